What follows belongs to an exercise in optimizing a design on an open flow for small area, a short achievable clock period and few clock cycles; a production flow would make more cautious choices.
At most, simulation tests tie the RTL to the original design; equivalence was not proved.
The runs stand in the order in which they began. Some may have run side by side, so a run need not build on the results above it, and the first need not be the original design.
Some runs may be left out. An edit can pass the tests and still lose a function that they never use.
No functional check of the RTL was part of run 1.
No activity file was given, so power comes from the tool's default toggle rates.

$ cat flow/design.v
module fmma (
    input  wire        clk,
    input  wire        rst,
    input  wire [4:0]  cfg_vc0,
    input  wire [1:0]  cfg_vc1,
    input  wire [1:0]  cfg_vc2,
    input  wire [19:0] cfg_clk0,
    input  wire [19:0] cfg_clk1,
    input  wire [19:0] cfg_clk2,
    input  wire [15:0] cfg_ref,
    input  wire        cmd_valid,
    output wire        cmd_ready,
    input  wire [15:0] cmd_dur,
    input  wire [5:0]  cmd_count,
    input  wire        peak_valid,
    output wire        peak_ready,
    input  wire [19:0] peak_freq,
    input  wire [15:0] peak_mag,
    output wire        ev_valid,
    input  wire        ev_ready,
    output wire        ev_wait,
    output wire [1:0]  ev_inst,
    output wire [8:0]  ev_addr,
    output wire [7:0]  ev_data,
    output wire [15:0] ev_count,
    output wire        err
);
    localparam NS = 24;                    
    localparam [4:0] ITERF = 5'd11;        
    localparam [3:0] S_IDLE   = 4'd0,
                     S_LOAD   = 4'd1,
                     S_MATCH  = 4'd2,
                     S_PLACE  = 4'd3,
                     S_SLOT   = 4'd4,
                     S_F2C    = 4'd5,
                     S_DIVF   = 4'd6,
                     S_M2T    = 4'd7,
                     S_DIVM   = 4'd8,
                     S_TL     = 4'd9,
                     S_EMIT   = 4'd10,
                     S_WAIT   = 4'd11,
                     S_F2CN   = 4'd12;
    localparam [2:0] OP_RLEVEL = 3'd0,     
                     OP_KEYOFF = 3'd1,     
                     OP_LEVEL  = 3'd2,     
                     OP_PITCHA = 3'd3,     
                     OP_PITCHB = 3'd4,     
                     OP_KEYON  = 3'd5;     
    function [1:0] slot_inst(input [4:0] s);
        slot_inst = (s < 5'd18) ? 2'd0 : (s < 5'd21) ? 2'd1 : 2'd2;
    endfunction
    function [4:0] slot_voice(input [4:0] s);
        slot_voice = (s < 5'd18) ? s : (s < 5'd21) ? s - 5'd18 : s - 5'd21;
    endfunction
    function [7:0] opl3_car(input [3:0] c);
        case (c)
            4'd0: opl3_car = 8'h03;
            4'd1: opl3_car = 8'h04;
            4'd2: opl3_car = 8'h05;
            4'd3: opl3_car = 8'h0B;
            4'd4: opl3_car = 8'h0C;
            4'd5: opl3_car = 8'h0D;
            4'd6: opl3_car = 8'h13;
            4'd7: opl3_car = 8'h14;
            default: opl3_car = 8'h15;
        endcase
    endfunction
    function [23:0] tl_thr(input [6:0] k);
        case (k)
      7'd1: tl_thr = 24'd16068298;
      7'd2: tl_thr = 24'd14739063;
      7'd3: tl_thr = 24'd13519788;
      7'd4: tl_thr = 24'd12401376;
      7'd5: tl_thr = 24'd11375484;
      7'd6: tl_thr = 24'd10434458;
      7'd7: tl_thr = 24'd9571277;
      7'd8: tl_thr = 24'd8779502;
      7'd9: tl_thr = 24'd8053226;
      7'd10: tl_thr = 24'd7387030;
      7'd11: tl_thr = 24'd6775945;
      7'd12: tl_thr = 24'd6215411;
      7'd13: tl_thr = 24'd5701247;
      7'd14: tl_thr = 24'd5229617;
      7'd15: tl_thr = 24'd4797001;
      7'd16: tl_thr = 24'd4400174;
      7'd17: tl_thr = 24'd4036174;
      7'd18: tl_thr = 24'd3702285;
      7'd19: tl_thr = 24'd3396017;
      7'd20: tl_thr = 24'd3115084;
      7'd21: tl_thr = 24'd2857392;
      7'd22: tl_thr = 24'd2621017;
      7'd23: tl_thr = 24'd2404196;
      7'd24: tl_thr = 24'd2205311;
      7'd25: tl_thr = 24'd2022878;
      7'd26: tl_thr = 24'd1855538;
      7'd27: tl_thr = 24'd1702040;
      7'd28: tl_thr = 24'd1561240;
      7'd29: tl_thr = 24'd1432088;
      7'd30: tl_thr = 24'd1313620;
      7'd31: tl_thr = 24'd1204952;
      7'd32: tl_thr = 24'd1105273;
      7'd33: tl_thr = 24'd1013841;
      7'd34: tl_thr = 24'd929972;
      7'd35: tl_thr = 24'd853040;
      7'd36: tl_thr = 24'd782473;
      7'd37: tl_thr = 24'd717744;
      7'd38: tl_thr = 24'd658369;
      7'd39: tl_thr = 24'd603906;
      7'd40: tl_thr = 24'd553949;
      7'd41: tl_thr = 24'd508124;
      7'd42: tl_thr = 24'd466090;
      7'd43: tl_thr = 24'd427533;
      7'd44: tl_thr = 24'd392165;
      7'd45: tl_thr = 24'd359724;
      7'd46: tl_thr = 24'd329966;
      7'd47: tl_thr = 24'd302670;
      7'd48: tl_thr = 24'd277632;
      7'd49: tl_thr = 24'd254665;
      7'd50: tl_thr = 24'd233598;
      7'd51: tl_thr = 24'd214274;
      7'd52: tl_thr = 24'd196548;
      7'd53: tl_thr = 24'd180289;
      7'd54: tl_thr = 24'd165375;
      7'd55: tl_thr = 24'd151694;
      7'd56: tl_thr = 24'd139145;
      7'd57: tl_thr = 24'd127635;
      7'd58: tl_thr = 24'd117076;
      7'd59: tl_thr = 24'd107391;
      7'd60: tl_thr = 24'd98507;
      7'd61: tl_thr = 24'd90358;
      7'd62: tl_thr = 24'd82883;
      7'd63: tl_thr = 24'd76027;
      7'd64: tl_thr = 24'd69738;
      7'd65: tl_thr = 24'd63969;
      7'd66: tl_thr = 24'd58677;
      7'd67: tl_thr = 24'd53823;
      7'd68: tl_thr = 24'd49370;
      7'd69: tl_thr = 24'd45286;
      7'd70: tl_thr = 24'd41540;
      7'd71: tl_thr = 24'd38103;
      7'd72: tl_thr = 24'd34951;
      7'd73: tl_thr = 24'd32060;
      7'd74: tl_thr = 24'd29408;
      7'd75: tl_thr = 24'd26975;
      7'd76: tl_thr = 24'd24743;
      7'd77: tl_thr = 24'd22697;
      7'd78: tl_thr = 24'd20819;
      7'd79: tl_thr = 24'd19097;
      7'd80: tl_thr = 24'd17517;
      7'd81: tl_thr = 24'd16068;
      7'd82: tl_thr = 24'd14739;
      7'd83: tl_thr = 24'd13519;
      7'd84: tl_thr = 24'd12401;
      7'd85: tl_thr = 24'd11375;
      7'd86: tl_thr = 24'd10434;
      7'd87: tl_thr = 24'd9571;
      7'd88: tl_thr = 24'd8779;
      7'd89: tl_thr = 24'd8053;
      7'd90: tl_thr = 24'd7387;
      7'd91: tl_thr = 24'd6775;
      7'd92: tl_thr = 24'd6215;
      7'd93: tl_thr = 24'd5701;
      7'd94: tl_thr = 24'd5229;
      7'd95: tl_thr = 24'd4797;
      7'd96: tl_thr = 24'd4400;
      7'd97: tl_thr = 24'd4036;
      7'd98: tl_thr = 24'd3702;
      7'd99: tl_thr = 24'd3396;
      7'd100: tl_thr = 24'd3115;
      7'd101: tl_thr = 24'd2857;
      7'd102: tl_thr = 24'd2621;
      7'd103: tl_thr = 24'd2404;
      7'd104: tl_thr = 24'd2205;
      7'd105: tl_thr = 24'd2022;
      7'd106: tl_thr = 24'd1855;
      7'd107: tl_thr = 24'd1702;
      7'd108: tl_thr = 24'd1561;
      7'd109: tl_thr = 24'd1432;
      7'd110: tl_thr = 24'd1313;
      7'd111: tl_thr = 24'd1204;
      7'd112: tl_thr = 24'd1105;
      7'd113: tl_thr = 24'd1013;
      7'd114: tl_thr = 24'd929;
      7'd115: tl_thr = 24'd853;
      7'd116: tl_thr = 24'd782;
      7'd117: tl_thr = 24'd717;
      7'd118: tl_thr = 24'd658;
      7'd119: tl_thr = 24'd603;
      7'd120: tl_thr = 24'd553;
      7'd121: tl_thr = 24'd508;
      7'd122: tl_thr = 24'd466;
      7'd123: tl_thr = 24'd427;
      7'd124: tl_thr = 24'd392;
      7'd125: tl_thr = 24'd359;
      7'd126: tl_thr = 24'd329;
      7'd127: tl_thr = 24'd302;
            default: tl_thr = 24'd16777215;
        endcase
    endfunction
    reg  [4:0]  vc0;
    reg  [1:0]  vc1, vc2;
    reg  [19:0] clk0, clk1, clk2;
    reg  [15:0] ref_mag;
    reg         err_r;
    wire cfg_ok = (cfg_vc0 <= 5'd18) && (cfg_ref != 16'd0) &&
                  (cfg_clk0 != 20'd0) && (cfg_clk1 != 20'd0) && (cfg_clk2 != 20'd0);
    wire [4:0] nvoices = vc0 + {3'd0, vc1} + {3'd0, vc2};
    function [19:0] inst_clock(input [1:0] i);
        inst_clock = (i == 2'd0) ? clk0 : (i == 2'd1) ? clk1 : clk2;
    endfunction
    reg [NS-1:0] en;
    integer e;
    always @(*) begin
        for (e = 0; e < NS; e = e + 1) begin
            case (slot_inst(e[4:0]))
                2'd0:    en[e] = slot_voice(e[4:0]) < vc0;
                2'd1:    en[e] = slot_voice(e[4:0]) < {3'd0, vc1};
                default: en[e] = slot_voice(e[4:0]) < {3'd0, vc2};
            endcase
        end
    end
    reg  [3:0]  state;
    reg  [15:0] dur_r;
    reg  [5:0]  left_r;           
    reg  [5:0]  ld_idx;           
    reg         discard;          
    reg  [4:0]  npk;              
    reg  [19:0] pk_f [0:NS-1];
    reg  [15:0] pk_m [0:NS-1];
    reg  [NS-1:0] active;
    reg  [19:0] vf   [0:NS-1];    
    reg  [6:0]  vtl  [0:NS-1];    
    reg  [10:0] vfn  [0:NS-1];    
    reg  [2:0]  vblk [0:NS-1];    
    reg  [NS-1:0] claimed;
    reg  [NS-1:0] cont;           
    reg  [4:0]  assign_k [0:NS-1];
    reg  [NS-1:0] matched;        
    reg  [4:0]  k;                
    reg  [4:0]  s;                
    reg  [4:0]  best_s;
    reg  [19:0] best_d;
    reg         found;
    reg  [1:0]  cur_i;
    reg  [19:0] cur_f;
    reg  [15:0] cur_m;
    reg  [10:0] new_fn;
    reg  [2:0]  new_blk;
    reg  [6:0]  new_tl;
    reg  [39:0] rem;
    reg  [38:0] dsh;
    reg  [23:0] quo;
    reg  [4:0]  iter;
    reg  [2:0]  op;
    reg         fit_r;
    wire [1:0]  m_i    = slot_inst(s);
    wire [19:0] m_pf   = pk_f[k];
    wire [19:0] m_vf   = vf[s];
    wire [19:0] m_dist = (m_pf >= m_vf) ? (m_pf - m_vf) : (m_vf - m_pf);
    wire [37:0] m_lhs  = (m_i == 2'd0) ? ({18'd0, m_dist} << 16) : ({18'd0, m_dist} << 17);
    wire [37:0] m_rhs  = {18'd0, inst_clock(m_i)} << vblk[s];
    wire        m_cand = en[s] && active[s] && !claimed[s] && (m_lhs <= m_rhs);
    wire        m_take = m_cand && (!found || m_dist < best_d);
    wire        m_found_n = found || m_cand;
    wire [4:0]  m_best_n  = m_take ? s : best_s;
    reg  [4:0] idle_s, act_s;
    reg        idle_any;
    integer p;
    always @(*) begin
        idle_s = 5'd0; act_s = 5'd0; idle_any = 1'b0;
        for (p = NS - 1; p >= 0; p = p - 1) begin
            if (en[p] && !claimed[p] && !active[p]) begin
                idle_s = p[4:0]; idle_any = 1'b1;
            end
            if (en[p] && !claimed[p] && active[p])
                act_s = p[4:0];
        end
    end
    wire [4:0] place_s = idle_any ? idle_s : act_s;
    wire        c_opl3  = (cur_i == 2'd0);
    wire [19:0] c_clock = inst_clock(cur_i);
    wire [38:0] c_lhs   = c_opl3 ? ({19'd0, cur_f} << 17) : ({19'd0, cur_f} << 18);
    wire [31:0] c_lim   = c_opl3 ? ({12'd0, c_clock} * 32'd2047) : ({12'd0, c_clock} * 32'd4095);
    reg  [2:0]  c_blk;
    reg         c_fit;
    integer b;
    always @(*) begin
        c_blk = 3'd7; c_fit = 1'b0;
        for (b = 7; b >= 0; b = b - 1) begin
            if (c_lhs < ({7'd0, c_lim} << b)) begin
                c_blk = b[2:0]; c_fit = 1'b1;
            end
        end
    end
    wire [4:0]  c_sh    = (c_opl3 ? 5'd17 : 5'd18) - {2'd0, new_blk};
    wire [39:0] c_num   = ({20'd0, cur_f} << c_sh) + {20'd0, c_clock};
    wire [1:0]  e_i     = slot_inst(s);
    wire [4:0]  e_v     = slot_voice(s);
    wire        e_opl3  = (e_i == 2'd0);
    wire [6:0]  e_max   = e_opl3 ? 7'd63 : 7'd127;
    wire        e_hi    = (e_v >= 5'd9);
    wire [3:0]  e_c     = e_hi ? e_v[3:0] - 4'd9 : e_v[3:0];
    wire [8:0]  e_bank  = e_hi ? 9'h100 : 9'h000;
    wire        e_start = claimed[s] && !cont[s];
    wire        e_rel   = active[s] && !(claimed[s] && cont[s]);
    wire        e_cont  = claimed[s] && cont[s];
    wire        e_tlchg = (new_tl != vtl[s]);
    wire        e_cdchg = (new_fn != vfn[s]) || (new_blk != vblk[s]);
    reg op_en;
    always @(*) begin
        case (op)
            OP_RLEVEL: op_en = e_rel && (vtl[s] != e_max);
            OP_KEYOFF: op_en = e_rel;
            OP_LEVEL:  op_en = e_start || (e_cont && e_tlchg);
            OP_PITCHA: op_en = e_start || (e_cont && e_cdchg);
            OP_PITCHB: op_en = e_start || (e_cont && e_cdchg);
            OP_KEYON:  op_en = e_start && !e_opl3;
            default:   op_en = 1'b0;
        endcase
    end
    reg [8:0] ev_a;
    reg [7:0] ev_d;
    always @(*) begin
        ev_a = 9'd0; ev_d = 8'd0;
        if (e_opl3) begin
            case (op)
                OP_RLEVEL: begin ev_a = e_bank + 9'h040 + {1'b0, opl3_car(e_c)}; ev_d = 8'd63; end
                OP_KEYOFF: begin ev_a = e_bank + 9'h0B0 + {5'd0, e_c};
                                 ev_d = {3'b000, vblk[s], vfn[s][9:8]}; end
                OP_LEVEL:  begin ev_a = e_bank + 9'h040 + {1'b0, opl3_car(e_c)}; ev_d = {1'b0, new_tl}; end
                OP_PITCHA: begin ev_a = e_bank + 9'h0A0 + {5'd0, e_c}; ev_d = new_fn[7:0]; end
                default:   begin ev_a = e_bank + 9'h0B0 + {5'd0, e_c};
                                 ev_d = {3'b001, new_blk, new_fn[9:8]}; end
            endcase
        end else begin
            case (op)
                OP_RLEVEL: begin ev_a = 9'h04C + {5'd0, e_c}; ev_d = 8'd127; end
                OP_KEYOFF: begin ev_a = 9'h028; ev_d = {4'h0, e_c}; end
                OP_LEVEL:  begin ev_a = 9'h04C + {5'd0, e_c}; ev_d = {1'b0, new_tl}; end
                OP_PITCHA: begin ev_a = 9'h0A4 + {5'd0, e_c}; ev_d = {2'b00, new_blk, new_fn[10:8]}; end
                OP_PITCHB: begin ev_a = 9'h0A0 + {5'd0, e_c}; ev_d = new_fn[7:0]; end
                default:   begin ev_a = 9'h028; ev_d = {4'hF, e_c}; end
            endcase
        end
    end
    assign cmd_ready  = (state == S_IDLE);
    assign peak_ready = (state == S_LOAD);
    assign ev_valid   = (state == S_WAIT) || (state == S_EMIT && op_en);
    assign ev_wait    = (state == S_WAIT);
    assign ev_inst    = e_i;
    assign ev_addr    = ev_a;
    assign ev_data    = ev_d;
    assign ev_count   = dur_r;
    assign err        = err_r;
    wire [4:0] last_k = npk - 5'd1;
    wire [6:0] tl_try = {new_tl | (7'd1 << iter[2:0])};
    integer j;
    always @(posedge clk) begin
        if (rst) begin
            vc0     <= cfg_vc0;
            vc1     <= cfg_vc1;
            vc2     <= cfg_vc2;
            clk0    <= cfg_clk0;
            clk1    <= cfg_clk1;
            clk2    <= cfg_clk2;
            ref_mag <= cfg_ref;
            err_r   <= !cfg_ok;
            state   <= S_IDLE;
            active  <= {NS{1'b0}};
            for (j = 0; j < NS; j = j + 1)
                vtl[j] <= (j < 18) ? 7'd63 : 7'd127;
        end else begin
            case (state)
            S_IDLE: if (cmd_valid) begin
                dur_r   <= cmd_dur;
                left_r  <= cmd_count;
                ld_idx  <= 6'd0;
                npk     <= ({1'b0, nvoices} < cmd_count) ? nvoices : cmd_count[4:0];
                discard <= err_r || (cmd_dur == 16'd0);
                if (cmd_dur == 16'd0)
                    err_r <= 1'b1;
                claimed <= {NS{1'b0}};
                cont    <= {NS{1'b0}};
                matched <= {NS{1'b0}};
                k       <= 5'd0;
                s       <= 5'd0;
                found   <= 1'b0;
                if (cmd_count != 6'd0)
                    state <= S_LOAD;
                else if (!err_r && cmd_dur != 16'd0)
                    state <= S_SLOT;
            end
            S_LOAD: if (peak_valid) begin
                if (ld_idx < {1'b0, nvoices}) begin
                    pk_f[ld_idx[4:0]] <= peak_freq;
                    pk_m[ld_idx[4:0]] <= peak_mag;
                end
                ld_idx <= ld_idx + 6'd1;
                left_r <= left_r - 6'd1;
                if (left_r == 6'd1) begin
                    if (discard)
                        state <= S_IDLE;
                    else if (npk == 5'd0)
                        state <= S_SLOT;
                    else
                        state <= S_MATCH;
                end
            end
            S_MATCH: begin
                if (s == NS - 1) begin
                    if (m_found_n) begin
                        claimed[m_best_n]  <= 1'b1;
                        cont[m_best_n]     <= 1'b1;
                        assign_k[m_best_n] <= k;
                        matched[k]         <= 1'b1;
                    end
                    found <= 1'b0;
                    s     <= 5'd0;
                    k     <= k + 5'd1;
                    if (k == last_k) begin
                        k     <= 5'd0;
                        state <= S_PLACE;
                    end
                end else begin
                    found  <= m_found_n;
                    best_s <= m_best_n;
                    if (m_take)
                        best_d <= m_dist;
                    s <= s + 5'd1;
                end
            end
            S_PLACE: begin
                if (!matched[k]) begin
                    claimed[place_s]  <= 1'b1;
                    assign_k[place_s] <= k;
                end
                k <= k + 5'd1;
                if (k == last_k) begin
                    s     <= 5'd0;
                    state <= S_SLOT;
                end
            end
            S_SLOT: begin
                op    <= OP_RLEVEL;
                cur_i <= slot_inst(s);
                cur_f <= pk_f[assign_k[s]];
                cur_m <= pk_m[assign_k[s]];
                if (en[s] && claimed[s])
                    state <= S_F2C;
                else if (en[s] && active[s])
                    state <= S_EMIT;
                else if (s == NS - 1)
                    state <= S_WAIT;
                else
                    s <= s + 5'd1;
            end
            S_F2C: begin
                new_blk <= c_blk;
                fit_r   <= c_fit;
                state   <= S_F2CN;
            end
            S_F2CN: begin
                if (fit_r) begin
                    rem     <= c_num;
                    dsh     <= {7'd0, c_clock, 12'd0};     
                    quo     <= 24'd0;
                    iter    <= ITERF;
                    state   <= S_DIVF;
                end else begin
                    new_fn  <= c_opl3 ? 11'd1023 : 11'd2047;
                    state   <= S_M2T;
                end
            end
            S_DIVF: begin
                if (rem >= {1'b0, dsh}) begin
                    rem <= rem - {1'b0, dsh};
                    quo <= {quo[22:0], 1'b1};
                end else begin
                    quo <= {quo[22:0], 1'b0};
                end
                dsh  <= dsh >> 1;
                iter <= iter - 5'd1;
                if (iter == 5'd0) begin
                    new_fn <= (rem >= {1'b0, dsh}) ? {quo[9:0], 1'b1} : {quo[9:0], 1'b0};
                    state  <= S_M2T;
                end
            end
            S_M2T: begin
                if (cur_m == 16'd0) begin
                    new_tl <= c_opl3 ? 7'd63 : 7'd127;
                    state  <= S_EMIT;
                end else if (cur_m >= ref_mag) begin
                    new_tl <= 7'd0;
                    state  <= S_EMIT;
                end else begin
                    rem   <= {cur_m, 24'd0};
                    dsh   <= {ref_mag, 23'd0};
                    quo   <= 24'd0;
                    iter  <= 5'd23;
                    state <= S_DIVM;
                end
            end
            S_DIVM: begin
                if (rem >= {1'b0, dsh}) begin
                    rem <= rem - {1'b0, dsh};
                    quo <= {quo[22:0], 1'b1};
                end else begin
                    quo <= {quo[22:0], 1'b0};
                end
                dsh  <= dsh >> 1;
                iter <= iter - 5'd1;
                if (iter == 5'd0) begin
                    new_tl <= 7'd0;
                    iter   <= 5'd6;
                    state  <= S_TL;
                end
            end
            S_TL: begin
                if (tl_try <= (c_opl3 ? 7'd63 : 7'd127) && quo <= tl_thr(tl_try))
                    new_tl <= tl_try;
                iter <= iter - 5'd1;
                if (iter == 5'd0)
                    state <= S_EMIT;
            end
            S_EMIT: begin
                if (!op_en || ev_ready) begin
                    op <= op + 3'd1;
                    if (op == OP_KEYON) begin
                        if (claimed[s]) begin
                            active[s] <= 1'b1;
                            vf[s]     <= cur_f;
                            vtl[s]    <= new_tl;
                            vfn[s]    <= new_fn;
                            vblk[s]   <= new_blk;
                        end else begin
                            active[s] <= 1'b0;
                            vtl[s]    <= e_max;
                        end
                        if (s == NS - 1) begin
                            state <= S_WAIT;
                        end else begin
                            s     <= s + 5'd1;
                            state <= S_SLOT;
                        end
                    end
                end
            end
            S_WAIT: if (ev_ready)
                state <= S_IDLE;
            default: state <= S_IDLE;
            endcase
        end
    end
endmodule
$ cat flow/run.sh
#!/bin/bash
# synth_recipe.tcl (not shown) runs the flow's synth.tcl, then flattens the netlist and writes it again
# the make line also repeats each setting of config.mk as NAME=value (left out here)
make -C /OpenROAD-flow-scripts/flow DESIGN_CONFIG=/design/flow/config.mk WORK_HOME=/design/flow/orfs CLKGATE_MAP_FILE= SYNTH_SCRIPT=/design/flow/synth_recipe.tcl finish
$ cat flow/config.mk
export PLATFORM = sky130hd
export DESIGN_NAME = fmma
export DESIGN_NICKNAME = fmma
export VERILOG_FILES = /design/flow/design.v
export SDC_FILE = /design/flow/constraint.sdc
export NUM_CORES = 4
export LEC_CHECK = 0
export CAP_MARGIN = 20
export CORE_MARGIN = 2
export CORE_UTILIZATION = 40
export SLEW_MARGIN = 20
$ cat flow/constraint.sdc
create_clock -name core_clock -period 14.0 [get_ports {clk}]
set_input_delay 2.8000 -clock core_clock [delete_from_list [all_inputs] [get_ports {clk}]]
set_output_delay 2.8000 -clock core_clock [all_outputs]
set_load 0.01 [all_outputs]
==> out/metrics.cfg, run 1 <==
[setup_path]
crit_path_frequent_cell = buf_4
crit_chain = buf_4 -> buf_4 -> buf_4 -> buf_4 -> mux4_2 -> mux4_2 -> mux2i_1 -> xnor2_1 -> nor4_1 -> a41oi_1 -> o31a_1 -> o221ai_1 -> o21ai_0 -> clkdlybuf4s50_1
cp.required_ns = 11.20
slowest_stage = dfxtp_4
crit_family = buffers and inverters
critPathLaunchType = flop
critPathKind = flop to primary output
crit_fanout = 39
ff2ff_path_depth = 35
worst_r2r_endpoint = cont[3]
cp.arrival_ns = 8.70
regToRegSetupSlack_ns = 2.68
cp-end-kind = primary output
crit_buf_inv = 5
slowest_delay_ns = 0.80

[clock_network]
hold_buffers = 0
h-tree-depth = 4
insertion_delay_ns = 0.93
cts_buffers = 248
cts_resized = 0
clock_path_buffers = 4
cts_tree = done
clk_pin_slew_worst_paths_ns = 0.07
postCtsSetupBuffers = 0
clock-sinks = 2461
cts_root_buffer = clkbuf_16

[global_routing]
grt_pass1_vias = 82610
grt_pass1_wl_mm = 561.6
antenna_found_initial = 29
grt_overflow = 0
grt_util_all_layers = 0.2278
grt_max_degree = 121

[yosys]
yosysWarnings = 1
syn-cell-area_um2 = 129800
synth_async_sr_flop_share = 0
yosys_most_used_dff = edfxtp_1
yosysUniqueCellTypes = 106
ys_seq_area_frac = 0.5662
syn_area_per_cell_um2 = 14.18
synth_edf_count = 2423
ys_ff_latch = 2461
synthCells = 9160

[worst_hold_path]
hold_end = cont[6]
hp-class = flop to flop
hp-start = cont[6]
hold_depth = 2

[final_layout]
mostFrequentLayoutCell = edfxtp_1
final_util = 0.4503
area_growth_pct = 12.17
fillers = 28330
most-common-layout-cells = edfxtp_1 (2,423), mux4_2 (724), inv_1 (555), nor2_1 (484), nand2_1 (484)
stdcell_count = 13860
drive_above_1_share = 0.1657
regArea_um2 = 73550
multi_input_area_um2 = 52460
nets = 10100

[timing]
finalHoldViolCount = 0
drv_slew = 0
setup_viol = 0
grt_setup_unrepaired = no
period_share = 0.8212
worst_pin_slew_ns = 1.217
slew_headroom = 0.1816
finalSetupTns_ns = 0
fin_crit_ns = 11.50
hold_ws_ns = 0.5510
fmax_mhz = 86.98
final.setup_skew_ns = 0.1005

[placed_design]
dp.cells = 13370
port_buffers = 187
dp_hpwl_mm = 248.8
gp_congestion = 0.9345

[die]
die_width_um = 573.8
dieArea_um2 = 329200
core_area_um2 = 323500
floorplan.initialDensity = 0.4014
rows = 209
die_h_um = 573.8
io_pins = 188

[detailed_routing]
first_iter_violations = 9360
drt-total-wl_mm = 385.5
antenna_left = 0
wl_per_cell_um = 27.82
drt_drc_violations_left = 0
via_per_inst = 6.008
dr_total_vias = 83240
first_pass_iters = 9

[run_status]
outcome = finished clean

[run]
max-cap-violations = 0

==> tightest hold or removal path: stages, from the launching register on <==
cell	delay [ns]
edfxtp_1	0.34
nand2_1	0.05
o21ai_0	0.06
==> registers in the layout, indices dropped and copies added (netlist names), 20 cells and up, named ones only <==
name and count:
cur_f 20, vtl 224, quo 24, vfn 264
clk1 20, cont 24, claimed 24, rem 40
pk_m 384, vblk 72, assign_k 120, clk0 20
matched 24, clk2 20, best_d 20, vf 480
pk_f 480, dsh 39
==> final cells by class <==
cell class / instances / area share
Antenna cell: 32 / 0.0005498
Clock buffer: 294 / 0.04436
Clock inverter: 155 / 0.01220
Inverter: 569 / 0.01469
Multi-Input combinational cell: 5595 / 0.3602
Sequential cell: 2461 / 0.5049
Tap cell: 4325 / 0.03715
Timing Repair Buffer: 424 / 0.02595
==> cell usage after synthesis, types with 43 or more instances <==
master | instances | area [um2]
a211oi_1 | 73 | 548.0
a21o_1 | 203 | 1524
a21oi_1 | 394 | 1972
a22oi_1 | 43 | 322.8
a31oi_1 | 50 | 312.8
and2_1 | 67 | 419.2
and3_1 | 51 | 319.1
buf_1 | 90 | 337.8
buf_2 | 89 | 445.4
clkbuf_1 | 309 | 1160
edfxtp_1 | 2423 | 72760
fa_1 | 178 | 3563
ha_1 | 477 | 5968
inv_1 | 557 | 2091
mux2_2 | 80 | 900.9
mux2i_1 | 296 | 2963
mux4_2 | 724 | 16310
nand2_1 | 485 | 1821
nand2b_1 | 66 | 412.9
nand3_1 | 289 | 1446
nand4_1 | 52 | 325.3
nor2_1 | 534 | 2004
nor2b_1 | 61 | 381.6
nor3_1 | 144 | 720.7
nor4_1 | 64 | 400.4
o211ai_1 | 93 | 698.2
o21a_1 | 52 | 390.4
o21ai_0 | 374 | 1872
o22ai_1 | 55 | 344.1
xnor2_1 | 103 | 902.1
xor2_1 | 58 | 508.0
==> layer usage <==
layer,GRT usage,routed length [um],up-vias
li1,-,-,35990
met1,0.3056,156600,43070
met2,0.3832,187400,3562
met3,0.02914,26810,604
met4,0.07584,14490,14
met5,0,89,-
==> worst max path at each step <==
| stage | from | to | slack (ns) | cells after the start |
|---|---|---|---|---|
| finish | flop | ev_valid | 2.50 | 14 |
| global route | flop | cont[3] | 1.74 | 35 |
| CTS | flop | ev_valid | 2.38 | 14 |
| detailed placement | flop | claimed[20] | 2.74 | 35 |
| global placement | flop | claimed[2] | 2.94 | 36 |
| floorplan | flop | cont[0] | 2.15 | 39 |
==> through the flow <==
step / instance area [um2] / worst slack [ns]
after detailed placement: 137300 / 2.741
after floorplan: 129800 / 2.149
after global placement: 137200 / 2.935
final: 145700 / 2.503
after global routing: 145600 / 1.744
after CTS: 145500 / 2.380
==> logic make-up after synthesis <==
kind of cell               Yosys count  share of synthesized area
AOI/OAI and AO/OA                 1687                    0.08516
DFF                               2461                     0.5662
and+or+nand+nor                   1977                    0.07311
muxes                             1106                     0.1559
adders and majority gates          664                    0.07411
buffers and inverters             1104                    0.03463
xor gates and xnor gates           161                    0.01086
Power of run 1 is left out: the tool's default activity adds up to more than one toggle a clock period on the data nets, which glitch-free logic cannot reach.
==> run 2, diff against run 1 <==
==> flow/design.v (replaced) <==
module fmma (
    input  wire        clk,
    input  wire        rst,
    input  wire [4:0]  cfg_vc0,
    input  wire [1:0]  cfg_vc1,
    input  wire [1:0]  cfg_vc2,
    input  wire [19:0] cfg_clk0,
    input  wire [19:0] cfg_clk1,
    input  wire [19:0] cfg_clk2,
    input  wire [15:0] cfg_ref,
    input  wire        cmd_valid,
    output wire        cmd_ready,
    input  wire [15:0] cmd_dur,
    input  wire [5:0]  cmd_count,
    input  wire        peak_valid,
    output wire        peak_ready,
    input  wire [19:0] peak_freq,
    input  wire [15:0] peak_mag,
    output wire        ev_valid,
    input  wire        ev_ready,
    output wire        ev_wait,
    output wire [1:0]  ev_inst,
    output wire [8:0]  ev_addr,
    output wire [7:0]  ev_data,
    output wire [15:0] ev_count,
    output wire        err
);
    localparam NS = 24;
    integer p_3;
    integer i_4;
    reg [23:0] lq_4;
    reg [15:0] lr_4;
    reg [16:0] ls_4;
    integer i_5;
    reg [23:0] lq_5;
    reg [15:0] lr_5;
    reg [16:0] ls_5;
    integer i_6;
    reg [23:0] lq_6;
    reg [15:0] lr_6;
    reg [16:0] ls_6;
    integer i_7;
    reg [23:0] lq_7;
    reg [15:0] lr_7;
    reg [16:0] ls_7;
    integer i_8;
    reg [23:0] lq_8;
    reg [15:0] lr_8;
    reg [16:0] ls_8;
    integer i_9;
    reg [23:0] lq_9;
    reg [15:0] lr_9;
    reg [16:0] ls_9;
    integer i_10;
    reg [6:0] lt_10;
    reg [6:0] ltry_10;
    integer i_11;
    reg [6:0] lt_11;
    reg [6:0] ltry_11;
    integer p_12;
    integer p_13;
    reg [20:0] fp_15;
    reg [21:0] fs_15;
    reg [20:0] fp_16;
    reg [21:0] fs_16;
    reg [20:0] fp_17;
    reg [21:0] fs_17;
    reg [20:0] fp_18;
    reg [21:0] fs_18;
    localparam [2:0] S_IDLE = 3'd0,
                     S_LOAD = 3'd1,
                     S_DISC = 3'd2,
                     S_MDR  = 3'd3,
                     S_WALK = 3'd4;
    function is_opl3(input [4:0] v);
        is_opl3 = (v < 5'd18);
    endfunction
    function [1:0] v_inst(input [4:0] v);
        v_inst = (v < 5'd18) ? 2'd0 : (v < 5'd21) ? 2'd1 : 2'd2;
    endfunction
    function [3:0] v_chan(input [4:0] v);
        v_chan = (v < 5'd9)  ? v[3:0] :
                 (v < 5'd18) ? v[3:0] - 4'd9 :
                 (v < 5'd21) ? v[3:0] - 4'd2 :       
                               v[3:0] - 4'd5;        
    endfunction
    function [7:0] opl3_car(input [3:0] c);
        case (c)
            4'd0: opl3_car = 8'h03;
            4'd1: opl3_car = 8'h04;
            4'd2: opl3_car = 8'h05;
            4'd3: opl3_car = 8'h0B;
            4'd4: opl3_car = 8'h0C;
            4'd5: opl3_car = 8'h0D;
            4'd6: opl3_car = 8'h13;
            4'd7: opl3_car = 8'h14;
            default: opl3_car = 8'h15;
        endcase
    endfunction
    function [23:0] tl_thr(input [6:0] k);
        case (k)
      7'd1: tl_thr = 24'd16068298;
      7'd2: tl_thr = 24'd14739063;
      7'd3: tl_thr = 24'd13519788;
      7'd4: tl_thr = 24'd12401376;
      7'd5: tl_thr = 24'd11375484;
      7'd6: tl_thr = 24'd10434458;
      7'd7: tl_thr = 24'd9571277;
      7'd8: tl_thr = 24'd8779502;
      7'd9: tl_thr = 24'd8053226;
      7'd10: tl_thr = 24'd7387030;
      7'd11: tl_thr = 24'd6775945;
      7'd12: tl_thr = 24'd6215411;
      7'd13: tl_thr = 24'd5701247;
      7'd14: tl_thr = 24'd5229617;
      7'd15: tl_thr = 24'd4797001;
      7'd16: tl_thr = 24'd4400174;
      7'd17: tl_thr = 24'd4036174;
      7'd18: tl_thr = 24'd3702285;
      7'd19: tl_thr = 24'd3396017;
      7'd20: tl_thr = 24'd3115084;
      7'd21: tl_thr = 24'd2857392;
      7'd22: tl_thr = 24'd2621017;
      7'd23: tl_thr = 24'd2404196;
      7'd24: tl_thr = 24'd2205311;
      7'd25: tl_thr = 24'd2022878;
      7'd26: tl_thr = 24'd1855538;
      7'd27: tl_thr = 24'd1702040;
      7'd28: tl_thr = 24'd1561240;
      7'd29: tl_thr = 24'd1432088;
      7'd30: tl_thr = 24'd1313620;
      7'd31: tl_thr = 24'd1204952;
      7'd32: tl_thr = 24'd1105273;
      7'd33: tl_thr = 24'd1013841;
      7'd34: tl_thr = 24'd929972;
      7'd35: tl_thr = 24'd853040;
      7'd36: tl_thr = 24'd782473;
      7'd37: tl_thr = 24'd717744;
      7'd38: tl_thr = 24'd658369;
      7'd39: tl_thr = 24'd603906;
      7'd40: tl_thr = 24'd553949;
      7'd41: tl_thr = 24'd508124;
      7'd42: tl_thr = 24'd466090;
      7'd43: tl_thr = 24'd427533;
      7'd44: tl_thr = 24'd392165;
      7'd45: tl_thr = 24'd359724;
      7'd46: tl_thr = 24'd329966;
      7'd47: tl_thr = 24'd302670;
      7'd48: tl_thr = 24'd277632;
      7'd49: tl_thr = 24'd254665;
      7'd50: tl_thr = 24'd233598;
      7'd51: tl_thr = 24'd214274;
      7'd52: tl_thr = 24'd196548;
      7'd53: tl_thr = 24'd180289;
      7'd54: tl_thr = 24'd165375;
      7'd55: tl_thr = 24'd151694;
      7'd56: tl_thr = 24'd139145;
      7'd57: tl_thr = 24'd127635;
      7'd58: tl_thr = 24'd117076;
      7'd59: tl_thr = 24'd107391;
      7'd60: tl_thr = 24'd98507;
      7'd61: tl_thr = 24'd90358;
      7'd62: tl_thr = 24'd82883;
      7'd63: tl_thr = 24'd76027;
      7'd64: tl_thr = 24'd69738;
      7'd65: tl_thr = 24'd63969;
      7'd66: tl_thr = 24'd58677;
      7'd67: tl_thr = 24'd53823;
      7'd68: tl_thr = 24'd49370;
      7'd69: tl_thr = 24'd45286;
      7'd70: tl_thr = 24'd41540;
      7'd71: tl_thr = 24'd38103;
      7'd72: tl_thr = 24'd34951;
      7'd73: tl_thr = 24'd32060;
      7'd74: tl_thr = 24'd29408;
      7'd75: tl_thr = 24'd26975;
      7'd76: tl_thr = 24'd24743;
      7'd77: tl_thr = 24'd22697;
      7'd78: tl_thr = 24'd20819;
      7'd79: tl_thr = 24'd19097;
      7'd80: tl_thr = 24'd17517;
      7'd81: tl_thr = 24'd16068;
      7'd82: tl_thr = 24'd14739;
      7'd83: tl_thr = 24'd13519;
      7'd84: tl_thr = 24'd12401;
      7'd85: tl_thr = 24'd11375;
      7'd86: tl_thr = 24'd10434;
      7'd87: tl_thr = 24'd9571;
      7'd88: tl_thr = 24'd8779;
      7'd89: tl_thr = 24'd8053;
      7'd90: tl_thr = 24'd7387;
      7'd91: tl_thr = 24'd6775;
      7'd92: tl_thr = 24'd6215;
      7'd93: tl_thr = 24'd5701;
      7'd94: tl_thr = 24'd5229;
      7'd95: tl_thr = 24'd4797;
      7'd96: tl_thr = 24'd4400;
      7'd97: tl_thr = 24'd4036;
      7'd98: tl_thr = 24'd3702;
      7'd99: tl_thr = 24'd3396;
      7'd100: tl_thr = 24'd3115;
      7'd101: tl_thr = 24'd2857;
      7'd102: tl_thr = 24'd2621;
      7'd103: tl_thr = 24'd2404;
      7'd104: tl_thr = 24'd2205;
      7'd105: tl_thr = 24'd2022;
      7'd106: tl_thr = 24'd1855;
      7'd107: tl_thr = 24'd1702;
      7'd108: tl_thr = 24'd1561;
      7'd109: tl_thr = 24'd1432;
      7'd110: tl_thr = 24'd1313;
      7'd111: tl_thr = 24'd1204;
      7'd112: tl_thr = 24'd1105;
      7'd113: tl_thr = 24'd1013;
      7'd114: tl_thr = 24'd929;
      7'd115: tl_thr = 24'd853;
      7'd116: tl_thr = 24'd782;
      7'd117: tl_thr = 24'd717;
      7'd118: tl_thr = 24'd658;
      7'd119: tl_thr = 24'd603;
      7'd120: tl_thr = 24'd553;
      7'd121: tl_thr = 24'd508;
      7'd122: tl_thr = 24'd466;
      7'd123: tl_thr = 24'd427;
      7'd124: tl_thr = 24'd392;
      7'd125: tl_thr = 24'd359;
      7'd126: tl_thr = 24'd329;
      7'd127: tl_thr = 24'd302;
            default: tl_thr = 24'd16777215;
        endcase
    endfunction
    function [16:0] lv_step(input [15:0] r, input [15:0] d);
        reg [16:0] r2;
        reg [17:0] df;
        begin
            r2 = {r, 1'b0};
            df = {1'b0, r2} - {2'b00, d};
            if (!df[17]) lv_step = {df[15:0], 1'b1};
            else         lv_step = {r2[15:0], 1'b0};
        end
    endfunction
    function [21:0] fn_step(input [20:0] p, input b, input [20:0] d);
        reg [21:0] p2;
        reg [22:0] df;
        begin
            p2 = {p, b};
            df = {1'b0, p2} - {2'b00, d};
            if (!df[22]) fn_step = {df[20:0], 1'b1};
            else         fn_step = {p2[20:0], 1'b0};
        end
    endfunction
    reg  [19:0] clk0, clk1, clk2;
    reg  [15:0] ref_mag;
    reg         err_r;
    reg  [NS-1:0] en;
    reg  [4:0]  nv;
    wire cfg_ok = (cfg_vc0 <= 5'd18) && (cfg_ref != 16'd0) &&
                  (cfg_clk0 != 20'd0) && (cfg_clk1 != 20'd0) && (cfg_clk2 != 20'd0);
    reg [NS-1:0] en_cfg;
    integer e;
    always @(*) begin
        for (e = 0; e < NS; e = e + 1) begin
            if (e < 18)      en_cfg[e] = (e < cfg_vc0);
            else if (e < 21) en_cfg[e] = (e - 18 < cfg_vc1);
            else             en_cfg[e] = (e - 21 < cfg_vc2);
        end
    end
    function [19:0] inst_clock(input [1:0] i);
        inst_clock = (i == 2'd0) ? clk0 : (i == 2'd1) ? clk1 : clk2;
    endfunction
    reg  [2:0]  state;
    reg  [15:0] dur_r;
    reg  [5:0]  left_r;
    reg  [5:0]  ld_idx;
    reg  [NS-1:0] act;
    reg  [19:0] vf   [0:NS-1];    
    reg  [6:0]  vtl  [0:NS-1];    
    reg  [2:0]  vblk [0:NS-1];    
    reg         vpar [0:NS-1];    
    reg  [1:0]  vhi  [0:NS-1];    
    reg  [10:0] vtol [0:NS-1];    
    reg  [NS-1:0] claimed;
    reg  [NS-1:0] cont;
    reg  [4:0]  ak [0:NS-1];      
    reg  [NS-1:0] pend;           
    reg  [NS-1:0] wdone;          
    reg  [19:0] pk_f  [0:NS-1];
    reg  [6:0]  pk_tl [0:NS-1];   
    wire take_peak = peak_valid && (state == S_LOAD || state == S_DISC);
    wire use_peak  = (state == S_LOAD) && (ld_idx < {1'b0, nv});
    reg         p0_v;
    reg  [19:0] p0_f;
    reg  [4:0]  p0_k;
    reg         m1_v;
    reg  [4:0]  m1_k;
    reg  [NS-1:0] m1_cand;
    reg  [10:0] m1_d [0:NS-1];
    reg  [NS-1:0] cand_c;
    reg  [10:0] dist_c [0:NS-1];
    reg  [20:0] df_c;
    reg  [19:0] ad_c;
    integer v;
    always @(*) begin
        for (v = 0; v < NS; v = v + 1) begin
            df_c = {1'b0, p0_f} - {1'b0, vf[v]};
            ad_c = df_c[20] ? (vf[v] - p0_f) : df_c[19:0];
            dist_c[v] = ad_c[10:0];
            cand_c[v] = en[v] && act[v] && (ad_c[19:11] == 9'd0) && (ad_c[10:0] <= vtol[v]);
        end
    end
    reg         t_v [1:63];
    reg  [10:0] t_d [1:63];
    reg  [4:0]  t_i [1:63];
    integer n;
    always @(*) begin
        for (n = 32; n < 64; n = n + 1) begin
            if (n - 32 < NS) begin
                t_v[n] = m1_cand[n - 32] && !claimed[n - 32];
                t_d[n] = m1_d[n - 32];
            end else begin
                t_v[n] = 1'b0;
                t_d[n] = 11'd0;
            end
            t_i[n] = n - 32;
        end
        for (n = 31; n >= 1; n = n - 1) begin
            if (t_v[2*n] && (!t_v[2*n+1] || t_d[2*n] <= t_d[2*n+1])) begin
                t_v[n] = t_v[2*n]; t_d[n] = t_d[2*n]; t_i[n] = t_i[2*n];
            end else begin
                t_v[n] = t_v[2*n+1]; t_d[n] = t_d[2*n+1]; t_i[n] = t_i[2*n+1];
            end
        end
    end
    wire       mt_found = t_v[1];
    wire [4:0] mt_s     = t_i[1];
    wire [NS-1:0] idle_m = en & ~act & ~claimed;
    reg  [4:0] idle_s;
    always @(*) begin
        idle_s = 5'd0;
        for (p_3 = NS - 1; p_3 >= 0; p_3 = p_3 - 1)
            if (idle_m[p_3]) idle_s = p_3[4:0];
    end
    wire idle_any = |idle_m;
    reg         l0_v, l1_v, l2_v, l3_v, l4_v, l5_v, l6_v;
    reg  [4:0]  l0_k, l1_k, l2_k, l3_k, l4_k, l5_k, l6_k;
    reg  [1:0]  l0_c, l1_c, l2_c, l3_c, l4_c, l5_c, l6_c;    
    reg  [15:0] l0_r, l1_r, l2_r, l3_r, l4_r;
    reg  [23:0] l0_q, l1_q, l2_q, l3_q, l4_q, l5_q, l6_q;
    reg  [6:0]  l6_t;
    reg  [15:0] l0_r_c;
    reg  [23:0] l0_q_c;
    always @(*) begin
        lr_4 = peak_mag; lq_4 = 24'd0;
        for (i_4 = 0; i_4 < 2; i_4 = i_4 + 1) begin
            ls_4 = lv_step(lr_4, ref_mag); lr_4 = ls_4[16:1]; lq_4 = {lq_4[22:0], ls_4[0]};
        end
        l0_r_c = lr_4; l0_q_c = lq_4;
    end
    reg [15:0] l1_r_c, l2_r_c, l3_r_c, l4_r_c;
    reg [23:0] l1_q_c, l2_q_c, l3_q_c, l4_q_c, l5_q_c;
    always @(*) begin
        lr_5 = l0_r; lq_5 = l0_q;
        for (i_5 = 0; i_5 < 4; i_5 = i_5 + 1) begin
            ls_5 = lv_step(lr_5, ref_mag); lr_5 = ls_5[16:1]; lq_5 = {lq_5[22:0], ls_5[0]};
        end
        l1_r_c = lr_5; l1_q_c = lq_5;
    end
    always @(*) begin
        lr_6 = l1_r; lq_6 = l1_q;
        for (i_6 = 0; i_6 < 4; i_6 = i_6 + 1) begin
            ls_6 = lv_step(lr_6, ref_mag); lr_6 = ls_6[16:1]; lq_6 = {lq_6[22:0], ls_6[0]};
        end
        l2_r_c = lr_6; l2_q_c = lq_6;
    end
    always @(*) begin
        lr_7 = l2_r; lq_7 = l2_q;
        for (i_7 = 0; i_7 < 4; i_7 = i_7 + 1) begin
            ls_7 = lv_step(lr_7, ref_mag); lr_7 = ls_7[16:1]; lq_7 = {lq_7[22:0], ls_7[0]};
        end
        l3_r_c = lr_7; l3_q_c = lq_7;
    end
    always @(*) begin
        lr_8 = l3_r; lq_8 = l3_q;
        for (i_8 = 0; i_8 < 5; i_8 = i_8 + 1) begin
            ls_8 = lv_step(lr_8, ref_mag); lr_8 = ls_8[16:1]; lq_8 = {lq_8[22:0], ls_8[0]};
        end
        l4_r_c = lr_8; l4_q_c = lq_8;
    end
    always @(*) begin
        lr_9 = l4_r; lq_9 = l4_q;
        for (i_9 = 0; i_9 < 5; i_9 = i_9 + 1) begin
            ls_9 = lv_step(lr_9, ref_mag); lr_9 = ls_9[16:1]; lq_9 = {lq_9[22:0], ls_9[0]};
        end
        l5_q_c = lq_9;
    end
    reg [6:0] l6_t_c, l7_t_c;
    always @(*) begin
        lt_10 = 7'd0;
        for (i_10 = 6; i_10 >= 3; i_10 = i_10 - 1) begin
            ltry_10 = lt_10 | (7'd1 << i_10);
            if (l5_q <= tl_thr(ltry_10)) lt_10 = ltry_10;
        end
        l6_t_c = lt_10;
    end
    always @(*) begin
        lt_11 = l6_t;
        for (i_11 = 2; i_11 >= 0; i_11 = i_11 - 1) begin
            ltry_11 = lt_11 | (7'd1 << i_11);
            if (l6_q <= tl_thr(ltry_11)) lt_11 = ltry_11;
        end
        l7_t_c = l6_c[1] ? 7'd127 : l6_c[0] ? 7'd0 : lt_11;
    end
    always @(posedge clk) begin
        l0_v <= take_peak && use_peak && !rst;
        l0_k <= ld_idx[4:0];
        l0_c <= {peak_mag == 16'd0, peak_mag >= ref_mag};
        l0_r <= l0_r_c; l0_q <= l0_q_c;
        l1_v <= l0_v && !rst; l1_k <= l0_k; l1_c <= l0_c; l1_r <= l1_r_c; l1_q <= l1_q_c;
        l2_v <= l1_v && !rst; l2_k <= l1_k; l2_c <= l1_c; l2_r <= l2_r_c; l2_q <= l2_q_c;
        l3_v <= l2_v && !rst; l3_k <= l2_k; l3_c <= l2_c; l3_r <= l3_r_c; l3_q <= l3_q_c;
        l4_v <= l3_v && !rst; l4_k <= l3_k; l4_c <= l3_c; l4_r <= l4_r_c; l4_q <= l4_q_c;
        l5_v <= l4_v && !rst; l5_k <= l4_k; l5_c <= l4_c; l5_q <= l5_q_c;
        l6_v <= l5_v && !rst; l6_k <= l5_k; l6_c <= l5_c; l6_q <= l5_q; l6_t <= l6_t_c;
        if (l6_v)
            pk_tl[l6_k] <= l7_t_c;
    end
    wire [NS-1:0] wrem = en & (claimed | act) & ~wdone;
    reg  [4:0] ws;
    always @(*) begin
        ws = 5'd0;
        for (p_12 = NS - 1; p_12 >= 0; p_12 = p_12 - 1)
            if (wrem[p_12]) ws = p_12[4:0];
    end
    wire wany = |wrem;
    reg  [4:0] pl;
    always @(*) begin
        pl = 5'd0;
        for (p_13 = NS - 1; p_13 >= 0; p_13 = p_13 - 1)
            if (pend[p_13]) pl = p_13[4:0];
    end
    wire pend_any = |pend;
    wire walk_en = (state == S_WALK) || (state == S_MDR && !p0_v && !m1_v);
    reg        w1_v, w2_v, w3_v, w4_v, w5_v, w6_v;
    reg [4:0]  w1_v_s, w2_s, w3_s, w4_s, w5_s, w6_s;
    reg [4:0]  w1_k, w2_k, w3_k, w4_k, w5_k, w6_k;
    reg [2:0]  w1_t, w2_t, w3_t, w4_t, w5_t, w6_t;      
    reg [19:0] w2_f;
    reg [2:0]  w2_b, w3_b, w4_b, w5_b, w6_b;
    reg        w2_fit, w3_fit, w4_fit, w5_fit, w6_fit;
    reg [20:0] w3_p, w4_p, w5_p;
    reg [8:0]  w3_lo;
    reg [5:0]  w4_lo;
    reg [2:0]  w5_lo;
    reg [10:0] w3_q, w4_q, w5_q, w6_q;
    wire [19:0] w1_f    = pk_f[w1_k];
    wire        w1_opl3 = is_opl3(w1_v_s);
    wire [19:0] w1_clk  = inst_clock(v_inst(w1_v_s));
    wire [31:0] w1_lim  = w1_opl3 ? (({12'd0, w1_clk} << 11) - {12'd0, w1_clk})
                                  : (({12'd0, w1_clk} << 12) - {12'd0, w1_clk});
    wire [39:0] w1_lhs  = w1_opl3 ? ({20'd0, w1_f} << 17) : ({20'd0, w1_f} << 18);
    reg  [2:0]  w1_b;
    reg         w1_fit;
    integer b;
    always @(*) begin
        w1_b = 3'd7; w1_fit = 1'b0;
        for (b = 7; b >= 0; b = b - 1) begin
            if (w1_lhs < ({8'd0, w1_lim} << b)) begin
                w1_b = b[2:0]; w1_fit = 1'b1;
            end
        end
    end
    wire        w2_opl3 = is_opl3(w2_s);
    wire [19:0] w2_clk  = inst_clock(v_inst(w2_s));
    wire [20:0] w2_d    = {w2_clk, 1'b0};
    wire [4:0]  w2_sh   = (w2_opl3 ? 5'd17 : 5'd18) - {2'd0, w2_b};
    wire [31:0] w2_num  = ({12'd0, w2_f} << w2_sh) + {12'd0, w2_clk};
    reg  [20:0] w3_p_c;
    reg  [1:0]  w3_q_c;
    always @(*) begin
        fp_15 = w2_num[31:11];
        fs_15 = fn_step(fp_15, w2_num[10], w2_d); fp_15 = fs_15[21:1]; w3_q_c[1] = fs_15[0];
        fs_15 = fn_step(fp_15, w2_num[9],  w2_d); fp_15 = fs_15[21:1]; w3_q_c[0] = fs_15[0];
        w3_p_c = fp_15;
    end
    wire [20:0] w3_d = {inst_clock(v_inst(w3_s)), 1'b0};
    reg  [20:0] w4_p_c;
    reg  [2:0]  w4_q_c;
    always @(*) begin
        fp_16 = w3_p;
        fs_16 = fn_step(fp_16, w3_lo[8], w3_d); fp_16 = fs_16[21:1]; w4_q_c[2] = fs_16[0];
        fs_16 = fn_step(fp_16, w3_lo[7], w3_d); fp_16 = fs_16[21:1]; w4_q_c[1] = fs_16[0];
        fs_16 = fn_step(fp_16, w3_lo[6], w3_d); fp_16 = fs_16[21:1]; w4_q_c[0] = fs_16[0];
        w4_p_c = fp_16;
    end
    wire [20:0] w4_d = {inst_clock(v_inst(w4_s)), 1'b0};
    reg  [20:0] w5_p_c;
    reg  [2:0]  w5_q_c;
    always @(*) begin
        fp_17 = w4_p;
        fs_17 = fn_step(fp_17, w4_lo[5], w4_d); fp_17 = fs_17[21:1]; w5_q_c[2] = fs_17[0];
        fs_17 = fn_step(fp_17, w4_lo[4], w4_d); fp_17 = fs_17[21:1]; w5_q_c[1] = fs_17[0];
        fs_17 = fn_step(fp_17, w4_lo[3], w4_d); fp_17 = fs_17[21:1]; w5_q_c[0] = fs_17[0];
        w5_p_c = fp_17;
    end
    wire [20:0] w5_d = {inst_clock(v_inst(w5_s)), 1'b0};
    reg  [2:0]  w6_q_c;
    always @(*) begin
        fp_18 = w5_p;
        fs_18 = fn_step(fp_18, w5_lo[2], w5_d); fp_18 = fs_18[21:1]; w6_q_c[2] = fs_18[0];
        fs_18 = fn_step(fp_18, w5_lo[1], w5_d); fp_18 = fs_18[21:1]; w6_q_c[1] = fs_18[0];
        fs_18 = fn_step(fp_18, w5_lo[0], w5_d); fp_18 = fs_18[21:1]; w6_q_c[0] = fs_18[0];
    end
    wire        f_opl3 = is_opl3(w6_s);
    wire [1:0]  f_inst = v_inst(w6_s);
    wire [6:0]  f_max  = f_opl3 ? 7'd63 : 7'd127;
    wire [10:0] f_n    = w6_fit ? w6_q : (f_opl3 ? 11'd1023 : 11'd2047);
    wire [2:0]  f_b    = w6_fit ? w6_b : 3'd7;
    wire [6:0]  f_k    = pk_tl[w6_k];
    wire [6:0]  f_tl   = (f_opl3 && f_k > 7'd63) ? 7'd63 : f_k;
    wire [6:0]  f_tl0  = vtl[w6_s];
    wire [2:0]  f_b0   = vblk[w6_s];
    wire        f_rel  = w6_t[2];
    wire        f_st   = w6_t[1];
    wire        f_ct   = w6_t[0];
    wire        f_lc   = (f_tl != f_tl0);
    wire        f_pc   = (f_b != f_b0) || (f_n[0] != vpar[w6_s]);
    wire [5:0]  f_ops;
    assign f_ops[0] = f_rel && (f_tl0 != f_max);
    assign f_ops[1] = f_rel;
    assign f_ops[2] = f_st || (f_ct && f_lc);
    assign f_ops[3] = f_st || (f_ct && f_pc);
    assign f_ops[4] = f_st || (f_ct && f_pc);
    assign f_ops[5] = f_st && !f_opl3;
    wire [19:0] f_clk = inst_clock(f_inst);
    wire [10:0] f_t   = f_opl3 ? f_clk[19:9] : {1'b0, f_clk[19:10]};
    wire [10:0] f_tol = f_t >> (3'd7 - f_b);
    reg        e_v;
    reg [5:0]  e_ops;
    reg [4:0]  e_s;
    reg [6:0]  e_tl;
    reg [10:0] e_n;
    reg [2:0]  e_b;
    reg [4:0]  e_kd;
    reg        o_v, o_w;
    reg [1:0]  o_inst;
    reg [8:0]  o_addr;
    reg [7:0]  o_data;
    reg [15:0] o_cnt;
    wire out_free = !o_v || ev_ready;
    wire e_last   = e_v && ((e_ops & (e_ops - 6'd1)) == 6'd0);
    wire e_take   = out_free && (!e_v || e_last);
    wire f_has    = w6_v && (f_ops != 6'd0);
    wire adv      = !f_has || e_take;
    wire wall_empty = !wany && !w1_v && !w2_v && !w3_v && !w4_v && !w5_v && !w6_v && !e_v;
    wire emit_wait  = (state == S_WALK) && wall_empty && out_free;
    wire [5:0]  e_op   = e_ops & (~e_ops + 6'd1);
    wire        e_opl3 = is_opl3(e_s);
    wire [3:0]  e_c    = v_chan(e_s);
    wire [8:0]  e_bank = (e_s >= 5'd9 && e_s < 5'd18) ? 9'h100 : 9'h000;
    reg  [8:0]  ea;
    reg  [7:0]  ed;
    always @(*) begin
        if (e_opl3) begin
            if (e_op[0]) begin
                ea = e_bank + 9'h040 + {1'b0, opl3_car(e_c)}; ed = 8'd63;
            end else if (e_op[1]) begin
                ea = e_bank + 9'h0B0 + {5'd0, e_c}; ed = {3'b000, e_kd};
            end else if (e_op[2]) begin
                ea = e_bank + 9'h040 + {1'b0, opl3_car(e_c)}; ed = {1'b0, e_tl};
            end else if (e_op[3]) begin
                ea = e_bank + 9'h0A0 + {5'd0, e_c}; ed = e_n[7:0];
            end else begin
                ea = e_bank + 9'h0B0 + {5'd0, e_c}; ed = {3'b001, e_b, e_n[9:8]};
            end
        end else begin
            if (e_op[0]) begin
                ea = 9'h04C + {5'd0, e_c}; ed = 8'd127;
            end else if (e_op[1]) begin
                ea = 9'h028; ed = {4'h0, e_c};
            end else if (e_op[2]) begin
                ea = 9'h04C + {5'd0, e_c}; ed = {1'b0, e_tl};
            end else if (e_op[3]) begin
                ea = 9'h0A4 + {5'd0, e_c}; ed = {2'b00, e_b, e_n[10:8]};
            end else if (e_op[4]) begin
                ea = 9'h0A0 + {5'd0, e_c}; ed = e_n[7:0];
            end else begin
                ea = 9'h028; ed = {4'hF, e_c};
            end
        end
    end
    assign cmd_ready  = (state == S_IDLE);
    assign peak_ready = (state == S_LOAD) || (state == S_DISC);
    assign ev_valid   = o_v;
    assign ev_wait    = o_w;
    assign ev_inst    = o_inst;
    assign ev_addr    = o_addr;
    assign ev_data    = o_data;
    assign ev_count   = o_cnt;
    assign err        = err_r;
    integer j;
    always @(posedge clk) begin
        if (rst) begin
            clk0    <= cfg_clk0;
            clk1    <= cfg_clk1;
            clk2    <= cfg_clk2;
            ref_mag <= cfg_ref;
            err_r   <= !cfg_ok;
            en      <= en_cfg;
            nv      <= cfg_vc0 + {3'd0, cfg_vc1} + {3'd0, cfg_vc2};
            state   <= S_IDLE;
            act     <= {NS{1'b0}};
            p0_v    <= 1'b0;
            m1_v    <= 1'b0;
            w1_v <= 1'b0; w2_v <= 1'b0; w3_v <= 1'b0;
            w4_v <= 1'b0; w5_v <= 1'b0; w6_v <= 1'b0;
            e_v     <= 1'b0;
            o_v     <= 1'b0;
            o_w     <= 1'b0;
        end else begin
            case (state)
            S_IDLE: if (cmd_valid) begin
                dur_r   <= cmd_dur;
                left_r  <= cmd_count;
                ld_idx  <= 6'd0;
                claimed <= {NS{1'b0}};
                cont    <= {NS{1'b0}};
                pend    <= {NS{1'b0}};
                wdone   <= {NS{1'b0}};
                if (cmd_dur == 16'd0)
                    err_r <= 1'b1;
                if (err_r || cmd_dur == 16'd0)
                    state <= (cmd_count != 6'd0) ? S_DISC : S_IDLE;
                else
                    state <= (cmd_count != 6'd0) ? S_LOAD : S_MDR;
            end
            S_LOAD, S_DISC: if (peak_valid) begin
                ld_idx <= ld_idx + 6'd1;
                left_r <= left_r - 6'd1;
                if (left_r == 6'd1)
                    state <= (state == S_DISC) ? S_IDLE : S_MDR;
            end
            S_MDR: if (!p0_v && !m1_v)
                state <= S_WALK;
            S_WALK: if (emit_wait)
                state <= S_IDLE;
            default: state <= S_IDLE;
            endcase
            p0_v <= take_peak && use_peak;
            p0_f <= peak_freq;
            p0_k <= ld_idx[4:0];
            if (p0_v)
                pk_f[p0_k] <= p0_f;
            m1_v    <= p0_v;
            m1_k    <= p0_k;
            m1_cand <= cand_c;
            for (j = 0; j < NS; j = j + 1)
                m1_d[j] <= dist_c[j];
            if (m1_v) begin
                if (mt_found) begin
                    claimed[mt_s] <= 1'b1;
                    cont[mt_s]    <= 1'b1;
                    ak[mt_s]      <= m1_k;
                end else if (idle_any) begin
                    claimed[idle_s] <= 1'b1;
                    ak[idle_s]      <= m1_k;
                end else begin
                    pend[m1_k] <= 1'b1;
                end
            end
            if (adv) begin
                w1_v <= walk_en && wany;
                if (walk_en && wany) begin
                    wdone[ws] <= 1'b1;
                    w1_v_s <= ws;
                    if (claimed[ws]) begin
                        w1_k <= ak[ws];
                        w1_t <= cont[ws] ? 3'b001 : 3'b010;
                    end else begin
                        w1_k <= pl;
                        w1_t <= pend_any ? 3'b110 : 3'b100;
                        if (pend_any)
                            pend[pl] <= 1'b0;
                    end
                end
                w2_v <= w1_v; w2_s <= w1_v_s; w2_k <= w1_k; w2_t <= w1_t;
                w2_f <= w1_f; w2_b <= w1_b; w2_fit <= w1_fit;
                if (w1_v) begin
                    act[w1_v_s] <= w1_t[1] || w1_t[0];
                    if (w1_t[1] || w1_t[0])
                        vf[w1_v_s] <= w1_f;
                end
                w3_v <= w2_v; w3_s <= w2_s; w3_k <= w2_k; w3_t <= w2_t;
                w3_b <= w2_b; w3_fit <= w2_fit;
                w3_p <= w3_p_c; w3_lo <= w2_num[8:0]; w3_q <= {w3_q_c, 9'd0};
                w4_v <= w3_v; w4_s <= w3_s; w4_k <= w3_k; w4_t <= w3_t;
                w4_b <= w3_b; w4_fit <= w3_fit;
                w4_p <= w4_p_c; w4_lo <= w3_lo[5:0]; w4_q <= {w3_q[10:9], w4_q_c, 6'd0};
                w5_v <= w4_v; w5_s <= w4_s; w5_k <= w4_k; w5_t <= w4_t;
                w5_b <= w4_b; w5_fit <= w4_fit;
                w5_p <= w5_p_c; w5_lo <= w4_lo[2:0]; w5_q <= {w4_q[10:6], w5_q_c, 3'd0};
                w6_v <= w5_v; w6_s <= w5_s; w6_k <= w5_k; w6_t <= w5_t;
                w6_b <= w5_b; w6_fit <= w5_fit;
                w6_q <= {w5_q[10:3], w6_q_c};
                if (w6_v && (f_st || f_ct)) begin
                    vtl[w6_s]  <= f_tl;
                    vblk[w6_s] <= f_b;
                    vpar[w6_s] <= f_n[0];
                    vhi[w6_s]  <= f_n[9:8];
                    vtol[w6_s] <= f_tol;
                end
            end
            if (out_free) begin
                if (e_v) begin
                    o_v    <= 1'b1;
                    o_w    <= 1'b0;
                    o_inst <= v_inst(e_s);
                    o_addr <= ea;
                    o_data <= ed;
                    e_ops  <= e_ops & ~e_op;
                end else if (emit_wait) begin
                    o_v   <= 1'b1;
                    o_w   <= 1'b1;
                    o_cnt <= dur_r;
                end else begin
                    o_v <= 1'b0;
                end
            end
            if (e_take) begin
                e_v   <= f_has;
                e_ops <= f_ops;
                e_s   <= w6_s;
                e_tl  <= f_tl;
                e_n   <= f_n;
                e_b   <= f_b;
                e_kd  <= {vblk[w6_s], vhi[w6_s]};
            end
        end
    end
endmodule
==> out/metrics.cfg, run 2 <==
[run_status]
outcome = finished clean  ; unchanged

[global_routing]
grt_util_met3 = 0.05107  ; was 0.02914
grt_pass1_vias = 156900  ; was 82,610
grt_busiest_layer = met2  ; unchanged
grt_util_all_layers = 0.2714  ; was 0.2278
grt_max_degree = 139  ; was 121
grt_overflow = 0  ; unchanged
met1_usage = 0.3614  ; was 0.3056
grt_pass1_wl_mm = 1070  ; was 561.6 mm
globalRouteMet2Util = 0.4244  ; was 0.3832
antenna_found_initial = 88  ; was 29

[yosys]
yosys.area_share.simple = 0.1125  ; was 0.07311
synth_async_sr_flop_share = 0  ; unchanged
syn_area_per_cell_um2 = 10.41  ; was 14.18 um2
yosysMostFrequentCell = edfxtp_1  ; unchanged
yosysTopAreaCellShare = 0.3807  ; was 0.5603
synth_area_leaders = edfxtp_1 (38%), ha_1 (14%), a21oi_1 (3.6%)  ; was edfxtp_1 (56%), mux4_2 (13%), ha_1 (4.6%)
synthMuxAreaShare = 0.08156  ; was 0.1559
yosysUniqueCellTypes = 107  ; was 106
ys_seq_area_frac = 0.4085  ; was 0.5662
synth-xor-area-share = 0.03690  ; was 0.01086
syn-cell-area_um2 = 210300  ; was 129,800 um2
ys_ff_latch = 2958  ; was 2,461
synth_compound_area_frac = 0.1705  ; was 0.08516
yosys_most_used_dff = edfxtp_1  ; unchanged
synth.largest_area_cell = edfxtp_1  ; unchanged
synthCells = 20190  ; was 9,160
synth_comb_area_leader = compound AO/OA/AOI/OAI gates  ; was multiplexers
netlist_top_cells_count = edfxtp_1 (2,666), ha_1 (2,413), a21oi_1 (1,507)  ; was edfxtp_1 (2,423), mux4_2 (724), inv_1 (557)
yosysWarnings = 6  ; was 1
synth_edf_count = 2666  ; was 2,423
synthAdderAreaFrac = 0.1502  ; was 0.07411

[final_layout]
most-common-layout-cells = edfxtp_1 (2,666), ha_1 (2,413), a21oi_1 (1,487), inv_1 (1,463), nor2_1 (1,297)  ; was edfxtp_1 (2,423), mux4_2 (724), inv_1 (555), nor2_1 (484), nand2_1 (484)
nets = 23120  ; was 10,100
fillers = 49030  ; was 28,330
final_area_um2 = 234300  ; was 145,700 um2
drive_above_1_share = 0.09620  ; was 0.1657
area_growth_pct = 11.43  ; was 12.17%
mostFrequentLayoutCell = edfxtp_1  ; unchanged
stdcell_count = 27830  ; was 13,860

[die]
dieArea_um2 = 531500  ; was 329,200 um2
core_area_um2 = 524200  ; was 323,500 um2
die_width_um = 729.0  ; was 573.8 um
io_pins = 188  ; unchanged
die_h_um = 729.0  ; was 573.8 um
rows = 266  ; was 209
floorplan.initialDensity = 0.4011  ; was 0.4014

[timing]
setup_viol = 0  ; unchanged
slew_headroom = 0.1981  ; was 0.1816
fin_crit_ns = 13.07  ; was 11.50 ns
grt_setup_unrepaired = no  ; unchanged
fmax_mhz = 76.50  ; was 86.98 MHz
worst_pin_slew_ns = 1.200  ; was 1.217 ns
finalHoldViolCount = 0  ; unchanged
period_share = 0.9337  ; was 0.8212
finalSetupTns_ns = 0  ; unchanged
drv_slew = 0  ; unchanged
final.setup_skew_ns = 0.1269  ; was 0.1005 ns

[setup_path]
crit_start = m1_d[8][1]
critPathKind = flop to flop  ; was flop to primary output
crit_buf_inv = 4  ; was 5
rr_startpoint = m1_d[8][1]
crit_path_frequent_cell = o21a_1  ; was buf_4
slowest_stage = or4b_2  ; was dfxtp_4
crit_fanout = 24  ; was 39
crit_family = compound AO/OA/AOI/OAI gates  ; was buffers and inverters
critPathLaunchType = flop  ; unchanged
cp.arrival_ns = 13.92  ; was 8.70 ns
cp.required_ns = 14.84  ; was 11.20 ns
slowest_delay_ns = 0.71  ; was 0.80 ns
cp-end-kind = flop  ; was primary output

[detailed_routing]
first_pass_iters = 6  ; was 9
dr_total_vias = 166300  ; was 83,240
drt_drc_violations_left = 0  ; unchanged
antenna_left = 0  ; unchanged
via_per_inst = 5.978  ; was 6.008
first_iter_violations = 19320  ; was 9,360
drt-total-wl_mm = 747.4  ; was 385.5 mm
wl_per_cell_um = 26.86  ; was 27.82 um

[placed_design]
dp_hpwl_mm = 542.8  ; was 248.8 mm
gp_congestion = 0.9701  ; was 0.9345
port_buffers = 187  ; unchanged
place_area_um2 = 222400  ; was 137,300 um2
dp.cells = 27110  ; was 13,370

[worst_hold_path]
hp-class = flop to flop  ; unchanged
hp-start = l2_c[0]  ; was cont[6]

[clock_network]
h-tree-depth = 5  ; was 4
clock-sinks = 2958  ; was 2,461
cts_tree = done  ; unchanged
clk_pin_slew_worst_paths_ns = 0.06  ; was 0.07 ns
clock_path_buffers = 4  ; unchanged
cts_buffers = 339  ; was 248
cts_root_buffer = clkbuf_16  ; unchanged
insertion_delay_ns = 1.06  ; was 0.93 ns

[run]
max-cap-violations = 0  ; unchanged

[run 2: final cells by class]
cell class	count	area, um2	area share
timing repair buffer	619	5241	0.02237
clock buffer	399	8812	0.03761
tap	6968	8718	0.03721
inverter	1508	5698	0.02432
antenna	87	217.7	0.0009291
sequential	2958	85930	0.3667
multi-input combinational	15060	116900	0.4988
clock inverter	225	2806	0.01198
[run 2: timing repair]
action                                  in CTS  in global routing
resized for setup                            0                  3
setup buffers                                0                  3
endpoints found under the setup margin       0                 23
hold buffers                                 0                  0
[run 2: logic make-up (layout without fill, tap and decap cells)]
logic type,count (synthesis),after routing
buffers and inverters,2172,2751
other,0,87
flip-flops,2958,2958
adder cells (fa/ha/maj),2483,2483
XOR/XNOR,886,886
AND/OR/NAND/NOR,4909,4909
AO/OA/AOI/OAI,5496,5496
multiplexers,1287,1287
[run 2: routing by layer]
metal / wire [um] / share of wire / up-vias
li1: - / - / 76300
met1: 308700 / 0.41 / 81420
met2: 331300 / 0.44 / 7175
met3: 67580 / 0.090 / 1439
met4: 39490 / 0.053 / 14
met5: 330 / 0.00044 / -
[run 2: final timing paths]
path	cells after the start	to	slack, ns
min reg2reg	0	l3_c[0]	0.30
max	49	claimed[20]	0.93
max reg2reg	49	claimed[20]	0.93
min	0	l3_c[0]	0.30
[run 2: stage by stage]
stage | hold WS [ns] | worst slack [ns] | util
2_1_floorplan | 0.3096 | 2.222 | -
3_3_place_gp | 0.3095 | 0.8100 | 0.4243
5_1_grt | 0.3091 | 0.001091 | 0.4467
6_report | 0.3028 | 0.9281 | 0.4470
4_1_cts | 0.3062 | 0.7895 | 0.4465
3_5_place_dp | 0.3121 | 0.8227 | 0.4243
Testbench counts for the RTL of run 2, summed over its fixed seeds: cycles 41,681.
Power of run 2 is not shown: the default activity estimate is doubtful for this run.
==> run 3, diff against run 2 <==
==> flow/design.v (replaced) <==
module fmma (
    input  wire        clk,
    input  wire        rst,
    input  wire [4:0]  cfg_vc0,
    input  wire [1:0]  cfg_vc1,
    input  wire [1:0]  cfg_vc2,
    input  wire [19:0] cfg_clk0,
    input  wire [19:0] cfg_clk1,
    input  wire [19:0] cfg_clk2,
    input  wire [15:0] cfg_ref,
    input  wire        cmd_valid,
    output wire        cmd_ready,
    input  wire [15:0] cmd_dur,
    input  wire [5:0]  cmd_count,
    input  wire        peak_valid,
    output wire        peak_ready,
    input  wire [19:0] peak_freq,
    input  wire [15:0] peak_mag,
    output wire        ev_valid,
    input  wire        ev_ready,
    output wire        ev_wait,
    output wire [1:0]  ev_inst,
    output wire [8:0]  ev_addr,
    output wire [7:0]  ev_data,
    output wire [15:0] ev_count,
    output wire        err
);
    localparam NS = 24;
    localparam [2:0] S_IDLE  = 3'd0,
                     S_LOAD  = 3'd1,
                     S_DISC  = 3'd2,
                     S_MDR   = 3'd3;
    localparam OP_RLEVEL = 0, OP_KEYOFF = 1, OP_LEVEL = 2,
               OP_PITCHA = 3, OP_PITCHB = 4, OP_KEYON = 5;
    function is_opl3(input [4:0] v);
        is_opl3 = (v < 5'd18);
    endfunction
    function [1:0] v_inst(input [4:0] v);
        v_inst = (v < 5'd18) ? 2'd0 : (v < 5'd21) ? 2'd1 : 2'd2;
    endfunction
    function [3:0] v_chan(input [4:0] v);
        v_chan = (v < 5'd9)  ? v[3:0] :
                 (v < 5'd18) ? v[3:0] - 4'd9 :
                 (v < 5'd21) ? v[3:0] - 4'd2 :       
                               v[3:0] - 4'd5;        
    endfunction
    function [7:0] opl3_car(input [3:0] c);
        case (c)
            4'd0: opl3_car = 8'h03;
            4'd1: opl3_car = 8'h04;
            4'd2: opl3_car = 8'h05;
            4'd3: opl3_car = 8'h0B;
            4'd4: opl3_car = 8'h0C;
            4'd5: opl3_car = 8'h0D;
            4'd6: opl3_car = 8'h13;
            4'd7: opl3_car = 8'h14;
            default: opl3_car = 8'h15;
        endcase
    endfunction
    function [23:0] tl_thr(input [6:0] k);
        case (k)
      7'd1: tl_thr = 24'd16068298;
      7'd2: tl_thr = 24'd14739063;
      7'd3: tl_thr = 24'd13519788;
      7'd4: tl_thr = 24'd12401376;
      7'd5: tl_thr = 24'd11375484;
      7'd6: tl_thr = 24'd10434458;
      7'd7: tl_thr = 24'd9571277;
      7'd8: tl_thr = 24'd8779502;
      7'd9: tl_thr = 24'd8053226;
      7'd10: tl_thr = 24'd7387030;
      7'd11: tl_thr = 24'd6775945;
      7'd12: tl_thr = 24'd6215411;
      7'd13: tl_thr = 24'd5701247;
      7'd14: tl_thr = 24'd5229617;
      7'd15: tl_thr = 24'd4797001;
      7'd16: tl_thr = 24'd4400174;
      7'd17: tl_thr = 24'd4036174;
      7'd18: tl_thr = 24'd3702285;
      7'd19: tl_thr = 24'd3396017;
      7'd20: tl_thr = 24'd3115084;
      7'd21: tl_thr = 24'd2857392;
      7'd22: tl_thr = 24'd2621017;
      7'd23: tl_thr = 24'd2404196;
      7'd24: tl_thr = 24'd2205311;
      7'd25: tl_thr = 24'd2022878;
      7'd26: tl_thr = 24'd1855538;
      7'd27: tl_thr = 24'd1702040;
      7'd28: tl_thr = 24'd1561240;
      7'd29: tl_thr = 24'd1432088;
      7'd30: tl_thr = 24'd1313620;
      7'd31: tl_thr = 24'd1204952;
      7'd32: tl_thr = 24'd1105273;
      7'd33: tl_thr = 24'd1013841;
      7'd34: tl_thr = 24'd929972;
      7'd35: tl_thr = 24'd853040;
      7'd36: tl_thr = 24'd782473;
      7'd37: tl_thr = 24'd717744;
      7'd38: tl_thr = 24'd658369;
      7'd39: tl_thr = 24'd603906;
      7'd40: tl_thr = 24'd553949;
      7'd41: tl_thr = 24'd508124;
      7'd42: tl_thr = 24'd466090;
      7'd43: tl_thr = 24'd427533;
      7'd44: tl_thr = 24'd392165;
      7'd45: tl_thr = 24'd359724;
      7'd46: tl_thr = 24'd329966;
      7'd47: tl_thr = 24'd302670;
      7'd48: tl_thr = 24'd277632;
      7'd49: tl_thr = 24'd254665;
      7'd50: tl_thr = 24'd233598;
      7'd51: tl_thr = 24'd214274;
      7'd52: tl_thr = 24'd196548;
      7'd53: tl_thr = 24'd180289;
      7'd54: tl_thr = 24'd165375;
      7'd55: tl_thr = 24'd151694;
      7'd56: tl_thr = 24'd139145;
      7'd57: tl_thr = 24'd127635;
      7'd58: tl_thr = 24'd117076;
      7'd59: tl_thr = 24'd107391;
      7'd60: tl_thr = 24'd98507;
      7'd61: tl_thr = 24'd90358;
      7'd62: tl_thr = 24'd82883;
      7'd63: tl_thr = 24'd76027;
      7'd64: tl_thr = 24'd69738;
      7'd65: tl_thr = 24'd63969;
      7'd66: tl_thr = 24'd58677;
      7'd67: tl_thr = 24'd53823;
      7'd68: tl_thr = 24'd49370;
      7'd69: tl_thr = 24'd45286;
      7'd70: tl_thr = 24'd41540;
      7'd71: tl_thr = 24'd38103;
      7'd72: tl_thr = 24'd34951;
      7'd73: tl_thr = 24'd32060;
      7'd74: tl_thr = 24'd29408;
      7'd75: tl_thr = 24'd26975;
      7'd76: tl_thr = 24'd24743;
      7'd77: tl_thr = 24'd22697;
      7'd78: tl_thr = 24'd20819;
      7'd79: tl_thr = 24'd19097;
      7'd80: tl_thr = 24'd17517;
      7'd81: tl_thr = 24'd16068;
      7'd82: tl_thr = 24'd14739;
      7'd83: tl_thr = 24'd13519;
      7'd84: tl_thr = 24'd12401;
      7'd85: tl_thr = 24'd11375;
      7'd86: tl_thr = 24'd10434;
      7'd87: tl_thr = 24'd9571;
      7'd88: tl_thr = 24'd8779;
      7'd89: tl_thr = 24'd8053;
      7'd90: tl_thr = 24'd7387;
      7'd91: tl_thr = 24'd6775;
      7'd92: tl_thr = 24'd6215;
      7'd93: tl_thr = 24'd5701;
      7'd94: tl_thr = 24'd5229;
      7'd95: tl_thr = 24'd4797;
      7'd96: tl_thr = 24'd4400;
      7'd97: tl_thr = 24'd4036;
      7'd98: tl_thr = 24'd3702;
      7'd99: tl_thr = 24'd3396;
      7'd100: tl_thr = 24'd3115;
      7'd101: tl_thr = 24'd2857;
      7'd102: tl_thr = 24'd2621;
      7'd103: tl_thr = 24'd2404;
      7'd104: tl_thr = 24'd2205;
      7'd105: tl_thr = 24'd2022;
      7'd106: tl_thr = 24'd1855;
      7'd107: tl_thr = 24'd1702;
      7'd108: tl_thr = 24'd1561;
      7'd109: tl_thr = 24'd1432;
      7'd110: tl_thr = 24'd1313;
      7'd111: tl_thr = 24'd1204;
      7'd112: tl_thr = 24'd1105;
      7'd113: tl_thr = 24'd1013;
      7'd114: tl_thr = 24'd929;
      7'd115: tl_thr = 24'd853;
      7'd116: tl_thr = 24'd782;
      7'd117: tl_thr = 24'd717;
      7'd118: tl_thr = 24'd658;
      7'd119: tl_thr = 24'd603;
      7'd120: tl_thr = 24'd553;
      7'd121: tl_thr = 24'd508;
      7'd122: tl_thr = 24'd466;
      7'd123: tl_thr = 24'd427;
      7'd124: tl_thr = 24'd392;
      7'd125: tl_thr = 24'd359;
      7'd126: tl_thr = 24'd329;
      7'd127: tl_thr = 24'd302;
            default: tl_thr = 24'd16777215;
        endcase
    endfunction
    function [17:0] lv_step(input [16:0] r, input [15:0] d);
        reg [17:0] t;
        begin
            t = {r, 1'b0};
            if (!r[16]) t = t - {2'b00, d};
            else        t = t + {2'b00, d};
            lv_step = {t[16:0], !t[17]};
        end
    endfunction
    function [22:0] fn_step(input [21:0] p, input bi, input [20:0] d);
        reg [22:0] t;
        begin
            t = {p, bi};
            if (!p[21]) t = t - {2'b00, d};
            else        t = t + {2'b00, d};
            fn_step = {t[21:0], !t[22]};
        end
    endfunction
    function [4:0] first24(input [NS-1:0] m);
        integer q;
        begin
            first24 = 5'd0;
            for (q = NS - 1; q >= 0; q = q - 1)
                if (m[q]) first24 = q[4:0];
        end
    endfunction
    reg  [19:0] clk0, clk1, clk2;
    reg  [15:0] ref_mag;
    reg         err_r;
    reg  [NS-1:0] en;
    reg  [4:0]  nv;
    reg  [21:0] thr0;
    reg  [20:0] thr1, thr2;
    wire cfg_ok = (cfg_vc0 <= 5'd18) && (cfg_ref != 16'd0) &&
                  (cfg_clk0 != 20'd0) && (cfg_clk1 != 20'd0) && (cfg_clk2 != 20'd0);
    reg [NS-1:0] en_cfg;
    integer e;
    always @(*) begin
        for (e = 0; e < NS; e = e + 1) begin
            if (e < 18)      en_cfg[e] = (e < cfg_vc0);
            else if (e < 21) en_cfg[e] = (e - 18 < cfg_vc1);
            else             en_cfg[e] = (e - 21 < cfg_vc2);
        end
    end
    wire [31:0] lm0_cfg = ({12'd0, cfg_clk0} << 11) - {12'd0, cfg_clk0} - 32'd1;
    wire [31:0] lm1_cfg = ({12'd0, cfg_clk1} << 12) - {12'd0, cfg_clk1} - 32'd1;
    wire [31:0] lm2_cfg = ({12'd0, cfg_clk2} << 12) - {12'd0, cfg_clk2} - 32'd1;
    function [19:0] inst_clock(input [1:0] i);
        inst_clock = (i == 2'd0) ? clk0 : (i == 2'd1) ? clk1 : clk2;
    endfunction
    reg  [2:0]  state;
    reg  [15:0] dur_r;
    reg  [5:0]  left_r;
    reg  [5:0]  ld_idx;
    reg         pend_emit;        
    reg         pend_par;         
    reg         sp;               
    reg  [15:0] dur_b0, dur_b1;   
    reg  [NS-1:0] wp0, wp1;       
    reg  [NS-1:0] act;
    reg  [19:0] vf   [0:NS-1];    
    reg  [10:0] vtol [0:NS-1];    
    reg  [6:0]  vtl  [0:NS-1];    
    reg  [2:0]  vblk [0:NS-1];    
    reg  [10:0] vn   [0:NS-1];    
    reg  [5:0]  eops [0:NS-1];    
    reg  [4:0]  vkd  [0:17];      
    reg  [NS-1:0] claimed;
    reg  [NS-1:0] pend;           
    reg  [19:0] pk_f  [0:NS-1];
    reg  [6:0]  pk_tl [0:NS-1];   
    reg         e_busy;
    reg         e_par;
    reg  [4:0]  e_pos;
    reg         c9_v;
    reg  [4:0]  c9_s;
    reg  [1:0]  c9_t;
    reg         c9_par;
    wire        f_safe = e_busy ? ((e_par == c9_par) ? !pend_emit : (c9_s < e_pos))
                                : (!pend_emit || pend_par == c9_par);
    wire        stall  = c9_v && !f_safe;
    wire peak_rdy  = (state == S_DISC) || (state == S_LOAD && !stall);
    wire take_peak = peak_valid && peak_rdy;
    wire use_peak  = (state == S_LOAD) && (ld_idx < {1'b0, nv});
    reg         p0_v;
    reg  [19:0] p0_f;
    reg  [4:0]  p0_k;
    reg         m1_v;
    reg  [4:0]  m1_k;
    reg  [NS-1:0] m1_cand;
    reg  [10:0] m1_d [0:NS-1];
    reg  [5:0]  m1_le [0:5];      
    reg  [NS-1:0] cand_c;
    reg  [10:0] dist_c [0:NS-1];
    reg  [5:0]  le_c [0:5];
    reg  [20:0] df_c;
    reg  [10:0] ad_c;
    reg         rng_c;
    integer v, g;
    always @(*) begin
        for (v = 0; v < NS; v = v + 1) begin
            df_c = {1'b0, p0_f} - {1'b0, vf[v]};
            if (!df_c[20]) begin
                rng_c = (df_c[19:11] == 9'd0);
                ad_c  = df_c[10:0];
            end else begin
                rng_c = (df_c[19:11] == 9'h1FF) && (df_c[10:0] != 11'd0);
                ad_c  = ~df_c[10:0] + 11'd1;
            end
            dist_c[v] = ad_c;
            cand_c[v] = en[v] && act[v] && rng_c && (ad_c <= vtol[v]);
        end
        for (g = 0; g < 6; g = g + 1) begin
            le_c[g][0] = dist_c[4*g]   <= dist_c[4*g+1];
            le_c[g][1] = dist_c[4*g]   <= dist_c[4*g+2];
            le_c[g][2] = dist_c[4*g]   <= dist_c[4*g+3];
            le_c[g][3] = dist_c[4*g+1] <= dist_c[4*g+2];
            le_c[g][4] = dist_c[4*g+1] <= dist_c[4*g+3];
            le_c[g][5] = dist_c[4*g+2] <= dist_c[4*g+3];
        end
    end
    reg  [5:0]  gv;
    reg  [10:0] gd [0:5];
    reg  [4:0]  gi [0:5];
    reg  [3:0]  gw;
    reg  [3:0]  gval;
    integer h;
    always @(*) begin
        for (h = 0; h < 6; h = h + 1) begin
            gval[0] = m1_cand[4*h]   && !claimed[4*h];
            gval[1] = m1_cand[4*h+1] && !claimed[4*h+1];
            gval[2] = m1_cand[4*h+2] && !claimed[4*h+2];
            gval[3] = m1_cand[4*h+3] && !claimed[4*h+3];
            gw[0] = gval[0] && (!gval[1] ||  m1_le[h][0]) && (!gval[2] ||  m1_le[h][1]) && (!gval[3] ||  m1_le[h][2]);
            gw[1] = gval[1] && (!gval[0] || !m1_le[h][0]) && (!gval[2] ||  m1_le[h][3]) && (!gval[3] ||  m1_le[h][4]);
            gw[2] = gval[2] && (!gval[0] || !m1_le[h][1]) && (!gval[1] || !m1_le[h][3]) && (!gval[3] ||  m1_le[h][5]);
            gw[3] = gval[3] && (!gval[0] || !m1_le[h][2]) && (!gval[1] || !m1_le[h][4]) && (!gval[2] || !m1_le[h][5]);
            gv[h] = |gval;
            gd[h] = ({11{gw[0]}} & m1_d[4*h])   | ({11{gw[1]}} & m1_d[4*h+1]) |
                    ({11{gw[2]}} & m1_d[4*h+2]) | ({11{gw[3]}} & m1_d[4*h+3]);
            gi[h] = 4*h + (gw[1] ? 1 : gw[2] ? 2 : gw[3] ? 3 : 0);
        end
    end
    function take_left(input lv, input [10:0] ld, input rv, input [10:0] rd);
        take_left = lv && (!rv || ld <= rd);
    endfunction
    wire        ta  = take_left(gv[0], gd[0], gv[1], gd[1]);
    wire        tb  = take_left(gv[2], gd[2], gv[3], gd[3]);
    wire        tc  = take_left(gv[4], gd[4], gv[5], gd[5]);
    wire        av  = gv[0] | gv[1];
    wire [10:0] ad  = ta ? gd[0] : gd[1];
    wire [4:0]  ai  = ta ? gi[0] : gi[1];
    wire        bv  = gv[2] | gv[3];
    wire [10:0] bd  = tb ? gd[2] : gd[3];
    wire [4:0]  bi  = tb ? gi[2] : gi[3];
    wire        cv  = gv[4] | gv[5];
    wire [10:0] cd  = tc ? gd[4] : gd[5];
    wire [4:0]  ci  = tc ? gi[4] : gi[5];
    wire        tab = take_left(av, ad, bv, bd);
    wire        abv = av | bv;
    wire [10:0] abd = tab ? ad : bd;
    wire [4:0]  abi = tab ? ai : bi;
    wire        tfin = take_left(abv, abd, cv, cd);
    wire        mt_found = abv | cv;
    wire [4:0]  mt_s     = tfin ? abi : ci;
    wire [NS-1:0] idle_m   = en & ~act & ~claimed;
    wire [4:0]    idle_s   = first24(idle_m);
    wire          idle_any = |idle_m;
    wire [NS-1:0] uact     = en & act & ~claimed;
    wire [4:0]    steal_s  = first24(uact);
    wire [4:0]    steal_k  = first24(pend);
    wire          pend_any = |pend;
    reg         l0_v, l1_v, l2_v, l3_v, l4_v, l5_v, l6_v, l7_v, l8_v, s1_v;
    reg  [4:0]  l0_k, l1_k, l2_k, l3_k, l4_k, l5_k, l6_k, l7_k, l8_k, s1_k;
    reg  [1:0]  l0_c, l1_c, l2_c, l3_c, l4_c, l5_c, l6_c, l7_c, l8_c, s1_c;    
    reg  [16:0] l0_r, l1_r, l2_r, l3_r, l4_r, l5_r, l6_r, l7_r;
    reg  [23:0] l0_q, l1_q, l2_q, l3_q, l4_q, l5_q, l6_q, l7_q, l8_q, s1_q;
    reg  [6:0]  s1_t;
    wire [17:0] l0_s = lv_step({1'b0, peak_mag}, ref_mag);
    function [40:0] lv_steps3(input [16:0] r, input [23:0] q, input [15:0] d);
        reg [17:0] s;
        reg [16:0] rr;
        reg [23:0] qq;
        integer u;
        begin
            rr = r; qq = q;
            for (u = 0; u < 3; u = u + 1) begin
                s = lv_step(rr, d); rr = s[17:1]; qq = {qq[22:0], s[0]};
            end
            lv_steps3 = {rr, qq};
        end
    endfunction
    function [23:0] lv_last2(input [16:0] r, input [23:0] q, input [15:0] d);
        reg [17:0] s;
        reg [16:0] rr;
        reg [23:0] qq;
        integer u;
        begin
            rr = r; qq = q;
            for (u = 0; u < 2; u = u + 1) begin
                s = lv_step(rr, d); rr = s[17:1]; qq = {qq[22:0], s[0]};
            end
            lv_last2 = qq;
        end
    endfunction
    wire [40:0] l1_n = lv_steps3(l0_r, l0_q, ref_mag);
    wire [40:0] l2_n = lv_steps3(l1_r, l1_q, ref_mag);
    wire [40:0] l3_n = lv_steps3(l2_r, l2_q, ref_mag);
    wire [40:0] l4_n = lv_steps3(l3_r, l3_q, ref_mag);
    wire [40:0] l5_n = lv_steps3(l4_r, l4_q, ref_mag);
    wire [40:0] l6_n = lv_steps3(l5_r, l5_q, ref_mag);
    wire [40:0] l7_n = lv_steps3(l6_r, l6_q, ref_mag);
    wire [23:0] l8_n = lv_last2(l7_r, l7_q, ref_mag);
    function [6:0] tl_search(input [23:0] q, input [6:0] t0, input integer hi, input integer lo);
        reg [6:0] t, tt;
        integer u;
        begin
            t = t0;
            for (u = 6; u >= 0; u = u - 1) begin
                if (u <= hi && u >= lo) begin
                    tt = t | (7'd1 << u);
                    if (q <= tl_thr(tt)) t = tt;
                end
            end
            tl_search = t;
        end
    endfunction
    wire [6:0] s1_n = tl_search(l8_q, 7'd0, 6, 3);
    wire [6:0] s2_n = tl_search(s1_q, s1_t, 2, 0);
    wire [6:0] lv_out = s1_c[1] ? 7'd127 : s1_c[0] ? 7'd0 : s2_n;
    always @(posedge clk) begin
      if (rst) begin
        l0_v <= 1'b0; l1_v <= 1'b0; l2_v <= 1'b0; l3_v <= 1'b0; l4_v <= 1'b0;
        l5_v <= 1'b0; l6_v <= 1'b0; l7_v <= 1'b0; l8_v <= 1'b0; s1_v <= 1'b0;
      end else if (!stall) begin
        l0_v <= take_peak && use_peak;
        l0_k <= ld_idx[4:0];
        l0_c <= {peak_mag == 16'd0, peak_mag >= ref_mag};
        l0_r <= l0_s[17:1];
        l0_q <= {23'd0, l0_s[0]};
        l1_v <= l0_v; l1_k <= l0_k; l1_c <= l0_c; {l1_r, l1_q} <= l1_n;
        l2_v <= l1_v; l2_k <= l1_k; l2_c <= l1_c; {l2_r, l2_q} <= l2_n;
        l3_v <= l2_v; l3_k <= l2_k; l3_c <= l2_c; {l3_r, l3_q} <= l3_n;
        l4_v <= l3_v; l4_k <= l3_k; l4_c <= l3_c; {l4_r, l4_q} <= l4_n;
        l5_v <= l4_v; l5_k <= l4_k; l5_c <= l4_c; {l5_r, l5_q} <= l5_n;
        l6_v <= l5_v; l6_k <= l5_k; l6_c <= l5_c; {l6_r, l6_q} <= l6_n;
        l7_v <= l6_v; l7_k <= l6_k; l7_c <= l6_c; {l7_r, l7_q} <= l7_n;
        l8_v <= l7_v; l8_k <= l7_k; l8_c <= l7_c; l8_q <= l8_n;
        s1_v <= l8_v; s1_k <= l8_k; s1_c <= l8_c; s1_q <= l8_q; s1_t <= s1_n;
        if (s1_v)
            pk_tl[s1_k] <= lv_out;
      end
    end
    reg        c1_v, c2_v, c3_v, c4_v, c5_v, c6_v, c7_v, c8_v;
    reg [4:0]  c1_s, c2_s, c3_s, c4_s, c5_s, c6_s, c7_s, c8_s;
    reg [4:0]  c1_k, c2_k, c3_k, c4_k, c5_k, c6_k, c7_k, c8_k, c9_k;
    reg [1:0]  c1_t, c2_t, c3_t, c4_t, c5_t, c6_t, c7_t, c8_t;   
    reg        c1_par, c2_par, c3_par, c4_par, c5_par, c6_par, c7_par, c8_par;
    reg        c2_fit, c3_fit, c4_fit, c5_fit, c6_fit, c7_fit, c8_fit;
    reg [2:0]  c2_b, c3_b, c4_b, c5_b, c6_b, c7_b, c8_b, c9_b;
    reg [21:0] c2_p, c3_p, c4_p, c5_p, c6_p, c7_p;
    reg [10:0] c2_lo;
    reg [8:0]  c3_lo;
    reg [6:0]  c4_lo;
    reg [4:0]  c5_lo;
    reg [2:0]  c6_lo;
    reg        c7_lo;
    reg [10:0] c3_q, c4_q, c5_q, c6_q, c7_q, c8_q, c9_n;
    reg [6:0]  c9_tl0;
    reg [2:0]  c9_b0;
    reg [10:0] c9_n0;
    wire        c1_opl3 = is_opl3(c1_s);
    wire [1:0]  c1_i    = v_inst(c1_s);
    wire [19:0] c1_f    = pk_f[c1_k];
    wire [19:0] c1_clk  = inst_clock(c1_i);
    wire [21:0] c1_thr  = (c1_i == 2'd0) ? thr0 : (c1_i == 2'd1) ? {1'b0, thr1} : {1'b0, thr2};
    reg  [2:0]  c1_b;
    reg         c1_fit;
    integer bb;
    always @(*) begin
        c1_b = 3'd7; c1_fit = 1'b0;
        for (bb = 7; bb >= 0; bb = bb - 1) begin
            if ({2'b00, c1_f} <= (c1_thr >> (7 - bb))) begin
                c1_b = bb[2:0]; c1_fit = 1'b1;
            end
        end
    end
    reg         cb_v, cb_par, cb_fit;
    reg  [4:0]  cb_s, cb_k;
    reg  [1:0]  cb_t;
    reg  [2:0]  cb_b;
    reg  [19:0] cb_f;
    wire        cb_opl3 = is_opl3(cb_s);
    wire [19:0] cb_clk  = inst_clock(v_inst(cb_s));
    wire [4:0]  cb_sh  = (cb_opl3 ? 5'd17 : 5'd18) - {2'd0, cb_b};
    wire [31:0] cb_num = ({12'd0, cb_f} << cb_sh) + {12'd0, cb_clk};
    wire [2:0]  c1_bf  = c1_fit ? c1_b : 3'd7;
    wire [10:0] c1_tt  = c1_opl3 ? c1_clk[19:9] : {1'b0, c1_clk[19:10]};
    wire [10:0] c1_tol = c1_tt >> (3'd7 - c1_bf);
    function [23:0] fn_steps2(input [21:0] p, input [1:0] bits, input [20:0] d);
        reg [22:0] s;
        reg [21:0] pp;
        reg [1:0]  qq;
        begin
            s = fn_step(p, bits[1], d);  pp = s[22:1]; qq[1] = s[0];
            s = fn_step(pp, bits[0], d); pp = s[22:1]; qq[0] = s[0];
            fn_steps2 = {pp, qq};
        end
    endfunction
    wire [20:0] c2_d = {inst_clock(v_inst(c2_s)), 1'b0};
    wire [20:0] c3_d = {inst_clock(v_inst(c3_s)), 1'b0};
    wire [20:0] c4_d = {inst_clock(v_inst(c4_s)), 1'b0};
    wire [20:0] c5_d = {inst_clock(v_inst(c5_s)), 1'b0};
    wire [20:0] c6_d = {inst_clock(v_inst(c6_s)), 1'b0};
    wire [20:0] c7_d = {inst_clock(v_inst(c7_s)), 1'b0};
    wire [23:0] c3_n = fn_steps2(c2_p, c2_lo[10:9], c2_d);
    wire [23:0] c4_n = fn_steps2(c3_p, c3_lo[8:7], c3_d);
    wire [23:0] c5_n = fn_steps2(c4_p, c4_lo[6:5], c4_d);
    wire [23:0] c6_n = fn_steps2(c5_p, c5_lo[4:3], c5_d);
    wire [23:0] c7_n = fn_steps2(c6_p, c6_lo[2:1], c6_d);
    wire [22:0] c8_n = fn_step(c7_p, c7_lo, c7_d);
    wire        c8_opl3 = is_opl3(c8_s);
    wire [10:0] c8_nf   = c8_fit ? c8_q : (c8_opl3 ? 11'd1023 : 11'd2047);
    wire [2:0]  c8_bf   = c8_fit ? c8_b : 3'd7;
    wire        f_opl3 = is_opl3(c9_s);
    wire [6:0]  f_max  = f_opl3 ? 7'd63 : 7'd127;
    wire [6:0]  f_k    = pk_tl[c9_k];
    wire [6:0]  f_tl   = (f_opl3 && f_k > 7'd63) ? 7'd63 : f_k;
    wire        f_ct   = (c9_t == 2'd1);
    wire        f_st   = c9_t[1];
    wire        f_sl   = (c9_t == 2'd3);
    wire        f_lc   = (f_tl != c9_tl0);
    wire        f_pc   = (c9_b != c9_b0) || (c9_n != c9_n0);
    wire [5:0]  f_ops;
    assign f_ops[OP_RLEVEL] = f_sl && (c9_tl0 != f_max);
    assign f_ops[OP_KEYOFF] = f_sl;
    assign f_ops[OP_LEVEL]  = f_st || (f_ct && f_lc);
    assign f_ops[OP_PITCHA] = f_st || (f_ct && f_pc);
    assign f_ops[OP_PITCHB] = f_st || (f_ct && f_pc);
    assign f_ops[OP_KEYON]  = f_st && !f_opl3;
    reg  [NS-1:0] safe_m;
    integer sm;
    always @(*) begin
        for (sm = 0; sm < NS; sm = sm + 1)
            safe_m[sm] = e_busy ? ((e_par == sp) ? !pend_emit : (sm < e_pos))
                                : (!pend_emit || pend_par == sp);
    end
    reg         o_v, o_w;
    reg  [1:0]  o_inst;
    reg  [8:0]  o_addr;
    reg  [7:0]  o_data;
    reg  [15:0] o_cnt;
    reg  [15:0] e_dur;
    wire out_free = !o_v || ev_ready;
    reg  [NS-1:0] e_any;
    integer a;
    always @(*) begin
        for (a = 0; a < NS; a = a + 1)
            e_any[a] = ((eops[a] != 6'd0) || (e_par ? wp1[a] : wp0[a])) && (a >= e_pos);
    end
    wire        e_has  = |e_any;
    wire [4:0]  e_s    = first24(e_any);
    wire [5:0]  e_ops  = eops[e_s];
    wire        e_wt   = e_par ? wp1[e_s] : wp0[e_s];    
    wire [5:0]  e_op   = e_ops & (~e_ops + 6'd1);
    wire        e_last = ((e_ops & ~e_op) == 6'd0);
    wire        e_opl3 = is_opl3(e_s);
    wire [3:0]  e_c    = v_chan(e_s);
    wire [8:0]  e_bank = (e_s >= 5'd9 && e_s < 5'd18) ? 9'h100 : 9'h000;
    wire [6:0]  e_tl   = vtl[e_s];
    wire [10:0] e_n    = vn[e_s];
    wire [2:0]  e_b    = vblk[e_s];
    wire [4:0]  e_kd   = vkd[e_s];
    reg  [8:0]  ea;
    reg  [7:0]  ed;
    always @(*) begin
        if (e_opl3) begin
            if (e_op[OP_RLEVEL]) begin
                ea = e_bank + 9'h040 + {1'b0, opl3_car(e_c)}; ed = 8'd63;
            end else if (e_op[OP_KEYOFF]) begin
                ea = e_bank + 9'h0B0 + {5'd0, e_c}; ed = {3'b000, e_kd};
            end else if (e_op[OP_LEVEL]) begin
                ea = e_bank + 9'h040 + {1'b0, opl3_car(e_c)}; ed = {1'b0, e_tl};
            end else if (e_op[OP_PITCHA]) begin
                ea = e_bank + 9'h0A0 + {5'd0, e_c}; ed = e_n[7:0];
            end else begin
                ea = e_bank + 9'h0B0 + {5'd0, e_c}; ed = {3'b001, e_b, e_n[9:8]};
            end
        end else begin
            if (e_op[OP_RLEVEL]) begin
                ea = 9'h04C + {5'd0, e_c}; ed = 8'd127;
            end else if (e_op[OP_KEYOFF]) begin
                ea = 9'h028; ed = {4'h0, e_c};
            end else if (e_op[OP_LEVEL]) begin
                ea = 9'h04C + {5'd0, e_c}; ed = {1'b0, e_tl};
            end else if (e_op[OP_PITCHA]) begin
                ea = 9'h0A4 + {5'd0, e_c}; ed = {2'b00, e_b, e_n[10:8]};
            end else if (e_op[OP_PITCHB]) begin
                ea = 9'h0A0 + {5'd0, e_c}; ed = e_n[7:0];
            end else begin
                ea = 9'h028; ed = {4'hF, e_c};
            end
        end
    end
    assign cmd_ready  = (state == S_IDLE) && (!pend_emit || !e_busy);
    assign peak_ready = peak_rdy;
    assign ev_valid   = o_v;
    assign ev_wait    = o_w;
    assign ev_inst    = o_inst;
    assign ev_addr    = o_addr;
    assign ev_data    = o_data;
    assign ev_count   = o_cnt;
    assign err        = err_r;
    wire push_m = m1_v && !stall && (mt_found || idle_any);
    wire m_idle = (state == S_MDR) && !p0_v && !m1_v;    
    wire push_s = m_idle && !stall && pend_any;
    wire prev_done = sp ? (wp0 == {NS{1'b0}}) : (wp1 == {NS{1'b0}});
    wire push_t = m_idle && !pend_any && prev_done && !pend_emit && ((uact & ~safe_m) == {NS{1'b0}});
    wire acc_ok  = (state == S_IDLE) && cmd_valid && cmd_ready && !err_r && (cmd_dur != 16'd0);
    wire e_start = !e_busy && pend_emit;
    integer j;
    always @(posedge clk) begin
        if (rst) begin
            clk0    <= cfg_clk0;
            clk1    <= cfg_clk1;
            clk2    <= cfg_clk2;
            ref_mag <= cfg_ref;
            err_r   <= !cfg_ok;
            en      <= en_cfg;
            nv      <= cfg_vc0 + {3'd0, cfg_vc1} + {3'd0, cfg_vc2};
            thr0    <= lm0_cfg[31:10];
            thr1    <= lm1_cfg[31:11];
            thr2    <= lm2_cfg[31:11];
            state   <= S_IDLE;
            pend_emit <= 1'b0;
            sp      <= 1'b0;
            wp0     <= {NS{1'b0}};
            wp1     <= {NS{1'b0}};
            act     <= {NS{1'b0}};
            for (j = 0; j < NS; j = j + 1)
                eops[j] <= 6'd0;
            p0_v <= 1'b0;
            m1_v <= 1'b0;
            c1_v <= 1'b0; cb_v <= 1'b0; c2_v <= 1'b0; c3_v <= 1'b0; c4_v <= 1'b0; c5_v <= 1'b0;
            c6_v <= 1'b0; c7_v <= 1'b0; c8_v <= 1'b0; c9_v <= 1'b0;
            e_busy <= 1'b0;
            o_v    <= 1'b0;
            o_w    <= 1'b0;
        end else begin
            case (state)
            S_IDLE: if (cmd_valid && cmd_ready) begin
                dur_r   <= cmd_dur;
                left_r  <= cmd_count;
                ld_idx  <= 6'd0;
                claimed <= {NS{1'b0}};
                pend    <= {NS{1'b0}};
                if (acc_ok) begin
                    sp <= !sp;
                    if (sp) dur_b0 <= cmd_dur;
                    else    dur_b1 <= cmd_dur;
                end
                if (cmd_dur == 16'd0)
                    err_r <= 1'b1;
                if (err_r || cmd_dur == 16'd0)
                    state <= (cmd_count != 6'd0) ? S_DISC : S_IDLE;
                else
                    state <= (cmd_count != 6'd0) ? S_LOAD : S_MDR;
            end
            S_LOAD, S_DISC: if (take_peak) begin
                ld_idx <= ld_idx + 6'd1;
                left_r <= left_r - 6'd1;
                if (left_r == 6'd1)
                    state <= (state == S_DISC) ? S_IDLE : S_MDR;
            end
            S_MDR: if (m_idle && !pend_any && prev_done && !pend_emit) begin
                for (j = 0; j < NS; j = j + 1) begin
                    if (uact[j] && safe_m[j]) begin
                        act[j]  <= 1'b0;
                        eops[j] <= {4'b0000, 1'b1, vtl[j] != ((j < 18) ? 7'd63 : 7'd127)};
                        if (j < 18)
                            vkd[j] <= {vblk[j], vn[j][9:8]};
                    end
                end
                if (push_t) begin
                    pend_emit <= 1'b1;
                    pend_par  <= sp;
                    state     <= S_IDLE;
                end
            end
            default: state <= S_IDLE;
            endcase
            if (!stall) begin
                p0_v <= take_peak && use_peak;
                p0_f <= peak_freq;
                p0_k <= ld_idx[4:0];
                m1_v    <= p0_v;
                m1_k    <= p0_k;
                m1_cand <= cand_c;
                for (j = 0; j < NS; j = j + 1)
                    m1_d[j] <= dist_c[j];
                for (j = 0; j < 6; j = j + 1)
                    m1_le[j] <= le_c[j];
            end
            if (p0_v && !stall)
                pk_f[p0_k] <= p0_f;
            if (m1_v && !stall) begin
                if (mt_found) begin
                    claimed[mt_s] <= 1'b1;
                    if (sp) wp1[mt_s] <= 1'b1; else wp0[mt_s] <= 1'b1;
                end else if (idle_any) begin
                    claimed[idle_s] <= 1'b1;
                    if (sp) wp1[idle_s] <= 1'b1; else wp0[idle_s] <= 1'b1;
                end else begin
                    pend[m1_k] <= 1'b1;
                end
            end
            if (push_s) begin
                claimed[steal_s] <= 1'b1;
                pend[steal_k]    <= 1'b0;
                if (sp) wp1[steal_s] <= 1'b1; else wp0[steal_s] <= 1'b1;
            end
            if (!stall) begin
                c1_v <= push_m || push_s;
                c1_par <= sp;
                c1_s <= push_s ? steal_s : mt_found ? mt_s : idle_s;
                c1_k <= push_s ? steal_k : m1_k;
                c1_t <= push_s ? 2'd3 : mt_found ? 2'd1 : 2'd2;
                cb_v <= c1_v; cb_s <= c1_s; cb_k <= c1_k; cb_t <= c1_t; cb_par <= c1_par;
                cb_fit <= c1_fit; cb_b <= c1_b; cb_f <= c1_f;
                c2_v <= cb_v; c2_s <= cb_s; c2_k <= cb_k; c2_t <= cb_t; c2_par <= cb_par;
                c2_fit <= cb_fit; c2_b <= cb_b;
                c2_p <= {1'b0, cb_num[31:11]}; c2_lo <= cb_num[10:0];
                if (c1_v) begin
                    act[c1_s]  <= 1'b1;
                    vf[c1_s]   <= c1_f;
                    vtol[c1_s] <= c1_tol;
                end
                c3_v <= c2_v; c3_s <= c2_s; c3_k <= c2_k; c3_t <= c2_t; c3_par <= c2_par;
                c3_fit <= c2_fit; c3_b <= c2_b;
                c3_p <= c3_n[23:2]; c3_lo <= c2_lo[8:0]; c3_q <= {c3_n[1:0], 9'd0};
                c4_v <= c3_v; c4_s <= c3_s; c4_k <= c3_k; c4_t <= c3_t; c4_par <= c3_par;
                c4_fit <= c3_fit; c4_b <= c3_b;
                c4_p <= c4_n[23:2]; c4_lo <= c3_lo[6:0]; c4_q <= {c3_q[10:9], c4_n[1:0], 7'd0};
                c5_v <= c4_v; c5_s <= c4_s; c5_k <= c4_k; c5_t <= c4_t; c5_par <= c4_par;
                c5_fit <= c4_fit; c5_b <= c4_b;
                c5_p <= c5_n[23:2]; c5_lo <= c4_lo[4:0]; c5_q <= {c4_q[10:7], c5_n[1:0], 5'd0};
                c6_v <= c5_v; c6_s <= c5_s; c6_k <= c5_k; c6_t <= c5_t; c6_par <= c5_par;
                c6_fit <= c5_fit; c6_b <= c5_b;
                c6_p <= c6_n[23:2]; c6_lo <= c5_lo[2:0]; c6_q <= {c5_q[10:5], c6_n[1:0], 3'd0};
                c7_v <= c6_v; c7_s <= c6_s; c7_k <= c6_k; c7_t <= c6_t; c7_par <= c6_par;
                c7_fit <= c6_fit; c7_b <= c6_b;
                c7_p <= c7_n[23:2]; c7_lo <= c6_lo[0]; c7_q <= {c6_q[10:3], c7_n[1:0], 1'd0};
                c8_v <= c7_v; c8_s <= c7_s; c8_k <= c7_k; c8_t <= c7_t; c8_par <= c7_par;
                c8_fit <= c7_fit; c8_b <= c7_b;
                c8_q <= {c7_q[10:1], c8_n[0]};
                c9_v <= c8_v; c9_s <= c8_s; c9_k <= c8_k; c9_t <= c8_t; c9_par <= c8_par;
                c9_n <= c8_nf; c9_b <= c8_bf;
                c9_tl0 <= vtl[c8_s]; c9_b0 <= vblk[c8_s]; c9_n0 <= vn[c8_s];
                if (c9_v) begin
                    if (c9_par) wp1[c9_s] <= 1'b0;
                    else        wp0[c9_s] <= 1'b0;
                    vtl[c9_s]  <= f_tl;
                    vblk[c9_s] <= c9_b;
                    vn[c9_s]   <= c9_n;
                    eops[c9_s] <= f_ops;
                    if (c9_s < 5'd18)
                        vkd[c9_s] <= {c9_b0, c9_n0[9:8]};
                end
            end
            if (out_free) begin
                if (e_busy && e_has && e_wt) begin
                    o_v <= 1'b0;
                end else if (e_busy && e_has) begin
                    o_v    <= 1'b1;
                    o_w    <= 1'b0;
                    o_inst <= v_inst(e_s);
                    o_addr <= ea;
                    o_data <= ed;
                    eops[e_s] <= e_ops & ~e_op;
                    e_pos  <= e_last ? e_s + 5'd1 : e_s;
                end else if (e_busy) begin
                    o_v    <= 1'b1;
                    o_w    <= 1'b1;
                    o_cnt  <= e_dur;
                    e_busy <= 1'b0;
                end else begin
                    o_v <= 1'b0;
                end
            end
            if (e_start) begin
                e_busy    <= 1'b1;
                e_par     <= pend_par;
                e_pos     <= 5'd0;
                e_dur     <= pend_par ? dur_b1 : dur_b0;
                pend_emit <= 1'b0;
            end
        end
    end
endmodule
--- a/flow/config.mk
+++ b/flow/config.mk
@@ -6,6 +6,8 @@
 export NUM_CORES = 4
 export LEC_CHECK = 0
+export ABC_CLOCK_PERIOD_IN_PS = 9000
 export CAP_MARGIN = 20
 export CORE_MARGIN = 2
 export CORE_UTILIZATION = 40
+export SETUP_SLACK_MARGIN = 4
 export SLEW_MARGIN = 20
==> out/metrics.cfg, run 3 <==
[timing]
slew_headroom = 0.1405  ; was 0.1981
period_share = 0.6848  ; was 0.9337
grt_setup_unrepaired = yes  ; was no
fmax_mhz = 104.3  ; was 76.50 MHz
finalSetupTns_ns = 0  ; unchanged
fin_crit_ns = 9.587  ; was 13.07 ns
setup_viol = 0  ; unchanged
drv_slew = 0  ; unchanged
hold_ws_ns = 0.3970  ; was 0.3028 ns
worst_pin_slew_ns = 1.285  ; was 1.200 ns
finalHoldViolCount = 0  ; unchanged
final.setup_skew_ns = 0.1594  ; was 0.1269 ns

[yosys]
yosysTopAreaCellShare = 0.4426  ; was 0.3807
netlist_top_cells_count = edfxtp_1 (3,754), ha_1 (2,540), inv_1 (1,804)  ; was edfxtp_1 (2,666), ha_1 (2,413), a21oi_1 (1,507)
yosysWarnings = 7  ; was 6
ys_ff_latch = 3863  ; was 2,958
yosys_most_used_dff = edfxtp_1  ; unchanged
synth.largest_area_cell = edfxtp_1  ; unchanged
synthCells = 23680  ; was 20,190
yosysUniqueCellTypes = 133  ; was 107
yosysMostFrequentCell = edfxtp_1  ; unchanged
synth_area_leaders = edfxtp_1 (44%), ha_1 (12%), mux4_2 (4.0%)  ; was edfxtp_1 (38%), ha_1 (14%), a21oi_1 (3.6%)
syn-cell-area_um2 = 254700  ; was 210,300 um2
ys_seq_area_frac = 0.4512  ; was 0.4085
synth_async_sr_flop_share = 0  ; unchanged
syn_area_per_cell_um2 = 10.75  ; was 10.41 um2
synth_edf_count = 3754  ; was 2,666

[detailed_routing]
antenna_left = 0  ; unchanged
wl_per_cell_um = 26.38  ; was 26.86 um
drt-total-wl_mm = 871.3  ; was 747.4 mm
first_pass_iters = 6  ; unchanged
dr_total_vias = 195600  ; was 166,300
first_iter_violations = 23150  ; was 19,320
via_per_inst = 5.922  ; was 5.978
drt_drc_violations_left = 0  ; unchanged

[placed_design]
gp_congestion = 0.9548  ; was 0.9701
place_area_um2 = 269300  ; was 222,400 um2
port_buffers = 187  ; unchanged
dp_hpwl_mm = 613.6  ; was 542.8 mm
dp.cells = 32090  ; was 27,110

[die]
floorplan.initialDensity = 0.4008  ; was 0.4011
core_area_um2 = 635300  ; was 524,200 um2
die_h_um = 801.9  ; was 729.0 um
io_pins = 188  ; unchanged
rows = 293  ; was 266
dieArea_um2 = 643100  ; was 531,500 um2
die_width_um = 801.9  ; was 729.0 um

[global_routing]
antenna_found_initial = 100  ; was 88
grt_pass1_wl_mm = 1251  ; was 1070 mm
grt_overflow = 0  ; unchanged
grt_max_degree = 155  ; was 139
grt_pass1_vias = 184000  ; was 156,900
grt_util_all_layers = 0.2596  ; was 0.2714

[run]
max-cap-violations = 0  ; unchanged

[final_layout]
area_growth_pct = 12.12  ; was 11.43%
most-common-layout-cells = edfxtp_1 (3,754), ha_1 (2,527), inv_1 (1,785), nand2_1 (1,712), nor2_1 (1,692)  ; was edfxtp_1 (2,666), ha_1 (2,413), a21oi_1 (1,487), inv_1 (1,463), nor2_1 (1,297)
mostFrequentLayoutCell = edfxtp_1  ; unchanged
final_area_um2 = 285500  ; was 234,300 um2
nets = 26960  ; was 23,120
drive_above_1_share = 0.09706  ; was 0.09620
stdcell_count = 33030  ; was 27,830
fillers = 58630  ; was 49,030

[setup_path]
crit_family = compound AO/OA/AOI/OAI gates  ; unchanged
crit_fanout = 25  ; was 24
slowest_delay_ns = 1.12  ; was 0.71 ns
critPathLaunchType = flop  ; unchanged
cp.arrival_ns = 10.36  ; was 13.92 ns
cp-end-kind = flop  ; unchanged
cp.required_ns = 14.77  ; was 14.84 ns
crit_path_frequent_cell = o21a_1  ; unchanged
slowest_stage = o21ai_0  ; was or4b_2
critPathKind = flop to flop  ; unchanged
crit_buf_inv = 6  ; was 4

[clock_network]
cts_tree = done  ; unchanged
h-tree-depth = 5  ; unchanged
cts_root_buffer = clkbuf_16  ; unchanged
clock-sinks = 3863  ; was 2,958
clock_path_buffers = 4  ; unchanged
cts_buffers = 429  ; was 339
clk_pin_slew_worst_paths_ns = 0.07  ; was 0.06 ns
insertion_delay_ns = 1.13  ; was 1.06 ns

[run_status]
outcome = finished clean  ; unchanged

[worst_hold_path]
hp-class = flop to flop  ; unchanged

==> run 3: cell count changes in the layout (fill, tap and decap cells not counted), sizes merged, moves of 127 or more <==
cell,before,now
xnor2,562,1012
dfxtp,292,109
edfxtp,2666,3754
ha,2413,2540
nor2,1346,1784
o21ai,1073,1249
inv,1506,1820
nand2,1241,1728
and3,117,247
mux2,395,154
nand3,330,647
buf,432,581
a21o,819,403
mux4,300,452
==> run 3: cell families after synthesis <==
group | share of synthesized area
and+or+nand+nor | 0.1279
AOI/OAI and AO/OA | 0.1362
DFF | 0.4512
adders and majority gates | 0.1300
buffers and inverters | 0.03820
xor gates and xnor gates | 0.04830
muxes | 0.06819
other | 0.00001473
==> run 3: area by class of cell <==
cell class	instances	area (um2)	area share
Inverter	1820	6874	0.02407
Timing Repair Buffer	770	6671	0.02336
Sequential cell	3863	114900	0.4025
Antenna cell	64	160.2	0.0005609
Multi-Input combinational cell	17320	132200	0.4628
Clock buffer	510	11260	0.03943
Tap cell	8407	10520	0.03684
Clock inverter	277	2979	0.01043
==> run 3: stage by stage <==
stage | utilization | worst slack [ns]
after floorplan | - | 4.080
after global placement | 0.4239 | 2.735
after detailed placement | 0.4239 | 2.629
after CTS | 0.4471 | 4.000
after global routing | 0.4493 | 3.906
final | 0.4494 | 4.413
==> run 3: worst paths after layout <==
check,startpoint,end,slack (ns),cells past startpoint
max,claimed[23],claimed[23],4.41,40
min,c4_q[8],c5_q[8],0.40,0
max reg2reg,claimed[23],claimed[23],4.41,40
min reg2reg,c4_q[8],c5_q[8],0.40,0
==> run 3: worst register-to-register path, delay by kind of cell, from the launching register on <==
family / cells / cell delay, ns
compound gates: 24 / 5.40
fa+ha+maj: 3 / 0.98
buf+inv: 6 / 0.93
flops: 1 / 0.49
simple gates: 7 / 1.56
==> run 3: what timing repair did <==
action                     in CTS  in global routing
hold buffers                    0                  0
pin swaps                       8                 49
setup buffers                  15                 64
cloned                          1                  3
setup endpoints to repair     100                126
gates resized for setup        77                172
==> run 3: metal layers <==
layer	part of all wire	global-route usage	vias up
li1	-	-	89130
met1	0.42	0.3567	95710
met2	0.44	0.4080	8982
met3	0.090	0.04003	1777
met4	0.050	0.1123	10
met5	0.000079	0	-
Testbench counts for the RTL of run 3, summed over its fixed seeds: cycles 21,898.
Power of run 3 is not shown: the default activity estimate is doubtful for this run.
==> run 4, diff against run 3 <==
--- a/flow/config.mk
+++ b/flow/config.mk
@@ -6,8 +6,9 @@
 export NUM_CORES = 4
 export LEC_CHECK = 0
-export ABC_CLOCK_PERIOD_IN_PS = 9000
+export ABC_CLOCK_PERIOD_IN_PS = 7000
 export CAP_MARGIN = 20
 export CORE_MARGIN = 2
-export CORE_UTILIZATION = 40
-export SETUP_SLACK_MARGIN = 4
+export CORE_UTILIZATION = 30
+export PLACE_DENSITY = 0.45
+export SETUP_SLACK_MARGIN = 5
 export SLEW_MARGIN = 20
==> out/metrics.cfg, run 4 <==
[run_status]
outcome = finished clean  ; unchanged

[yosys]
syn-cell-area_um2 = 254700  ; unchanged
synthCells = 23680  ; unchanged
synth_area_leaders = edfxtp_1 (44%), ha_1 (12%), mux4_2 (4.0%)  ; unchanged
synth.largest_area_cell = edfxtp_1  ; unchanged
yosys_most_used_dff = edfxtp_1  ; unchanged
syn_area_per_cell_um2 = 10.75  ; unchanged
synth_edf_count = 3754  ; unchanged
yosysWarnings = 7  ; unchanged
synth_async_sr_flop_share = 0  ; unchanged
ys_ff_latch = 3863  ; unchanged
yosysMostFrequentCell = edfxtp_1  ; unchanged
netlist_top_cells_count = edfxtp_1 (3,754), ha_1 (2,540), inv_1 (1,804)  ; unchanged
yosysUniqueCellTypes = 133  ; unchanged
yosysTopAreaCellShare = 0.4426  ; unchanged
ys_seq_area_frac = 0.4512  ; unchanged

[global_routing]
antenna_found_initial = 95  ; was 100
grt_util_all_layers = 0.2142  ; was 0.2596
grt_max_degree = 152  ; was 155
grt_pass1_vias = 187100  ; was 184,000
grt_overflow = 0  ; unchanged
grt_pass1_wl_mm = 1359  ; was 1251 mm

[detailed_routing]
antenna_left = 0  ; unchanged
dr_total_vias = 194200  ; was 195,600
via_per_inst = 5.372  ; was 5.922
highest_layer = met5  ; unchanged
first_pass_iters = 8  ; was 6
drt_drc_violations_left = 0  ; unchanged
first_iter_violations = 18560  ; was 23,150
wl_met1_mm = 428.3  ; was 362.9 mm
dr_wl_met2_mm = 436.8  ; was 386.7 mm
wl_per_cell_um = 26.55  ; was 26.38 um
drt-total-wl_mm = 959.7  ; was 871.3 mm
dr_wl_met3_mm = 58.43  ; was 78.23 mm

[clock_network]
clock_path_buffers = 4  ; unchanged
cts_buffers = 464  ; was 429
cts_root_buffer = clkbuf_16  ; unchanged
clock-sinks = 3863  ; unchanged
insertion_delay_ns = 1.19  ; was 1.13 ns
hold_buffers = 0  ; unchanged
h-tree-depth = 5  ; unchanged
cts_tree = done  ; unchanged
clk_pin_slew_worst_paths_ns = 0.06  ; was 0.07 ns

[timing]
fin_crit_ns = 9.378  ; was 9.587 ns
final.setup_skew_ns = 0.1576  ; was 0.1594 ns
slew_headroom = 0.1697  ; was 0.1405
drv_slew = 0  ; unchanged
setup_viol = 0  ; unchanged
finalSetupTns_ns = 0  ; unchanged
worst_pin_slew_ns = 1.238  ; was 1.285 ns
grt_setup_unrepaired = yes  ; unchanged
period_share = 0.6699  ; was 0.6848
finalHoldViolCount = 0  ; unchanged
fmax_mhz = 106.6  ; was 104.3 MHz

[placed_design]
dp.cells = 34940  ; was 32,090
gp_congestion = 0.9129  ; was 0.9548
dp_hpwl_mm = 677.2  ; was 613.6 mm
port_buffers = 187  ; unchanged

[final_layout]
stdcell_count = 36150  ; was 33,030
multi_input_area_um2 = 133900  ; was 132,200 um2
area_growth_pct = 15.62  ; was 12.12%
final_util = 0.3478  ; was 0.4494
drive_above_1_share = 0.1180  ; was 0.09706
regArea_um2 = 114900  ; about the same
fillers = 84420  ; was 58,630
nets = 27230  ; was 26,960
most-common-layout-cells = edfxtp_1 (3,754), ha_1 (2,509), inv_1 (1,776), nand2_1 (1,704), nor2_1 (1,674)  ; was edfxtp_1 (3,754), ha_1 (2,527), inv_1 (1,785), nand2_1 (1,712), nor2_1 (1,692)
mostFrequentLayoutCell = edfxtp_1  ; unchanged

[setup_path]
cp.arrival_ns = 10.37  ; was 10.36 ns
critPathKind = flop to flop  ; unchanged
slowest_delay_ns = 0.54  ; was 1.12 ns
critPathLaunchType = flop  ; unchanged
slowest_stage = edfxtp_1  ; was o21ai_0
cp-end-kind = flop  ; unchanged
cp.required_ns = 14.99  ; was 14.77 ns
crit_path_frequent_cell = o21a_1  ; unchanged
crit_fanout = 20  ; was 25

[power]
internal-power_uw = 42510
vdd_ir_drop_max_v = 0.0003549
leakagePower_uw = 0.1138
pwr-share-comb = 0.614
p_per_area_nw_per_um2 = 257.9
pwr-share-seq = 0.221
clockPowerShare = 0.165
power.switching_uw = 33430
power.share.switching = 0.4402

[die]
die_width_um = 925.4  ; was 801.9 um
io_pins = 188  ; unchanged
floorplan.initialDensity = 0.3008  ; was 0.4008
die_h_um = 925.4  ; was 801.9 um
core_area_um2 = 846700  ; was 635,300 um2
rows = 338  ; was 293
dieArea_um2 = 856300  ; was 643,100 um2

[worst_hold_path]
hp-class = flop to flop  ; unchanged

[run]
max-cap-violations = 0  ; unchanged

run 4: area by class of cell:
class / instances / share of cell area
repair buffers: 1003 / 0.03053
multi-input cells: 17320 / 0.4549
diodes: 55 / 0.0004674
clock buffers: 560 / 0.04101
clock inverters: 307 / 0.01158
inverters: 1820 / 0.02350
well taps: 11220 / 0.04768
flip-flops and latches: 3863 / 0.3903
run 4: power by group through the flow:
stage	clock network (uW)	registers, uW	logic [uW]
CTS	12800	16800	45500
floorplan	0	16700	32200
finish	12500	16800	46600
detailed placement	0	17100	44200
global route	13200	16900	51600
global placement	0	17100	44000
run 4: logic make-up (layout without fill, tap and decap cells):
kind of cell | after synthesis | in the layout | share of synthesized area
simple gates | 6714 | 6714 | 0.1279
compound gates | 5431 | 5431 | 0.1362
mux | 1150 | 1150 | 0.06819
fa+ha+maj | 2606 | 2606 | 0.1300
flops | 3863 | 3863 | 0.4512
buf+inv | 2518 | 3690 | 0.03820
other cells | 1 | 75 | 0.00001473
xor+xnor | 1401 | 1401 | 0.04830
run 4: worst paths after layout:
path                            startpoint      end  slack [ns]  cells past startpoint
worst max-delay path            claimed[6]  wp0[18]        4.62                     51
worst min-delay path               cb_t[1]  c2_t[1]        0.36                      0
worst max register to register  claimed[6]  wp0[18]        4.62                     51
worst min register to register     cb_t[1]  c2_t[1]        0.36                      0
run 4: repair_timing:
| action | in CTS | in global routing |
|---|---|---|
| setup endpoints to repair | 266 | 316 |
| setup buffers | 147 | 116 |
| gates cloned | 9 | 8 |
| pin swaps | 108 | 191 |
| gates resized for setup | 346 | 360 |
run 4: through the flow:
step           setup slack, ns  power (uW)  area (um2)  hold WS (ns)
6_report                 4.622       75930      294400        0.3610
5_1_grt                  4.220       81670      294300        0.3704
4_1_cts                  4.801       75170      291800        0.3639
3_5_place_dp             2.499       61250      273500        0.4045
3_3_place_gp             2.166       61070      273400        0.4005
2_1_floorplan            4.809       48840      254900        0.4003
run 4: per-layer routing:
| metal | vias to the layer above | global-route usage |
|---|---|---|
| met3 | 1398 | 0.02602 |
| met5 | - | 0 |
| met1 | 96660 | 0.2971 |
| met4 | 14 | 0.07018 |
| li1 | 89690 | - |
| met2 | 6439 | 0.3479 |
run 4: worst max-delay path, delay by kind of cell (launching register included):
family,cells,cell delay [ns]
compound gates,25,4.39
fa+ha+maj,4,1.07
buf+inv,9,1.40
flops,1,0.54
mux,2,0.42
simple gates,11,1.40
==> run 5, diff against run 4 <==
--- a/flow/design.v
+++ b/flow/design.v
@@ -293,12 +293,12 @@
             df_c = {1'b0, p0_f} - {1'b0, vf[v]};
             if (!df_c[20]) begin
-                rng_c = (df_c[19:11] == 9'd0);
+                rng_c = (df_c[19:11] == 9'd0) && (df_c[10:0] <= vtol[v]);
                 ad_c  = df_c[10:0];
             end else begin
-                rng_c = (df_c[19:11] == 9'h1FF) && (df_c[10:0] != 11'd0);
+                rng_c = (df_c[19:11] == 9'h1FF) && (df_c[10:0] != 11'd0) && (~df_c[10:0] < vtol[v]);
                 ad_c  = ~df_c[10:0] + 11'd1;
             end
             dist_c[v] = ad_c;
-            cand_c[v] = en[v] && act[v] && rng_c && (ad_c <= vtol[v]);
+            cand_c[v] = en[v] && act[v] && rng_c;
         end
         for (g = 0; g < 6; g = g + 1) begin
@@ -311,9 +311,8 @@
         end
     end
-    reg  [5:0]  gv;
-    reg  [10:0] gd [0:5];
-    reg  [4:0]  gi [0:5];
-    reg  [3:0]  gw;
-    reg  [3:0]  gval;
+    reg  [33:0] grp [0:5];        
+    reg  [3:0]  gw, gr, gval;
+    reg  [10:0] gbd, gsd;
+    reg  [4:0]  gbi, gsi;
     integer h;
     always @(*) begin
@@ -327,8 +326,15 @@
             gw[2] = gval[2] && (!gval[0] || !m1_le[h][1]) && (!gval[1] || !m1_le[h][3]) && (!gval[3] ||  m1_le[h][5]);
             gw[3] = gval[3] && (!gval[0] || !m1_le[h][2]) && (!gval[1] || !m1_le[h][4]) && (!gval[2] || !m1_le[h][5]);
-            gv[h] = |gval;
-            gd[h] = ({11{gw[0]}} & m1_d[4*h])   | ({11{gw[1]}} & m1_d[4*h+1]) |
-                    ({11{gw[2]}} & m1_d[4*h+2]) | ({11{gw[3]}} & m1_d[4*h+3]);
-            gi[h] = 4*h + (gw[1] ? 1 : gw[2] ? 2 : gw[3] ? 3 : 0);
+            gr[0] = gval[0] && !gw[0] && (!gval[1] || gw[1] ||  m1_le[h][0]) && (!gval[2] || gw[2] ||  m1_le[h][1]) && (!gval[3] || gw[3] ||  m1_le[h][2]);
+            gr[1] = gval[1] && !gw[1] && (!gval[0] || gw[0] || !m1_le[h][0]) && (!gval[2] || gw[2] ||  m1_le[h][3]) && (!gval[3] || gw[3] ||  m1_le[h][4]);
+            gr[2] = gval[2] && !gw[2] && (!gval[0] || gw[0] || !m1_le[h][1]) && (!gval[1] || gw[1] || !m1_le[h][3]) && (!gval[3] || gw[3] ||  m1_le[h][5]);
+            gr[3] = gval[3] && !gw[3] && (!gval[0] || gw[0] || !m1_le[h][2]) && (!gval[1] || gw[1] || !m1_le[h][4]) && (!gval[2] || gw[2] || !m1_le[h][5]);
+            gbd = ({11{gw[0]}} & m1_d[4*h])   | ({11{gw[1]}} & m1_d[4*h+1]) |
+                  ({11{gw[2]}} & m1_d[4*h+2]) | ({11{gw[3]}} & m1_d[4*h+3]);
+            gsd = ({11{gr[0]}} & m1_d[4*h])   | ({11{gr[1]}} & m1_d[4*h+1]) |
+                  ({11{gr[2]}} & m1_d[4*h+2]) | ({11{gr[3]}} & m1_d[4*h+3]);
+            gbi = 4*h + (gw[1] ? 1 : gw[2] ? 2 : gw[3] ? 3 : 0);
+            gsi = 4*h + (gr[1] ? 1 : gr[2] ? 2 : gr[3] ? 3 : 0);
+            grp[h] = {|gw, gbd, gbi, |gr, gsd, gsi};
         end
     end
@@ -336,23 +342,28 @@
         take_left = lv && (!rv || ld <= rd);
     endfunction
-    wire        ta  = take_left(gv[0], gd[0], gv[1], gd[1]);
-    wire        tb  = take_left(gv[2], gd[2], gv[3], gd[3]);
-    wire        tc  = take_left(gv[4], gd[4], gv[5], gd[5]);
-    wire        av  = gv[0] | gv[1];
-    wire [10:0] ad  = ta ? gd[0] : gd[1];
-    wire [4:0]  ai  = ta ? gi[0] : gi[1];
-    wire        bv  = gv[2] | gv[3];
-    wire [10:0] bd  = tb ? gd[2] : gd[3];
-    wire [4:0]  bi  = tb ? gi[2] : gi[3];
-    wire        cv  = gv[4] | gv[5];
-    wire [10:0] cd  = tc ? gd[4] : gd[5];
-    wire [4:0]  ci  = tc ? gi[4] : gi[5];
-    wire        tab = take_left(av, ad, bv, bd);
-    wire        abv = av | bv;
-    wire [10:0] abd = tab ? ad : bd;
-    wire [4:0]  abi = tab ? ai : bi;
-    wire        tfin = take_left(abv, abd, cv, cd);
-    wire        mt_found = abv | cv;
-    wire [4:0]  mt_s     = tfin ? abi : ci;
+    function [33:0] merge2(input [33:0] l, input [33:0] r);
+        reg tb, t1, t2;
+        reg [16:0] lb, ls, rb, rs;
+        begin
+            lb = l[33:17]; ls = l[16:0]; rb = r[33:17]; rs = r[16:0];
+            tb = take_left(lb[16], lb[15:5], rb[16], rb[15:5]);
+            t1 = take_left(ls[16], ls[15:5], rb[16], rb[15:5]);
+            t2 = take_left(lb[16], lb[15:5], rs[16], rs[15:5]);
+            merge2 = tb ? {lb, (t1 ? ls : rb)} : {rb, (t2 ? lb : rs)};
+        end
+    endfunction
+    wire [33:0] mg_a = merge2(grp[0], grp[1]);
+    wire [33:0] mg_b = merge2(grp[2], grp[3]);
+    wire [33:0] mg_c = merge2(grp[4], grp[5]);
+    wire [33:0] mg_ab = merge2(mg_a, mg_b);
+    wire [33:0] mg_f = merge2(mg_ab, mg_c);
+    reg         m2_v;
+    reg  [4:0]  m2_k;
+    reg         m2_bv, m2_sv;
+    reg  [4:0]  m2_bi, m2_si;
+    wire        m2_bok   = m2_bv && !claimed[m2_bi];
+    wire        m2_sok   = m2_sv && !claimed[m2_si];
+    wire        mt_found = m2_bok || m2_sok;
+    wire [4:0]  mt_s     = m2_bok ? m2_bi : m2_si;
     wire [NS-1:0] idle_m   = en & ~act & ~claimed;
     wire [4:0]    idle_s   = first24(idle_m);
@@ -367,5 +378,9 @@
     reg  [16:0] l0_r, l1_r, l2_r, l3_r, l4_r, l5_r, l6_r, l7_r;
     reg  [23:0] l0_q, l1_q, l2_q, l3_q, l4_q, l5_q, l6_q, l7_q, l8_q, s1_q;
-    reg  [6:0]  s1_t;
+    reg  [6:0]  s1_t, s2_t;
+    reg         s2_v;
+    reg  [4:0]  s2_k;
+    reg  [1:0]  s2_c;
+    reg  [23:0] s2_q;
     wire [17:0] l0_s = lv_step({1'b0, peak_mag}, ref_mag);
     function [40:0] lv_steps3(input [16:0] r, input [23:0] q, input [15:0] d);
@@ -417,11 +432,12 @@
         end
     endfunction
-    wire [6:0] s1_n = tl_search(l8_q, 7'd0, 6, 3);
-    wire [6:0] s2_n = tl_search(s1_q, s1_t, 2, 0);
-    wire [6:0] lv_out = s1_c[1] ? 7'd127 : s1_c[0] ? 7'd0 : s2_n;
+    wire [6:0] s1_n = tl_search(l8_q, 7'd0, 6, 5);
+    wire [6:0] s2_n = tl_search(s1_q, s1_t, 4, 2);
+    wire [6:0] s3_n = tl_search(s2_q, s2_t, 1, 0);
+    wire [6:0] lv_out = s2_c[1] ? 7'd127 : s2_c[0] ? 7'd0 : s3_n;
     always @(posedge clk) begin
       if (rst) begin
         l0_v <= 1'b0; l1_v <= 1'b0; l2_v <= 1'b0; l3_v <= 1'b0; l4_v <= 1'b0;
-        l5_v <= 1'b0; l6_v <= 1'b0; l7_v <= 1'b0; l8_v <= 1'b0; s1_v <= 1'b0;
+        l5_v <= 1'b0; l6_v <= 1'b0; l7_v <= 1'b0; l8_v <= 1'b0; s1_v <= 1'b0; s2_v <= 1'b0;
       end else if (!stall) begin
         l0_v <= take_peak && use_peak;
@@ -439,6 +455,7 @@
         l8_v <= l7_v; l8_k <= l7_k; l8_c <= l7_c; l8_q <= l8_n;
         s1_v <= l8_v; s1_k <= l8_k; s1_c <= l8_c; s1_q <= l8_q; s1_t <= s1_n;
-        if (s1_v)
-            pk_tl[s1_k] <= lv_out;
+        s2_v <= s1_v; s2_k <= s1_k; s2_c <= s1_c; s2_q <= s1_q; s2_t <= s2_n;
+        if (s2_v)
+            pk_tl[s2_k] <= lv_out;
       end
     end
@@ -451,4 +468,5 @@
     reg [2:0]  c2_b, c3_b, c4_b, c5_b, c6_b, c7_b, c8_b, c9_b;
     reg [21:0] c2_p, c3_p, c4_p, c5_p, c6_p, c7_p;
+    reg [2:0]  c2_h, c3_h, c4_h, c5_h, c6_h, c7_h;       
     reg [10:0] c2_lo;
     reg [8:0]  c3_lo;
@@ -499,10 +517,10 @@
         end
     endfunction
-    wire [20:0] c2_d = {inst_clock(v_inst(c2_s)), 1'b0};
-    wire [20:0] c3_d = {inst_clock(v_inst(c3_s)), 1'b0};
-    wire [20:0] c4_d = {inst_clock(v_inst(c4_s)), 1'b0};
-    wire [20:0] c5_d = {inst_clock(v_inst(c5_s)), 1'b0};
-    wire [20:0] c6_d = {inst_clock(v_inst(c6_s)), 1'b0};
-    wire [20:0] c7_d = {inst_clock(v_inst(c7_s)), 1'b0};
+    wire [20:0] c2_d = {({20{c2_h[0]}} & clk0) | ({20{c2_h[1]}} & clk1) | ({20{c2_h[2]}} & clk2), 1'b0};
+    wire [20:0] c3_d = {({20{c3_h[0]}} & clk0) | ({20{c3_h[1]}} & clk1) | ({20{c3_h[2]}} & clk2), 1'b0};
+    wire [20:0] c4_d = {({20{c4_h[0]}} & clk0) | ({20{c4_h[1]}} & clk1) | ({20{c4_h[2]}} & clk2), 1'b0};
+    wire [20:0] c5_d = {({20{c5_h[0]}} & clk0) | ({20{c5_h[1]}} & clk1) | ({20{c5_h[2]}} & clk2), 1'b0};
+    wire [20:0] c6_d = {({20{c6_h[0]}} & clk0) | ({20{c6_h[1]}} & clk1) | ({20{c6_h[2]}} & clk2), 1'b0};
+    wire [20:0] c7_d = {({20{c7_h[0]}} & clk0) | ({20{c7_h[1]}} & clk1) | ({20{c7_h[2]}} & clk2), 1'b0};
     wire [23:0] c3_n = fn_steps2(c2_p, c2_lo[10:9], c2_d);
     wire [23:0] c4_n = fn_steps2(c3_p, c3_lo[8:7], c3_d);
@@ -603,6 +621,6 @@
     assign ev_count   = o_cnt;
     assign err        = err_r;
-    wire push_m = m1_v && !stall && (mt_found || idle_any);
-    wire m_idle = (state == S_MDR) && !p0_v && !m1_v;    
+    wire push_m = m2_v && !stall && (mt_found || idle_any);
+    wire m_idle = (state == S_MDR) && !p0_v && !m1_v && !m2_v;    
     wire push_s = m_idle && !stall && pend_any;
     wire prev_done = sp ? (wp0 == {NS{1'b0}}) : (wp1 == {NS{1'b0}});
@@ -633,4 +651,5 @@
             p0_v <= 1'b0;
             m1_v <= 1'b0;
+            m2_v <= 1'b0;
             c1_v <= 1'b0; cb_v <= 1'b0; c2_v <= 1'b0; c3_v <= 1'b0; c4_v <= 1'b0; c5_v <= 1'b0;
             c6_v <= 1'b0; c7_v <= 1'b0; c8_v <= 1'b0; c9_v <= 1'b0;
@@ -687,4 +706,10 @@
                 m1_v    <= p0_v;
                 m1_k    <= p0_k;
+                m2_v    <= m1_v;
+                m2_k    <= m1_k;
+                m2_bv   <= mg_f[33];
+                m2_bi   <= mg_f[21:17];
+                m2_sv   <= mg_f[16];
+                m2_si   <= mg_f[4:0];
                 m1_cand <= cand_c;
                 for (j = 0; j < NS; j = j + 1)
@@ -695,5 +720,5 @@
             if (p0_v && !stall)
                 pk_f[p0_k] <= p0_f;
-            if (m1_v && !stall) begin
+            if (m2_v && !stall) begin
                 if (mt_found) begin
                     claimed[mt_s] <= 1'b1;
@@ -703,5 +728,5 @@
                     if (sp) wp1[idle_s] <= 1'b1; else wp0[idle_s] <= 1'b1;
                 end else begin
-                    pend[m1_k] <= 1'b1;
+                    pend[m2_k] <= 1'b1;
                 end
             end
@@ -715,5 +740,5 @@
                 c1_par <= sp;
                 c1_s <= push_s ? steal_s : mt_found ? mt_s : idle_s;
-                c1_k <= push_s ? steal_k : m1_k;
+                c1_k <= push_s ? steal_k : m2_k;
                 c1_t <= push_s ? 2'd3 : mt_found ? 2'd1 : 2'd2;
                 cb_v <= c1_v; cb_s <= c1_s; cb_k <= c1_k; cb_t <= c1_t; cb_par <= c1_par;
@@ -722,4 +747,6 @@
                 c2_fit <= cb_fit; c2_b <= cb_b;
                 c2_p <= {1'b0, cb_num[31:11]}; c2_lo <= cb_num[10:0];
+                c2_h <= {cb_s >= 5'd21, cb_s >= 5'd18 && cb_s < 5'd21, cb_s < 5'd18};
+                c3_h <= c2_h; c4_h <= c3_h; c5_h <= c4_h; c6_h <= c5_h; c7_h <= c6_h;
                 if (c1_v) begin
                     act[c1_s]  <= 1'b1;
==> out/metrics.cfg, run 5 <==
[run_status]
outcome = finished clean  ; unchanged

[setup_path]
crit_fanout = 8  ; was 20
cp.arrival_ns = 10.75  ; was 10.37 ns
slowest_delay_ns = 0.40  ; was 0.54 ns
critPathLaunchType = flop  ; unchanged
slowest_stage = edfxtp_1  ; unchanged
cp.required_ns = 14.88  ; was 14.99 ns
crit_path_frequent_cell = o21a_1  ; unchanged
critPathKind = flop to flop  ; unchanged
cp-end-kind = flop  ; unchanged

[final_layout]
nets = 29180  ; was 27,230
fillers = 88570  ; was 84,420
most-common-layout-cells = edfxtp_1 (3,818), ha_1 (2,912), inv_1 (2,213), nand2_1 (2,048), nor2_1 (1,690)  ; was edfxtp_1 (3,754), ha_1 (2,509), inv_1 (1,776), nand2_1 (1,704), nor2_1 (1,674)
drive_above_1_share = 0.1051  ; was 0.1180
mostFrequentLayoutCell = edfxtp_1  ; unchanged
area_growth_pct = 14.92  ; was 15.62%

[detailed_routing]
antenna_left = 0  ; unchanged
dr_total_vias = 204800  ; was 194,200
first_iter_violations = 20380  ; was 18,560
wl_per_cell_um = 26.42  ; was 26.55 um
first_pass_iters = 15  ; was 8
drt_drc_violations_left = 0  ; unchanged
drt-total-wl_mm = 1012  ; was 959.7 mm
via_per_inst = 5.347  ; was 5.372

[timing]
period_share = 0.7054  ; was 0.6699
drv_slew = 0  ; unchanged
grt_setup_unrepaired = yes  ; unchanged
slew_headroom = 0.1513  ; was 0.1697
finalHoldViolCount = 0  ; unchanged
worst_slack_ns = 4.125  ; was 4.622 ns
fin_crit_ns = 9.875  ; was 9.378 ns
finalSetupTns_ns = 0  ; unchanged
final.setup_skew_ns = 0.1950  ; was 0.1576 ns
worst_pin_slew_ns = 1.264  ; was 1.238 ns
fmax_mhz = 101.3  ; was 106.6 MHz
setup_viol = 0  ; unchanged

[global_routing]
antenna_found_initial = 115  ; was 95
grt_pass1_vias = 197600  ; was 187,100
grt_pass1_wl_mm = 1434  ; was 1359 mm
grt_overflow = 0  ; unchanged
grt_util_all_layers = 0.2178  ; was 0.2142
grt_max_degree = 144  ; was 152

[clock_network]
clock-sinks = 3928  ; was 3,863
clock_path_buffers = 4  ; unchanged
cts_tree = done  ; unchanged
hold_buffers = 0  ; unchanged
clk_pin_slew_worst_paths_ns = 0.06  ; about the same
cts_buffers = 473  ; was 464
cts_root_buffer = clkbuf_16  ; unchanged
insertion_delay_ns = 1.20  ; was 1.19 ns
h-tree-depth = 5  ; unchanged

[power]
vdd_ir_drop_max_v = 0.0004600  ; was 0.0003549 V
internal-power_uw = 42690  ; was 42,510 uW
clockPowerShare = 0.169  ; was 0.165
pwr-share-comb = 0.606  ; was 0.614
pwr-share-seq = 0.224  ; was 0.221
power.switching_uw = 33230  ; was 33,430 uW
p_per_area_nw_per_um2 = 248.8  ; was 257.9 nW/um2
leakagePower_uw = 0.1201  ; was 0.1138 uW
power.share.switching = 0.4377  ; was 0.4402

[placed_design]
post-place-ws_ns = 2.189  ; was 2.499 ns
port_buffers = 187  ; unchanged
dp_hpwl_mm = 722.2  ; was 677.2 mm
gp_congestion = 0.9073  ; was 0.9129

[yosys]
yosysWarnings = 6  ; was 7
yosysMostFrequentCell = edfxtp_1  ; unchanged
syn_area_per_cell_um2 = 10.52  ; was 10.75 um2
synth.largest_area_cell = edfxtp_1  ; unchanged
netlist_top_cells_count = edfxtp_1 (3,818), ha_1 (2,924), inv_1 (2,238)  ; was edfxtp_1 (3,754), ha_1 (2,540), inv_1 (1,804)
syn-cell-area_um2 = 265500  ; was 254,700 um2
synthCells = 25240  ; was 23,680
ys_seq_area_frac = 0.4401  ; was 0.4512
yosysUniqueCellTypes = 114  ; was 133
synth_edf_count = 3818  ; was 3,754
synth_async_sr_flop_share = 0  ; unchanged
yosysTopAreaCellShare = 0.4318  ; was 0.4426
synth_area_leaders = edfxtp_1 (43%), ha_1 (14%), xnor2_1 (4.0%)  ; was edfxtp_1 (44%), ha_1 (12%), mux4_2 (4.0%)
yosys_most_used_dff = edfxtp_1  ; unchanged
ys_ff_latch = 3928  ; was 3,863

[die]
die_h_um = 944.8  ; was 925.4 um
io_pins = 188  ; unchanged
dieArea_um2 = 892700  ; was 856,300 um2
core_area_um2 = 882300  ; was 846,700 um2
die_width_um = 944.8  ; was 925.4 um
rows = 345  ; was 338
floorplan.initialDensity = 0.3010  ; was 0.3008

[run]
max-cap-violations = 0  ; unchanged

[worst_hold_path]
hp-class = flop to flop  ; unchanged

## run 5: cells by family after synthesis
group | after synthesis | share of synthesized area
AO/OA/AOI/OAI | 5892 | 0.1441
flip-flops | 3928 | 0.4401
XOR/XNOR | 1415 | 0.04667
other | 1 | 0.00001412
multiplexers | 997 | 0.05818
buffers and inverters | 3054 | 0.04392
AND/OR/NAND/NOR | 6962 | 0.1243
adder cells (fa/ha/maj) | 2990 | 0.1428
## run 5: stage by stage
step	utilization	cell area [um2]	total power, uW	hold slack, ns	cells
5_1_grt	0.3457	305000	81990	0.3098	38260
3_5_place_dp	0.3229	284900	61280	0.4045	37030
2_1_floorplan	-	265700	49190	0.4003	25260
6_report	0.3459	305200	75930	0.2583	38300
4_1_cts	0.3440	303500	75290	0.2714	38120
3_3_place_gp	0.3228	284800	61190	0.4004	37020
## run 5: path summary, 6_finish.rpt
check             start  slack (ns)  endpoint  cells after the start
min             c6_t[1]        0.26   c7_t[1]                      0
max          claimed[6]        4.12  m2_si[2]                     55
min reg2reg     c6_t[1]        0.26   c7_t[1]                      0
max reg2reg  claimed[6]        4.12  m2_si[2]                     55
## run 5: power groups by stage
| stage | Combinational, uW | Sequential, uW | Clock (uW) |
|---|---|---|---|
| after global routing | 51300 | 17100 | 13600 |
| after CTS | 45100 | 17000 | 13200 |
| after detailed placement | 44000 | 17300 | 0 |
| after global placement | 43900 | 17300 | 0 |
| final | 46000 | 17000 | 12900 |
| after floorplan | 32300 | 16900 | 0 |
## run 5: cell type report
cell class                      count  area, um2  share of cell area
Clock inverter                    336       3825             0.01253
Sequential cell                  3928     116900              0.3830
Multi-Input combinational cell  18280     139600              0.4574
Tap cell                        11800      14760             0.04837
Inverter                         2258       8522             0.02793
Clock buffer                      545      12140             0.03978
Antenna cell                       59      147.6           0.0004838
Timing Repair Buffer             1096       9324             0.03055
## run 5: metal layers
metal  wire, um  track usage  up-vias
met4      36260      0.06701       24
met3      63890      0.02804     1390
met2     454700       0.3507     7095
met1     457000       0.3053   101400
met5        161            0        -
li1           -            -    94900
## run 5: what timing repair did
item	CTS	global route
endpoints found under the setup margin	207	218
gates cloned	8	6
resized for setup	236	154
pin swaps	75	90
setup buffers	201	109
## run 5: critical path, delay by kind of cell (launching register included)
| kind | cells | cell delay [ns] |
|---|---|---|
| AND/OR/NAND/NOR | 9 | 0.93 |
| buffers and inverters | 5 | 0.80 |
| multiplexers | 1 | 0.27 |
| adder cells (fa/ha/maj) | 3 | 0.72 |
| AO/OA/AOI/OAI | 37 | 6.51 |
| flip-flops | 1 | 0.40 |
Testbench counts for the RTL of run 5, summed over its fixed seeds: cycles 22,157.
==> run 6, diff against run 5 <==
--- a/flow/design.v
+++ b/flow/design.v
@@ -612,5 +612,5 @@
         end
     end
-    assign cmd_ready  = (state == S_IDLE) && (!pend_emit || !e_busy);
+    assign cmd_ready  = ((state == S_IDLE) && (!pend_emit || !e_busy)) || (push_t && !e_busy);
     assign peak_ready = peak_rdy;
     assign ev_valid   = o_v;
@@ -626,5 +626,6 @@
     wire prev_done = sp ? (wp0 == {NS{1'b0}}) : (wp1 == {NS{1'b0}});
     wire push_t = m_idle && !pend_any && prev_done && !pend_emit && ((uact & ~safe_m) == {NS{1'b0}});
-    wire acc_ok  = (state == S_IDLE) && cmd_valid && cmd_ready && !err_r && (cmd_dur != 16'd0);
+    wire take_cmd = cmd_valid && cmd_ready;
+    wire acc_ok  = take_cmd && !err_r && (cmd_dur != 16'd0);
     wire e_start = !e_busy && pend_emit;
     integer j;
@@ -659,22 +660,4 @@
         end else begin
             case (state)
-            S_IDLE: if (cmd_valid && cmd_ready) begin
-                dur_r   <= cmd_dur;
-                left_r  <= cmd_count;
-                ld_idx  <= 6'd0;
-                claimed <= {NS{1'b0}};
-                pend    <= {NS{1'b0}};
-                if (acc_ok) begin
-                    sp <= !sp;
-                    if (sp) dur_b0 <= cmd_dur;
-                    else    dur_b1 <= cmd_dur;
-                end
-                if (cmd_dur == 16'd0)
-                    err_r <= 1'b1;
-                if (err_r || cmd_dur == 16'd0)
-                    state <= (cmd_count != 6'd0) ? S_DISC : S_IDLE;
-                else
-                    state <= (cmd_count != 6'd0) ? S_LOAD : S_MDR;
-            end
             S_LOAD, S_DISC: if (take_peak) begin
                 ld_idx <= ld_idx + 6'd1;
@@ -700,4 +683,22 @@
             default: state <= S_IDLE;
             endcase
+            if (take_cmd) begin
+                dur_r   <= cmd_dur;
+                left_r  <= cmd_count;
+                ld_idx  <= 6'd0;
+                claimed <= {NS{1'b0}};
+                pend    <= {NS{1'b0}};
+                if (acc_ok) begin
+                    sp <= !sp;
+                    if (sp) dur_b0 <= cmd_dur;
+                    else    dur_b1 <= cmd_dur;
+                end
+                if (cmd_dur == 16'd0)
+                    err_r <= 1'b1;
+                if (err_r || cmd_dur == 16'd0)
+                    state <= (cmd_count != 6'd0) ? S_DISC : S_IDLE;
+                else
+                    state <= (cmd_count != 6'd0) ? S_LOAD : S_MDR;
+            end
             if (!stall) begin
                 p0_v <= take_peak && use_peak;
==> out/metrics.cfg, run 6 <==
[setup_path]
crit_fanout = 5  ; was 8
cp-end-kind = flop  ; unchanged
slowest_delay_ns = 0.49  ; was 0.40 ns
worst_r2r_endpoint = m2_si[2]  ; unchanged
slowest_stage = or4_4  ; was edfxtp_1
rr_startpoint = claimed[4]  ; was claimed[6]
crit_path_frequent_cell = o21a_1  ; unchanged
cp.arrival_ns = 10.67  ; was 10.75 ns
crit_family = compound AO/OA/AOI/OAI gates  ; unchanged
critPathLaunchType = flop  ; unchanged
critPathKind = flop to flop  ; unchanged
ff2ff_path_depth = 56  ; was 55
crit_buf_inv = 4  ; was 5
cp.required_ns = 14.82  ; was 14.88 ns
regToRegSetupSlack_ns = 4.15  ; was 4.12 ns
crit_start = claimed[4]  ; was claimed[6]

[timing]
setup_viol = 0  ; unchanged
finalHoldViolCount = 0  ; unchanged
grt_setup_unrepaired = yes  ; unchanged
drv_slew = 0  ; unchanged
hold_ws_ns = 0.2914  ; was 0.2583 ns
worst_pin_slew_ns = 1.218  ; was 1.264 ns
slew_headroom = 0.1823  ; was 0.1513
finalSetupTns_ns = 0  ; unchanged
fmax_mhz = 101.5  ; was 101.3 MHz
final.setup_skew_ns = 0.1615  ; was 0.1950 ns
period_share = 0.7036  ; was 0.7054
fin_crit_ns = 9.850  ; was 9.875 ns

[clock_network]
clock-sinks = 3936  ; was 3,928
insertion_delay_ns = 1.18  ; was 1.20 ns
hold_buffers = 0  ; unchanged
cts_root_buffer = clkbuf_16  ; unchanged
cts_buffers = 477  ; was 473
h-tree-depth = 5  ; unchanged
cts_tree = done  ; unchanged
clock_path_buffers = 4  ; unchanged
clk_pin_slew_worst_paths_ns = 0.07  ; was 0.06 ns

[global_routing]
grt_max_degree = 136  ; was 144
grt_util_all_layers = 0.2207  ; was 0.2178
antenna_found_initial = 127  ; was 115
grt_busiest_layer = met2  ; unchanged
globalRouteMet2Util = 0.3595  ; was 0.3507
grt_pass1_vias = 198900  ; was 197,600
grt_util_met3 = 0.02601  ; was 0.02804
met1_usage = 0.3038  ; was 0.3053
grt_pass1_wl_mm = 1457  ; was 1434 mm
grt_overflow = 0  ; unchanged

[placed_design]
dp_hpwl_mm = 742.4  ; was 722.2 mm
gp_congestion = 0.9135  ; was 0.9073
port_buffers = 187  ; unchanged

[die]
dieArea_um2 = 894000  ; was 892,700 um2
core_area_um2 = 883200  ; was 882,300 um2
io_pins = 188  ; unchanged
rows = 345  ; unchanged
die_h_um = 945.5  ; was 944.8 um
die_width_um = 945.5  ; was 944.8 um
floorplan.initialDensity = 0.3011  ; was 0.3010

[yosys]
synth.largest_area_cell = edfxtp_1  ; unchanged
synth_async_sr_flop_share = 0  ; unchanged
synth_area_leaders = edfxtp_1 (43%), ha_1 (14%), xnor2_1 (3.9%)  ; was edfxtp_1 (43%), ha_1 (14%), xnor2_1 (4.0%)
synth_edf_count = 3826  ; was 3,818
yosysUniqueCellTypes = 123  ; was 114
yosysTopAreaCellShare = 0.4320  ; was 0.4318
ys_ff_latch = 3936  ; was 3,928
ys_seq_area_frac = 0.4403  ; was 0.4401
netlist_top_cells_count = edfxtp_1 (3,826), ha_1 (2,924), nand2_1 (2,193)  ; was edfxtp_1 (3,818), ha_1 (2,924), inv_1 (2,238)
yosysMostFrequentCell = edfxtp_1  ; unchanged
yosys_most_used_dff = edfxtp_1  ; unchanged
syn-cell-area_um2 = 265900  ; was 265,500 um2
synthCells = 25390  ; was 25,240
yosysWarnings = 6  ; unchanged
syn_area_per_cell_um2 = 10.47  ; was 10.52 um2

[detailed_routing]
via_per_inst = 5.362  ; was 5.347
first_pass_iters = 14  ; was 15
drt-total-wl_mm = 1029  ; was 1012 mm
antenna_left = 0  ; unchanged
dr_total_vias = 205900  ; was 204,800
drt_drc_violations_left = 0  ; unchanged
first_iter_violations = 21490  ; was 20,380
wl_per_cell_um = 26.81  ; was 26.42 um

[worst_hold_path]
hp-start = c8_par  ; was c6_t[1]
hold_end = c9_par  ; was c7_t[1]
hold_depth = 0  ; unchanged
hp-class = flop to flop  ; unchanged

[final_layout]
most-common-layout-cells = edfxtp_1 (3,826), ha_1 (2,910), nand2_1 (2,176), inv_1 (2,100), nor2_1 (1,673)  ; was edfxtp_1 (3,818), ha_1 (2,912), inv_1 (2,213), nand2_1 (2,048), nor2_1 (1,690)
mostFrequentLayoutCell = edfxtp_1  ; unchanged
drive_above_1_share = 0.09983  ; was 0.1051
nets = 29280  ; was 29,180
final_util = 0.3453  ; was 0.3459
area_growth_pct = 14.67  ; was 14.92%

[power]
leakagePower_uw = 0.1193  ; was 0.1201 uW
p_per_area_nw_per_um2 = 248.9  ; was 248.8 nW/um2
vdd_ir_drop_max_v = 0.0004982  ; was 0.0004600 V

[run_status]
outcome = finished clean  ; unchanged

[run]
max-cap-violations = 0  ; unchanged

[run 6: changes by cell type after synthesis, moves of 30 or more]
cell	delta
a211oi_1	-30
a21oi_1	-39
a22oi_1	+45
and3_1	-87
inv_1	-124
nand2_1	+119
nand3_1	+258
nor2b_1	+89
nor3_1	+70
xor2_1	+30
[run 6: final cells by class]
cell class	count	area (um2)
fillers	88830	578200
well taps	11800	14760
diodes	52	130.1
clock buffers	583	12470
repair buffers	1037	8951
clock inverters	298	3307
inverters	2142	8095
flip-flops and latches	3936	117100
multi-input cells	18550	140100
[run 6: kinds of logic (layout without fill, tap and decap cells)]
group,count (synthesis),count (layout),synth area share
adders and majority gates,2990,2990,0.1425
other,1,80,0.00001410
xor gates and xnor gates,1433,1433,0.04719
and+or+nand+nor,7361,7363,0.1312
AOI/OAI and AO/OA,5774,5775,0.1410
muxes,961,961,0.05569
buffers and inverters,2935,4060,0.04214
DFF,3936,3936,0.4403
[run 6: timing repair]
item	in CTS	in global routing
gates resized for setup	195	152
setup buffers	141	84
endpoints found under the setup margin	78	165
pin swaps	47	72
cloned	4	5
[run 6: how the worst max path moves through the flow]
stage	endpoint	slack, ns	depth (start not counted)
global placement	m2_si[3]	1.76	51
global route	m2_si[2]	3.82	55
finish	m2_si[2]	4.15	56
floorplan	m2_si[2]	4.22	55
CTS	m2_si[2]	4.08	51
detailed placement	m2_si[3]	2.01	51
[run 6: stage by stage]
stage	power, uW	worst slack, ns	area (um2)	cells
after floorplan	49320	4.223	266100	25420
after global placement	61510	1.763	285500	37220
after detailed placement	61670	2.013	285600	37220
after CTS	75370	4.081	303400	38250
after global routing	81750	3.822	304800	38350
final	75900	4.150	305000	38400
[run 6: per-layer routing]
metal | vias to the layer above | part of all wire
met3 | 1493 | 0.062
met4 | 22 | 0.041
met2 | 7207 | 0.45
met1 | 101900 | 0.44
met5 | - | 0.00013
li1 | 95220 | -
[run 6: power breakdown]
part           internal [uW]  switching (uW)  total [uW]
Sequential             16300             742       17100
Combinational          19000           27200       46200
Clock                   7190            5490       12700
Testbench counts for the RTL of run 6, summed over its fixed seeds: cycles 21,959.

separate check: timing with driven ports:
In the flow no input, the clock included, has a driving cell. The finished layouts below were timed again as built, in two steps. Step 1 (the two cells are an assumption about what drives the block):
set clk [get_ports {clk}]
set_driving_cell -lib_cell sky130_fd_sc_hd__clkbuf_16 $clk
set_driving_cell -lib_cell sky130_fd_sc_hd__buf_2 [delete_from_list [all_inputs] $clk]
Step 2 moves the port delays by t, midway between the first and last clock arrival at a register: inputs arrive t later, outputs are due t later. That takes back most of the time a late clock gives input paths. Slacks: ideal / step 1 / step 2; pairs: ideal / step 1.
run | shift t [ns] | setup slack, ns | slew at the worst register clock pin (ns) | pins driven straight from the clock port
run 1 | 0.981 | 2.503 / 2.406 / 2.682 | 0.07 / 0.07 | 1
run 2 | 1.142 | 0.928 / 0.928 / 0.928 | 0.07 / 0.07 | 1
run 3 | 1.180 | 4.413 / 4.413 / 4.413 | 0.07 / 0.07 | 1
run 4 | 1.232 | 4.622 / 4.622 / 4.622 | 0.07 / 0.07 | 1
run 5 | 1.251 | 4.125 / 4.125 / 4.125 | 0.07 / 0.07 | 1
run 6 | 1.250 | 4.150 / 4.150 / 4.150 | 0.08 / 0.08 | 1
After both steps every run listed still meets setup and hold.
